Background: an optimization exercise with open tools, aiming at small area, a short achievable clock period and few clock cycles. Do not read the settings as production practice.
RTL that was checked went through simulation tests only; none was proved equivalent to the original.
The runs stand in the order in which they began. Some may have run side by side, so a run need not build on the results above it, and the first need not be the original design.
Not every run is shown, and edits may drop behaviour that the tests do not exercise.
For runs 2 to 7, 10 to 13, 17 to 19, 22 to 24 and 26 to 30, only the layout was checked, not whether the RTL still works.

### run.sh
#!/bin/bash
# synth_recipe.tcl (not shown) runs the flow's synth.tcl, then flattens the netlist and writes it again
# the make line also repeats each setting of config.mk as NAME=value (left out here)
make -C /OpenROAD-flow-scripts/flow DESIGN_CONFIG=/design/flow/config.mk WORK_HOME=/design/flow/orfs CLKGATE_MAP_FILE= SYNTH_SCRIPT=/design/flow/synth_recipe.tcl finish
### design.v
module montctx32 (
    input  wire        clk,
    input  wire        rst,       
    input  wire        start,     
    input  wire [1:0]  variant,
    input  wire [31:0] n,
    output wire        ready,
    output reg         done,
    output reg  [3:0]  status,
    output reg  [31:0] ninv,
    output reg  [31:0] rmodn,
    output reg  [31:0] r2modn
);
    localparam [3:0] ST_OK        = 4'd0,
                     ST_MOD_EVEN  = 4'd4,
                     ST_MOD_SMALL = 4'd5,
                     ST_MOD_RANGE = 4'd6;
    localparam [1:0] S_IDLE = 2'd0,
                     S_INV  = 2'd1,
                     S_DBL  = 2'd2;
    reg [1:0]  state;
    reg [6:0]  cnt;
    reg [31:0] n_q;
    reg [31:0] x_q;      
    reg [31:0] p_q;      
    reg [31:0] r_q;      
    reg [31:0] maxmod;
    always @(*) begin
        case (variant)
            2'd0: maxmod = 32'hFFFF_FFFF;
            2'd1: maxmod = 32'h7FFF_FFFF;
            2'd2: maxmod = 32'h3FFF_FFFF;
            default: maxmod = 32'h2AAA_AAA9;
        endcase
    end
    reg [3:0] check;
    always @(*) begin
        if (!n[0])
            check = ST_MOD_EVEN;
        else if (n == 32'd1)
            check = ST_MOD_SMALL;
        else if (n > maxmod)
            check = ST_MOD_RANGE;
        else
            check = ST_OK;
    end
    wire [31:0] n_shl  = n_q << cnt[4:0];
    wire        p_bit  = p_q[cnt[4:0]];
    wire [32:0] r_dbl  = {r_q, 1'b0};
    wire [32:0] r_sub  = r_dbl - {1'b0, n_q};
    wire [31:0] r_next = r_sub[32] ? r_dbl[31:0] : r_sub[31:0];
    assign ready = (state == S_IDLE);
    always @(posedge clk) begin
        if (rst) begin
            state <= S_IDLE;
            done  <= 1'b0;
        end else begin
            done <= 1'b0;
            case (state)
                S_IDLE: begin
                    if (start) begin
                        status <= check;
                        n_q    <= n;
                        x_q    <= 32'd1;
                        p_q    <= n;
                        cnt    <= 7'd1;
                        if (check != ST_OK)
                            done <= 1'b1;
                        else
                            state <= S_INV;
                    end
                end
                S_INV: begin
                    if (p_bit) begin
                        x_q <= x_q | (32'd1 << cnt[4:0]);
                        p_q <= p_q + n_shl;
                    end
                    if (cnt == 7'd31) begin
                        cnt   <= 7'd0;
                        r_q   <= 32'd1;
                        state <= S_DBL;
                    end else begin
                        cnt <= cnt + 7'd1;
                    end
                end
                S_DBL: begin
                    r_q <= r_next;
                    cnt <= cnt + 7'd1;
                    if (cnt == 7'd31)
                        rmodn <= r_next;
                    if (cnt == 7'd63) begin
                        ninv   <= x_q;
                        r2modn <= r_next;
                        done   <= 1'b1;
                        state  <= S_IDLE;
                    end
                end
                default: state <= S_IDLE;
            endcase
        end
    end
endmodule
### constraint.sdc
create_clock -name core_clock -period 5.0 [get_ports {clk}]
set_input_delay 1.0000 -clock core_clock [delete_from_list [all_inputs] [get_ports {clk}]]
set_output_delay 1.0000 -clock core_clock [all_outputs]
set_load 0.01 [all_outputs]
### config.mk
export PLATFORM = sky130hd
export DESIGN_NAME = montctx32
export DESIGN_NICKNAME = montctx32
export VERILOG_FILES = /design/flow/design.v
export SDC_FILE = /design/flow/constraint.sdc
export NUM_CORES = 4
export LEC_CHECK = 0
export CAP_MARGIN = 20
export CORE_MARGIN = 2
export CORE_UTILIZATION = 40
export SLEW_MARGIN = 20
==> flow_summary.toml, run 1 <==
[run_status]
status = "no timing/DRC/antenna violations"

[detailed_routing]
vias = 11229
drt_first_pass_iters = 5
wl_um = 40500
drt-initial-drc-count = 935
viasPerCell = 5.76
wl_per_cell_um = 20.8
ant_nets = 0
drc_errors = 0

[hold_path]
min_from = "x_q[18]$_SDFFCE_PP0P_"
hp-class = "reg2reg"
holdPathStages = 0
min_to = "ninv[18]$_DFFE_PP_"

[timing]
worstMarginPinSlew_ns = 0.924
slew-limit-headroom_pct = 38.3
period_needed_ns = 4.50
setup_viol = 0
fin_tns_setup_ns = 0
rsz0062_at_grt = "no"
hold_violations = 0
finalCritPeriodShare_pct = 89.9
drv_slew = 0
finalClockSkew_ns = 0.0161
setup_ws_ns = 0.505
fmax_mhz = 222

[worst_setup_path]
ff2ff_path_depth = 15
ff2ff_setup_slack_ns = 0.50
critPathLaunch = "cnt[1]$_DFFE_PP_"
crit_required_ns = 5.30
crit_type = "reg2reg"
critPathMaxFanout = 41
r2r_end = "p_q[31]$_DFFE_PP_"
r2r-start = "cnt[1]$_DFFE_PP_"
cp_data_arrival_time_ns = 4.79
start_kind = "flip-flop"
critPathCaptureType = "flip-flop"

[synth]
synth_fa_ha_area_share_pct = 7.21
synth_compound_gate_area_share_pct = 14.7
ys_async_sr_fraction_pct = 0
syn_inst = 1336
avgSynthCellArea_um2 = 10.9
ys_types = 77
yosys_warnings = 1
ys_seq_area_share_pct = 48.5
synthXorXnorAreaFrac_pct = 3.36
synth_mux_area_share_pct = 10.1
synth_comb_area_leader = "compound AO/OA/AOI/OAI gates"
synth_flop_cell = "edfxtp_1"
synth_area_um2 = 14600
synth-seq-cells = 237
synth_edf_count = 234
synthSimpleGateAreaFrac_pct = 12.6

[placed_design]
post-place-ws_ns = 0.187
portBuffers = 137
dpl.hpwl_um = 30000
gp_congestion = 0.966

[floorplan]
die_area_um2 = 38100
io_pins = 139
dieWidth_um = 195
rows = 69
start_util_pct = 40.9
die-height_um = 195
fp.coreArea_um2 = 35700

[final_layout]
final_cell_mix = "edfxtp_1 (234), clkdlybuf4s50_1 (137), nand2_1 (122)"
drive_gt1_share_pct = 10.8
diodes = 0
finalNetCount = 1589
syn_to_final_growth_pct = 19.6
nFillCells = 3244
final_common_cell = "edfxtp_1"

[grt]
track_usage_pct = 21.0
antenna_found_initial = 0
grt_first_pass_wirelength_um = 62800
grt_max_degree = 54
grt_pass1_vias = 10624
grt_overflow = 0

[clocking]
cts_max_path_buffers = 3
cts_buffers = 26
htreeDepth = 1
clk_pin_slew_worst_paths_ns = 0.06
cts_tree = "built"
cts_resized = 0
clkLatencyLatePin_ns = 0.55
numClockSinks = 237
root_buffer = "clkbuf_16"

[flow_run]
cap_violations = 0
## critical path, cell delays in order, from the launching register on
cell      delay [ns]
edfxtp_1        0.35
buf_4           0.47
mux4_2          0.40
mux2i_1         0.20
o21ai_0         0.14
and2_1          0.20
ha_1            0.40
nand3_1         0.15
or3_1           0.39
o221ai_1        0.31
a211o_1         0.23
a41o_1          0.26
nor4_1          0.07
o31ai_1         0.30
xnor2_1         0.10
mux2_2          0.26
## flip-flops by register name, indices dropped and copies added, names as in the netlist
signal / count
cnt: 7
done: 1
n_q: 32
ninv: 32
p_q: 32
r2modn: 32
r_q: 32
rmodn: 32
state: 2
status: 3
x_q: 32
## how the worst max path moves through the flow
stage                              to
floorplan           p_q[31]$_DFFE_PP_
global placement    p_q[31]$_DFFE_PP_
detailed placement  p_q[31]$_DFFE_PP_
CTS                 p_q[31]$_DFFE_PP_
global route        p_q[31]$_DFFE_PP_
finish              p_q[31]$_DFFE_PP_
## timing repair
item,CTS,global route
endpoints found under the setup margin,0,2
hold buffers,0,0
setup buffers,0,1
## cell usage after synthesis, drive strengths merged (26+ instances only)
cell type	n	area, µm²
ha	81	1010
mux2	54	683
xnor2	35	307
edfxtp	234	7030
a21oi	103	515
nand2	122	458
clkbuf	35	135
and2	39	244
nor2	113	424
inv	61	229
o21ai	65	329
mux2i	36	360
buf	27	143
a21o	30	225
nand3	26	130
## cells by family (layout without fill, tap and decap cells)
| family | after synthesis | in the layout |
|---|---|---|
| compound gates | 331 | 331 |
| xor+xnor | 56 | 56 |
| flops | 237 | 237 |
| buf+inv | 125 | 276 |
| other cells | 1 | 1 |
| mux | 109 | 109 |
| simple gates | 394 | 394 |
| fa+ha+maj | 83 | 83 |
## through the flow
| step | instance area (µm²) | cells | utilization (%) | hold slack (ns) |
|---|---|---|---|---|
| CTS | 17400 | 1947 | 48.8 | 0.462 |
| global route | 17500 | 1948 | 48.9 | 0.478 |
| global placement | 16500 | 1901 | 46.3 | 0.439 |
| detailed placement | 16500 | 1901 | 46.3 | 0.447 |
| floorplan | 14600 | 1336 | - | 0.427 |
| finish | 17500 | 1948 | 48.9 | 0.458 |
## area by class of cell
| type | instances | area [µm²] | area share (%) |
|---|---|---|---|
| sequential | 237 | 7090 | 40.6 |
| clock inverter | 18 | 219 | 1.25 |
| multi-input combinational | 974 | 7030 | 40.3 |
| tap | 461 | 577 | 3.30 |
| clock buffer | 28 | 679 | 3.89 |
| inverter | 63 | 236 | 1.35 |
| timing repair buffer | 167 | 1630 | 9.36 |
## layer usage
metal / share of wire, % / wire [µm] / global-route usage, %
met5: 0 / 0 / 0
met4: 2.8 / 1150 / 6.08
met3: 7.0 / 2860 / 2.76
met2: 44 / 18000 / 33.0
met1: 46 / 18500 / 30.5
Testbench counts, summed over its fixed seeds: cycles 153,600.
Power of run 1 is not shown: the default activity estimate is doubtful for this run.
==> run 2, diff against run 1 <==
==> design.v (replaced) <==
module montctx32 (
    input  wire        clk,
    input  wire        rst,       
    input  wire        start,     
    input  wire [1:0]  variant,
    input  wire [31:0] n,
    output wire        ready,
    output reg         done,
    output wire [3:0]  status,
    output wire [31:0] ninv,
    output reg  [31:0] rmodn,
    output wire [31:0] r2modn
);
    localparam [1:0] S_IDLE  = 2'd0,
                     S_SETUP = 2'd1,
                     S_RUN   = 2'd2;
    reg [1:0]  state;
    reg        ready_q;
    reg [5:0]  cnt;
    reg [31:0] n_q;
    reg [1:0]  v_q;
    reg [1:0]  st_q;      
    reg        st0_q;
    reg [31:0] r_q;       
    reg [31:0] z_q;       
    assign ready  = ready_q;
    assign status = {1'b0, st_q, st0_q};
    assign ninv   = z_q;
    assign r2modn = r_q;
    wire accept = start & ready_q;
    reg [31:0] maxmod;
    always @(*) begin
        case (v_q)
            2'd0: maxmod = 32'hFFFF_FFFF;
            2'd1: maxmod = 32'h7FFF_FFFF;
            2'd2: maxmod = 32'h3FFF_FFFF;
            default: maxmod = 32'h2AAA_AAA9;
        endcase
    end
    wire is_even  = ~n_q[0];
    wire is_one   = (n_q == 32'd1);
    wire is_range = (n_q > maxmod);
    wire bad      = is_even | is_one | is_range;
    wire [31:0] smear;
    genvar g;
    generate
        for (g = 0; g < 32; g = g + 1) begin : g_smear
            assign smear[g] = |n_q[31:g];
        end
    endgenerate
    wire [31:0] r_init = (~n_q + 32'd1) & smear;    
    reg  [5:0]  len;                                 
    integer k;
    always @(*) begin
        len = 6'd0;
        for (k = 0; k < 32; k = k + 1)
            if (n_q[k]) len = k[5:0] + 6'd1;
    end
    wire [32:0] r_dbl  = {r_q, 1'b0};
    wire [32:0] r_sub  = r_dbl - {1'b0, n_q};
    wire [31:0] r_next = r_sub[32] ? r_dbl[31:0] : r_sub[31:0];
    wire [31:0] z_sub = z_q - (z_q[0] ? n_q : 32'd0);
    wire [31:0] tmask;                   
    generate
        for (g = 0; g < 31; g = g + 1) begin : g_mask
            assign tmask[g] = (cnt[4:0] <= 5'd30 - g);
        end
    endgenerate
    assign tmask[31] = 1'b0;
    wire [31:0] z_shr  = {z_q[0], z_q[31:1]};
    wire [31:0] z_sshr = {z_q[0], z_sub[31:1]};
    wire [31:0] z_next = (tmask & z_sshr) | (~tmask & z_shr);
    always @(posedge clk) begin
        done <= 1'b0;
        case (state)
            S_SETUP: begin
                r_q   <= r_init;
                z_q   <= 32'd1;
                cnt   <= len;
                st_q  <= {bad, ~is_even & ~is_one & is_range};
                st0_q <= ~is_even & is_one;
                if (bad) begin
                    done  <= 1'b1;
                    state <= S_IDLE;
                end else begin
                    state <= S_RUN;
                end
            end
            S_RUN: begin
                r_q <= r_next;
                z_q <= (cnt == 6'd31) ? 32'd1 : z_next;
                cnt <= cnt + 6'd1;
                if (cnt == 6'd32)
                    rmodn <= r_q;
                if (cnt == 6'd63) begin
                    done  <= 1'b1;
                    state <= accept ? S_SETUP : S_IDLE;
                end
            end
            default: begin
                r_q <= r_next;
                z_q <= z_next;
                if (accept)
                    state <= S_SETUP;
            end
        endcase
        if (accept) begin
            n_q <= n;
            v_q <= variant;
        end
        ready_q <= 1'b0;
        if ((state == S_IDLE & ~accept) | (state == S_SETUP & bad) |
            (state == S_RUN & cnt == 6'd63 & ~accept) |
            (state == S_RUN & cnt == 6'd62))
            ready_q <= 1'b1;
        if (rst) begin
            state   <= S_IDLE;
            done    <= 1'b0;
            ready_q <= 1'b1;
        end
    end
endmodule
==> flow_summary.toml, run 2 <==
[timing]
fmax_mhz = 263
hold_violations = 0
finalCritPeriodShare_pct = 76.1
fin_tns_setup_ns = 0
rsz0062_at_grt = "no"
finalClockSkew_ns = 0.0111
slew-limit-headroom_pct = 33.1
worstMarginPinSlew_ns = 1.00
period_needed_ns = 3.81
setup_viol = 0
drv_slew = 0
timing.hold.ws_ns = 0.493

[final_layout]
syn_to_final_growth_pct = 20.8
final_common_cell = "clkdlybuf4s50_1"
final_cell_mix = "clkdlybuf4s50_1 (137), nand2_1 (126), nor2_1 (100)"
diodes = 0
fin_util_pct = 49.4
fin_area_um2 = 12500
nFillCells = 2414
drive_gt1_share_pct = 5.74
finalNetCount = 1439

[clocking]
hold_buffers = 0
htreeDepth = 4
clk_pin_slew_worst_paths_ns = 0.06
cts_buffers = 17
cts_resized = 0
numClockSinks = 143
post_cts_buffers = 0
root_buffer = "clkbuf_16"
cts_tree = "built"
cts_max_path_buffers = 2
clkLatencyLatePin_ns = 0.43

[worst_setup_path]
cp_data_arrival_time_ns = 4.11
critPathMaxFanout = 27
crit_required_ns = 5.31
ff2ff_path_depth = 11
crit_type = "reg2reg"
start_kind = "flip-flop"
critPathCaptureType = "flip-flop"

[placed_design]
gp_congestion = 0.885
dpl.hpwl_um = 23500
portBuffers = 137
post_dp_cell_area_um2 = 11900

[synth]
yosys_warnings = 1
synth_edf_count = 75
synth_area_leader_cell = "edfxtp_1"
synthTopCellsByCount = "nand2_1 (126), nor2_1 (101), a21oi_1 (92), ha_1 (88), o21ai_0 (79)"
ys_seq_area_share_pct = 34.9
ys_types = 88
synth.top_cells.by_area = "edfxtp_1 (22%), dfxtp_1 (13%), ha_1 (11%)"
yosysMostFrequentCell = "nand2_1"
synth_area_um2 = 10400
synth_flop_cell = "edfxtp_1"
ys_async_sr_fraction_pct = 0
avgSynthCellArea_um2 = 8.58
syn_inst = 1208
synth_top_area_share_pct = 21.7
synth-seq-cells = 143

[detailed_routing]
drc_errors = 0
drt_first_pass_iters = 7
wl_um = 31300
viasPerCell = 5.70
drt-initial-drc-count = 663
vias = 9429
ant_nets = 0
wl_per_cell_um = 18.9

[floorplan]
io_pins = 139
dieWidth_um = 165
die-height_um = 165
die_area_um2 = 27200
fp.coreArea_um2 = 25300
rows = 58
start_util_pct = 40.9

[grt]
grt_overflow = 0
track_usage_pct = 22.8
antenna_found_initial = 0
grt_max_degree = 50
grt_pass1_vias = 8659
grt_first_pass_wirelength_um = 47700

[run_status]
status = "no timing/DRC/antenna violations"

[hold_path]
hp-class = "reg2reg"
holdPathStages = 0

[flow_run]
cap_violations = 0
[run 2: cell types whose count changed after synthesis, sizes merged, moves of 22 or more]
cell and change:
nand3 +22, edfxtp -159, and2 -31, mux2 -52
dfxtp +65
[run 2: layer usage]
metal | routed length, µm | vias up | GRT usage [%]
met3 | 1630 | 21 | 3.79
li1 | - | 4678 | -
met1 | 15100 | 4454 | 32.5
met2 | 14300 | 276 | 36.2
met4 | 354 | 0 | 5.34
met5 | 0 | - | 0
[run 2: area by class of cell]
class	count	area, µm²	area share, %
flip-flops and latches	143	3610	28.9
clock buffers	21	460	3.68
inverters	61	229	1.83
clock inverters	11	140	1.12
multi-input cells	947	6260	50.0
repair buffers	142	1410	11.3
well taps	330	413	3.30
[run 2: cells by family (layout without fill, tap and decap cells)]
group                      Yosys count  in the layout  share of synthesized area [%]
muxes                               26             26                           2.53
adders and majority gates           90             90                           11.0
AOI/OAI and AO/OA                  346            346                           21.6
DFF                                143            143                           34.9
buffers and inverters              119            235                           4.92
xor gates and xnor gates            55             55                           4.65
other                                1              2                         0.0362
and+or+nand+nor                    428            428                           20.4
[run 2: through the flow]
step / setup slack (ns) / instances
after global routing: 0.939 / 1655
after CTS: 1.19 / 1655
after global placement: 1.24 / 1623
after detailed placement: 1.20 / 1623
after floorplan: 1.82 / 1209
final: 1.19 / 1655
[run 2: path summary, 6_finish.rpt]
| path | start | endpoint | slack (ns) |
|---|---|---|---|
| worst max-delay path | n_q[23]$_DFFE_PP_ | r_q[21]$_DFF_P_ | 1.19 |
| worst min-delay path | r_q[10]$_DFF_P_ | rmodn[10]$_DFFE_PP_ | 0.49 |
| worst max register to register | n_q[23]$_DFFE_PP_ | r_q[21]$_DFF_P_ | 1.19 |
| worst min register to register | r_q[10]$_DFF_P_ | rmodn[10]$_DFFE_PP_ | 0.49 |
[run 2: worst max-delay path, stage by stage (launching register included)]
cell,delay [ns]
edfxtp_1,0.65
inv_1,0.25
ha_1,0.45
nand4_1,0.16
a311oi_1,0.27
nor3_1,0.10
o21ai_0,0.26
o211ai_1,0.19
and3b_4,0.25
nor2_4,0.68
mux2i_1,0.31
mux2i_1,0.10
Power of run 2 is not shown: the default activity estimate is doubtful for this run.
==> run 3, diff against run 2 <==
--- a/design.v
+++ b/design.v
@@ -16,11 +16,12 @@
                      S_RUN   = 2'd2;
     reg [1:0]  state;
     reg        ready_q;
-    reg [5:0]  cnt;
+    reg [4:0]  cnt;
     reg [31:0] n_q;
+    reg [33:0] n3_q;      
     reg [1:0]  v_q;
     reg [1:0]  st_q;      
-    reg        st0_q;
+    reg        st0_q;     
     reg [31:0] r_q;       
     reg [31:0] z_q;       
     assign ready  = ready_q;
@@ -48,35 +49,47 @@
             assign smear[g] = |n_q[31:g];
         end
     endgenerate
-    wire [31:0] r_init = (~n_q + 32'd1) & smear;    
-    reg  [5:0]  len;                                 
+    wire [31:0] msb = smear & ~{1'b0, smear[31:1]};   
+    wire l_even = |(msb & 32'hAAAA_AAAA);
+    wire [31:0] r_init = l_even ? ((~n_q + 32'd1) & smear) : msb;
+    reg  [4:0]  half;                                
     integer k;
     always @(*) begin
-        len = 6'd0;
-        for (k = 0; k < 32; k = k + 1)
-            if (n_q[k]) len = k[5:0] + 6'd1;
+        half = 5'd0;
+        for (k = 1; k < 32; k = k + 2)
+            if (n_q[k]) half = (k + 1) >> 1;
+            else if (n_q[k-1]) half = (k - 1) >> 1;
     end
-    wire [32:0] r_dbl  = {r_q, 1'b0};
-    wire [32:0] r_sub  = r_dbl - {1'b0, n_q};
-    wire [31:0] r_next = r_sub[32] ? r_dbl[31:0] : r_sub[31:0];
-    wire [31:0] z_sub = z_q - (z_q[0] ? n_q : 32'd0);
+    wire [33:0] r4  = {r_q, 2'b00};
+    wire [34:0] c1  = {1'b0, r4} - {3'b0, n_q};
+    wire [34:0] c2  = {1'b0, r4} - {2'b0, n_q, 1'b0};
+    wire [34:0] c3  = {1'b0, r4} - {1'b0, n3_q};
+    wire [31:0] r_next = !c3[34] ? c3[31:0] :
+                         !c2[34] ? c2[31:0] :
+                         !c1[34] ? c1[31:0] : r4[31:0];
+    wire        d0 = z_q[0];
+    wire        d1 = z_q[1] ^ (z_q[0] & n_q[1]);
+    wire [31:0] dn = d1 ? (d0 ? n3_q[31:0] : {n_q[30:0], 1'b0})
+                        : (d0 ? n_q : 32'd0);
+    wire [31:0] z_sub = z_q - dn;
     wire [31:0] tmask;                   
     generate
-        for (g = 0; g < 31; g = g + 1) begin : g_mask
-            assign tmask[g] = (cnt[4:0] <= 5'd30 - g);
+        for (g = 0; g < 30; g = g + 1) begin : g_mask
+            assign tmask[g] = ({cnt[3:0], 1'b0} <= 5'd29 - g);
         end
     endgenerate
-    assign tmask[31] = 1'b0;
-    wire [31:0] z_shr  = {z_q[0], z_q[31:1]};
-    wire [31:0] z_sshr = {z_q[0], z_sub[31:1]};
-    wire [31:0] z_next = (tmask & z_sshr) | (~tmask & z_shr);
+    assign tmask[31:30] = 2'b00;
+    wire [31:0] z_shr  = {d1, d0, z_q[31:2]};
+    wire [31:0] z_sshr = {d1, d0, z_sub[31:2]};
+    wire [31:0] z_next = (tmask & z_sshr) | (~tmask & z_shr);   
     always @(posedge clk) begin
         done <= 1'b0;
+        n3_q <= {2'b0, n_q} + {1'b0, n_q, 1'b0};
         case (state)
             S_SETUP: begin
                 r_q   <= r_init;
                 z_q   <= 32'd1;
-                cnt   <= len;
+                cnt   <= half;
                 st_q  <= {bad, ~is_even & ~is_one & is_range};
                 st0_q <= ~is_even & is_one;
                 if (bad) begin
@@ -88,11 +101,11 @@
             end
             S_RUN: begin
                 r_q <= r_next;
-                z_q <= (cnt == 6'd31) ? 32'd1 : z_next;
-                cnt <= cnt + 6'd1;
-                if (cnt == 6'd32)
+                z_q <= (cnt == 5'd15) ? 32'd1 : z_next;
+                cnt <= cnt + 5'd1;
+                if (cnt == 5'd16)
                     rmodn <= r_q;
-                if (cnt == 6'd63) begin
+                if (cnt == 5'd31) begin
                     done  <= 1'b1;
                     state <= accept ? S_SETUP : S_IDLE;
                 end
@@ -110,8 +123,8 @@
         end
         ready_q <= 1'b0;
         if ((state == S_IDLE & ~accept) | (state == S_SETUP & bad) |
-            (state == S_RUN & cnt == 6'd63 & ~accept) |
-            (state == S_RUN & cnt == 6'd62))
+            (state == S_RUN & cnt == 5'd31 & ~accept) |
+            (state == S_RUN & cnt == 5'd30))
             ready_q <= 1'b1;
         if (rst) begin
             state   <= S_IDLE;
==> flow_summary.toml, run 3 <==
[grt]
antenna_found_initial = 0
grt_overflow = 0
grt_max_degree = 40
track_usage_pct = 24.8
grt_first_pass_wirelength_um = 83900
grt_pass1_vias = 14979

[synth]
ys_types = 90
synth_area_um2 = 16600
ys_async_sr_fraction_pct = 0
yosys_warnings = 1
synth_area_leader_cell = "ha_1"
synth_edf_count = 74
avgSynthCellArea_um2 = 8.29
synthTopCellsByCount = "ha_1 (217), a21oi_1 (174), nand2_1 (170), o21ai_0 (142), nor2_1 (129)"
ys_seq_area_share_pct = 25.7
synth_flop_cell = "dfxtp_1"
synth.top_cells.by_area = "ha_1 (16%), edfxtp_1 (13%), dfxtp_1 (12%)"
syn_inst = 1999
yosysMostFrequentCell = "ha_1"
synth_top_area_share_pct = 16.4
synth-seq-cells = 176

[final_layout]
finalNetCount = 2372
diodes = 0
largest_register_ffs = 34
final_common_cell = "ha_1"
regMostFlops = "n3_q"
drive_gt1_share_pct = 5.03
final_cell_mix = "ha_1 (217), a21oi_1 (174), nand2_1 (170)"
fin_util_pct = 47.0
syn_to_final_growth_pct = 15.8

[detailed_routing]
ant_nets = 0
wl_um = 54400
drt-initial-drc-count = 1104
drt_first_pass_iters = 5
drc_errors = 0
viasPerCell = 5.90
wl_per_cell_um = 20.4
vias = 15688

[timing]
period_needed_ns = 4.44
fmax_mhz = 225
setup_viol = 0
finalCritPeriodShare_pct = 88.8
hold_violations = 0
finalClockSkew_ns = 0.0108
slew-limit-headroom_pct = 38.6
fin_tns_setup_ns = 0
rsz0062_at_grt = "no"
drv_slew = 0
worstMarginPinSlew_ns = 0.921

[placed_design]
portBuffers = 137
gp_congestion = 0.949
dpl.hpwl_um = 43900

[worst_setup_path]
critPathMaxFanout = 39
cp_data_arrival_time_ns = 4.83
crit_buf_inv = 0
crit_chain = "xor2_4 > nand2_1 > o21ai_0 > a22oi_1 > ha_1 > and3_1 > o211a_1 > o31ai_1 > o31ai_4 > a21oi_2 > o31ai_4 > nand3_2 > and4_1 > or4_1 > a21oi_1"
crit_slowest_cell = "edfxtp_1"
slowest_delay_ns = 0.70
crit_required_ns = 5.39
crit_type = "reg2reg"
start_kind = "flip-flop"
crit_family = "compound AO/OA/AOI/OAI gates"
crit_top_cell = "o31ai_4"
critPathCaptureType = "flip-flop"

[clocking]
root_buffer = "clkbuf_16"
clk_pin_slew_worst_paths_ns = 0.07
clkLatencyLatePin_ns = 0.47
cts_max_path_buffers = 2
cts_buffers = 17
hold_buffers = 0
post_cts_buffers = 0
cts_tree = "built"
htreeDepth = 4
numClockSinks = 176
cts_resized = 0

[flow_run]
cap_violations = 0

[floorplan]
die_area_um2 = 43100
rows = 74
start_util_pct = 40.6
fp.coreArea_um2 = 40800
io_pins = 139
die-height_um = 208
dieWidth_um = 208

[hold_path]
hp-class = "reg2reg"

[run_status]
status = "no timing/DRC/antenna violations"
run 3: cells by family (layout without fill, tap and decap cells):
group | Yosys count | count (layout) | synth area share, %
xor+xnor | 161 | 161 | 8.51
other cells | 1 | 1 | 0.0226
buf+inv | 188 | 318 | 4.68
mux | 20 | 20 | 1.24
compound gates | 672 | 672 | 26.8
flops | 176 | 176 | 25.7
fa+ha+maj | 219 | 219 | 16.6
simple gates | 562 | 562 | 16.4
run 3: area by class of cell:
| type | count | area, µm² |
|---|---|---|
| inverter | 115 | 432 |
| clock inverter | 12 | 184 |
| multi-input combinational | 1635 | 11600 |
| timing repair buffer | 171 | 1630 |
| clock buffer | 20 | 437 |
| tap | 532 | 666 |
| fill | 4026 | 21600 |
| sequential | 176 | 4260 |
run 3: path summary, 6_finish.rpt:
check	from	endpoint	slack, ns	cells past startpoint
worst max register to register	n_q[1]$_DFFE_PP_	z_q[29]$_DFF_P_	0.56	15
worst max-delay path	n_q[1]$_DFFE_PP_	z_q[29]$_DFF_P_	0.56	15
worst min-delay path	state[1]$_SDFFE_PP0P_	state[1]$_SDFFE_PP0P_	0.50	2
worst min register to register	state[1]$_SDFFE_PP0P_	state[1]$_SDFFE_PP0P_	0.50	2
run 3: stage by stage:
stage / hold WS (ns) / worst slack [ns] / cells / cell area (µm²)
3_3_place_gp: 0.481 / 0.659 / 2629 / 18600
5_1_grt: 0.515 / 0.125 / 2661 / 19200
6_report: 0.497 / 0.560 / 2661 / 19200
4_1_cts: 0.494 / 0.519 / 2661 / 19200
2_1_floorplan: 0.433 / 0.930 / 1999 / 16600
3_5_place_dp: 0.485 / 0.566 / 2629 / 18600
run 3: per-layer routing:
metal  track usage (%)  vias up  share of wire, %
met3              3.13       85               5.7
met2              38.9      569                43
li1                  -     7646                 -
met4              9.90        0               3.5
met1              34.5     7388                47
met5                 0        -                 0
run 3: worst register-to-register path: stages (launching register included):
cell and delay, ns:
edfxtp_1 0.70, xor2_4 0.70, nand2_1 0.10, o21ai_0 0.10, a22oi_1 0.11, ha_1 0.38, and3_1 0.18, o211a_1 0.16
o31ai_1 0.12, o31ai_4 0.38, a21oi_2 0.19, o31ai_4 0.29, nand3_2 0.12, and4_1 0.22, or4_1 0.47, a21oi_1 0.15
Power of run 3 is not shown: the default activity estimate is doubtful for this run.
==> run 4, diff against run 3 <==
==> design.v: back to that of run 2 <==
--- a/config.mk
+++ b/config.mk
@@ -5,7 +5,9 @@
 export SDC_FILE = /design/flow/constraint.sdc
 export NUM_CORES = 4
 export LEC_CHECK = 0
+export ABC_CLOCK_PERIOD_IN_PS = 2500
 export CAP_MARGIN = 20
 export CORE_MARGIN = 2
 export CORE_UTILIZATION = 40
+export SETUP_SLACK_MARGIN = 2.2
 export SLEW_MARGIN = 20
==> flow_summary.toml, run 4 <==
[run_status]
status = "no timing/DRC/antenna violations"

[final_layout]
final_cell_mix = "clkdlybuf4s50_1 (137), nand2_1 (116), buf_4 (104)"
syn_to_final_growth_pct = 38.4
nFillCells = 2265
finalNetCount = 1560
final_common_cell = "clkdlybuf4s50_1"
diodes = 0
drive_gt1_share_pct = 21.6
fin_util_pct = 56.7
fin_area_um2 = 14400

[grt]
grt_first_pass_wirelength_um = 52300
track_usage_pct = 25.0
grt_pass1_vias = 9630
antenna_found_initial = 0
grt_overflow = 0
grt_max_degree = 50

[floorplan]
rows = 58
start_util_pct = 40.9
io_pins = 139
fp.coreArea_um2 = 25300
dieWidth_um = 165
die_area_um2 = 27200
die-height_um = 165

[timing]
hold_violations = 0
setup_ws_ns = 2.00
drv_slew = 0
finalCritPeriodShare_pct = 60.0
fmax_mhz = 333
worstMarginPinSlew_ns = 0.975
fin_tns_setup_ns = 0
finalClockSkew_ns = 0.0105
setup_viol = 0
slew-limit-headroom_pct = 34.9
rsz0062_at_grt = "yes"
period_needed_ns = 3.00

[worst_setup_path]
critPathMaxFanout = 7
crit_family = "compound AO/OA/AOI/OAI gates"
worst-path-stages = 13
ff2ff_path_depth = 13
ff2ff_setup_slack_ns = 2.00
slowest_delay_ns = 0.46
start_kind = "flip-flop"
crit_slowest_cell = "edfxtp_1"
endpoint = "r_q[30]$_DFF_P_"
critPathCaptureType = "flip-flop"
crit_type = "reg2reg"
r2r_end = "r_q[30]$_DFF_P_"
r2r-start = "n_q[2]$_DFFE_PP_"
crit_chain = "inv_4 > ha_4 > nor2b_4 > o31a_1 > o31ai_4 > a21oi_4 > o211ai_1 > buf_4 > and3b_4 > or2_4 > buf_12 > a311oi_2 > a311o_1"
critPathLaunch = "n_q[2]$_DFFE_PP_"
crit_required_ns = 5.32
crit_buf_inv = 3
cp_data_arrival_time_ns = 3.32

[synth]
yosysMostFrequentCell = "nand2_1"
synth-seq-cells = 143
ys_async_sr_fraction_pct = 0
synth_flop_cell = "edfxtp_1"
synth_top_area_share_pct = 21.7
avgSynthCellArea_um2 = 8.58
synth_area_leader_cell = "edfxtp_1"
yosys_warnings = 1
synth.top_cells.by_area = "edfxtp_1 (22%), dfxtp_1 (13%), ha_1 (11%)"
ys_types = 88
syn_inst = 1208
synthTopCellsByCount = "nand2_1 (126), nor2_1 (101), a21oi_1 (92), ha_1 (88), o21ai_0 (79)"
ys_seq_area_share_pct = 34.9
synth_edf_count = 75
synth_area_um2 = 10400

[hold_path]
hp-class = "reg2reg"
min_from = "z_q[27]$_DFF_P_"

[placed_design]
dpl.hpwl_um = 23900
post_dp_cell_area_um2 = 12000
gp_congestion = 0.952
post-place-ws_ns = 1.43
portBuffers = 137

[flow_run]
cap_violations = 0

[clocking]
numClockSinks = 143
cts_max_path_buffers = 2
root_buffer = "clkbuf_16"
cts_tree = "built"
clkLatencyLatePin_ns = 0.43
clk_pin_slew_worst_paths_ns = 0.06
cts_buffers = 17
htreeDepth = 4
hold_buffers = 0

[detailed_routing]
wl_per_cell_um = 19.8
viasPerCell = 5.84
ant_nets = 0
drc_errors = 0
vias = 10378
drt_first_pass_iters = 5
drt-initial-drc-count = 860
wl_um = 35100
==> run 4: cell count changes after synthesis, sizes merged, moves of 44 or more <==
cell	delta
ha	-129
a21oi	-82
xnor2	-82
o21ai	-66
inv	-55
a21o	-48
nand2	-44
==> run 4: worst reg2reg max path, cell delays in order (launching register included) <==
cell	delay [ns]
edfxtp_1	0.46
inv_4	0.10
ha_4	0.20
nor2b_4	0.12
o31a_1	0.34
o31ai_4	0.24
a21oi_4	0.11
o211ai_1	0.18
buf_4	0.16
and3b_4	0.26
or2_4	0.25
buf_12	0.13
a311oi_2	0.04
a311o_1	0.28
==> run 4: cell type report <==
class	count	area, µm²	area share (%)
tap	330	413	2.88
clock inverter	12	143	0.994
timing repair buffer	261	2410	16.8
inverter	61	235	1.64
multi-input combinational	949	7090	49.4
sequential	143	3620	25.2
clock buffer	20	447	3.11
==> run 4: how the worst min path moves through the flow <==
stage / endpoint / slack, ns / cells past startpoint
after floorplan: z_q[26]$_DFF_P_ / 0.49 / 2
after global placement: z_q[26]$_DFF_P_ / 0.48 / 2
after detailed placement: rmodn[19]$_DFFE_PP_ / 0.48 / 0
after CTS: rmodn[0]$_DFFE_PP_ / 0.48 / 0
after global routing: rmodn[0]$_DFFE_PP_ / 0.50 / 0
final: z_q[26]$_DFF_P_ / 0.49 / 2
==> run 4: kinds of logic (layout without fill, tap and decap cells) <==
| family | after synthesis | after routing | share of synthesized area (%) |
|---|---|---|---|
| and+or+nand+nor | 428 | 430 | 20.4 |
| AOI/OAI and AO/OA | 346 | 346 | 21.6 |
| DFF | 143 | 143 | 34.9 |
| buffers and inverters | 119 | 354 | 4.92 |
| adders and majority gates | 90 | 90 | 11.0 |
| xor gates and xnor gates | 55 | 55 | 4.65 |
| muxes | 26 | 26 | 2.53 |
| other | 1 | 2 | 0.0362 |
==> run 4: layer usage <==
metal  track usage (%)  vias to the layer above  part of all wire (%)
met5                 0                        -                     0
met4              10.3                        0                   3.6
met3              3.94                       80                   6.8
met2              38.7                      420                    45
met1              34.8                     4947                    45
li1                  -                     4931                     -
==> run 4: repair_timing <==
item / 4_1_cts / 5_1_grt
gates resized for setup: 102 / 77
gates cloned: 2 / 0
hold endpoints to repair: 0 / 0
endpoints found under the setup margin: 57 / 54
pin swaps: 54 / 45
setup buffers: 85 / 36
==> run 4: per-stage QoR <==
step | hold slack [ns] | instances
after detailed placement | 0.483 | 1621
after global routing | 0.503 | 1776
after floorplan | 0.492 | 1209
after global placement | 0.479 | 1621
after CTS | 0.484 | 1740
final | 0.491 | 1776
Power of run 4 is not shown: the default activity estimate is doubtful for this run.
==> run 5, diff against run 4 <==
==> design.v: back to that of run 3 <==
--- a/config.mk
+++ b/config.mk
@@ -5,9 +5,9 @@
 export SDC_FILE = /design/flow/constraint.sdc
 export NUM_CORES = 4
 export LEC_CHECK = 0
-export ABC_CLOCK_PERIOD_IN_PS = 2500
+export ABC_CLOCK_PERIOD_IN_PS = 3000
 export CAP_MARGIN = 20
 export CORE_MARGIN = 2
 export CORE_UTILIZATION = 40
-export SETUP_SLACK_MARGIN = 2.2
+export SETUP_SLACK_MARGIN = 1.8
 export SLEW_MARGIN = 20
==> flow_summary.toml, run 5 <==
[final_layout]
drive_gt1_share_pct = 26.0
syn_to_final_growth_pct = 39.3
final_cell_mix = "ha_1 (178), buf_4 (163), nand2_1 (142)"
largest_register_ffs = 34
final_common_cell = "ha_1"
finalNetCount = 2575
nFillCells = 3596
regMostFlops = "n3_q"
diodes = 0

[floorplan]
fp.coreArea_um2 = 40800
die-height_um = 208
rows = 74
dieWidth_um = 208
io_pins = 139
start_util_pct = 40.6
die_area_um2 = 43100

[grt]
grtUsageMet1_pct = 37.7
grt_overflow = 0
track_usage_pct = 27.2
antenna_found_initial = 0
grt-busiest-layer = "met2"
grt_max_degree = 39
met3_usage_pct = 2.68
met2_usage_pct = 44.3
grt_first_pass_wirelength_um = 92000
grt_pass1_vias = 16150

[placed_design]
dpl.hpwl_um = 44000
portBuffers = 137
gp_congestion = 0.978

[timing]
finalClockSkew_ns = 0.0125
rsz0062_at_grt = "yes"
finalCritPeriodShare_pct = 73.2
hold_violations = 0
fmax_mhz = 273
slew-limit-headroom_pct = 36.5
timing.hold.ws_ns = 0.504
drv_slew = 0
worstMarginPinSlew_ns = 0.953
period_needed_ns = 3.66
fin_tns_setup_ns = 0
setup_viol = 0

[hold_path]
min_from = "z_q[25]$_DFF_P_"
holdPathStages = 2
hp-class = "reg2reg"
min_to = "z_q[23]$_DFF_P_"

[clocking]
numClockSinks = 176
clkLatencyLatePin_ns = 0.48
root_buffer = "clkbuf_16"
hold_buffers = 0
cts_max_path_buffers = 2
cts_buffers = 17
htreeDepth = 4
cts_tree = "built"
clk_pin_slew_worst_paths_ns = 0.08

[detailed_routing]
wl_um = 61400
viasPerCell = 5.87
wl_per_cell_um = 21.5
drt-initial-drc-count = 1321
vias = 16803
drc_errors = 0
ant_nets = 0
drt_first_pass_iters = 5

[synth]
yosys_warnings = 1
ys_types = 90
synth-seq-cells = 176
synth_area_leader_cell = "ha_1"
synth_edf_count = 74
synthTopCellsByCount = "ha_1 (217), a21oi_1 (174), nand2_1 (170), o21ai_0 (142), nor2_1 (129)"
synth.top_cells.by_area = "ha_1 (16%), edfxtp_1 (13%), dfxtp_1 (12%)"
yosysMostFrequentCell = "ha_1"
ys_async_sr_fraction_pct = 0
avgSynthCellArea_um2 = 8.29
syn_inst = 1999
synth_top_area_share_pct = 16.4
synth_flop_cell = "dfxtp_1"
ys_seq_area_share_pct = 25.7
synth_area_um2 = 16600

[worst_setup_path]
r2r_end = "z_q[29]$_DFF_P_"
start_kind = "flip-flop"
ff2ff_setup_slack_ns = 1.34
cp_data_arrival_time_ns = 4.07
crit_required_ns = 5.41
critPathMaxFanout = 4
ff2ff_path_depth = 17
r2r-start = "n_q[1]$_DFFE_PP_"
crit_type = "reg2reg"
critPathCaptureType = "flip-flop"

[flow_run]
cap_violations = 0

[run_status]
status = "no timing/DRC/antenna violations"
## run 5: worst max-delay path by stage
stage	start	to	slack [ns]	depth (start not counted)
2_1_floorplan	n_q[1]$_DFFE_PP_	z_q[29]$_DFF_P_	1.41	18
3_3_place_gp	n_q[1]$_DFFE_PP_	z_q[29]$_DFF_P_	0.70	15
3_5_place_dp	n_q[1]$_DFFE_PP_	z_q[29]$_DFF_P_	0.67	15
4_1_cts	n_q[1]$_DFFE_PP_	z_q[29]$_DFF_P_	1.32	17
5_1_grt	n_q[1]$_DFFE_PP_	z_q[28]$_DFF_P_	1.20	20
6_report	n_q[1]$_DFFE_PP_	z_q[29]$_DFF_P_	1.34	17
## run 5: logic make-up after synthesis
| group | after synthesis | share of synthesized area [%] |
|---|---|---|
| AOI/OAI and AO/OA | 672 | 26.8 |
| muxes | 20 | 1.24 |
| and+or+nand+nor | 562 | 16.4 |
| other | 1 | 0.0226 |
| xor gates and xnor gates | 161 | 8.51 |
| DFF | 176 | 25.7 |
| buffers and inverters | 188 | 4.68 |
| adders and majority gates | 219 | 16.6 |
## run 5: stage by stage
step	instance area, µm²	utilization, %	setup WS, ns	instances
floorplan	16700	-	1.41	1999
global placement	18600	45.6	0.701	2631
detailed placement	18600	45.6	0.667	2631
CTS	21400	52.5	1.32	2800
global route	23100	56.5	1.20	2864
finish	23100	56.5	1.34	2864
## run 5: cell type report
cell class                 count  area (µm²)  area share (%)
multi-input combinational   1638       13400            58.1
sequential                   176        4270            18.5
timing repair buffer         371        3640            15.8
tap                          532         666            2.88
inverter                     115         458            1.98
clock buffer                  18         429            1.86
clock inverter                14         206           0.894
## run 5: worst max-delay path, stage by stage, from the launching register on
cell	delay [ns]
edfxtp_1	0.43
buf_6	0.15
buf_6	0.12
xor2_4	0.16
buf_6	0.15
o21ai_4	0.13
a22oi_2	0.10
ha_4	0.32
o21ai_1	0.08
nor2_1	0.25
o31ai_4	0.10
o31ai_4	0.30
a21oi_4	0.12
o31ai_4	0.23
nand3_2	0.11
and4_1	0.18
or4_4	0.48
a21oi_2	0.14
## run 5: routing by layer
layer	vias to the layer above	wire (µm)	part of all wire, %
li1	8046	-	-
met1	8068	27700	45
met2	592	28300	46
met3	97	3390	5.5
met4	0	2000	3.2
met5	-	0	0
## run 5: repair_timing
action	CTS	global route
setup buffers	131	61
gates resized for setup	262	242
endpoints found under the setup margin	78	69
gates cloned	6	3
pin swaps	99	170
Power of run 5 is not shown: the default activity estimate is doubtful for this run.
==> run 6, diff against run 5 <==
--- a/config.mk
+++ b/config.mk
@@ -5,9 +5,8 @@
 export SDC_FILE = /design/flow/constraint.sdc
 export NUM_CORES = 4
 export LEC_CHECK = 0
-export ABC_CLOCK_PERIOD_IN_PS = 3000
 export CAP_MARGIN = 20
 export CORE_MARGIN = 2
 export CORE_UTILIZATION = 40
-export SETUP_SLACK_MARGIN = 1.8
+export SETUP_SLACK_MARGIN = 2.0
 export SLEW_MARGIN = 20
==> flow_summary.toml, run 6 <==
[synth]
ys_types = 90
synth_fa_ha_area_share_pct = 16.6
avgSynthCellArea_um2 = 8.29
ys_seq_area_share_pct = 25.7
synth_mux_area_share_pct = 1.24
synth.top_cells.by_area = "ha_1 (16%), edfxtp_1 (13%), dfxtp_1 (12%)"
synth_top_area_share_pct = 16.4
synthSimpleGateAreaFrac_pct = 16.4
yosysMostFrequentCell = "ha_1"
synth-seq-cells = 176
synthXorXnorAreaFrac_pct = 8.51
synth_flop_cell = "dfxtp_1"
ys_async_sr_fraction_pct = 0
synth_compound_gate_area_share_pct = 26.8
syn_inst = 1999
synth_edf_count = 74
synth_comb_area_leader = "compound AO/OA/AOI/OAI gates"
synth_area_um2 = 16600
yosys_warnings = 1
synth_area_leader_cell = "ha_1"
synthTopCellsByCount = "ha_1 (217), a21oi_1 (174), nand2_1 (170), o21ai_0 (142), nor2_1 (129)"

[floorplan]
dieWidth_um = 208
start_util_pct = 40.6
fp.coreArea_um2 = 40800
io_pins = 139
die-height_um = 208
die_area_um2 = 43100
rows = 74

[final_layout]
syn_to_final_growth_pct = 39.4
final_common_cell = "ha_1"
final_cell_mix = "ha_1 (184), buf_4 (174), nand2_1 (158)"
finalNetCount = 2590
diodes = 0
nFillCells = 3696
fin_util_pct = 56.6
regMostFlops = "n3_q"
largest_register_ffs = 34
drive_gt1_share_pct = 24.8

[worst_setup_path]
crit_chain = "buf_12 > xor2_4 > buf_12 > o21ai_4 > a22oi_2 > ha_1 > and3_4 > o211a_1 > o31ai_4 > o31ai_4 > a21oi_4 > o31ai_4 > nand3_2 > and4_1 > or4_1 > a21oi_1"
crit_required_ns = 5.42
ff2ff_setup_slack_ns = 1.27
crit_top_cell = "o31ai_4"
crit_type = "reg2reg"
r2r_end = "z_q[29]$_DFF_P_"
ff2ff_path_depth = 16
slowest_delay_ns = 0.48
critPathMaxFanout = 6
crit_slowest_cell = "or4_1"
r2r-start = "n_q[1]$_DFFE_PP_"
cp_data_arrival_time_ns = 4.15
crit_family = "compound AO/OA/AOI/OAI gates"
crit_buf_inv = 2
critPathCaptureType = "flip-flop"
start_kind = "flip-flop"

[timing]
slew-limit-headroom_pct = 3.50
finalCritPeriodShare_pct = 74.6
hold_violations = 0
fmax_mhz = 268
drv_slew = 0
period_needed_ns = 3.73
finalClockSkew_ns = 0.0169
rsz0062_at_grt = "yes"
timing.hold.ws_ns = 0.501
fin_tns_setup_ns = 0
worstMarginPinSlew_ns = 1.44
setup_viol = 0

[detailed_routing]
ant_nets = 0
wl_per_cell_um = 22.6
wl_um = 65100
drt_first_pass_iters = 7
drc_errors = 0
viasPerCell = 5.94
vias = 17099
drt-initial-drc-count = 1194

[clocking]
cts_tree = "built"
hold_buffers = 0
cts_max_path_buffers = 2
root_buffer = "clkbuf_16"
cts_buffers = 17
numClockSinks = 176
clk_pin_slew_worst_paths_ns = 0.08
clkLatencyLatePin_ns = 0.49
htreeDepth = 4

[placed_design]
gp_congestion = 0.940
portBuffers = 137
dpl.hpwl_um = 46000

[grt]
antenna_found_initial = 0
track_usage_pct = 29.1
grt_max_degree = 39
grt_pass1_vias = 16866
grt_overflow = 0
grt_first_pass_wirelength_um = 97600

[hold_path]
hp-class = "reg2reg"
min_from = "z_q[8]$_DFF_P_"
holdPathStages = 2
min_to = "z_q[6]$_DFF_P_"

[run_status]
status = "no timing/DRC/antenna violations"

[flow_run]
cap_violations = 0
==> run 6: how the worst max path moves through the flow <==
stage	slack [ns]	depth (start not counted)	startpoint	to
floorplan	1.41	18	n_q[1]$_DFFE_PP_	z_q[29]$_DFF_P_
global placement	0.65	14	z_q[1]$_DFF_P_	z_q[29]$_DFF_P_
detailed placement	0.60	15	z_q[1]$_DFF_P_	z_q[29]$_DFF_P_
CTS	1.38	16	n_q[1]$_DFFE_PP_	z_q[29]$_DFF_P_
global route	1.14	18	n_q[1]$_DFFE_PP_	z_q[29]$_DFF_P_
finish	1.27	16	n_q[1]$_DFFE_PP_	z_q[29]$_DFF_P_
==> run 6: cell type report <==
| cell class | count | area, µm² | share of cell area (%) |
|---|---|---|---|
| clock buffers | 17 | 425 | 1.84 |
| clock inverters | 15 | 208 | 0.899 |
| multi-input cells | 1646 | 13400 | 58.2 |
| well taps | 532 | 666 | 2.88 |
| inverters | 115 | 472 | 2.04 |
| repair buffers | 378 | 3620 | 15.7 |
| flip-flops and latches | 176 | 4280 | 18.5 |
==> run 6: kinds of logic (layout without fill, tap and decap cells) <==
kind of cell / after synthesis / in the layout
AO/OA/AOI/OAI: 672 / 680
AND/OR/NAND/NOR: 562 / 562
adder cells (fa/ha/maj): 219 / 219
buffers and inverters: 188 / 525
flip-flops: 176 / 176
XOR/XNOR: 161 / 164
multiplexers: 20 / 20
other: 1 / 1
==> run 6: metrics by stage <==
step                setup slack, ns  cell area (µm²)  instances
floorplan                      1.41            16700       1999
global placement              0.652            18600       2627
detailed placement            0.600            18600       2627
CTS                            1.38            22100       2838
global route                   1.14            23100       2879
finish                         1.27            23100       2879
==> run 6: metal layers <==
layer,vias up,share of wire (%),GRT usage (%)
li1,8097,-,-
met1,8230,44,38.0
met2,630,46,48.4
met3,142,5.7,3.89
met4,0,4.1,12.4
met5,-,0,0
==> run 6: what timing repair did <==
| item | CTS | global route |
|---|---|---|
| cloned | 14 | 2 |
| setup endpoints to repair | 84 | 75 |
| pin swaps | 111 | 136 |
| setup buffers | 165 | 39 |
| gates resized for setup | 303 | 154 |
==> run 6: worst register-to-register path: cells and delay by family (launching register included) <==
family                   cells  cell delay, ns
AO/OA/AOI/OAI                8            1.34
XOR/XNOR                     1            0.22
adder cells (fa/ha/maj)      1            0.34
buffers and inverters        2            0.34
flip-flops                   1            0.46
AND/OR/NAND/NOR              4            0.96
Power of run 6 is not shown: the default activity estimate is doubtful for this run.
==> run 7, diff against run 6 <==
==> design.v: back to that of run 2 <==
--- a/config.mk
+++ b/config.mk
@@ -8,5 +8,5 @@
 export CAP_MARGIN = 20
 export CORE_MARGIN = 2
 export CORE_UTILIZATION = 40
-export SETUP_SLACK_MARGIN = 2.0
+export SETUP_SLACK_MARGIN = 2.6
 export SLEW_MARGIN = 20
==> flow_summary.toml, run 7 <==
[run_status]
status = "no timing/DRC/antenna violations"

[hold_path]
hp-class = "reg2reg"

[clocking]
clkLatencyLatePin_ns = 0.44
root_buffer = "clkbuf_16"
htreeDepth = 4
cts_max_path_buffers = 2
cts_tree = "built"
numClockSinks = 143
clk_pin_slew_worst_paths_ns = 0.06
cts_buffers = 17

[synth]
synth_top_area_share_pct = 21.7
yosys_warnings = 1
yosysMostFrequentCell = "nand2_1"
synthTopCellsByCount = "nand2_1 (126), nor2_1 (101), a21oi_1 (92), ha_1 (88), o21ai_0 (79)"
syn_inst = 1208
synth.top_cells.by_area = "edfxtp_1 (22%), dfxtp_1 (13%), ha_1 (11%)"
synth_area_um2 = 10400
synth_edf_count = 75
ys_seq_area_share_pct = 34.9
avgSynthCellArea_um2 = 8.58
ys_async_sr_fraction_pct = 0
synth-seq-cells = 143
synth_area_leader_cell = "edfxtp_1"
ys_types = 88
synth_flop_cell = "edfxtp_1"

[floorplan]
rows = 58
io_pins = 139
dieWidth_um = 165
die-height_um = 165
start_util_pct = 40.9
fp.coreArea_um2 = 25300
die_area_um2 = 27200

[detailed_routing]
wl_um = 37700
drt-met1-wl_um = 16700
dr_wl_met2_um = 17300
viasPerCell = 5.89
drc_errors = 0
dr_wl_met3_um = 2550
routed.top_layer = "met4"
vias = 10637
ant_nets = 0
drt-initial-drc-count = 940
drt_first_pass_iters = 7
wl_per_cell_um = 20.8

[worst_setup_path]
crit_type = "reg2reg"
start_kind = "flip-flop"
critPathCaptureType = "flip-flop"
cp_data_arrival_time_ns = 3.32
critPathMaxFanout = 7
crit_required_ns = 5.30

[placed_design]
dpl.cell_count = 1623
gp_congestion = 0.905
dpl.hpwl_um = 24200
portBuffers = 137

[grt]
track_usage_pct = 26.3
grt_max_degree = 49
grt_pass1_vias = 9645
grt_overflow = 0
grt_first_pass_wirelength_um = 54700
antenna_found_initial = 0

[final_layout]
final_common_cell = "buf_4"
seq_area_um2 = 3650
final_cell_mix = "buf_4 (116), clkdlybuf4s50_1 (111), nand2_1 (102)"
instances_no_fill = 1807
nFillCells = 2180
diodes = 0
multiInputGateArea_um2 = 7480
drive_gt1_share_pct = 28.8
syn_to_final_growth_pct = 45.7
finalNetCount = 1591

[timing]
fin_tns_setup_ns = 0
worstMarginPinSlew_ns = 0.683
rsz0062_at_grt = "yes"
finalClockSkew_ns = 0.0125
period_needed_ns = 3.02
slew-limit-headroom_pct = 54.0
hold_violations = 0
drv_slew = 0
setup_viol = 0
fmax_mhz = 331
finalCritPeriodShare_pct = 60.4

[flow_run]
cap_violations = 0
[run 7: cell types whose count changed in the layout (fill, tap and decap cells not counted), sizes merged, moves of 21 or more]
cell | previous run | this run
a21o | 64 | 16
a21oi | 176 | 94
a22oi | 34 | 4
buf | 240 | 153
clkdlybuf4s50 | 137 | 111
dfxtp | 102 | 68
ha | 217 | 88
inv | 123 | 61
nand2 | 170 | 126
nand3 | 69 | 48
nor2 | 133 | 104
o21ai | 150 | 84
xnor2 | 114 | 32
xor2 | 50 | 23
[run 7: worst max-delay path: stages (launching register included)]
cell and delay (ns):
edfxtp_1 0.43, inv_1 0.10, ha_1 0.28, a211oi_2 0.30, nand2_1 0.15, nor3_4 0.19, a21oi_4 0.11, o211ai_1 0.23
buf_4 0.16, a21boi_4 0.05, buf_6 0.14, nor2_4 0.14, buf_6 0.12, buf_12 0.13, mux2i_1 0.23, mux2i_1 0.11
[run 7: cell type report]
class | instances | share of cell area, %
inverter | 61 | 1.56
multi-input combinational | 950 | 49.5
timing repair buffer | 291 | 18.1
clock inverter | 7 | 0.480
sequential | 143 | 24.2
clock buffer | 25 | 3.43
tap | 330 | 2.73
[run 7: cell families (layout without fill, tap and decap cells)]
kind of cell,after synthesis,after routing,synth area share [%]
compound gates,346,346,21.6
xor+xnor,55,55,4.65
fa+ha+maj,90,90,11.0
buf+inv,119,384,4.92
flops,143,143,34.9
mux,26,26,2.53
other cells,1,2,0.0362
simple gates,428,431,20.4
[run 7: final timing paths]
check | from | endpoint | cells after the start | slack [ns]
max | n_q[11]$_DFFE_PP_ | r_q[21]$_DFF_P_ | 15 | 1.98
min | r_q[15]$_DFF_P_ | rmodn[15]$_DFFE_PP_ | 0 | 0.48
max reg2reg | n_q[11]$_DFFE_PP_ | r_q[21]$_DFF_P_ | 15 | 1.98
min reg2reg | r_q[15]$_DFF_P_ | rmodn[15]$_DFFE_PP_ | 0 | 0.48
[run 7: repair_timing]
item                       CTS  global route
hold buffers                 0             0
pin swaps                   79            84
setup endpoints to repair  157           107
gates cloned                 4             0
setup buffers               97            51
resized for setup          157           121
[run 7: per-layer routing]
metal	vias up	GRT usage, %
met5	-	0
met4	0	9.72
met3	81	4.45
met2	464	40.5
met1	5095	36.9
li1	4997	-
[run 7: metrics by stage]
step	area (µm²)	hold WS [ns]	utilization, %	setup WS (ns)
after CTS	14100	0.481	55.8	2.05
after detailed placement	12300	0.497	48.4	1.44
after global routing	15100	0.491	59.6	1.88
final	15100	0.481	59.6	1.98
after global placement	12300	0.495	48.4	1.38
after floorplan	10800	0.496	-	2.19
Power of run 7 is not shown: the default activity estimate is doubtful for this run.
==> run 8, diff against run 7 <==
--- a/design.v
+++ b/design.v
@@ -16,13 +16,16 @@
                      S_RUN   = 2'd2;
     reg [1:0]  state;
     reg        ready_q;
-    reg [5:0]  cnt;
+    reg [4:0]  cnt;
     reg [31:0] n_q;
+    reg [33:0] n3_q;      
     reg [1:0]  v_q;
     reg [1:0]  st_q;      
-    reg        st0_q;
+    reg        st0_q;     
     reg [31:0] r_q;       
     reg [31:0] z_q;       
+    reg [31:0] c_q;       
+    reg        cin_q;     
     assign ready  = ready_q;
     assign status = {1'b0, st_q, st0_q};
     assign ninv   = z_q;
@@ -48,35 +51,53 @@
             assign smear[g] = |n_q[31:g];
         end
     endgenerate
-    wire [31:0] r_init = (~n_q + 32'd1) & smear;    
-    reg  [5:0]  len;                                 
+    wire [31:0] msb = smear & ~{1'b0, smear[31:1]};   
+    wire l_even = |(msb & 32'hAAAA_AAAA);
+    wire [31:0] r_init = l_even ? ((~n_q + 32'd1) & smear) : msb;
+    reg  [4:0]  half;                                
     integer k;
     always @(*) begin
-        len = 6'd0;
-        for (k = 0; k < 32; k = k + 1)
-            if (n_q[k]) len = k[5:0] + 6'd1;
+        half = 5'd0;
+        for (k = 1; k < 32; k = k + 2)
+            if (n_q[k]) half = (k + 1) >> 1;
+            else if (n_q[k-1]) half = (k - 1) >> 1;
     end
-    wire [32:0] r_dbl  = {r_q, 1'b0};
-    wire [32:0] r_sub  = r_dbl - {1'b0, n_q};
-    wire [31:0] r_next = r_sub[32] ? r_dbl[31:0] : r_sub[31:0];
-    wire [31:0] z_sub = z_q - (z_q[0] ? n_q : 32'd0);
+    wire [33:0] r4  = {r_q, 2'b00};
+    wire [34:0] c1  = {1'b0, r4} - {3'b0, n_q};
+    wire [34:0] c2  = {1'b0, r4} - {2'b0, n_q, 1'b0};
+    wire [34:0] c3  = {1'b0, r4} - {1'b0, n3_q};
+    wire [31:0] r_next = !c3[34] ? c3[31:0] :
+                         !c2[34] ? c2[31:0] :
+                         !c1[34] ? c1[31:0] : r4[31:0];
+    wire [1:0]  t_lo = z_q[1:0] + c_q[1:0] + {1'b0, cin_q};
+    wire        d0 = t_lo[0];
+    wire        d1 = t_lo[1] ^ (t_lo[0] & n_q[1]);
+    wire [31:0] dn = d1 ? (d0 ? n3_q[31:0] : {n_q[30:0], 1'b0})
+                        : (d0 ? n_q : 32'd0);
+    wire [31:0] fa_s = z_q ^ c_q ^ ~dn;
+    wire [31:0] fa_c = (z_q & c_q) | (z_q & ~dn) | (c_q & ~dn);
+    wire [32:0] cy   = {fa_c, cin_q};                 
+    wire [2:0]  lo_sum = {1'b0, fa_s[1:0]} + {1'b0, cy[1:0]} + 3'd1;
+    wire        cin_nx = lo_sum[2];
     wire [31:0] tmask;                   
     generate
-        for (g = 0; g < 31; g = g + 1) begin : g_mask
-            assign tmask[g] = (cnt[4:0] <= 5'd30 - g);
+        for (g = 0; g < 30; g = g + 1) begin : g_mask
+            assign tmask[g] = ({cnt[3:0], 1'b0} <= 5'd29 - g);
         end
     endgenerate
-    assign tmask[31] = 1'b0;
-    wire [31:0] z_shr  = {z_q[0], z_q[31:1]};
-    wire [31:0] z_sshr = {z_q[0], z_sub[31:1]};
-    wire [31:0] z_next = (tmask & z_sshr) | (~tmask & z_shr);
+    assign tmask[31:30] = 2'b00;
+    wire [31:0] z_next = {d1, d0, (tmask[29:0] & fa_s[31:2]) | (~tmask[29:0] & z_q[31:2])};
+    wire [31:0] c_next = {2'b00, tmask[29:0] & cy[31:2]};
     always @(posedge clk) begin
         done <= 1'b0;
+        n3_q <= {2'b0, n_q} + {1'b0, n_q, 1'b0};
         case (state)
             S_SETUP: begin
                 r_q   <= r_init;
                 z_q   <= 32'd1;
-                cnt   <= len;
+                c_q   <= 32'd0;
+                cin_q <= 1'b0;
+                cnt   <= half;
                 st_q  <= {bad, ~is_even & ~is_one & is_range};
                 st0_q <= ~is_even & is_one;
                 if (bad) begin
@@ -88,18 +109,22 @@
             end
             S_RUN: begin
                 r_q <= r_next;
-                z_q <= (cnt == 6'd31) ? 32'd1 : z_next;
-                cnt <= cnt + 6'd1;
-                if (cnt == 6'd32)
+                z_q   <= (cnt == 5'd15) ? 32'd1 : z_next;
+                c_q   <= (cnt == 5'd15) ? 32'd0 : c_next;
+                cin_q <= (cnt != 5'd15) & cin_nx;
+                cnt <= cnt + 5'd1;
+                if (cnt == 5'd16)
                     rmodn <= r_q;
-                if (cnt == 6'd63) begin
+                if (cnt == 5'd31) begin
                     done  <= 1'b1;
                     state <= accept ? S_SETUP : S_IDLE;
                 end
             end
             default: begin
-                r_q <= r_next;
-                z_q <= z_next;
+                r_q   <= r_next;
+                z_q   <= z_next;
+                c_q   <= c_next;
+                cin_q <= cin_nx;
                 if (accept)
                     state <= S_SETUP;
             end
@@ -110,8 +135,8 @@
         end
         ready_q <= 1'b0;
         if ((state == S_IDLE & ~accept) | (state == S_SETUP & bad) |
-            (state == S_RUN & cnt == 6'd63 & ~accept) |
-            (state == S_RUN & cnt == 6'd62))
+            (state == S_RUN & cnt == 5'd31 & ~accept) |
+            (state == S_RUN & cnt == 5'd30))
             ready_q <= 1'b1;
         if (rst) begin
             state   <= S_IDLE;
--- a/config.mk
+++ b/config.mk
@@ -7,6 +7,6 @@
 export LEC_CHECK = 0
 export CAP_MARGIN = 20
 export CORE_MARGIN = 2
-export CORE_UTILIZATION = 40
-export SETUP_SLACK_MARGIN = 2.6
+export CORE_UTILIZATION = 60
+export SETUP_SLACK_MARGIN = 2.0
 export SLEW_MARGIN = 20
==> flow_summary.toml, run 8 <==
[timing]
finalCritPeriodShare_pct = 64.7
drv_slew = 0
fmax_mhz = 309
setup_viol = 0
hold_violations = 0
period_needed_ns = 3.23
worstMarginPinSlew_ns = 0.894
finalClockSkew_ns = 0.0237
fin_tns_setup_ns = 0
rsz0062_at_grt = "yes"
slew-limit-headroom_pct = 40.3

[placed_design]
post_dp_cell_area_um2 = 19400
dpl.hpwl_um = 45200
portBuffers = 137
gp_congestion = 1.09
dpl.cell_count = 2577

[final_layout]
regMostFlops = "n3_q"
multiInputGateArea_um2 = 13500
final_cell_mix = "nand2_1 (189), buf_4 (166), inv_1 (143)"
nFillCells = 1646
final_common_cell = "nand2_1"
largest_register_ffs = 34
drive_gt1_share_pct = 24.8
fin_util_pct = 83.2
finalNetCount = 2670
syn_to_final_growth_pct = 35.9
diodes = 0
instances_no_fill = 2814
fin_area_um2 = 23900
seq_area_um2 = 4930

[grt]
grt_overflow = 0
grt_pass1_vias = 17263
grt_max_degree = 64
grt_first_pass_wirelength_um = 97000
antenna_found_initial = 0
track_usage_pct = 40.3

[worst_setup_path]
critPathCaptureType = "flip-flop"
start_kind = "flip-flop"
cp_data_arrival_time_ns = 3.72
crit_slowest_cell = "edfxtp_1"
crit_type = "reg2reg"
crit_buf_inv = 3
slowest_delay_ns = 0.41
crit_chain = "buf_6 > ha_4 > inv_2 > fa_2 > nor2b_2 > o21ai_2 > a21bo_2 > a211oi_4 > o41ai_4 > buf_4 > o21ai_2 > a31oi_4 > o211ai_1 > a31o_2"
crit_top_cell = "o21ai_2"
r2r-start = "n_q[1]$_DFFE_PP_"
critPathLaunch = "n_q[1]$_DFFE_PP_"
crit_required_ns = 5.49
critPathMaxFanout = 6
crit_family = "compound AO/OA/AOI/OAI gates"

[detailed_routing]
vias = 19207
drt_first_pass_iters = 9
drc_errors = 0
drt-initial-drc-count = 2765
ant_nets = 0
viasPerCell = 6.83
wl_per_cell_um = 25.1
wl_um = 70500

[synth]
avgSynthCellArea_um2 = 8.35
synthTopCellsByCount = "nand2_1 (197), ha_1 (190), inv_1 (174), a21oi_1 (148), nor2_1 (145)"
ys_async_sr_fraction_pct = 0
synth_area_um2 = 17600
synth_flop_cell = "dfxtp_1"
ys_types = 88
yosys_warnings = 1
yosysMostFrequentCell = "nand2_1"
syn_inst = 2110
synth_area_leader_cell = "dfxtp_1"
synth_top_area_share_pct = 15.1
ys_seq_area_share_pct = 27.7
synth-seq-cells = 207
synth.top_cells.by_area = "dfxtp_1 (15%), ha_1 (13%), edfxtp_1 (13%)"
synth_edf_count = 74

[hold_path]
min_from = "z_q[5]$_DFF_P_"
hp-class = "reg2reg"

[clocking]
cts_buffers = 26
clkLatencyLatePin_ns = 0.57
root_buffer = "clkbuf_16"
htreeDepth = 1
hold_buffers = 0
numClockSinks = 207
cts_tree = "built"
cts_max_path_buffers = 3
clk_pin_slew_worst_paths_ns = 0.06

[floorplan]
die-height_um = 175
start_util_pct = 61.2
rows = 62
fp.coreArea_um2 = 28800
io_pins = 139
dieWidth_um = 175
die_area_um2 = 30700

[run_status]
status = "no timing/DRC/antenna violations"

[flow_run]
cap_violations = 0
run 8: cell types whose count changed after synthesis, sizes merged, moves of 29 or more:
cell,delta
fa,+31
a21oi,+54
dfxtp,+65
xnor2,+59
nand2,+71
ha,+102
a21o,+40
o21ai,+56
nor2,+44
o31ai,+45
inv,+114
a211oi,+35
clkbuf,+29
run 8: repair_timing:
| action | 4_1_cts | 5_1_grt |
|---|---|---|
| cloned | 3 | 4 |
| gates resized for setup | 267 | 233 |
| setup buffers | 112 | 70 |
| pin swaps | 63 | 118 |
| setup endpoints to repair | 92 | 76 |
run 8: per-layer routing:
metal | vias up | part of all wire [%] | GRT usage (%)
met5 | - | 0 | 0
met4 | 0 | 7.5 | 22.3
met3 | 381 | 11 | 6.95
met2 | 1511 | 45 | 64.4
met1 | 8996 | 36 | 51.8
li1 | 8319 | - | -
run 8: path summary, 6_finish.rpt:
path,endpoint,slack (ns),depth (start not counted)
setup reg to reg,n3_q[33]$_DFF_P_,1.77,14
setup / recovery,n3_q[33]$_DFF_P_,1.77,14
hold reg to reg,z_q[3]$_DFF_P_,0.53,2
hold / removal,z_q[3]$_DFF_P_,0.53,2
run 8: worst min-delay path: stages (launching register included):
cell and delay (ns):
dfxtp_1 0.32, nor2_1 0.10, a211oi_1 0.06
run 8: logic make-up after synthesis:
kind of cell / Yosys count / synth area share (%)
AOI/OAI and AO/OA: 655 / 25.0
xor gates and xnor gates: 124 / 6.17
adders and majority gates: 223 / 17.2
buffers and inverters: 255 / 5.66
DFF: 207 / 27.7
muxes: 22 / 1.34
other: 1 / 0.0213
and+or+nand+nor: 623 / 16.8
run 8: final cells by class:
| type | count | share of cell area (%) |
|---|---|---|
| multi-input cells | 1648 | 56.5 |
| flip-flops and latches | 207 | 20.6 |
| repair buffers | 352 | 14.2 |
| clock buffers | 43 | 3.64 |
| inverters | 175 | 3.02 |
| well taps | 384 | 2.01 |
| clock inverters | 5 | 0.105 |
run 8: through the flow:
step / hold slack [ns] / worst slack [ns]
floorplan: 0.436 / 2.01
global placement: 0.475 / 0.984
detailed placement: 0.488 / 0.746
CTS: 0.503 / 1.95
global route: 0.542 / 1.70
finish: 0.533 / 1.77
Testbench counts for the RTL of run 8, summed over its fixed seeds: cycles 40,553.
Power of run 8 is not shown: the default activity estimate is doubtful for this run.
==> run 9, diff against run 8 <==
--- a/config.mk
+++ b/config.mk
@@ -7,6 +7,6 @@
 export LEC_CHECK = 0
 export CAP_MARGIN = 20
 export CORE_MARGIN = 2
-export CORE_UTILIZATION = 60
+export CORE_UTILIZATION = 40
 export SETUP_SLACK_MARGIN = 2.0
 export SLEW_MARGIN = 20
==> flow_summary.toml, run 9 <==
[timing]
rsz0062_at_grt = "yes"
slew-limit-headroom_pct = 47.0
hold_violations = 0
period_needed_ns = 3.22
fmax_mhz = 310
finalClockSkew_ns = 0.00810
drv_slew = 0
worstMarginPinSlew_ns = 0.795
setup_viol = 0
finalCritPeriodShare_pct = 64.4
fin_tns_setup_ns = 0

[detailed_routing]
wl_um = 70300
drc_errors = 0
drt-initial-drc-count = 1891
wl_per_cell_um = 23.0
viasPerCell = 5.95
drt_first_pass_iters = 7
ant_nets = 0
vias = 18154

[worst_setup_path]
start_kind = "flip-flop"
crit_type = "reg2reg"
ff2ff_path_depth = 13
r2r-start = "n_q[9]$_DFFE_PP_"
r2r_end = "r_q[27]$_DFF_P_"
critPathCaptureType = "flip-flop"
critPathLaunch = "n_q[9]$_DFFE_PP_"
ff2ff_setup_slack_ns = 1.78
cp_data_arrival_time_ns = 3.68
critPathMaxFanout = 7
crit_required_ns = 5.46

[placed_design]
portBuffers = 137
dpl.hpwl_um = 49700
gp_congestion = 0.978

[synth]
synth_area_leader_cell = "dfxtp_1"
synth.top_cells.by_area = "dfxtp_1 (15%), ha_1 (13%), edfxtp_1 (13%)"
ys_types = 88
synth_area_um2 = 17600
ys_seq_area_share_pct = 27.7
avgSynthCellArea_um2 = 8.35
synthTopCellsByCount = "nand2_1 (197), ha_1 (190), inv_1 (174), a21oi_1 (148), nor2_1 (145)"
yosys_warnings = 1
yosysMostFrequentCell = "nand2_1"
synth_edf_count = 74
syn_inst = 2110
ys_async_sr_fraction_pct = 0
synth_top_area_share_pct = 15.1
synth_flop_cell = "dfxtp_1"
synth-seq-cells = 207

[hold_path]
holdPathStages = 2
hp-class = "reg2reg"
min_from = "state[1]$_SDFFE_PP0P_"
min_to = "state[1]$_SDFFE_PP0P_"

[grt]
track_usage_pct = 29.3
grt_max_degree = 64
grt_overflow = 0
grt_first_pass_wirelength_um = 102000
antenna_found_initial = 0
grt_pass1_vias = 17140

[floorplan]
fp.coreArea_um2 = 43300
die-height_um = 214
die_area_um2 = 45700
io_pins = 139
start_util_pct = 40.7
rows = 76
dieWidth_um = 214

[clocking]
clkLatencyLatePin_ns = 0.57
numClockSinks = 207
cts_max_path_buffers = 3
clk_pin_slew_worst_paths_ns = 0.06
htreeDepth = 1
cts_tree = "built"
root_buffer = "clkbuf_16"
cts_buffers = 28

[final_layout]
final_common_cell = "buf_4"
regMostFlops = "n3_q"
diodes = 0
largest_register_ffs = 34
finalNetCount = 2707
final_cell_mix = "buf_4 (196), nand2_1 (184), inv_1 (141)"
syn_to_final_growth_pct = 39.9
drive_gt1_share_pct = 27.1

[flow_run]
cap_violations = 0

[run_status]
status = "no timing/DRC/antenna violations"
[run 9: cell counts after synthesis]
No cell type changed its count.
[run 9: worst max-delay path by stage]
stage | slack, ns | to
after global placement | 0.75 | r_q[8]$_DFF_P_
after detailed placement | 0.68 | r_q[8]$_DFF_P_
after global routing | 1.59 | r_q[19]$_DFF_P_
final | 1.78 | r_q[27]$_DFF_P_
after floorplan | 2.01 | r_q[27]$_DFF_P_
after CTS | 1.88 | r_q[27]$_DFF_P_
[run 9: logic make-up (layout without fill, tap and decap cells)]
group	Yosys count	after routing	synth area share (%)
AO/OA/AOI/OAI	655	655	25.0
AND/OR/NAND/NOR	623	623	16.8
buffers and inverters	255	612	5.66
adder cells (fa/ha/maj)	223	223	17.2
flip-flops	207	207	27.7
XOR/XNOR	124	125	6.17
multiplexers	22	22	1.34
other	1	1	0.0213
[run 9: per-stage QoR]
stage	hold slack, ns	utilization (%)	instance area (µm²)	std cells	setup WS (ns)
2_1_floorplan	0.436	-	17700	2110	2.01
4_1_cts	0.504	53.2	23000	2971	1.88
3_3_place_gp	0.478	45.5	19700	2779	0.754
6_report	0.515	57.0	24600	3053	1.78
3_5_place_dp	0.496	45.5	19700	2779	0.678
5_1_grt	0.532	57.0	24600	3053	1.59
[run 9: repair_timing]
item,in CTS,in global routing
endpoints found under the setup margin,100,65
hold endpoints to repair,0,0
hold buffers,0,0
pin swaps,98,124
gates cloned,2,5
setup buffers,139,77
gates resized for setup,318,215
[run 9: layer usage]
| metal | track usage [%] | vias up | wire length, µm |
|---|---|---|---|
| met5 | 0 | - | 0 |
| met4 | 12.9 | 0 | 3860 |
| met3 | 3.24 | 199 | 4310 |
| met2 | 48.4 | 788 | 32400 |
| met1 | 38.7 | 8780 | 29700 |
| li1 | - | 8387 | - |
[run 9: critical path, cell delays in order, from the launching register on]
cell and delay (ns):
edfxtp_1 0.47, inv_4 0.14, ha_4 0.23, a211oi_4 0.27, nor3b_4 0.26, and3_4 0.24, nor2_4 0.06, a2111oi_4 0.31
buf_4 0.18, nor2_4 0.05, buf_8 0.16, and3_1 0.18, a32o_1 0.21, o41a_1 0.35
[run 9: layout make-up]
cell class	count	area [µm²]
multi-input cells	1649	13600
flip-flops and latches	207	4940
clock inverters	15	188
clock buffers	36	776
repair buffers	386	3640
fillers	3821	18600
inverters	175	728
well taps	585	732
Power of run 9 is not shown: the default activity estimate is doubtful for this run.
==> run 10, diff against run 9 <==
--- a/design.v
+++ b/design.v
@@ -51,16 +51,14 @@
             assign smear[g] = |n_q[31:g];
         end
     endgenerate
-    wire [31:0] msb = smear & ~{1'b0, smear[31:1]};   
-    wire l_even = |(msb & 32'hAAAA_AAAA);
-    wire [31:0] r_init = l_even ? ((~n_q + 32'd1) & smear) : msb;
+    wire [31:0] msb    = smear & ~{1'b0, smear[31:1]};
+    wire [31:0] r_init = (msb | {1'b0, msb[31:1]}) & 32'h5555_5555;
     reg  [4:0]  half;                                
     integer k;
     always @(*) begin
         half = 5'd0;
         for (k = 1; k < 32; k = k + 2)
-            if (n_q[k]) half = (k + 1) >> 1;
-            else if (n_q[k-1]) half = (k - 1) >> 1;
+            if (n_q[k] | n_q[k-1]) half = (k - 1) >> 1;
     end
     wire [33:0] r4  = {r_q, 2'b00};
     wire [34:0] c1  = {1'b0, r4} - {3'b0, n_q};
==> flow_summary.toml, run 10 <==
[final_layout]
regMostFlops = "n3_q"
diodes = 0
seq_area_um2 = 4950
finalNetCount = 2478
largest_register_ffs = 34
final_common_cell = "nand2_1"
nFillCells = 3606
multiInputGateArea_um2 = 12200
syn_to_final_growth_pct = 37.2
final_cell_mix = "nand2_1 (198), inv_1 (146), buf_4 (142)"
drive_gt1_share_pct = 23.0

[grt]
grt_overflow = 0
grt_pass1_vias = 15337
grt_max_degree = 64
antenna_found_initial = 0
track_usage_pct = 27.2
grt_first_pass_wirelength_um = 89200

[synth]
yosys_warnings = 1
synth_compound_gate_area_share_pct = 25.3
synth_edf_count = 74
synth_area_um2 = 16400
synth-seq-cells = 207
synth.top_cells.by_area = "dfxtp_1 (16%), ha_1 (14%), edfxtp_1 (14%)"
avgSynthCellArea_um2 = 8.46
synth_flop_cell = "dfxtp_1"
yosysMostFrequentCell = "nand2_1"
ys_types = 88
synthXorXnorAreaFrac_pct = 5.65
synth_area_leader_cell = "dfxtp_1"
synthTopCellsByCount = "nand2_1 (203), ha_1 (181), inv_1 (181), a21oi_1 (166), nor2_1 (139)"
synth_top_area_share_pct = 16.2
synth_mux_area_share_pct = 0.838
syn_inst = 1942
synthSimpleGateAreaFrac_pct = 14.6
ys_async_sr_fraction_pct = 0
synth_fa_ha_area_share_pct = 17.9
synth_comb_area_leader = "compound AO/OA/AOI/OAI gates"
ys_seq_area_share_pct = 29.7

[worst_setup_path]
start_kind = "flip-flop"
crit_family = "compound AO/OA/AOI/OAI gates"
critPathMaxFanout = 7
crit_chain = "inv_4 > ha_4 > nor2b_4 > o31a_1 > a31oi_4 > a211oi_4 > o311ai_4 > o21ai_4 > a41o_4 > buf_8 > o21a_1 > a311o_1 > a31oi_1"
crit_buf_inv = 2
cp_data_arrival_time_ns = 3.67
critPathCaptureType = "flip-flop"
crit_type = "reg2reg"
crit_required_ns = 5.49
slowest_delay_ns = 0.48
crit_slowest_cell = "edfxtp_1"

[clocking]
numClockSinks = 207
hold_buffers = 0
clkLatencyLatePin_ns = 0.57
root_buffer = "clkbuf_16"
cts_max_path_buffers = 3
htreeDepth = 1
clk_pin_slew_worst_paths_ns = 0.06
cts_buffers = 27
cts_tree = "built"

[timing]
fmax_mhz = 314
fin_tns_setup_ns = 0
hold_violations = 0
finalCritPeriodShare_pct = 63.6
rsz0062_at_grt = "yes"
setup_viol = 0
drv_slew = 0
slew-limit-headroom_pct = 42.8
finalClockSkew_ns = 0.0350
period_needed_ns = 3.18
worstMarginPinSlew_ns = 0.858

[placed_design]
portBuffers = 137
gp_congestion = 0.951
dpl.hpwl_um = 41500

[hold_path]
hp-class = "reg2reg"

[run_status]
status = "no timing/DRC/antenna violations"

[floorplan]
dieWidth_um = 207
io_pins = 139
start_util_pct = 40.4
rows = 74
fp.coreArea_um2 = 40600
die-height_um = 207
die_area_um2 = 42700

[detailed_routing]
drc_errors = 0
drt_first_pass_iters = 5
ant_nets = 0
drt-initial-drc-count = 1419
vias = 16191
viasPerCell = 5.82
wl_per_cell_um = 21.6
wl_um = 60000

[flow_run]
cap_violations = 0
==> run 10: final timing paths <==
path | start | to | slack [ns] | cells past startpoint
setup / recovery | n_q[1]$_DFFE_PP_ | r_q[4]$_DFF_P_ | 1.82 | 13
hold / removal | z_q[8]$_DFF_P_ | z_q[6]$_DFF_P_ | 0.51 | 2
setup reg to reg | n_q[1]$_DFFE_PP_ | r_q[4]$_DFF_P_ | 1.82 | 13
hold reg to reg | z_q[8]$_DFF_P_ | z_q[6]$_DFF_P_ | 0.51 | 2
==> run 10: repair_timing <==
item / CTS / global route
setup buffers: 99 / 54
pin swaps: 68 / 64
resized for setup: 243 / 136
endpoints found under the setup margin: 91 / 80
cloned: 11 / 1
==> run 10: cell type report <==
cell class,count,area share (%)
Multi-Input combinational cell,1494,53.9
Clock inverter,12,0.799
Clock buffer,38,3.50
Tap cell,532,2.95
Inverter,181,3.09
Sequential cell,207,21.9
Timing Repair Buffer,316,13.8
==> run 10: worst min-delay path, delay by kind of cell (launching register included) <==
| kind | cells | cell delay (ns) |
|---|---|---|
| simple gates | 1 | 0.10 |
| flops | 1 | 0.33 |
| compound gates | 1 | 0.04 |
==> run 10: logic make-up (layout without fill, tap and decap cells) <==
| family | count (synthesis) | in the layout |
|---|---|---|
| buffers and inverters | 248 | 547 |
| adders and majority gates | 216 | 216 |
| other | 1 | 1 |
| DFF | 207 | 207 |
| xor gates and xnor gates | 106 | 107 |
| muxes | 13 | 13 |
| and+or+nand+nor | 528 | 532 |
| AOI/OAI and AO/OA | 623 | 625 |
==> run 10: through the flow <==
| step | worst slack [ns] | utilization, % | hold WS (ns) | cells | cell area [µm²] |
|---|---|---|---|---|---|
| finish | 1.82 | 55.5 | 0.515 | 2780 | 22500 |
| global route | 1.75 | 55.5 | 0.547 | 2780 | 22500 |
| CTS | 1.78 | 52.9 | 0.517 | 2725 | 21500 |
| detailed placement | 0.973 | 45.3 | 0.512 | 2565 | 18400 |
| global placement | 1.08 | 45.3 | 0.505 | 2565 | 18400 |
| floorplan | 1.95 | - | 0.502 | 1942 | 16500 |
==> run 10: per-layer routing <==
metal | track usage [%] | up-vias | share of wire (%) | routed length [µm]
met5 | 0 | - | 0 | 0
met4 | 13.7 | 0 | 5.8 | 3450
met3 | 3.30 | 163 | 5.9 | 3550
met2 | 43.7 | 621 | 46 | 27600
met1 | 36.0 | 7818 | 42 | 25400
li1 | - | 7589 | - | -
Power of run 10 is not shown: the default activity estimate is doubtful for this run.
==> run 11, diff against run 10 <==
--- a/config.mk
+++ b/config.mk
@@ -10,3 +10,4 @@
 export CORE_UTILIZATION = 40
 export SETUP_SLACK_MARGIN = 2.0
 export SLEW_MARGIN = 20
+export TNS_END_PERCENT = 0
==> flow_summary.toml, run 11 <==
[floorplan]
die-height_um = 207
rows = 74
io_pins = 139
dieWidth_um = 207
start_util_pct = 40.4
die_area_um2 = 42700
fp.coreArea_um2 = 40600

[grt]
track_usage_pct = 26.8
grt_first_pass_wirelength_um = 88100
grt_overflow = 0
grt_max_degree = 64
antenna_found_initial = 0
grt_pass1_vias = 14976

[placed_design]
dpl.cell_count = 2566
post-place-ws_ns = 0.759
portBuffers = 137
gp_congestion = 0.919
dpl.hpwl_um = 42300
post_dp_cell_area_um2 = 18400

[hold_path]
holdPathStages = 2
hp-class = "reg2reg"

[clocking]
clk_pin_slew_worst_paths_ns = 0.06
cts_max_path_buffers = 3
clkLatencyLatePin_ns = 0.57
numClockSinks = 207
htreeDepth = 1
cts_buffers = 28
cts_tree = "built"
hold_buffers = 0
root_buffer = "clkbuf_16"

[final_layout]
largest_register_ffs = 34
instances_no_fill = 2707
syn_to_final_growth_pct = 27.3
diodes = 0
multiInputGateArea_um2 = 11300
final_cell_mix = "nand2_1 (201), ha_1 (154), inv_1 (153)"
seq_area_um2 = 4900
finalNetCount = 2405
nFillCells = 3832
fin_area_um2 = 20900
regMostFlops = "n3_q"
drive_gt1_share_pct = 14.7
final_common_cell = "nand2_1"

[detailed_routing]
wl_per_cell_um = 21.6
drt-initial-drc-count = 1357
viasPerCell = 5.79
ant_nets = 0
drt_first_pass_iters = 5
drc_errors = 0
wl_um = 58300
vias = 15669

[run_status]
status = "no timing/DRC/antenna violations"

[timing]
finalClockSkew_ns = 0.0130
drv_slew = 0
finalCritPeriodShare_pct = 66.0
fin_tns_setup_ns = 0
setup_ws_ns = 1.70
setup_viol = 0
hold_violations = 0
fmax_mhz = 303
slew-limit-headroom_pct = 43.9
worstMarginPinSlew_ns = 0.842
period_needed_ns = 3.30
rsz0062_at_grt = "yes"

[synth]
synthTopCellsByCount = "nand2_1 (203), ha_1 (181), inv_1 (181), a21oi_1 (166), nor2_1 (139)"
synth_edf_count = 74
synth_area_leader_cell = "dfxtp_1"
syn_inst = 1942
synth_top_area_share_pct = 16.2
synth_flop_cell = "dfxtp_1"
ys_seq_area_share_pct = 29.7
yosys_warnings = 1
synth-seq-cells = 207
ys_types = 88
yosysMostFrequentCell = "nand2_1"
ys_async_sr_fraction_pct = 0
synth.top_cells.by_area = "dfxtp_1 (16%), ha_1 (14%), edfxtp_1 (14%)"
synth_area_um2 = 16400
avgSynthCellArea_um2 = 8.46

[flow_run]
cap_violations = 0

[worst_setup_path]
cp_data_arrival_time_ns = 3.76
ff2ff_path_depth = 14
crit_required_ns = 5.46
critPathMaxFanout = 8
critPathCaptureType = "flip-flop"
start_kind = "flip-flop"
crit_type = "reg2reg"
## run 11: metrics by stage
step,util (%),hold WS [ns]
after floorplan,-,0.502
after global placement,45.2,0.504
after detailed placement,45.3,0.506
after CTS,50.8,0.521
after global routing,51.4,0.548
final,51.4,0.522
## run 11: worst max-delay path, stage by stage (launching register included)
cell	delay, ns
edfxtp_1	0.46
inv_4	0.12
ha_4	0.20
nor2b_4	0.13
o31a_1	0.31
a31oi_4	0.26
a211oi_4	0.11
o311ai_4	0.39
o21ai_4	0.14
a41oi_4	0.32
buf_12	0.18
buf_12	0.14
buf_4	0.12
o32ai_1	0.09
a31o_2	0.22
## run 11: cell type report
type / instances / share of cell area (%)
flip-flops and latches: 207 / 23.5
clock inverters: 5 / 0.383
well taps: 532 / 3.18
repair buffers: 248 / 11.6
multi-input cells: 1488 / 54.0
clock buffers: 46 / 4.07
inverters: 181 / 3.36
## run 11: worst paths after layout
path                                       start            endpoint  slack [ns]
worst max-delay path            n_q[1]$_DFFE_PP_  r_q[31]$_SDFF_PP0_        1.70
worst min-delay path              z_q[7]$_DFF_P_      z_q[5]$_DFF_P_        0.52
worst max register to register  n_q[1]$_DFFE_PP_  r_q[31]$_SDFF_PP0_        1.70
worst min register to register    z_q[7]$_DFF_P_      z_q[5]$_DFF_P_        0.52
## run 11: per-layer routing
layer  GRT usage [%]  up-vias  share of wire (%)
li1                -     7440                  -
met1            35.8     7601                 44
met2            44.6      520                 47
met3            3.34      108                5.3
met4            9.64        0                4.0
met5               0        -                  0
## run 11: cell families (layout without fill, tap and decap cells)
family,after synthesis,after routing,share of synthesized area [%]
multiplexers,13,13,0.838
XOR/XNOR,106,107,5.65
other,1,1,0.0228
AND/OR/NAND/NOR,528,528,14.6
adder cells (fa/ha/maj),216,216,17.9
AO/OA/AOI/OAI,623,623,25.3
buffers and inverters,248,480,5.94
flip-flops,207,207,29.7
## run 11: repair_timing
action / CTS / global route
resized for setup: 155 / 41
cloned: 4 / 1
setup endpoints to repair: 105 / 81
setup buffers: 77 / 8
endpoints found under the hold margin: 0 / 0
pin swaps: 37 / 27
Power of run 11 is not shown: the default activity estimate is doubtful for this run.
==> run 12, diff against run 11 <==
--- a/design.v
+++ b/design.v
@@ -64,9 +64,12 @@
     wire [34:0] c1  = {1'b0, r4} - {3'b0, n_q};
     wire [34:0] c2  = {1'b0, r4} - {2'b0, n_q, 1'b0};
     wire [34:0] c3  = {1'b0, r4} - {1'b0, n3_q};
-    wire [31:0] r_next = !c3[34] ? c3[31:0] :
-                         !c2[34] ? c2[31:0] :
-                         !c1[34] ? c1[31:0] : r4[31:0];
+    wire        sel3 = ~c3[34];
+    wire        sel2 = c3[34] & ~c2[34];
+    wire        sel1 = c2[34] & ~c1[34];
+    wire        sel0 = c1[34];
+    wire [31:0] r_next = ({32{sel3}} & c3[31:0]) | ({32{sel2}} & c2[31:0]) |
+                         ({32{sel1}} & c1[31:0]) | ({32{sel0}} & r4[31:0]);
     wire [1:0]  t_lo = z_q[1:0] + c_q[1:0] + {1'b0, cin_q};
     wire        d0 = t_lo[0];
     wire        d1 = t_lo[1] ^ (t_lo[0] & n_q[1]);
--- a/config.mk
+++ b/config.mk
@@ -8,6 +8,6 @@
 export CAP_MARGIN = 20
 export CORE_MARGIN = 2
 export CORE_UTILIZATION = 40
-export SETUP_SLACK_MARGIN = 2.0
+export SETUP_SLACK_MARGIN = 2.4
 export SLEW_MARGIN = 20
 export TNS_END_PERCENT = 0
==> flow_summary.toml, run 12 <==
[run_status]
status = "no timing/DRC/antenna violations"

[hold_path]
hp-class = "reg2reg"
min_to = "z_q[5]$_DFF_P_"
holdPathStages = 2
min_from = "z_q[7]$_DFF_P_"

[final_layout]
finalNetCount = 2333
regMostFlops = "n3_q"
diodes = 0
final_cell_mix = "a21oi_1 (172), ha_1 (162), nor2_1 (160)"
largest_register_ffs = 34
drive_gt1_share_pct = 13.1
final_common_cell = "a21oi_1"
syn_to_final_growth_pct = 25.1

[detailed_routing]
drc_errors = 0
drt_first_pass_iters = 6
wl_um = 52500
vias = 14931
viasPerCell = 5.68
wl_per_cell_um = 20.0
ant_nets = 0
drt-initial-drc-count = 913

[worst_setup_path]
ff2ff_setup_slack_ns = 1.76
crit_chain = "clkinv_4 > ha_4 > nor2b_4 > o31a_4 > o211ai_1 > buf_4 > a2111oi_4 > buf_4 > o21ai_4 > a22oi_2 > clkbuf_4 > nor3_1 > a2111oi_2 > nor2_1"
crit_top_cell = "buf_4"
r2r-start = "n_q[1]$_DFFE_PP_"
critPathMaxFanout = 8
crit_required_ns = 5.43
critPathLaunch = "n_q[1]$_DFFE_PP_"
start_kind = "flip-flop"
slowest_delay_ns = 0.44
crit_family = "compound AO/OA/AOI/OAI gates"
cp_data_arrival_time_ns = 3.67
crit_slowest_cell = "edfxtp_1"
crit_buf_inv = 4
ff2ff_path_depth = 14
r2r_end = "r_q[2]$_DFF_P_"
critPathCaptureType = "flip-flop"
crit_type = "reg2reg"

[grt]
grt_first_pass_wirelength_um = 78900
antenna_found_initial = 0
grt_pass1_vias = 13971
grt_max_degree = 62
grt_overflow = 0
track_usage_pct = 24.2

[synth]
avgSynthCellArea_um2 = 8.48
yosysMostFrequentCell = "ha_1"
syn_inst = 1885
synth_edf_count = 74
synth.top_cells.by_area = "dfxtp_1 (17%), ha_1 (14%), edfxtp_1 (14%)"
synth_top_area_share_pct = 16.7
synth_area_leader_cell = "dfxtp_1"
yosys_warnings = 1
synth-seq-cells = 207
synth_flop_cell = "dfxtp_1"
ys_async_sr_fraction_pct = 0
ys_seq_area_share_pct = 30.6
synthTopCellsByCount = "ha_1 (181), a21oi_1 (180), inv_1 (178), nor2_1 (161)"
ys_types = 80
synth_area_um2 = 16000

[clocking]
root_buffer = "clkbuf_16"
cts_buffers = 27
clk_pin_slew_worst_paths_ns = 0.06
clkLatencyLatePin_ns = 0.56
cts_tree = "built"
cts_max_path_buffers = 3
hold_buffers = 0
htreeDepth = 1
numClockSinks = 207

[placed_design]
portBuffers = 137
dpl.hpwl_um = 39200
gp_congestion = 0.953

[floorplan]
rows = 73
fp.coreArea_um2 = 39500
io_pins = 139
die_area_um2 = 41600
dieWidth_um = 204
start_util_pct = 40.4
die-height_um = 204

[timing]
period_needed_ns = 3.24
worstMarginPinSlew_ns = 0.914
fin_tns_setup_ns = 0
finalCritPeriodShare_pct = 64.8
fmax_mhz = 309
rsz0062_at_grt = "yes"
drv_slew = 0
finalClockSkew_ns = 0.0166
slew-limit-headroom_pct = 39.1
hold_violations = 0
setup_viol = 0

[flow_run]
cap_violations = 0
## run 12: cell count changes in the layout (fill, tap and decap cells not counted), sizes merged, moves of 11 or more
cell and delta:
nand2 -71, nand3 +38, o31ai -30, nor2 +24
buf -20, a21oi +14, a21o -12, and3 +12
a221oi +11, a22oi +11, a311o -11
## run 12: tightest hold or removal path: cells and delay by family, from the launching register on
| kind | cells | cell delay (ns) |
|---|---|---|
| AO/OA/AOI/OAI | 1 | 0.06 |
| flip-flops | 1 | 0.32 |
| AND/OR/NAND/NOR | 1 | 0.11 |
## run 12: metal layers
layer | track usage [%] | share of wire, % | vias up
li1 | - | - | 7188
met1 | 35.0 | 46 | 7114
met2 | 37.9 | 44 | 539
met3 | 2.31 | 6.0 | 90
met4 | 7.92 | 3.6 | 0
met5 | 0 | 0 | -
## run 12: logic make-up after synthesis
| family | after synthesis | share of synthesized area (%) |
|---|---|---|
| mux | 10 | 0.658 |
| xor+xnor | 111 | 6.08 |
| other cells | 1 | 0.0235 |
| fa+ha+maj | 216 | 18.4 |
| simple gates | 534 | 15.8 |
| flops | 207 | 30.6 |
| compound gates | 563 | 22.5 |
| buf+inv | 243 | 5.90 |
## run 12: area by class of cell
class,instances,area [µm²]
Inverter,180,689
Fill cell,3712,19500
Timing Repair Buffer,228,2120
Clock buffer,37,797
Sequential cell,207,4900
Clock inverter,13,82.6
Multi-Input combinational cell,1438,10800
Tap cell,525,657
## run 12: worst max-delay path by stage
| stage | end | slack, ns | cells past startpoint |
|---|---|---|---|
| finish | r_q[2]$_DFF_P_ | 1.76 | 14 |
| global route | r_q[2]$_DFF_P_ | 1.67 | 14 |
| CTS | n3_q[27]$_DFF_P_ | 1.73 | 13 |
| detailed placement | r_q[14]$_DFF_P_ | 0.97 | 11 |
| global placement | r_q[14]$_DFF_P_ | 1.03 | 11 |
| floorplan | n3_q[27]$_DFF_P_ | 1.93 | 12 |
## run 12: metrics by stage
step	area [µm²]	worst slack (ns)	std cells	utilization (%)	hold WS, ns
floorplan	16000	1.93	1885	-	0.420
global placement	17900	1.03	2498	45.3	0.505
detailed placement	17900	0.967	2498	45.3	0.509
CTS	19400	1.73	2584	48.9	0.527
global route	20000	1.67	2628	50.6	0.550
finish	20000	1.76	2628	50.6	0.526
## run 12: repair_timing
item,4_1_cts,5_1_grt
endpoints found under the hold margin,0,0
gates resized for setup,62,83
setup endpoints to repair,149,186
gates cloned,2,3
pin swaps,19,35
setup buffers,34,41
Power of run 12 is not shown: the default activity estimate is doubtful for this run.
==> run 13, diff against run 12 <==
--- a/config.mk
+++ b/config.mk
@@ -8,6 +8,6 @@
 export CAP_MARGIN = 20
 export CORE_MARGIN = 2
 export CORE_UTILIZATION = 40
-export SETUP_SLACK_MARGIN = 2.4
+export SETUP_SLACK_MARGIN = 2.0
 export SLEW_MARGIN = 20
 export TNS_END_PERCENT = 0
==> flow_summary.toml, run 13 <==
[detailed_routing]
ant_nets = 0
wl_um = 51100
dr_wl_met3_um = 3620
routed.top_layer = "met4"
drt-initial-drc-count = 1084
vias = 14599
drt-met1-wl_um = 24100
drt_first_pass_iters = 7
dr_wl_met2_um = 22000
drc_errors = 0
viasPerCell = 5.63
wl_per_cell_um = 19.7

[clocking]
htreeDepth = 1
numClockSinks = 207
cts_max_path_buffers = 3
cts_buffers = 27
cts_tree = "built"
clkLatencyLatePin_ns = 0.55
clk_pin_slew_worst_paths_ns = 0.06
root_buffer = "clkbuf_16"

[final_layout]
final_cell_mix = "a21oi_1 (176), ha_1 (171), nor2_1 (159)"
final_common_cell = "a21oi_1"
largest_register_ffs = 34
regMostFlops = "n3_q"
drive_gt1_share_pct = 9.58
syn_to_final_growth_pct = 21.6
finalNetCount = 2298
diodes = 0
nFillCells = 3800

[timing]
worstMarginPinSlew_ns = 0.895
setup_ws_ns = 1.62
timing.hold.ws_ns = 0.520
drv_slew = 0
finalCritPeriodShare_pct = 67.7
slew-limit-headroom_pct = 40.3
rsz0062_at_grt = "yes"
hold_violations = 0
setup_viol = 0
fmax_mhz = 296
fin_tns_setup_ns = 0
finalClockSkew_ns = 0.0149
period_needed_ns = 3.38

[floorplan]
dieWidth_um = 204
fp.coreArea_um2 = 39500
start_util_pct = 40.4
die_area_um2 = 41600
die-height_um = 204
rows = 73
io_pins = 139

[worst_setup_path]
start_kind = "flip-flop"
r2r-start = "n_q[18]$_DFFE_PP_"
cp_data_arrival_time_ns = 3.86
endpoint = "r_q[8]$_DFF_P_"
slowest_delay_ns = 0.43
crit_family = "simple AND/OR/NAND/NOR gates"
critPathMaxFanout = 21
critPathCaptureType = "flip-flop"
crit_type = "reg2reg"
crit_slowest_cell = "ha_2"
crit_top_cell = "buf_4"
ff2ff_path_depth = 13
worst-path-stages = 13
crit_required_ns = 5.47
r2r_end = "r_q[8]$_DFF_P_"
ff2ff_setup_slack_ns = 1.62
crit_chain = "inv_1 > ha_2 > nand3_1 > nor3_2 > and3_1 > nand4_1 > buf_4 > a311oi_2 > o21ai_2 > buf_4 > clkbuf_16 > or3_1 > a32oi_1"
critPathLaunch = "n_q[18]$_DFFE_PP_"
crit_buf_inv = 4

[grt]
antenna_found_initial = 0
track_usage_pct = 23.9
grt_first_pass_wirelength_um = 78000
grt_pass1_vias = 13704
grt_overflow = 0
grt_max_degree = 61

[synth]
syn_inst = 1885
synth-seq-cells = 207
yosysMostFrequentCell = "ha_1"
synth_top_area_share_pct = 16.7
synth_area_um2 = 16000
ys_types = 80
synthTopCellsByCount = "ha_1 (181), a21oi_1 (180), inv_1 (178), nor2_1 (161)"
ys_async_sr_fraction_pct = 0
avgSynthCellArea_um2 = 8.48
ys_seq_area_share_pct = 30.6
synth.top_cells.by_area = "dfxtp_1 (17%), ha_1 (14%), edfxtp_1 (14%)"
yosys_warnings = 1
synth_edf_count = 74
synth_flop_cell = "dfxtp_1"
synth_area_leader_cell = "dfxtp_1"

[flow_run]
cap_violations = 0

[placed_design]
dpl.hpwl_um = 39600
gp_congestion = 0.946
portBuffers = 137
post-place-ws_ns = 1.07

[run_status]
status = "no timing/DRC/antenna violations"

[hold_path]
hp-class = "reg2reg"
min_from = "z_q[26]$_DFF_P_"
## run 13: cell counts after synthesis
No cell type changed its count.
## run 13: worst min-delay path by stage
stage | endpoint | slack (ns) | cells after the start
after floorplan | n3_q[0]$_DFF_P_ | 0.42 | 0
after global placement | z_q[24]$_DFF_P_ | 0.51 | 2
after detailed placement | z_q[20]$_DFF_P_ | 0.51 | 2
after CTS | z_q[12]$_DFF_P_ | 0.53 | 2
after global routing | rmodn[30]$_DFFE_PP_ | 0.55 | 0
final | z_q[24]$_DFF_P_ | 0.52 | 2
## run 13: area by class of cell
type | instances | area, µm² | area share [%]
Clock buffer | 40 | 826 | 4.25
Tap cell | 525 | 657 | 3.38
Multi-Input combinational cell | 1435 | 10500 | 53.8
Clock inverter | 9 | 55.1 | 0.283
Timing Repair Buffer | 196 | 1870 | 9.63
Sequential cell | 207 | 4890 | 25.2
Inverter | 180 | 686 | 3.53
## run 13: kinds of logic after synthesis
family	share of synthesized area [%]
compound gates	22.5
buf+inv	5.90
xor+xnor	6.08
flops	30.6
fa+ha+maj	18.4
other cells	0.0235
mux	0.658
simple gates	15.8
## run 13: layer usage
layer / track usage (%) / vias up
met1: 35.4 / 6915
met5: 0 / -
li1: - / 7117
met4: 6.78 / 0
met2: 36.4 / 495
met3: 3.00 / 72
## run 13: timing repair
action	4_1_cts	5_1_grt
hold buffers	0	0
endpoints found under the setup margin	108	108
gates cloned	0	1
setup buffers	11	33
resized for setup	40	47
pin swaps	14	19
endpoints found under the hold margin	0	0
## run 13: through the flow
stage	cells	cell area [µm²]	util, %
2_1_floorplan	1885	16000	-
3_3_place_gp	2498	17900	45.2
3_5_place_dp	2498	17900	45.2
4_1_cts	2558	19000	48.1
5_1_grt	2592	19400	49.1
6_report	2592	19400	49.1
## run 13: worst register-to-register path, cell delays in order, from the launching register on
cell       delay [ns]
edfxtp_1         0.41
inv_1            0.16
ha_2             0.43
nand3_1          0.12
nor3_2           0.21
and3_1           0.25
nand4_1          0.11
buf_4            0.18
a311oi_2         0.34
o21ai_2          0.14
buf_4            0.17
clkbuf_16        0.19
or3_1            0.39
a32oi_1          0.19
Power of run 13 is not shown: the default activity estimate is doubtful for this run.
==> run 14, diff against run 13 <==
--- a/design.v
+++ b/design.v
@@ -64,12 +64,14 @@
     wire [34:0] c1  = {1'b0, r4} - {3'b0, n_q};
     wire [34:0] c2  = {1'b0, r4} - {2'b0, n_q, 1'b0};
     wire [34:0] c3  = {1'b0, r4} - {1'b0, n3_q};
-    wire        sel3 = ~c3[34];
-    wire        sel2 = c3[34] & ~c2[34];
-    wire        sel1 = c2[34] & ~c1[34];
-    wire        sel0 = c1[34];
+    wire        setup = (state == S_SETUP);
+    wire        sel3 = ~setup & ~c3[34];
+    wire        sel2 = ~setup & c3[34] & ~c2[34];
+    wire        sel1 = ~setup & c2[34] & ~c1[34];
+    wire        sel0 = ~setup & c1[34];
     wire [31:0] r_next = ({32{sel3}} & c3[31:0]) | ({32{sel2}} & c2[31:0]) |
-                         ({32{sel1}} & c1[31:0]) | ({32{sel0}} & r4[31:0]);
+                         ({32{sel1}} & c1[31:0]) | ({32{sel0}} & r4[31:0]) |
+                         ({32{setup}} & r_init);
     wire [1:0]  t_lo = z_q[1:0] + c_q[1:0] + {1'b0, cin_q};
     wire        d0 = t_lo[0];
     wire        d1 = t_lo[1] ^ (t_lo[0] & n_q[1]);
@@ -94,7 +96,7 @@
         n3_q <= {2'b0, n_q} + {1'b0, n_q, 1'b0};
         case (state)
             S_SETUP: begin
-                r_q   <= r_init;
+                r_q   <= r_next;
                 z_q   <= 32'd1;
                 c_q   <= 32'd0;
                 cin_q <= 1'b0;
--- a/config.mk
+++ b/config.mk
@@ -8,6 +8,6 @@
 export CAP_MARGIN = 20
 export CORE_MARGIN = 2
 export CORE_UTILIZATION = 40
-export SETUP_SLACK_MARGIN = 2.0
+export SETUP_SLACK_MARGIN = 2.8
 export SLEW_MARGIN = 20
 export TNS_END_PERCENT = 0
==> flow_summary.toml, run 14 <==
[run_status]
status = "no timing/DRC/antenna violations"

[final_layout]
finalNetCount = 2306
largest_register_ffs = 34
drive_gt1_share_pct = 13.7
syn_to_final_growth_pct = 25.0
diodes = 0
fin_area_um2 = 20100
final_cell_mix = "ha_1 (177), inv_1 (152), nor2_1 (150)"
final_common_cell = "ha_1"
regMostFlops = "n3_q"

[clocking]
htreeDepth = 1
clkLatencyLatePin_ns = 0.54
cts_tree = "built"
cts_max_path_buffers = 3
hold_buffers = 0
numClockSinks = 207
clk_pin_slew_worst_paths_ns = 0.06
root_buffer = "clkbuf_16"
cts_buffers = 25

[grt]
grt_overflow = 0
grtUsageMet1_pct = 34.2
antenna_found_initial = 0
track_usage_pct = 23.9
met3_usage_pct = 2.59
met2_usage_pct = 38.7
grt_pass1_vias = 14099
grt-busiest-layer = "met2"
grt_max_degree = 59
grt_first_pass_wirelength_um = 78700

[detailed_routing]
wl_per_cell_um = 20.1
wl_um = 52000
viasPerCell = 5.66
ant_nets = 0
vias = 14662
drt_first_pass_iters = 8
drc_errors = 0
drt-initial-drc-count = 1173

[synth]
yosys_warnings = 1
synth.top_cells.by_area = "dfxtp_1 (17%), ha_1 (15%), edfxtp_1 (14%)"
synth_top_area_share_pct = 16.6
ys_seq_area_share_pct = 30.4
syn_inst = 1847
synth_edf_count = 74
synth-seq-cells = 207
synth_flop_cell = "dfxtp_1"
ys_async_sr_fraction_pct = 0
ys_types = 90
yosysMostFrequentCell = "ha_1"
synthTopCellsByCount = "ha_1 (190), inv_1 (180), a21oi_1 (159), nor2_1 (156), dfxtp_1 (133)"
avgSynthCellArea_um2 = 8.71
synth_area_leader_cell = "dfxtp_1"
synth_area_um2 = 16100

[hold_path]
min_from = "z_q[25]$_DFF_P_"
min_to = "z_q[23]$_DFF_P_"
holdPathStages = 2
hp-class = "reg2reg"

[worst_setup_path]
r2r-start = "n_q[11]$_DFFE_PP_"
critPathCaptureType = "flip-flop"
crit_slowest_cell = "edfxtp_1"
critPathLaunch = "n_q[11]$_DFFE_PP_"
ff2ff_path_depth = 10
cp_data_arrival_time_ns = 3.45
crit_type = "reg2reg"
crit_buf_inv = 1
crit_family = "compound AO/OA/AOI/OAI gates"
r2r_end = "r_q[11]$_DFF_P_"
ff2ff_setup_slack_ns = 1.96
slowest_delay_ns = 0.47
crit_chain = "inv_4 > ha_4 > and3_4 > a221o_1 > nor4_2 > a211o_1 > a21oi_4 > o211a_4 > a222oi_1 > o31ai_1"
crit_required_ns = 5.41
start_kind = "flip-flop"
critPathMaxFanout = 8

[timing]
slew-limit-headroom_pct = 47.7
worstMarginPinSlew_ns = 0.784
finalCritPeriodShare_pct = 60.9
fmax_mhz = 329
setup_viol = 0
rsz0062_at_grt = "yes"
drv_slew = 0
finalClockSkew_ns = 0.0152
period_needed_ns = 3.04
hold_violations = 0
fin_tns_setup_ns = 0

[placed_design]
dpl.hpwl_um = 38700
portBuffers = 137
post_dp_cell_area_um2 = 18000
gp_congestion = 0.967

[floorplan]
rows = 73
fp.coreArea_um2 = 39700
start_util_pct = 40.5
dieWidth_um = 204
die_area_um2 = 41800
die-height_um = 204
io_pins = 139

[flow_run]
cap_violations = 0
==> run 14: final cells by class <==
type / instances / area [µm²]
inverter: 180 / 691
timing repair buffer: 223 / 2110
clock buffer: 34 / 711
fill: 3738 / 19600
sequential: 207 / 4900
tap: 525 / 657
multi-input combinational: 1409 / 10900
clock inverter: 11 / 87.6
==> run 14: worst max-delay path by stage <==
stage | to | slack (ns) | depth (start not counted)
2_1_floorplan | r_q[26]$_DFF_P_ | 2.19 | 12
3_3_place_gp | r_q[11]$_DFF_P_ | 1.20 | 10
3_5_place_dp | r_q[11]$_DFF_P_ | 1.11 | 10
4_1_cts | r_q[16]$_DFF_P_ | 1.99 | 13
5_1_grt | r_q[7]$_DFF_P_ | 1.86 | 12
6_report | r_q[11]$_DFF_P_ | 1.96 | 10
==> run 14: stage by stage <==
step | hold WS [ns] | utilization [%] | std cells | setup WS [ns]
2_1_floorplan | 0.458 | - | 1847 | 2.19
3_3_place_gp | 0.487 | 45.4 | 2469 | 1.20
3_5_place_dp | 0.491 | 45.4 | 2469 | 1.11
4_1_cts | 0.509 | 49.1 | 2558 | 1.99
5_1_grt | 0.542 | 50.6 | 2589 | 1.86
6_report | 0.519 | 50.6 | 2589 | 1.96
==> run 14: cell families after synthesis <==
| kind of cell | Yosys count | share of synthesized area [%] |
|---|---|---|
| flip-flops | 207 | 30.4 |
| buffers and inverters | 234 | 5.68 |
| other | 1 | 0.0233 |
| AO/OA/AOI/OAI | 564 | 23.3 |
| adder cells (fa/ha/maj) | 224 | 19.0 |
| multiplexers | 15 | 0.965 |
| XOR/XNOR | 109 | 5.94 |
| AND/OR/NAND/NOR | 493 | 14.7 |
==> run 14: worst register-to-register path: cells and delay by family (launching register included) <==
kind                       cells  cell delay, ns
AOI/OAI and AO/OA              6            1.58
adders and majority gates      1            0.23
buffers and inverters          1            0.14
DFF                            1            0.47
and+or+nand+nor                2            0.49
==> run 14: layer usage <==
metal	up-vias	routed length [µm]
li1	7084	-
met1	7015	24200
met2	499	23500
met3	64	3190
met4	0	1090
met5	-	0
==> run 14: what timing repair did <==
action,in CTS,in global routing
gates cloned,1,3
endpoints found under the hold margin,0,0
pin swaps,18,37
resized for setup,103,85
setup buffers,43,28
setup endpoints to repair,263,264
Testbench counts for the RTL of run 14, summed over its fixed seeds: cycles 41,451.
Power of run 14 is not shown: the default activity estimate is doubtful for this run.
==> run 15, diff against run 14 <==
--- a/config.mk
+++ b/config.mk
@@ -8,6 +8,6 @@
 export CAP_MARGIN = 20
 export CORE_MARGIN = 2
 export CORE_UTILIZATION = 40
-export SETUP_SLACK_MARGIN = 2.8
+export SETUP_SLACK_MARGIN = 2.4
 export SLEW_MARGIN = 20
 export TNS_END_PERCENT = 0
==> flow_summary.toml, run 15 <==
[run_status]
status = "no timing/DRC/antenna violations"

[detailed_routing]
vias = 14662
drt-initial-drc-count = 1173
drc_errors = 0
wl_um = 52000
drt_first_pass_iters = 8
wl_per_cell_um = 20.1
viasPerCell = 5.66
ant_nets = 0

[worst_setup_path]
crit_type = "reg2reg"
cp_data_arrival_time_ns = 3.45
crit_required_ns = 5.41
crit_slowest_cell = "edfxtp_1"
crit_buf_inv = 1
ff2ff_path_depth = 10
slowest_delay_ns = 0.47
worst-path-stages = 10
critPathCaptureType = "flip-flop"
crit_family = "compound AO/OA/AOI/OAI gates"
start_kind = "flip-flop"
critPathMaxFanout = 8
crit_chain = "inv_4 > ha_4 > and3_4 > a221o_1 > nor4_2 > a211o_1 > a21oi_4 > o211a_4 > a222oi_1 > o31ai_1"

[final_layout]
regMostFlops = "n3_q"
fin_util_pct = 50.6
diodes = 0
nFillCells = 3738
final_cell_mix = "ha_1 (177), inv_1 (152), nor2_1 (150)"
fin_area_um2 = 20100
largest_register_ffs = 34
syn_to_final_growth_pct = 25.0
drive_gt1_share_pct = 13.7
final_common_cell = "ha_1"
finalNetCount = 2306

[hold_path]
hp-class = "reg2reg"
holdPathStages = 2

[grt]
antenna_found_initial = 0
grt_max_degree = 59
grt_overflow = 0
grt_first_pass_wirelength_um = 78700
track_usage_pct = 23.9
grt_pass1_vias = 14099

[timing]
slew-limit-headroom_pct = 47.7
finalCritPeriodShare_pct = 60.9
worstMarginPinSlew_ns = 0.784
finalClockSkew_ns = 0.0152
hold_violations = 0
fmax_mhz = 329
period_needed_ns = 3.04
rsz0062_at_grt = "yes"
drv_slew = 0
fin_tns_setup_ns = 0
setup_ws_ns = 1.96
setup_viol = 0

[floorplan]
fp.coreArea_um2 = 39700
die-height_um = 204
rows = 73
dieWidth_um = 204
io_pins = 139
start_util_pct = 40.5
die_area_um2 = 41800

[synth]
yosys_warnings = 1
synth_top_area_share_pct = 16.6
ys_async_sr_fraction_pct = 0
synth_flop_cell = "dfxtp_1"
synthTopCellsByCount = "ha_1 (190), inv_1 (180), a21oi_1 (159), nor2_1 (156), dfxtp_1 (133)"
synth_area_um2 = 16100
avgSynthCellArea_um2 = 8.71
ys_seq_area_share_pct = 30.4
synth-seq-cells = 207
syn_inst = 1847
ys_types = 90
synth_edf_count = 74
yosysMostFrequentCell = "ha_1"
synth.top_cells.by_area = "dfxtp_1 (17%), ha_1 (15%), edfxtp_1 (14%)"
synth_area_leader_cell = "dfxtp_1"

[placed_design]
portBuffers = 137
post-place-ws_ns = 1.11
dpl.hpwl_um = 38700
post_dp_cell_area_um2 = 18000
gp_congestion = 0.967

[clocking]
clkLatencyLatePin_ns = 0.54
htreeDepth = 1
clk_pin_slew_worst_paths_ns = 0.06
numClockSinks = 207
cts_buffers = 25
cts_tree = "built"
cts_max_path_buffers = 3
root_buffer = "clkbuf_16"
hold_buffers = 0

[flow_run]
cap_violations = 0
## run 15: per-layer routing
metal | vias up | track usage [%] | wire length [µm]
met4 | 0 | 5.36 | 1090
met5 | - | 0 | 0
met2 | 499 | 38.7 | 23500
li1 | 7084 | - | -
met1 | 7015 | 34.2 | 24200
met3 | 64 | 2.59 | 3190
## run 15: cell families (layout without fill, tap and decap cells)
kind of cell / after synthesis / count (layout) / share of synthesized area (%)
fa+ha+maj: 224 / 224 / 19.0
other cells: 1 / 1 / 0.0233
mux: 15 / 15 / 0.965
xor+xnor: 109 / 109 / 5.94
flops: 207 / 207 / 30.4
simple gates: 493 / 493 / 14.7
buf+inv: 234 / 448 / 5.68
compound gates: 564 / 567 / 23.3
## run 15: path summary, 6_finish.rpt
kind / from / to / slack [ns]
setup / recovery: n_q[11]$_DFFE_PP_ / r_q[11]$_DFF_P_ / 1.96
hold / removal: z_q[25]$_DFF_P_ / z_q[23]$_DFF_P_ / 0.52
setup reg to reg: n_q[11]$_DFFE_PP_ / r_q[11]$_DFF_P_ / 1.96
hold reg to reg: z_q[25]$_DFF_P_ / z_q[23]$_DFF_P_ / 0.52
## run 15: stage by stage
| stage | hold slack (ns) | instances |
|---|---|---|
| floorplan | 0.458 | 1847 |
| global placement | 0.487 | 2469 |
| detailed placement | 0.491 | 2469 |
| CTS | 0.509 | 2558 |
| global route | 0.542 | 2589 |
| finish | 0.519 | 2589 |
## run 15: cell type report
type | instances | area [µm²] | share of cell area, %
Clock buffer | 34 | 711 | 3.54
Clock inverter | 11 | 87.6 | 0.436
Inverter | 180 | 691 | 3.44
Multi-Input combinational cell | 1409 | 10900 | 54.5
Sequential cell | 207 | 4900 | 24.4
Tap cell | 525 | 657 | 3.27
Timing Repair Buffer | 223 | 2110 | 10.5
## run 15: worst register-to-register path, cell delays in order (launching register included)
cell and delay [ns]:
edfxtp_1 0.47, inv_4 0.14, ha_4 0.23, and3_4 0.17
a221o_1 0.41, nor4_2 0.32, a211o_1 0.28, a21oi_4 0.12
o211a_4 0.31, a222oi_1 0.34, o31ai_1 0.12
## run 15: repair_timing
item                                    CTS  global route
gates cloned                              1             3
endpoints found under the hold margin     0             0
pin swaps                                18            37
endpoints found under the setup margin  179           179
gates resized for setup                 103            85
setup buffers                            43            28
Power of run 15 is not shown: the default activity estimate is doubtful for this run.
==> run 16, diff against run 15 <==
--- a/config.mk
+++ b/config.mk
@@ -7,7 +7,7 @@
 export LEC_CHECK = 0
 export CAP_MARGIN = 20
 export CORE_MARGIN = 2
-export CORE_UTILIZATION = 40
+export CORE_UTILIZATION = 55
 export SETUP_SLACK_MARGIN = 2.4
 export SLEW_MARGIN = 20
 export TNS_END_PERCENT = 0
==> flow_summary.toml, run 16 <==
[clocking]
cts_max_path_buffers = 3
htreeDepth = 1
cts_buffers = 24
hold_buffers = 0
cts_tree = "built"
numClockSinks = 207
clk_pin_slew_worst_paths_ns = 0.07
root_buffer = "clkbuf_16"
clkLatencyLatePin_ns = 0.55

[synth]
ys_seq_area_share_pct = 30.4
avgSynthCellArea_um2 = 8.71
yosys_warnings = 1
syn_inst = 1847
synth.top_cells.by_area = "dfxtp_1 (17%), ha_1 (15%), edfxtp_1 (14%)"
synth_flop_cell = "dfxtp_1"
synth_area_um2 = 16100
synth_area_leader_cell = "dfxtp_1"
ys_types = 90
synthTopCellsByCount = "ha_1 (190), inv_1 (180), a21oi_1 (159), nor2_1 (156), dfxtp_1 (133)"
synth_top_area_share_pct = 16.6
yosysMostFrequentCell = "ha_1"
ys_async_sr_fraction_pct = 0
synth_edf_count = 74
synth-seq-cells = 207

[floorplan]
rows = 62
die-height_um = 175
io_pins = 139
dieWidth_um = 175
fp.coreArea_um2 = 28800
start_util_pct = 55.9
die_area_um2 = 30600

[worst_setup_path]
r2r-start = "n3_q[2]$_DFF_P_"
start_kind = "flip-flop"
cp_data_arrival_time_ns = 3.45
slowest_delay_ns = 0.41
critPathCaptureType = "flip-flop"
crit_required_ns = 5.43
crit_top_cell = "o211ai_1"
critPathMaxFanout = 7
crit_slowest_cell = "o211ai_1"
critPathLaunch = "n3_q[2]$_DFF_P_"
crit_chain = "inv_1 > ha_4 > a211oi_2 > o211ai_1 > nand3_2 > o211ai_1 > a21oi_4 > o31ai_4 > or3_4 > buf_12 > nor2_1 > a211o_1"
crit_type = "reg2reg"

[grt]
grt_max_degree = 59
grt_first_pass_wirelength_um = 80000
antenna_found_initial = 0
grt_pass1_vias = 14536
grt_overflow = 0
track_usage_pct = 33.2

[run_status]
status = "no timing/DRC/antenna violations"

[timing]
fmax_mhz = 331
period_needed_ns = 3.02
worstMarginPinSlew_ns = 0.822
hold_violations = 0
finalClockSkew_ns = 0.0168
slew-limit-headroom_pct = 45.2
rsz0062_at_grt = "yes"
drv_slew = 0
finalCritPeriodShare_pct = 60.4
timing.hold.ws_ns = 0.503
fin_tns_setup_ns = 0
setup_viol = 0

[final_layout]
largest_register_ffs = 34
regMostFlops = "n3_q"
final_common_cell = "ha_1"
syn_to_final_growth_pct = 26.4
finalNetCount = 2316
drive_gt1_share_pct = 15.5
diodes = 0
final_cell_mix = "ha_1 (156), nor2_1 (152), inv_1 (150)"

[detailed_routing]
drt_first_pass_iters = 6
vias = 15083
wl_um = 52000
drc_errors = 0
drt-initial-drc-count = 1310
viasPerCell = 6.14
ant_nets = 0
wl_per_cell_um = 21.1

[placed_design]
gp_congestion = 0.939
portBuffers = 137
dpl.hpwl_um = 37200

[flow_run]
cap_violations = 0

[hold_path]
hp-class = "reg2reg"
min_from = "z_q[30]$_DFF_P_"
-- run 16: cell counts after synthesis --
No cell type changed its count.
-- run 16: final timing paths --
kind	endpoint	slack (ns)	cells past startpoint
max	r_q[12]$_DFF_P_	1.98	12
min	z_q[28]$_DFF_P_	0.50	2
max reg2reg	r_q[12]$_DFF_P_	1.98	12
min reg2reg	z_q[28]$_DFF_P_	0.50	2
-- run 16: what timing repair did --
item,CTS,global route
gates cloned,7,1
gates resized for setup,160,59
setup buffers,65,14
pin swaps,43,31
endpoints found under the setup margin,178,174
-- run 16: kinds of logic (layout without fill, tap and decap cells) --
kind of cell             count (synthesis)  after routing  synth area share [%]
AO/OA/AOI/OAI                          564            567                  23.3
AND/OR/NAND/NOR                        493            493                  14.7
buffers and inverters                  234            458                  5.68
adder cells (fa/ha/maj)                224            224                  19.0
flip-flops                             207            207                  30.4
XOR/XNOR                               109            109                  5.94
multiplexers                            15             15                 0.965
other                                    1              1                0.0233
-- run 16: layout make-up --
| class | count | area, µm² |
|---|---|---|
| Multi-Input combinational cell | 1409 | 11200 |
| Fill cell | 2220 | 8460 |
| Sequential cell | 207 | 4910 |
| Timing Repair Buffer | 234 | 2250 |
| Inverter | 180 | 683 |
| Clock buffer | 30 | 653 |
| Tap cell | 384 | 480 |
| Clock inverter | 14 | 188 |
-- run 16: stage by stage --
step,utilization [%],instances,cell area [µm²],setup WS [ns]
after floorplan,-,1847,16100,2.19
after global placement,62.0,2327,17800,1.23
after detailed placement,62.0,2327,17800,1.42
after CTS,69.6,2443,20000,2.06
after global routing,70.6,2458,20300,1.88
final,70.6,2458,20300,1.98
-- run 16: per-layer routing --
metal,up-vias,GRT usage [%],share of wire [%]
li1,7110,-,-
met1,7140,46.0,43
met2,741,53.2,45
met3,92,4.90,8.7
met4,0,11.5,3.4
met5,-,0,0
-- run 16: critical path: cells and delay by family (launching register included) --
family                     cells  cell delay [ns]
AOI/OAI and AO/OA              6             1.48
adders and majority gates      1             0.29
buffers and inverters          2             0.22
DFF                            1             0.35
and+or+nand+nor                3             0.55
Power of run 16 is not shown: the default activity estimate is doubtful for this run.
==> run 17, diff against run 16 <==
--- a/design.v
+++ b/design.v
@@ -44,21 +44,26 @@
     wire is_one   = (n_q == 32'd1);
     wire is_range = (n_q > maxmod);
     wire bad      = is_even | is_one | is_range;
-    wire [31:0] smear;
+    wire [15:0] pr;                      
+    wire [15:0] psm;                     
     genvar g;
     generate
-        for (g = 0; g < 32; g = g + 1) begin : g_smear
-            assign smear[g] = |n_q[31:g];
+        for (g = 0; g < 16; g = g + 1) begin : g_pair
+            assign pr[g]  = n_q[2*g+1] | n_q[2*g];
+            assign psm[g] = |pr[15:g];
         end
     endgenerate
-    wire [31:0] msb    = smear & ~{1'b0, smear[31:1]};
-    wire [31:0] r_init = (msb | {1'b0, msb[31:1]}) & 32'h5555_5555;
+    wire [15:0] ptop = psm & ~{1'b0, psm[15:1]};     
+    reg  [31:0] r_init;
     reg  [4:0]  half;                                
     integer k;
     always @(*) begin
-        half = 5'd0;
-        for (k = 1; k < 32; k = k + 2)
-            if (n_q[k] | n_q[k-1]) half = (k - 1) >> 1;
+        r_init = 32'd0;
+        half   = 5'd0;
+        for (k = 0; k < 16; k = k + 1) begin
+            r_init[2*k] = ptop[k];
+            if (ptop[k]) half = half | k[4:0];
+        end
     end
     wire [33:0] r4  = {r_q, 2'b00};
     wire [34:0] c1  = {1'b0, r4} - {3'b0, n_q};
@@ -90,7 +95,7 @@
     endgenerate
     assign tmask[31:30] = 2'b00;
     wire [31:0] z_next = {d1, d0, (tmask[29:0] & fa_s[31:2]) | (~tmask[29:0] & z_q[31:2])};
-    wire [31:0] c_next = {2'b00, tmask[29:0] & cy[31:2]};
+    wire [31:0] c_next = {2'b00, cy[31:2]};
     always @(posedge clk) begin
         done <= 1'b0;
         n3_q <= {2'b0, n_q} + {1'b0, n_q, 1'b0};
--- a/config.mk
+++ b/config.mk
@@ -7,7 +7,7 @@
 export LEC_CHECK = 0
 export CAP_MARGIN = 20
 export CORE_MARGIN = 2
-export CORE_UTILIZATION = 55
+export CORE_UTILIZATION = 40
 export SETUP_SLACK_MARGIN = 2.4
 export SLEW_MARGIN = 20
 export TNS_END_PERCENT = 0
==> flow_summary.toml, run 17 <==
[synth]
avgSynthCellArea_um2 = 8.62
ys_seq_area_share_pct = 30.9
ys_async_sr_fraction_pct = 0
synth-seq-cells = 207
ys_types = 81
synthTopCellsByCount = "inv_1 (180), ha_1 (174), nand2_1 (165), nor2_1 (157), a21oi_1 (137)"
yosys_warnings = 1
synth_edf_count = 74
synth_top_area_share_pct = 16.9
synth_flop_cell = "dfxtp_1"
synth.top_cells.by_area = "dfxtp_1 (17%), edfxtp_1 (14%), ha_1 (14%)"
synth_area_um2 = 15800
yosysMostFrequentCell = "inv_1"
synth_area_leader_cell = "dfxtp_1"
syn_inst = 1833

[worst_setup_path]
crit_type = "reg2reg"
cp_data_arrival_time_ns = 3.70
critPathMaxFanout = 4
crit_required_ns = 5.40
critPathCaptureType = "flip-flop"
start_kind = "flip-flop"

[detailed_routing]
viasPerCell = 5.75
vias = 14691
drt_first_pass_iters = 7
ant_nets = 0
wl_um = 54300
drt-initial-drc-count = 1160
drc_errors = 0
wl_per_cell_um = 21.3

[grt]
grt_max_degree = 64
grt_overflow = 0
grt_first_pass_wirelength_um = 82200
antenna_found_initial = 0
grt_pass1_vias = 14191
track_usage_pct = 25.8

[placed_design]
dpl.hpwl_um = 41300
portBuffers = 137
gp_congestion = 0.976
dpl.cell_count = 2439
post-place-ws_ns = 1.09

[run_status]
status = "no timing/DRC/antenna violations"

[clocking]
htreeDepth = 1
clk_pin_slew_worst_paths_ns = 0.06
cts_max_path_buffers = 3
hold_buffers = 0
clkLatencyLatePin_ns = 0.56
cts_buffers = 27
root_buffer = "clkbuf_16"
cts_tree = "built"
numClockSinks = 207

[final_layout]
regMostFlops = "n3_q"
finalNetCount = 2261
final_common_cell = "nand2_1"
fin_util_pct = 50.8
diodes = 0
multiInputGateArea_um2 = 10600
nFillCells = 3716
final_cell_mix = "nand2_1 (162), nor2_1 (155), inv_1 (154)"
drive_gt1_share_pct = 12.9
syn_to_final_growth_pct = 24.8
instances_no_fill = 2554
seq_area_um2 = 4900
largest_register_ffs = 34

[hold_path]
hp-class = "reg2reg"

[floorplan]
fp.coreArea_um2 = 38800
start_util_pct = 40.7
die_area_um2 = 41100
dieWidth_um = 203
die-height_um = 203
io_pins = 139
rows = 72

[timing]
worstMarginPinSlew_ns = 0.825
hold_violations = 0
fin_tns_setup_ns = 0
fmax_mhz = 302
setup_viol = 0
setup_ws_ns = 1.69
rsz0062_at_grt = "yes"
period_needed_ns = 3.31
drv_slew = 0
finalClockSkew_ns = 0.0181
slew-limit-headroom_pct = 44.9
finalCritPeriodShare_pct = 66.2

[flow_run]
cap_violations = 0
[run 17: cell types whose count changed in the layout (fill, tap and decap cells not counted), sizes merged, moves of 16 or more]
cell	delta
nand2	+62
nand3	-32
o31ai	+29
a21oi	-26
buf	-18
nor3	-17
ha	-16
[run 17: worst max-delay path, cell delays in order (launching register included)]
cell,delay (ns)
edfxtp_1,0.43
inv_2,0.16
ha_4,0.23
a21o_1,0.17
o41a_1,0.41
a221o_1,0.43
a211oi_4,0.40
o31ai_4,0.09
a31oi_1,0.22
mux2i_1,0.40
o2111ai_1,0.21
[run 17: metal layers]
metal  share of wire, %  GRT usage [%]
met5                  0              0
met4                2.5           7.01
met3                 10           5.87
met2                 43           39.6
met1                 44           36.2
[run 17: area by class of cell]
| type | count | share of cell area [%] |
|---|---|---|
| multi-input combinational | 1386 | 53.7 |
| sequential | 207 | 24.8 |
| timing repair buffer | 215 | 10.3 |
| clock buffer | 35 | 3.78 |
| inverter | 180 | 3.48 |
| tap | 518 | 3.29 |
| clock inverter | 13 | 0.609 |
[run 17: path summary, 6_finish.rpt]
check,from,to,slack [ns],cells past startpoint
hold reg to reg,state[1]$_SDFFE_PP0P_,state[1]$_SDFFE_PP0P_,0.50,2
setup / recovery,n_q[5]$_DFFE_PP_,r_q[31]$_DFF_P_,1.69,10
setup reg to reg,n_q[5]$_DFFE_PP_,r_q[31]$_DFF_P_,1.69,10
hold / removal,state[1]$_SDFFE_PP0P_,state[1]$_SDFFE_PP0P_,0.50,2
[run 17: cell families after synthesis]
group | after synthesis | share of synthesized area [%]
AO/OA/AOI/OAI | 551 | 23.5
AND/OR/NAND/NOR | 505 | 14.8
buffers and inverters | 242 | 6.05
adder cells (fa/ha/maj) | 207 | 18.0
flip-flops | 207 | 30.9
XOR/XNOR | 108 | 5.99
multiplexers | 12 | 0.784
other | 1 | 0.0237
[run 17: repair_timing]
action                     in CTS  in global routing
cloned                          1                  1
setup buffers                  36                 28
setup endpoints to repair     178                177
gates resized for setup        89                 41
pin swaps                      23                 21
[run 17: through the flow]
step	hold slack, ns	cell area, µm²
2_1_floorplan	0.443	15900
3_3_place_gp	0.472	17800
3_5_place_dp	0.482	17800
4_1_cts	0.492	19300
5_1_grt	0.527	19700
6_report	0.495	19700
Power of run 17 is not shown: the default activity estimate is doubtful for this run.
==> run 18, diff against run 17 <==
--- a/design.v
+++ b/design.v
@@ -19,6 +19,7 @@
     reg [4:0]  cnt;
     reg [31:0] n_q;
     reg [33:0] n3_q;      
+    reg [31:0] nd_q;      
     reg [1:0]  v_q;
     reg [1:0]  st_q;      
     reg        st0_q;     
@@ -66,8 +67,8 @@
         end
     end
     wire [33:0] r4  = {r_q, 2'b00};
-    wire [34:0] c1  = {1'b0, r4} - {3'b0, n_q};
-    wire [34:0] c2  = {1'b0, r4} - {2'b0, n_q, 1'b0};
+    wire [34:0] c1  = {1'b0, r4} - {3'b0, nd_q};
+    wire [34:0] c2  = {1'b0, r4} - {2'b0, nd_q, 1'b0};
     wire [34:0] c3  = {1'b0, r4} - {1'b0, n3_q};
     wire        setup = (state == S_SETUP);
     wire        sel3 = ~setup & ~c3[34];
@@ -95,10 +96,11 @@
     endgenerate
     assign tmask[31:30] = 2'b00;
     wire [31:0] z_next = {d1, d0, (tmask[29:0] & fa_s[31:2]) | (~tmask[29:0] & z_q[31:2])};
-    wire [31:0] c_next = {2'b00, cy[31:2]};
+    wire [31:0] c_next = {2'b00, tmask[29:0] & cy[31:2]};
     always @(posedge clk) begin
         done <= 1'b0;
         n3_q <= {2'b0, n_q} + {1'b0, n_q, 1'b0};
+        nd_q <= n_q;
         case (state)
             S_SETUP: begin
                 r_q   <= r_next;
==> flow_summary.toml, run 18 <==
[run_status]
status = "no timing/DRC/antenna violations"

[final_layout]
final_cell_mix = "inv_1 (196), nand2_1 (160), clkdlybuf4s50_1 (137)"
largest_register_ffs = 33
nFillCells = 3732
regMostFlops = "n3_q"
final_common_cell = "inv_1"
diodes = 0
drive_gt1_share_pct = 19.3
finalNetCount = 2333
syn_to_final_growth_pct = 31.6

[timing]
fmax_mhz = 344
period_needed_ns = 2.91
setup_viol = 0
worstMarginPinSlew_ns = 0.978
rsz0062_at_grt = "yes"
drv_slew = 0
finalClockSkew_ns = 0.0270
timing.hold.ws_ns = 0.499
fin_tns_setup_ns = 0
slew-limit-headroom_pct = 34.8
finalCritPeriodShare_pct = 58.1
hold_violations = 0

[detailed_routing]
vias = 15156
wl_per_cell_um = 21.3
drc_errors = 0
viasPerCell = 5.73
drt_first_pass_iters = 7
ant_nets = 0
drt-initial-drc-count = 1061
wl_um = 56200

[worst_setup_path]
r2r-start = "n_q[3]$_DFFE_PP_"
crit_required_ns = 5.46
ff2ff_setup_slack_ns = 2.09
cp_data_arrival_time_ns = 3.37
critPathCaptureType = "flip-flop"
start_kind = "flip-flop"
critPathMaxFanout = 4
ff2ff_path_depth = 10
r2r_end = "n3_q[32]$_DFF_P_"
crit_type = "reg2reg"

[hold_path]
holdPathStages = 0
min_to = "nd_q[18]$_DFF_P_"
hp-class = "reg2reg"
min_from = "n_q[18]$_DFFE_PP_"

[grt]
grt_first_pass_wirelength_um = 84100
grt_max_degree = 64
grt_overflow = 0
grt_pass1_vias = 14761
track_usage_pct = 24.7
antenna_found_initial = 1

[floorplan]
rows = 74
dieWidth_um = 208
start_util_pct = 40.6
io_pins = 139
die-height_um = 208
fp.coreArea_um2 = 40900
die_area_um2 = 43100

[synth]
synth_edf_count = 74
synthTopCellsByCount = "inv_1 (202), ha_1 (175), nand2_1 (169), dfxtp_1 (164), a21oi_1 (133)"
synth_top_area_share_pct = 19.8
avgSynthCellArea_um2 = 8.82
yosys_warnings = 1
ys_seq_area_share_pct = 33.2
ys_async_sr_fraction_pct = 0
synth_area_um2 = 16600
syn_inst = 1882
ys_types = 89
synth.top_cells.by_area = "dfxtp_1 (20%), edfxtp_1 (13%), ha_1 (13%)"
synth-seq-cells = 238
synth_flop_cell = "dfxtp_1"
synth_area_leader_cell = "dfxtp_1"
yosysMostFrequentCell = "inv_1"

[clocking]
clkLatencyLatePin_ns = 0.60
cts_max_path_buffers = 3
htreeDepth = 1
cts_tree = "built"
hold_buffers = 0
cts_buffers = 30
numClockSinks = 238
clk_pin_slew_worst_paths_ns = 0.06
root_buffer = "clkbuf_16"

[placed_design]
portBuffers = 137
gp_congestion = 0.931
dpl.hpwl_um = 40300

[flow_run]
cap_violations = 0
run 18: cell count changes after synthesis, moves of 8 or more:
cell / delta
xor2_1: +9
a21o_1: +18
nor2_1: -57
o21ai_1: -8
dfxtp_1: +31
and2_1: +11
o21ai_0: +15
nor3_1: +19
inv_1: +22
run 18: area by class of cell:
class / instances / area, µm² / area share [%]
flip-flops and latches: 238 / 5580 / 25.5
clock buffers: 46 / 916 / 4.19
multi-input cells: 1383 / 11500 / 52.4
well taps: 532 / 666 / 3.05
clock inverters: 10 / 118 / 0.538
inverters: 203 / 762 / 3.49
repair buffers: 232 / 2350 / 10.8
run 18: worst max-delay path: stages (launching register included):
cell and delay, ns:
edfxtp_1 0.48, ha_1 0.41, a21o_1 0.14, a21oi_1 0.09, a21oi_2 0.24, o41ai_4 0.12
o41a_1 0.50, or3_4 0.38, a21oi_2 0.14, o22ai_1 0.12, xnor2_1 0.14
run 18: cells by family after synthesis:
kind of cell / after synthesis / share of synthesized area, %
adders and majority gates: 208 / 17.2
buffers and inverters: 262 / 6.20
DFF: 238 / 33.2
xor gates and xnor gates: 115 / 6.07
other: 1 / 0.0226
and+or+nand+nor: 484 / 13.9
AOI/OAI and AO/OA: 572 / 23.3
muxes: 2 / 0.121
run 18: metal layers:
metal  up-vias  global-route usage (%)  wire [µm]
met5         -                   0.111         11
met4         2                    9.07       2270
met3       127                    3.25       3490
met2       563                    39.0      25000
met1      7264                    34.5      25400
li1       7200                       -          -
run 18: repair_timing:
item                                    4_1_cts  5_1_grt
gates resized for setup                     193      149
endpoints found under the setup margin      180      186
gates cloned                                  6        2
hold endpoints to repair                      0        0
pin swaps                                    56       74
setup buffers                                47       29
run 18: stage by stage:
step                setup slack [ns]  cells  utilization [%]  cell area (µm²)
finish                          2.09   2644             53.4            21800
global route                    2.02   2644             53.4            21800
CTS                             2.15   2613             51.1            20900
detailed placement              1.48   2504             45.3            18500
global placement                1.63   2504             45.3            18500
floorplan                       2.31   1882                -            16700
run 18: worst max-delay path by stage:
stage | startpoint | end | slack (ns) | cells after the start
floorplan | r_q[5]$_DFF_P_ | r_q[1]$_DFF_P_ | 2.31 | 10
global placement | r_q[5]$_DFF_P_ | r_q[4]$_DFF_P_ | 1.63 | 10
detailed placement | nd_q[0]$_DFF_P_ | r_q[12]$_DFF_P_ | 1.48 | 11
CTS | cin_q$_DFF_P_ | z_q[23]$_DFF_P_ | 2.15 | 12
global route | nd_q[23]$_DFF_P_ | r_q[24]$_DFF_P_ | 2.02 | 13
finish | n_q[3]$_DFFE_PP_ | n3_q[32]$_DFF_P_ | 2.09 | 10
Power of run 18 is not shown: the default activity estimate is doubtful for this run.
==> run 19, diff against run 18 <==
--- a/design.v
+++ b/design.v
@@ -17,9 +17,9 @@
     reg [1:0]  state;
     reg        ready_q;
     reg [4:0]  cnt;
-    reg [31:0] n_q;
+    reg [31:0] nn_q;      
+    wire [31:0] n_q = ~nn_q;
     reg [33:0] n3_q;      
-    reg [31:0] nd_q;      
     reg [1:0]  v_q;
     reg [1:0]  st_q;      
     reg        st0_q;     
@@ -67,8 +67,8 @@
         end
     end
     wire [33:0] r4  = {r_q, 2'b00};
-    wire [34:0] c1  = {1'b0, r4} - {3'b0, nd_q};
-    wire [34:0] c2  = {1'b0, r4} - {2'b0, nd_q, 1'b0};
+    wire [34:0] c1  = {1'b0, r4} - {3'b0, n_q};
+    wire [34:0] c2  = {1'b0, r4} - {2'b0, n_q, 1'b0};
     wire [34:0] c3  = {1'b0, r4} - {1'b0, n3_q};
     wire        setup = (state == S_SETUP);
     wire        sel3 = ~setup & ~c3[34];
@@ -100,7 +100,6 @@
     always @(posedge clk) begin
         done <= 1'b0;
         n3_q <= {2'b0, n_q} + {1'b0, n_q, 1'b0};
-        nd_q <= n_q;
         case (state)
             S_SETUP: begin
                 r_q   <= r_next;
@@ -140,7 +139,7 @@
             end
         endcase
         if (accept) begin
-            n_q <= n;
+            nn_q <= ~n;
             v_q <= variant;
         end
         ready_q <= 1'b0;
==> flow_summary.toml, run 19 <==
[worst_setup_path]
crit_type = "reg2reg"
critPathCaptureType = "flip-flop"
cp_data_arrival_time_ns = 3.66
worst-path-stages = 14
endpoint = "n3_q[31]$_DFF_P_"
crit_top_cell = "buf_4"
start_kind = "flip-flop"
crit_required_ns = 5.46
ff2ff_path_depth = 14
crit_family = "compound AO/OA/AOI/OAI gates"
slowest_delay_ns = 0.42
critPathLaunch = "nn_q[0]$_DFFE_PP_"
r2r-start = "nn_q[0]$_DFFE_PP_"
r2r_end = "n3_q[31]$_DFF_P_"
ff2ff_setup_slack_ns = 1.80
crit_buf_inv = 4
critPathMaxFanout = 6
crit_slowest_cell = "edfxtp_1"
crit_chain = "buf_4 > inv_2 > ha_4 > inv_1 > fa_2 > nor2b_1 > o21ai_1 > a2111o_1 > o211ai_1 > buf_4 > a31oi_1 > nor2_1 > o221ai_2 > a211o_1"

[synth]
synth.top_cells.by_area = "dfxtp_1 (16%), edfxtp_1 (14%), ha_1 (13%)"
synth-seq-cells = 207
synth_fa_ha_area_share_pct = 17.5
synth_edf_count = 74
avgSynthCellArea_um2 = 8.57
synth_flop_cell = "dfxtp_1"
synthXorXnorAreaFrac_pct = 6.15
synth_mux_area_share_pct = 0.247
ys_async_sr_fraction_pct = 0
yosys_warnings = 1
synth_area_leader_cell = "dfxtp_1"
ys_types = 90
synth_area_um2 = 16200
synthSimpleGateAreaFrac_pct = 14.7
synth_comb_area_leader = "compound AO/OA/AOI/OAI gates"
synthTopCellsByCount = "inv_1 (215), ha_1 (174), nand2_1 (158), a21oi_1 (144), nor2_1 (141)"
ys_seq_area_share_pct = 30.1
yosysMostFrequentCell = "inv_1"
synth_compound_gate_area_share_pct = 24.5
syn_inst = 1895
synth_top_area_share_pct = 16.4

[final_layout]
diodes = 0
regMostFlops = "n3_q"
final_cell_mix = "inv_1 (213), ha_1 (164), nand2_1 (157)"
drive_gt1_share_pct = 8.43
nFillCells = 3788
finalNetCount = 2299
multiInputGateArea_um2 = 10600
largest_register_ffs = 34
seq_area_um2 = 4890
syn_to_final_growth_pct = 21.8
final_common_cell = "inv_1"

[detailed_routing]
drc_errors = 0
drt-met1-wl_um = 24800
wl_um = 53800
vias = 14715
ant_nets = 0
viasPerCell = 5.66
routed.top_layer = "met4"
drt_first_pass_iters = 5
dr_wl_met2_um = 24700
drt-initial-drc-count = 1021
wl_per_cell_um = 20.7
dr_wl_met3_um = 2690

[flow_run]
cap_violations = 0

[grt]
grt_overflow = 0
antenna_found_initial = 0
grt_first_pass_wirelength_um = 81600
grt_pass1_vias = 14141
track_usage_pct = 25.2
grt_max_degree = 65

[floorplan]
dieWidth_um = 205
rows = 73
start_util_pct = 40.7
die-height_um = 205
io_pins = 139
die_area_um2 = 42200
fp.coreArea_um2 = 39900

[clocking]
htreeDepth = 1
hold_buffers = 0
root_buffer = "clkbuf_16"
cts_tree = "built"
cts_max_path_buffers = 3
cts_buffers = 27
clk_pin_slew_worst_paths_ns = 0.06
clkLatencyLatePin_ns = 0.57
numClockSinks = 207

[timing]
drv_slew = 0
fmax_mhz = 313
slew-limit-headroom_pct = 50.7
period_needed_ns = 3.20
fin_tns_setup_ns = 0
finalClockSkew_ns = 0.0193
worstMarginPinSlew_ns = 0.739
hold_violations = 0
finalCritPeriodShare_pct = 64.0
setup_viol = 0
rsz0062_at_grt = "yes"

[hold_path]
min_from = "z_q[9]$_DFF_P_"
hp-class = "reg2reg"

[run_status]
status = "no timing/DRC/antenna violations"

[placed_design]
dpl.hpwl_um = 40500
gp_congestion = 0.949
portBuffers = 137
run 19: cell types whose count changed after synthesis, sizes merged, moves of 13 or more:
cell and delta:
xnor2 +13, o211ai +34, xor2 -14, nor2 +43
dfxtp -31, o21ai -36
run 19: kinds of logic (layout without fill, tap and decap cells):
group           count (synthesis)  after routing
compound gates                575            575
xor+xnor                      114            116
fa+ha+maj                     207            207
buf+inv                       283            461
flops                         207            207
mux                             4              4
other cells                     1              1
simple gates                  504            505
run 19: cell type report:
| class | instances | share of cell area, % |
|---|---|---|
| clock buffers | 41 | 4.16 |
| clock inverters | 9 | 0.822 |
| well taps | 525 | 3.32 |
| multi-input cells | 1408 | 53.5 |
| inverters | 215 | 4.08 |
| repair buffers | 196 | 9.34 |
| flip-flops and latches | 207 | 24.7 |
run 19: worst min-delay path by stage:
| stage | to | slack [ns] | depth (start not counted) |
|---|---|---|---|
| detailed placement | z_q[7]$_DFF_P_ | 0.51 | 2 |
| floorplan | z_q[28]$_DFF_P_ | 0.50 | 2 |
| global placement | z_q[7]$_DFF_P_ | 0.51 | 2 |
| CTS | z_q[7]$_DFF_P_ | 0.52 | 2 |
| finish | z_q[7]$_DFF_P_ | 0.51 | 2 |
| global route | z_q[13]$_DFF_P_ | 0.54 | 2 |
run 19: routing by layer:
metal  vias to the layer above  global-route usage [%]
li1                       7148                       -
met1                      7066                    34.8
met2                       426                    41.0
met3                        75                    2.85
met4                         0                    8.02
met5                         -                       0
run 19: worst register-to-register path: stages, from the launching register on:
cell	delay (ns)
edfxtp_1	0.42
buf_4	0.20
inv_2	0.14
ha_4	0.17
inv_1	0.05
fa_2	0.36
nor2b_1	0.16
o21ai_1	0.11
a2111o_1	0.42
o211ai_1	0.10
buf_4	0.18
a31oi_1	0.17
nor2_1	0.19
o221ai_2	0.16
a211o_1	0.27
run 19: through the flow:
step           hold WS (ns)  setup slack (ns)  util (%)  cells  instance area (µm²)
2_1_floorplan         0.496              2.21         -   1895                16300
3_3_place_gp          0.507              1.54      45.5   2502                18200
3_5_place_dp          0.507              1.40      45.5   2502                18200
4_1_cts               0.515              1.84      49.5   2599                19700
5_1_grt               0.538              1.63      49.5   2601                19800
6_report              0.511              1.80      49.5   2601                19800
run 19: repair_timing:
| item | in CTS | in global routing |
|---|---|---|
| pin swaps | 11 | 1 |
| cloned | 4 | 0 |
| gates resized for setup | 41 | 4 |
| hold endpoints to repair | 0 | 0 |
| setup endpoints to repair | 186 | 189 |
| setup buffers | 43 | 2 |
Power of run 19 is not shown: the default activity estimate is doubtful for this run.
==> run 20, diff against run 19 <==
--- a/design.v
+++ b/design.v
@@ -17,8 +17,7 @@
     reg [1:0]  state;
     reg        ready_q;
     reg [4:0]  cnt;
-    reg [31:0] nn_q;      
-    wire [31:0] n_q = ~nn_q;
+    reg [31:0] n_q;
     reg [33:0] n3_q;      
     reg [1:0]  v_q;
     reg [1:0]  st_q;      
@@ -139,7 +138,7 @@
             end
         endcase
         if (accept) begin
-            nn_q <= ~n;
+            n_q <= n;
             v_q <= variant;
         end
         ready_q <= 1'b0;
==> flow_summary.toml, run 20 <==
[synth]
syn_inst = 1799
synth.top_cells.by_area = "dfxtp_1 (17%), edfxtp_1 (14%), ha_1 (14%)"
synth_edf_count = 74
ys_types = 88
synth_flop_cell = "dfxtp_1"
yosys_warnings = 1
ys_seq_area_share_pct = 31.2
avgSynthCellArea_um2 = 8.70
synth-seq-cells = 207
synth_top_area_share_pct = 17.0
ys_async_sr_fraction_pct = 0
synth_area_um2 = 15600
synth_area_leader_cell = "dfxtp_1"
synthTopCellsByCount = "ha_1 (174), inv_1 (174), nand2_1 (168), a21oi_1 (136), dfxtp_1 (133)"

[clocking]
clkLatencyLatePin_ns = 0.56
cts_max_path_buffers = 3
cts_tree = "built"
numClockSinks = 207
hold_buffers = 0
htreeDepth = 1
root_buffer = "clkbuf_16"
cts_buffers = 27
clk_pin_slew_worst_paths_ns = 0.06

[placed_design]
dpl.hpwl_um = 38600
gp_congestion = 0.960
portBuffers = 137

[grt]
grt_pass1_vias = 13707
antenna_found_initial = 0
grt_max_degree = 64
grt_overflow = 0
track_usage_pct = 24.2
grt_first_pass_wirelength_um = 77500

[detailed_routing]
wl_um = 50200
viasPerCell = 5.59
drt-initial-drc-count = 897
vias = 14026
drt_first_pass_iters = 7
ant_nets = 0
drc_errors = 0
wl_per_cell_um = 20.0

[floorplan]
fp.coreArea_um2 = 38600
die_area_um2 = 40700
dieWidth_um = 202
start_util_pct = 40.5
die-height_um = 202
rows = 72
io_pins = 139

[hold_path]
hp-class = "reg2reg"

[timing]
slew-limit-headroom_pct = 36.6
timing.hold.ws_ns = 0.503
finalCritPeriodShare_pct = 63.9
setup_viol = 0
finalClockSkew_ns = 0.0216
fmax_mhz = 313
worstMarginPinSlew_ns = 0.950
period_needed_ns = 3.19
fin_tns_setup_ns = 0
drv_slew = 0
rsz0062_at_grt = "yes"
hold_violations = 0

[final_layout]
finalNetCount = 2214
drive_gt1_share_pct = 10.3
nFillCells = 3677
largest_register_ffs = 34
final_common_cell = "nand2_1"
regMostFlops = "n3_q"
final_cell_mix = "nand2_1 (168), ha_1 (166), inv_1 (151)"
syn_to_final_growth_pct = 22.4
fin_util_pct = 49.6

[worst_setup_path]
critPathCaptureType = "flip-flop"
crit_top_cell = "o31ai_4"
crit_chain = "buf_6 > fa_2 > nor2b_4 > o31ai_4 > a2111oi_4 > o21ai_2 > a31o_4 > o31ai_4 > a31o_2 > xor2_1 > a22o_1 > a221o_1"
slowest_delay_ns = 0.48
crit_type = "reg2reg"
critPathMaxFanout = 4
start_kind = "flip-flop"
crit_required_ns = 5.44
cp_data_arrival_time_ns = 3.63
crit_buf_inv = 1
crit_family = "compound AO/OA/AOI/OAI gates"
crit_slowest_cell = "edfxtp_1"

[flow_run]
cap_violations = 0

[run_status]
status = "no timing/DRC/antenna violations"
## run 20: cell count changes after synthesis, moves of 8 or more
| cell | previous run | this run |
|---|---|---|
| nand2_1 | 158 | 168 |
| a211o_1 | 10 | 2 |
| a21o_1 | 54 | 64 |
| o21ai_1 | 2 | 10 |
| clkbuf_1 | 50 | 40 |
| nand3_1 | 30 | 42 |
| a21oi_1 | 144 | 136 |
| inv_1 | 215 | 174 |
| nor2_1 | 141 | 119 |
| o211ai_1 | 57 | 11 |
| o21ai_0 | 77 | 97 |
## run 20: stage by stage
stage	area, µm²	worst slack, ns	instances
2_1_floorplan	15700	2.07	1799
3_3_place_gp	17600	1.33	2416
3_5_place_dp	17600	1.23	2416
4_1_cts	18900	1.85	2493
5_1_grt	19200	1.70	2509
6_report	19200	1.81	2510
## run 20: routing by layer
| layer | global-route usage [%] | share of wire [%] | vias up |
|---|---|---|---|
| li1 | - | - | 6832 |
| met1 | 30.4 | 43 | 6708 |
| met2 | 42.2 | 49 | 374 |
| met3 | 3.03 | 4.2 | 112 |
| met4 | 9.56 | 4.4 | 0 |
| met5 | 0 | 0 | - |
## run 20: path summary, 6_finish.rpt
path / startpoint / to / slack (ns) / depth (start not counted)
worst min register to register: r_q[2]$_DFF_P_ / r_q[4]$_DFF_P_ / 0.50 / 2
worst max-delay path: n_q[1]$_DFFE_PP_ / r_q[29]$_DFF_P_ / 1.81 / 12
worst min-delay path: r_q[2]$_DFF_P_ / r_q[4]$_DFF_P_ / 0.50 / 2
worst max register to register: n_q[1]$_DFFE_PP_ / r_q[29]$_DFF_P_ / 1.81 / 12
## run 20: final cells by class
cell class / instances / area (µm²) / share of cell area [%]
well taps: 518 / 648 / 3.38
flip-flops and latches: 207 / 4890 / 25.5
multi-input cells: 1366 / 10300 / 53.9
diodes: 1 / 2.50 / 0.0131
inverters: 174 / 653 / 3.41
clock inverters: 10 / 62.6 / 0.327
clock buffers: 40 / 754 / 3.94
repair buffers: 194 / 1830 / 9.56
## run 20: kinds of logic (layout without fill, tap and decap cells)
group	after synthesis	count (layout)	share of synthesized area (%)
xor+xnor	112	112	6.27
flops	207	207	31.2
fa+ha+maj	207	207	18.1
simple gates	490	490	14.6
mux	6	6	0.400
compound gates	550	550	23.7
other cells	1	2	0.0240
buf+inv	226	418	5.69
## run 20: worst reg2reg max path, delay by kind of cell (launching register included)
family,cells,cell delay (ns)
buffers and inverters,1,0.17
and+or+nand+nor,1,0.15
AOI/OAI and AO/OA,8,1.79
adders and majority gates,1,0.38
xor gates and xnor gates,1,0.10
DFF,1,0.48
## run 20: repair_timing
item                                    CTS  global route
setup buffers                            27            16
endpoints found under the hold margin     0             0
endpoints found under the setup margin  148           185
pin swaps                                19            15
cloned                                    0             0
gates resized for setup                  59            41
Testbench counts for the RTL of run 20, summed over its fixed seeds: cycles 41,451.
Power of run 20 is not shown: the default activity estimate is doubtful for this run.
==> run 21, diff against run 20 <==
--- a/config.mk
+++ b/config.mk
@@ -8,6 +8,6 @@
 export CAP_MARGIN = 20
 export CORE_MARGIN = 2
 export CORE_UTILIZATION = 40
-export SETUP_SLACK_MARGIN = 2.4
+export SETUP_SLACK_MARGIN = 2.2
 export SLEW_MARGIN = 20
 export TNS_END_PERCENT = 0
==> flow_summary.toml, run 21 <==
[timing]
slew-limit-headroom_pct = 35.2
period_needed_ns = 3.18
finalClockSkew_ns = 0.0215
finalCritPeriodShare_pct = 63.5
setup_viol = 0
drv_slew = 0
hold_violations = 0
rsz0062_at_grt = "yes"
fmax_mhz = 315
fin_tns_setup_ns = 0
worstMarginPinSlew_ns = 0.972

[detailed_routing]
viasPerCell = 5.63
ant_nets = 0
drc_errors = 0
wl_um = 51800
vias = 14271
wl_per_cell_um = 20.5
drt_first_pass_iters = 5
drt-initial-drc-count = 921

[synth]
syn_inst = 1799
avgSynthCellArea_um2 = 8.70
synth_top_area_share_pct = 17.0
ys_types = 88
synth-seq-cells = 207
synth_flop_cell = "dfxtp_1"
ys_async_sr_fraction_pct = 0
synth_area_leader_cell = "dfxtp_1"
ys_seq_area_share_pct = 31.2
synth_edf_count = 74
synth.top_cells.by_area = "dfxtp_1 (17%), edfxtp_1 (14%), ha_1 (14%)"
synthTopCellsByCount = "ha_1 (174), inv_1 (174), nand2_1 (168), a21oi_1 (136), dfxtp_1 (133)"
synth_area_um2 = 15600
yosys_warnings = 1

[final_layout]
seq_area_um2 = 4900
fin_area_um2 = 19800
syn_to_final_growth_pct = 26.6
final_common_cell = "nand2_1"
finalNetCount = 2240
multiInputGateArea_um2 = 10600
drive_gt1_share_pct = 14.1
final_cell_mix = "nand2_1 (168), ha_1 (150), inv_1 (147)"
nFillCells = 3621
regMostFlops = "n3_q"
largest_register_ffs = 34
diodes = 0
instances_no_fill = 2534

[clocking]
cts_max_path_buffers = 3
htreeDepth = 1
clkLatencyLatePin_ns = 0.56
numClockSinks = 207
cts_buffers = 26
clk_pin_slew_worst_paths_ns = 0.06
cts_tree = "built"
root_buffer = "clkbuf_16"
hold_buffers = 0

[worst_setup_path]
critPathMaxFanout = 5
slowest_delay_ns = 0.51
start_kind = "flip-flop"
crit_required_ns = 5.43
cp_data_arrival_time_ns = 3.61
crit_chain = "inv_2 > ha_1 > nor2b_2 > o31a_1 > o21ai_4 > o22ai_4 > a21oi_4 > nor3_4 > o21ai_4 > a21oi_4 > buf_4 > a22o_1 > a221o_1"
crit_slowest_cell = "edfxtp_1"
crit_type = "reg2reg"
critPathCaptureType = "flip-flop"

[placed_design]
dpl.hpwl_um = 38400
post_dp_cell_area_um2 = 17600
dpl.cell_count = 2417
gp_congestion = 0.988
portBuffers = 137

[hold_path]
hp-class = "reg2reg"

[grt]
grt_max_degree = 64
track_usage_pct = 24.4
grt_pass1_vias = 13672
grt_first_pass_wirelength_um = 77700
antenna_found_initial = 0
grt_overflow = 0

[floorplan]
rows = 72
die_area_um2 = 40700
fp.coreArea_um2 = 38600
die-height_um = 202
start_util_pct = 40.5
dieWidth_um = 202
io_pins = 139

[flow_run]
cap_violations = 0

[run_status]
status = "no timing/DRC/antenna violations"
==> run 21: cell type report <==
type	count	share of cell area (%)
clock buffers	36	3.89
clock inverters	12	0.834
inverters	174	3.30
multi-input cells	1367	53.6
flip-flops and latches	207	24.7
well taps	518	3.27
repair buffers	220	10.4
==> run 21: worst paths after layout <==
path	end	start	cells past startpoint	slack, ns
min	z_q[1]$_DFF_P_	z_q[3]$_DFF_P_	2	0.51
min reg2reg	z_q[1]$_DFF_P_	z_q[3]$_DFF_P_	2	0.51
max	r_q[29]$_DFF_P_	n_q[1]$_DFFE_PP_	13	1.82
max reg2reg	r_q[29]$_DFF_P_	n_q[1]$_DFFE_PP_	13	1.82
==> run 21: worst max-delay path, delay by kind of cell (launching register included) <==
| kind | cells | cell delay [ns] |
|---|---|---|
| adders and majority gates | 1 | 0.23 |
| AOI/OAI and AO/OA | 8 | 1.73 |
| and+or+nand+nor | 2 | 0.25 |
| buffers and inverters | 2 | 0.32 |
| DFF | 1 | 0.51 |
==> run 21: layer usage <==
metal | vias to the layer above | global-route usage [%] | routed length [µm]
met5 | - | 0 | 0
met4 | 0 | 10.1 | 2170
met3 | 101 | 2.43 | 2460
met2 | 426 | 42.3 | 25000
met1 | 6863 | 31.0 | 22200
li1 | 6881 | - | -
==> run 21: what timing repair did <==
item | CTS | global route
setup buffers | 36 | 31
pin swaps | 29 | 32
endpoints found under the setup margin | 114 | 105
resized for setup | 119 | 53
gates cloned | 0 | 2
endpoints found under the hold margin | 0 | 0
==> run 21: kinds of logic after synthesis <==
kind of cell	share of synthesized area (%)
AND/OR/NAND/NOR	14.6
other	0.0240
AO/OA/AOI/OAI	23.7
buffers and inverters	5.69
adder cells (fa/ha/maj)	18.1
multiplexers	0.400
XOR/XNOR	6.27
flip-flops	31.2
==> run 21: per-stage QoR <==
stage	utilization, %	hold WS (ns)	setup slack (ns)
after detailed placement	45.5	0.510	1.16
after global placement	45.5	0.506	1.25
after global routing	51.3	0.521	1.69
after CTS	49.9	0.520	1.90
final	51.3	0.515	1.82
after floorplan	-	0.458	1.83
Power of run 21 is not shown: the default activity estimate is doubtful for this run.
==> run 22, diff against run 21 <==
--- a/design.v
+++ b/design.v
@@ -65,10 +65,13 @@
             if (ptop[k]) half = half | k[4:0];
         end
     end
+    wire [33:0] n3;
+    add_sk #(34) u_n3 (.a({2'b0, n_q}), .b({1'b0, n_q, 1'b0}), .ci(1'b0), .y(n3));
     wire [33:0] r4  = {r_q, 2'b00};
-    wire [34:0] c1  = {1'b0, r4} - {3'b0, n_q};
-    wire [34:0] c2  = {1'b0, r4} - {2'b0, n_q, 1'b0};
-    wire [34:0] c3  = {1'b0, r4} - {1'b0, n3_q};
+    wire [34:0] c1, c2, c3;              
+    add_sk #(35) u_c1 (.a({1'b0, r4}), .b(~{3'b0, n_q}),       .ci(1'b1), .y(c1));
+    add_sk #(35) u_c2 (.a({1'b0, r4}), .b(~{2'b0, n_q, 1'b0}), .ci(1'b1), .y(c2));
+    add_sk #(35) u_c3 (.a({1'b0, r4}), .b(~{1'b0, n3_q}),      .ci(1'b1), .y(c3));
     wire        setup = (state == S_SETUP);
     wire        sel3 = ~setup & ~c3[34];
     wire        sel2 = ~setup & c3[34] & ~c2[34];
@@ -98,7 +101,7 @@
     wire [31:0] c_next = {2'b00, tmask[29:0] & cy[31:2]};
     always @(posedge clk) begin
         done <= 1'b0;
-        n3_q <= {2'b0, n_q} + {1'b0, n_q, 1'b0};
+        n3_q <= n3;
         case (state)
             S_SETUP: begin
                 r_q   <= r_next;
@@ -153,3 +156,33 @@
         end
     end
 endmodule
+module add_sk #(parameter W = 35) (
+    input  wire [W-1:0] a,
+    input  wire [W-1:0] b,
+    input  wire         ci,
+    output wire [W-1:0] y
+);
+    localparam LV = $clog2(W);
+    wire [W-1:0] g0 = a & b;
+    wire [W-1:0] p0 = a ^ b;
+    wire [W-1:0] gl [0:LV];
+    wire [W-1:0] pl [0:LV];
+    assign gl[0] = {g0[W-1:1], g0[0] | (p0[0] & ci)};
+    assign pl[0] = p0;
+    genvar l, i;
+    generate
+        for (l = 0; l < LV; l = l + 1) begin : g_lv
+            for (i = 0; i < W; i = i + 1) begin : g_bit
+                if ((i >> l) & 1) begin : g_op
+                    localparam integer J = ((i >> l) << l) - 1;
+                    assign gl[l+1][i] = gl[l][i] | (pl[l][i] & gl[l][J]);
+                    assign pl[l+1][i] = pl[l][i] & pl[l][J];
+                end else begin : g_pass
+                    assign gl[l+1][i] = gl[l][i];
+                    assign pl[l+1][i] = pl[l][i];
+                end
+            end
+        end
+    endgenerate
+    assign y = p0 ^ {gl[LV][W-2:0], ci};
+endmodule
--- a/config.mk
+++ b/config.mk
@@ -8,6 +8,6 @@
 export CAP_MARGIN = 20
 export CORE_MARGIN = 2
 export CORE_UTILIZATION = 40
-export SETUP_SLACK_MARGIN = 2.2
+export SETUP_SLACK_MARGIN = 2.8
 export SLEW_MARGIN = 20
 export TNS_END_PERCENT = 0
==> flow_summary.toml, run 22 <==
[run_status]
status = "no timing/DRC/antenna violations"

[hold_path]
min_to = "state[1]$_SDFFE_PP0P_"
min_from = "state[1]$_SDFFE_PP0P_"
hp-class = "reg2reg"
holdPathStages = 2

[grt]
track_usage_pct = 22.7
met3_usage_pct = 2.85
grt_max_degree = 40
antenna_found_initial = 0
met2_usage_pct = 36.4
grt_first_pass_wirelength_um = 68100
grt_overflow = 0
grt-busiest-layer = "met2"
grt_pass1_vias = 12152
grtUsageMet1_pct = 32.6

[final_layout]
finalNetCount = 2012
largest_register_ffs = 34
drive_gt1_share_pct = 10.6
final_common_cell = "ha_1"
diodes = 0
regMostFlops = "n3_q"
final_cell_mix = "ha_1 (163), inv_1 (159), clkdlybuf4s50_1 (137)"
syn_to_final_growth_pct = 23.5

[worst_setup_path]
ff2ff_path_depth = 12
r2r_end = "n3_q[32]$_DFF_P_"
start_kind = "flip-flop"
critPathCaptureType = "flip-flop"
r2r-start = "n_q[2]$_DFFE_PP_"
ff2ff_setup_slack_ns = 1.72
critPathMaxFanout = 4
cp_data_arrival_time_ns = 3.70
crit_required_ns = 5.42
crit_type = "reg2reg"

[synth]
syn_inst = 1566
ys_seq_area_share_pct = 33.4
ys_types = 86
synth-seq-cells = 207
synth_top_area_share_pct = 18.2
synth.top_cells.by_area = "dfxtp_1 (18%), edfxtp_1 (15%), ha_1 (15%)"
synth_area_um2 = 14600
synthTopCellsByCount = "ha_1 (172), inv_1 (172), dfxtp_1 (133), nor2_1 (112), nand2_1 (100)"
synth_area_leader_cell = "dfxtp_1"
synth_edf_count = 74
avgSynthCellArea_um2 = 9.34
synth_flop_cell = "dfxtp_1"
yosys_warnings = 3
ys_async_sr_fraction_pct = 0

[timing]
worstMarginPinSlew_ns = 0.946
slew-limit-headroom_pct = 35.3
hold_violations = 0
period_needed_ns = 3.28
fmax_mhz = 305
finalCritPeriodShare_pct = 65.6
setup_viol = 0
fin_tns_setup_ns = 0
rsz0062_at_grt = "yes"
drv_slew = 0
finalClockSkew_ns = 0.0106

[placed_design]
portBuffers = 137
gp_congestion = 0.892
dpl.hpwl_um = 33000

[detailed_routing]
viasPerCell = 5.49
ant_nets = 0
wl_per_cell_um = 19.4
drt_first_pass_iters = 6
drt-initial-drc-count = 850
vias = 12329
drc_errors = 0
wl_um = 43600

[flow_run]
cap_violations = 0

[floorplan]
rows = 70
start_util_pct = 40.2
io_pins = 139
die-height_um = 195
dieWidth_um = 195
die_area_um2 = 38100
fp.coreArea_um2 = 36300

[clocking]
cts_max_path_buffers = 3
root_buffer = "clkbuf_16"
numClockSinks = 207
htreeDepth = 1
cts_tree = "built"
cts_buffers = 26
clkLatencyLatePin_ns = 0.53
clk_pin_slew_worst_paths_ns = 0.06
[run 22: cell families (layout without fill, tap and decap cells)]
kind of cell | Yosys count | in the layout | share of synthesized area [%]
compound gates | 401 | 401 | 18.9
xor+xnor | 92 | 92 | 5.51
fa+ha+maj | 219 | 219 | 21.1
buf+inv | 216 | 425 | 5.87
flops | 207 | 207 | 33.4
mux | 23 | 23 | 1.57
other cells | 1 | 1 | 0.0256
simple gates | 407 | 408 | 13.6
[run 22: per-layer routing]
metal	share of wire, %	up-vias
met1	47	5916
met4	2.1	0
met5	0	-
met2	45	368
li1	-	6000
met3	5.9	45
[run 22: critical path, cell delays in order, from the launching register on]
cell	delay [ns]
edfxtp_1	0.50
buf_6	0.17
ha_4	0.27
a211oi_4	0.06
o211ai_1	0.29
a21oi_2	0.14
o31a_1	0.32
o31ai_4	0.32
a22o_2	0.22
nor4_4	0.05
o41ai_2	0.42
a21o_1	0.17
ha_1	0.22
[run 22: how the worst max path moves through the flow]
stage	from	endpoint	slack, ns	depth (start not counted)
2_1_floorplan	n_q[3]$_DFFE_PP_	n3_q[32]$_DFF_P_	2.11	12
3_3_place_gp	z_q[0]$_DFF_P_	z_q[26]$_DFF_P_	1.41	8
3_5_place_dp	z_q[0]$_DFF_P_	z_q[9]$_DFF_P_	1.37	8
4_1_cts	n_q[1]$_DFFE_PP_	n3_q[32]$_DFF_P_	1.86	12
5_1_grt	n_q[2]$_DFFE_PP_	n3_q[32]$_DFF_P_	1.57	12
6_report	n_q[2]$_DFFE_PP_	n3_q[32]$_DFF_P_	1.72	12
[run 22: repair_timing]
action / in CTS / in global routing
setup endpoints to repair: 262 / 264
hold buffers: 0 / 0
hold endpoints to repair: 0 / 0
resized for setup: 37 / 14
gates cloned: 1 / 0
setup buffers: 42 / 11
pin swaps: 13 / 12
[run 22: area by class of cell]
| cell class | instances | area, µm² |
|---|---|---|
| clock inverters | 10 | 86.3 |
| flip-flops and latches | 207 | 4890 |
| fillers | 3345 | 18300 |
| well taps | 468 | 586 |
| multi-input cells | 1144 | 9160 |
| repair buffers | 205 | 1910 |
| clock buffers | 38 | 777 |
| inverters | 172 | 648 |
[run 22: per-stage QoR]
step / hold slack [ns] / setup WS, ns / util, % / cell area [µm²] / cells
after CTS: 0.501 / 1.86 / 49.2 / 17900 / 2233
after global routing: 0.535 / 1.57 / 49.7 / 18100 / 2244
after floorplan: 0.469 / 2.11 / - / 14700 / 1566
final: 0.504 / 1.72 / 49.7 / 18100 / 2244
after global placement: 0.489 / 1.41 / 45.6 / 16600 / 2142
after detailed placement: 0.478 / 1.37 / 45.6 / 16600 / 2142
Power of run 22 is not shown: the default activity estimate is doubtful for this run.
==> run 23, diff against run 22 <==
--- a/config.mk
+++ b/config.mk
@@ -8,6 +8,6 @@
 export CAP_MARGIN = 20
 export CORE_MARGIN = 2
 export CORE_UTILIZATION = 40
-export SETUP_SLACK_MARGIN = 2.8
+export SETUP_SLACK_MARGIN = 2.4
 export SLEW_MARGIN = 20
 export TNS_END_PERCENT = 0
==> flow_summary.toml, run 23 <==
[timing]
hold_violations = 0
slew-limit-headroom_pct = 35.3
finalCritPeriodShare_pct = 65.6
setup_viol = 0
rsz0062_at_grt = "yes"
worstMarginPinSlew_ns = 0.946
fin_tns_setup_ns = 0
drv_slew = 0
period_needed_ns = 3.28
finalClockSkew_ns = 0.0106
fmax_mhz = 305

[final_layout]
final_cell_mix = "ha_1 (163), inv_1 (159), clkdlybuf4s50_1 (137)"
finalNetCount = 2012
regMostFlops = "n3_q"
fin_area_um2 = 18100
largest_register_ffs = 34
syn_to_final_growth_pct = 23.5
seq_area_um2 = 4890
multiInputGateArea_um2 = 9160
drive_gt1_share_pct = 10.6
final_common_cell = "ha_1"
nFillCells = 3345
diodes = 0

[clocking]
cts_max_path_buffers = 3
cts_buffers = 26
clk_pin_slew_worst_paths_ns = 0.06
htreeDepth = 1
numClockSinks = 207
clkLatencyLatePin_ns = 0.53
root_buffer = "clkbuf_16"
cts_tree = "built"

[grt]
grt_pass1_vias = 12152
antenna_found_initial = 0
track_usage_pct = 22.7
grt_first_pass_wirelength_um = 68100
grt_max_degree = 40
grt_overflow = 0

[floorplan]
fp.coreArea_um2 = 36300
die_area_um2 = 38100
dieWidth_um = 195
rows = 70
start_util_pct = 40.2
io_pins = 139
die-height_um = 195

[worst_setup_path]
start_kind = "flip-flop"
critPathCaptureType = "flip-flop"
crit_family = "compound AO/OA/AOI/OAI gates"
crit_required_ns = 5.42
crit_buf_inv = 1
slowest_delay_ns = 0.50
crit_type = "reg2reg"
ff2ff_setup_slack_ns = 1.72
cp_data_arrival_time_ns = 3.70
crit_slowest_cell = "edfxtp_1"
crit_chain = "buf_6 > ha_4 > a211oi_4 > o211ai_1 > a21oi_2 > o31a_1 > o31ai_4 > a22o_2 > nor4_4 > o41ai_2 > a21o_1 > ha_1"
r2r_end = "n3_q[32]$_DFF_P_"
ff2ff_path_depth = 12
r2r-start = "n_q[2]$_DFFE_PP_"
critPathMaxFanout = 4

[synth]
yosys_warnings = 3
synth_area_leader_cell = "dfxtp_1"
synth_edf_count = 74
synth_top_area_share_pct = 18.2
synth_area_um2 = 14600
syn_inst = 1566
ys_seq_area_share_pct = 33.4
synth.top_cells.by_area = "dfxtp_1 (18%), edfxtp_1 (15%), ha_1 (15%)"
synth-seq-cells = 207
ys_async_sr_fraction_pct = 0
synthTopCellsByCount = "ha_1 (172), inv_1 (172), dfxtp_1 (133), nor2_1 (112), nand2_1 (100)"
avgSynthCellArea_um2 = 9.34
ys_types = 86
synth_flop_cell = "dfxtp_1"

[placed_design]
portBuffers = 137
post_dp_cell_area_um2 = 16600
dpl.hpwl_um = 33000
gp_congestion = 0.892

[detailed_routing]
ant_nets = 0
drt_first_pass_iters = 6
vias = 12329
wl_um = 43600
drc_errors = 0
viasPerCell = 5.49
wl_per_cell_um = 19.4
drt-initial-drc-count = 850

[run_status]
status = "no timing/DRC/antenna violations"

[flow_run]
cap_violations = 0

[hold_path]
min_from = "state[1]$_SDFFE_PP0P_"
holdPathStages = 2
hp-class = "reg2reg"
min_to = "state[1]$_SDFFE_PP0P_"
## run 23: cell counts after synthesis
No cell type changed its count.
## run 23: worst max-delay path by stage
stage / depth (start not counted) / end / slack (ns) / startpoint
floorplan: 12 / n3_q[32]$_DFF_P_ / 2.11 / n_q[3]$_DFFE_PP_
CTS: 12 / n3_q[32]$_DFF_P_ / 1.86 / n_q[1]$_DFFE_PP_
finish: 12 / n3_q[32]$_DFF_P_ / 1.72 / n_q[2]$_DFFE_PP_
global route: 12 / n3_q[32]$_DFF_P_ / 1.57 / n_q[2]$_DFFE_PP_
detailed placement: 8 / z_q[9]$_DFF_P_ / 1.37 / z_q[0]$_DFF_P_
global placement: 8 / z_q[26]$_DFF_P_ / 1.41 / z_q[0]$_DFF_P_
## run 23: tightest hold or removal path: stages (launching register included)
cell and delay [ns]:
dfxtp_1 0.33, nand2b_1 0.07, o32ai_1 0.06
## run 23: cell families after synthesis
kind of cell / share of synthesized area, %
AOI/OAI and AO/OA: 18.9
xor gates and xnor gates: 5.51
adders and majority gates: 21.1
buffers and inverters: 5.87
DFF: 33.4
muxes: 1.57
other: 0.0256
and+or+nand+nor: 13.6
## run 23: cell type report
| cell class | count | area share, % |
|---|---|---|
| Clock inverter | 10 | 0.478 |
| Clock buffer | 38 | 4.30 |
| Multi-Input combinational cell | 1144 | 50.7 |
| Sequential cell | 207 | 27.1 |
| Inverter | 172 | 3.59 |
| Timing Repair Buffer | 205 | 10.6 |
| Tap cell | 468 | 3.24 |
## run 23: layer usage
layer  track usage (%)  up-vias  share of wire, %
li1                  -     6000                 -
met1              32.6     5916                47
met2              36.4      368                45
met3              2.85       45               5.9
met4              5.57        0               2.1
met5                 0        -                 0
## run 23: repair_timing
action                                 4_1_cts  5_1_grt
setup endpoints to repair                  146      183
gates resized for setup                     37       14
setup buffers                               42       11
endpoints found under the hold margin        0        0
hold buffers                                 0        0
cloned                                       1        0
pin swaps                                   13       12
## run 23: stage by stage
stage	worst slack (ns)	util [%]	hold WS, ns	cells
3_3_place_gp	1.41	45.6	0.489	2142
2_1_floorplan	2.11	-	0.469	1566
6_report	1.72	49.7	0.504	2244
4_1_cts	1.86	49.2	0.501	2233
3_5_place_dp	1.37	45.6	0.478	2142
5_1_grt	1.57	49.7	0.535	2244
Power of run 23 is not shown: the default activity estimate is doubtful for this run.
==> run 24, diff against run 23 <==
--- a/design.v
+++ b/design.v
@@ -66,12 +66,12 @@
         end
     end
     wire [33:0] n3;
-    add_sk #(34) u_n3 (.a({2'b0, n_q}), .b({1'b0, n_q, 1'b0}), .ci(1'b0), .y(n3));
+    add_bk #(34) u_n3 (.a({2'b0, n_q}), .b({1'b0, n_q, 1'b0}), .ci(1'b0), .y(n3));
     wire [33:0] r4  = {r_q, 2'b00};
     wire [34:0] c1, c2, c3;              
-    add_sk #(35) u_c1 (.a({1'b0, r4}), .b(~{3'b0, n_q}),       .ci(1'b1), .y(c1));
-    add_sk #(35) u_c2 (.a({1'b0, r4}), .b(~{2'b0, n_q, 1'b0}), .ci(1'b1), .y(c2));
-    add_sk #(35) u_c3 (.a({1'b0, r4}), .b(~{1'b0, n3_q}),      .ci(1'b1), .y(c3));
+    add_bk #(35) u_c1 (.a({1'b0, r4}), .b(~{3'b0, n_q}),       .ci(1'b1), .y(c1));
+    add_bk #(35) u_c2 (.a({1'b0, r4}), .b(~{2'b0, n_q, 1'b0}), .ci(1'b1), .y(c2));
+    add_bk #(35) u_c3 (.a({1'b0, r4}), .b(~{1'b0, n3_q}),      .ci(1'b1), .y(c3));
     wire        setup = (state == S_SETUP);
     wire        sel3 = ~setup & ~c3[34];
     wire        sel2 = ~setup & c3[34] & ~c2[34];
@@ -156,33 +156,29 @@
         end
     end
 endmodule
-module add_sk #(parameter W = 35) (
+module add_bk #(parameter W = 35) (
     input  wire [W-1:0] a,
     input  wire [W-1:0] b,
     input  wire         ci,
     output wire [W-1:0] y
 );
-    localparam LV = $clog2(W);
-    wire [W-1:0] g0 = a & b;
     wire [W-1:0] p0 = a ^ b;
-    wire [W-1:0] gl [0:LV];
-    wire [W-1:0] pl [0:LV];
-    assign gl[0] = {g0[W-1:1], g0[0] | (p0[0] & ci)};
-    assign pl[0] = p0;
-    genvar l, i;
-    generate
-        for (l = 0; l < LV; l = l + 1) begin : g_lv
-            for (i = 0; i < W; i = i + 1) begin : g_bit
-                if ((i >> l) & 1) begin : g_op
-                    localparam integer J = ((i >> l) << l) - 1;
-                    assign gl[l+1][i] = gl[l][i] | (pl[l][i] & gl[l][J]);
-                    assign pl[l+1][i] = pl[l][i] & pl[l][J];
-                end else begin : g_pass
-                    assign gl[l+1][i] = gl[l][i];
-                    assign pl[l+1][i] = pl[l][i];
-                end
+    reg  [W-1:0] g, p;
+    integer i, j;
+    always @(*) begin
+        g = a & b;
+        p = p0;
+        g[0] = g[0] | (p[0] & ci);
+        for (i = 1; (1 << i) <= W; i = i + 1)
+            for (j = (1 << i) - 1; j < W; j = j + (1 << i)) begin
+                g[j] = g[j] | (p[j] & g[j - (1 << (i-1))]);
+                p[j] = p[j] & p[j - (1 << (i-1))];
             end
-        end
-    endgenerate
-    assign y = p0 ^ {gl[LV][W-2:0], ci};
+        for (i = $clog2(W); i > 0; i = i - 1)
+            for (j = (1 << i) + (1 << (i-1)) - 1; j < W; j = j + (1 << i)) begin
+                g[j] = g[j] | (p[j] & g[j - (1 << (i-1))]);
+                p[j] = p[j] & p[j - (1 << (i-1))];
+            end
+    end
+    assign y = p0 ^ {g[W-2:0], ci};
 endmodule
==> flow_summary.toml, run 24 <==
[run_status]
status = "no timing/DRC/antenna violations"

[clocking]
clkLatencyLatePin_ns = 0.56
cts_max_path_buffers = 3
cts_buffers = 26
numClockSinks = 207
htreeDepth = 1
clk_pin_slew_worst_paths_ns = 0.06
cts_tree = "built"
root_buffer = "clkbuf_16"

[floorplan]
die-height_um = 195
io_pins = 139
dieWidth_um = 195
rows = 69
die_area_um2 = 37900
start_util_pct = 40.7
fp.coreArea_um2 = 35700

[synth]
synth_area_leader_cell = "dfxtp_1"
synth_area_um2 = 14600
ys_seq_area_share_pct = 33.6
synth_edf_count = 74
synth.top_cells.by_area = "dfxtp_1 (18%), edfxtp_1 (15%), ha_1 (15%)"
yosysMostFrequentCell = "ha_1"
synth-seq-cells = 207
ys_async_sr_fraction_pct = 0
yosys_warnings = 3
synth_flop_cell = "dfxtp_1"
ys_types = 69
avgSynthCellArea_um2 = 9.74
synth_top_area_share_pct = 18.3
synthTopCellsByCount = "ha_1 (173), inv_1 (165), dfxtp_1 (133), nor2_1 (114), a21oi_1 (93)"
syn_inst = 1495

[detailed_routing]
routed.top_layer = "met4"
dr_wl_met3_um = 2830
viasPerCell = 5.59
wl_per_cell_um = 21.5
dr_wl_met2_um = 22400
drt-initial-drc-count = 983
wl_um = 47000
drt_first_pass_iters = 6
drt-met1-wl_um = 20400
ant_nets = 0
drc_errors = 0
vias = 12213

[final_layout]
final_common_cell = "ha_1"
multiInputGateArea_um2 = 9330
largest_register_ffs = 34
nFillCells = 3333
syn_to_final_growth_pct = 26.8
finalNetCount = 2006
regMostFlops = "n3_q"
diodes = 0
seq_area_um2 = 4900
final_cell_mix = "ha_1 (154), inv_1 (147), clkdlybuf4s50_1 (137)"
drive_gt1_share_pct = 13.5

[timing]
fin_tns_setup_ns = 0
finalCritPeriodShare_pct = 65.9
finalClockSkew_ns = 0.0265
worstMarginPinSlew_ns = 0.948
period_needed_ns = 3.30
fmax_mhz = 303
slew-limit-headroom_pct = 36.8
rsz0062_at_grt = "yes"
setup_viol = 0
hold_violations = 0
drv_slew = 0

[worst_setup_path]
crit_type = "reg2reg"
start_kind = "flip-flop"
ff2ff_path_depth = 14
cp_data_arrival_time_ns = 3.70
crit_required_ns = 5.40
critPathMaxFanout = 7
critPathCaptureType = "flip-flop"

[placed_design]
portBuffers = 137
dpl.hpwl_um = 35000
gp_congestion = 0.922

[flow_run]
cap_violations = 0

[grt]
grt_pass1_vias = 12432
antenna_found_initial = 0
track_usage_pct = 24.6
grt_max_degree = 37
grt_first_pass_wirelength_um = 72100
grt_overflow = 0

[hold_path]
holdPathStages = 2
hp-class = "reg2reg"
[run 24: kinds of logic after synthesis]
logic type,synth area share [%]
other,0.0258
AO/OA/AOI/OAI,18.1
multiplexers,0.0688
XOR/XNOR,3.91
AND/OR/NAND/NOR,11.3
buffers and inverters,5.56
flip-flops,33.6
adder cells (fa/ha/maj),27.4
[run 24: worst paths after layout]
| path | endpoint | slack (ns) | from |
|---|---|---|---|
| setup / recovery | r_q[28]$_DFF_P_ | 1.70 | n_q[17]$_DFFE_PP_ |
| setup reg to reg | r_q[28]$_DFF_P_ | 1.70 | n_q[17]$_DFFE_PP_ |
| hold / removal | z_q[28]$_DFF_P_ | 0.51 | z_q[30]$_DFF_P_ |
| hold reg to reg | z_q[28]$_DFF_P_ | 0.51 | z_q[30]$_DFF_P_ |
[run 24: timing repair]
action                     4_1_cts  5_1_grt
resized for setup               44       43
hold buffers                     0        0
setup endpoints to repair      148      167
pin swaps                       19       26
setup buffers                   36       19
cloned                           0        0
[run 24: area by class of cell]
type | instances | area share, %
Multi-Input combinational cell | 1077 | 50.6
Sequential cell | 207 | 26.5
Timing Repair Buffer | 225 | 11.4
Clock buffer | 41 | 4.68
Inverter | 168 | 3.49
Tap cell | 461 | 3.12
Clock inverter | 7 | 0.237
[run 24: routing by layer]
metal	GRT usage, %	up-vias
met5	0	-
li1	-	5737
met4	7.77	0
met3	3.82	81
met1	32.5	5993
met2	41.4	402
[run 24: critical path, cell delays in order, from the launching register on]
cell        delay (ns)
edfxtp_1          0.35
buf_6             0.15
clkinvlp_4        0.13
buf_4             0.17
ha_1              0.31
and4_1            0.25
o211ai_1          0.17
o211a_1           0.23
o21a_1            0.25
o21a_1            0.20
buf_4             0.14
fa_1              0.51
inv_1             0.05
a31oi_1           0.12
o311ai_1          0.12
[run 24: metrics by stage]
step	setup WS, ns	area [µm²]	utilization, %	cells	hold WS, ns
5_1_grt	1.61	18500	51.6	2186	0.534
4_1_cts	1.72	18100	50.6	2167	0.505
2_1_floorplan	1.86	14700	-	1495	0.480
3_5_place_dp	1.24	16700	46.8	2083	0.492
3_3_place_gp	1.36	16700	46.7	2081	0.502
6_report	1.70	18500	51.6	2186	0.511
Power of run 24 is not shown: the default activity estimate is doubtful for this run.
==> run 25, diff against run 24 <==
--- a/design.v
+++ b/design.v
@@ -66,12 +66,12 @@
         end
     end
     wire [33:0] n3;
-    add_bk #(34) u_n3 (.a({2'b0, n_q}), .b({1'b0, n_q, 1'b0}), .ci(1'b0), .y(n3));
+    add_sk #(34) u_n3 (.a({2'b0, n_q}), .b({1'b0, n_q, 1'b0}), .ci(1'b0), .y(n3));
     wire [33:0] r4  = {r_q, 2'b00};
     wire [34:0] c1, c2, c3;              
-    add_bk #(35) u_c1 (.a({1'b0, r4}), .b(~{3'b0, n_q}),       .ci(1'b1), .y(c1));
-    add_bk #(35) u_c2 (.a({1'b0, r4}), .b(~{2'b0, n_q, 1'b0}), .ci(1'b1), .y(c2));
-    add_bk #(35) u_c3 (.a({1'b0, r4}), .b(~{1'b0, n3_q}),      .ci(1'b1), .y(c3));
+    add_sk #(35) u_c1 (.a({1'b0, r4}), .b(~{3'b0, n_q}),       .ci(1'b1), .y(c1));
+    add_sk #(35) u_c2 (.a({1'b0, r4}), .b(~{2'b0, n_q, 1'b0}), .ci(1'b1), .y(c2));
+    add_sk #(35) u_c3 (.a({1'b0, r4}), .b(~{1'b0, n3_q}),      .ci(1'b1), .y(c3));
     wire        setup = (state == S_SETUP);
     wire        sel3 = ~setup & ~c3[34];
     wire        sel2 = ~setup & c3[34] & ~c2[34];
@@ -156,29 +156,33 @@
         end
     end
 endmodule
-module add_bk #(parameter W = 35) (
+module add_sk #(parameter W = 35) (
     input  wire [W-1:0] a,
     input  wire [W-1:0] b,
     input  wire         ci,
     output wire [W-1:0] y
 );
+    localparam LV = (W > 32) ? 6 : (W > 16) ? 5 : (W > 8) ? 4 : 3;    
+    wire [W-1:0] g0 = a & b;
     wire [W-1:0] p0 = a ^ b;
-    reg  [W-1:0] g, p;
-    integer i, j;
-    always @(*) begin
-        g = a & b;
-        p = p0;
-        g[0] = g[0] | (p[0] & ci);
-        for (i = 1; (1 << i) <= W; i = i + 1)
-            for (j = (1 << i) - 1; j < W; j = j + (1 << i)) begin
-                g[j] = g[j] | (p[j] & g[j - (1 << (i-1))]);
-                p[j] = p[j] & p[j - (1 << (i-1))];
+    wire [W-1:0] gl [0:LV];
+    wire [W-1:0] pl [0:LV];
+    assign gl[0] = {g0[W-1:1], g0[0] | (p0[0] & ci)};
+    assign pl[0] = p0;
+    genvar l, i;
+    generate
+        for (l = 0; l < LV; l = l + 1) begin : g_lv
+            for (i = 0; i < W; i = i + 1) begin : g_bit
+                if ((i >> l) & 1) begin : g_op
+                    localparam integer J = ((i >> l) << l) - 1;
+                    assign gl[l+1][i] = gl[l][i] | (pl[l][i] & gl[l][J]);
+                    assign pl[l+1][i] = pl[l][i] & pl[l][J];
+                end else begin : g_pass
+                    assign gl[l+1][i] = gl[l][i];
+                    assign pl[l+1][i] = pl[l][i];
+                end
             end
-        for (i = $clog2(W); i > 0; i = i - 1)
-            for (j = (1 << i) + (1 << (i-1)) - 1; j < W; j = j + (1 << i)) begin
-                g[j] = g[j] | (p[j] & g[j - (1 << (i-1))]);
-                p[j] = p[j] & p[j - (1 << (i-1))];
-            end
-    end
-    assign y = p0 ^ {g[W-2:0], ci};
+        end
+    endgenerate
+    assign y = p0 ^ {gl[LV][W-2:0], ci};
 endmodule
==> flow_summary.toml, run 25 <==
[run_status]
status = "no timing/DRC/antenna violations"

[flow_run]
cap_violations = 0

[synth]
synth_comb_area_leader = "adder cells"
synth_compound_gate_area_share_pct = 18.9
synth_flop_cell = "dfxtp_1"
synth_fa_ha_area_share_pct = 21.1
synth_area_um2 = 14600
synth_edf_count = 74
ys_types = 86
synthSimpleGateAreaFrac_pct = 13.6
synth_area_leader_cell = "dfxtp_1"
syn_inst = 1566
synth_top_area_share_pct = 18.2
ys_seq_area_share_pct = 33.4
yosys_warnings = 3
synthXorXnorAreaFrac_pct = 5.51
synth_mux_area_share_pct = 1.57
synth.top_cells.by_area = "dfxtp_1 (18%), edfxtp_1 (15%), ha_1 (15%)"
ys_async_sr_fraction_pct = 0
synthTopCellsByCount = "ha_1 (172), inv_1 (172), dfxtp_1 (133), nor2_1 (112), nand2_1 (100)"
synth-seq-cells = 207
avgSynthCellArea_um2 = 9.34

[timing]
hold_violations = 0
period_needed_ns = 3.28
finalClockSkew_ns = 0.0106
fmax_mhz = 305
setup_viol = 0
finalCritPeriodShare_pct = 65.6
drv_slew = 0
fin_tns_setup_ns = 0
slew-limit-headroom_pct = 35.3
worstMarginPinSlew_ns = 0.946
rsz0062_at_grt = "yes"

[worst_setup_path]
ff2ff_path_depth = 12
start_kind = "flip-flop"
worst-path-stages = 12
critPathCaptureType = "flip-flop"
crit_family = "compound AO/OA/AOI/OAI gates"
crit_buf_inv = 1
crit_type = "reg2reg"
crit_required_ns = 5.42
cp_data_arrival_time_ns = 3.70
crit_chain = "buf_6 > ha_4 > a211oi_4 > o211ai_1 > a21oi_2 > o31a_1 > o31ai_4 > a22o_2 > nor4_4 > o41ai_2 > a21o_1 > ha_1"
critPathMaxFanout = 4
slowest_delay_ns = 0.50
crit_slowest_cell = "edfxtp_1"

[placed_design]
portBuffers = 137
dpl.hpwl_um = 33000
gp_congestion = 0.892

[floorplan]
io_pins = 139
die_area_um2 = 38100
die-height_um = 195
rows = 70
start_util_pct = 40.2
dieWidth_um = 195
fp.coreArea_um2 = 36300

[grt]
track_usage_pct = 22.7
grt_overflow = 0
grt_max_degree = 40
antenna_found_initial = 0
grt_first_pass_wirelength_um = 68100
grt_pass1_vias = 12152

[clocking]
clk_pin_slew_worst_paths_ns = 0.06
cts_tree = "built"
cts_max_path_buffers = 3
root_buffer = "clkbuf_16"
numClockSinks = 207
clkLatencyLatePin_ns = 0.53
hold_buffers = 0
cts_buffers = 26
htreeDepth = 1

[detailed_routing]
viasPerCell = 5.49
wl_per_cell_um = 19.4
drc_errors = 0
drt_first_pass_iters = 6
vias = 12329
drt-initial-drc-count = 850
wl_um = 43600
ant_nets = 0

[final_layout]
nFillCells = 3345
largest_register_ffs = 34
regMostFlops = "n3_q"
syn_to_final_growth_pct = 23.5
drive_gt1_share_pct = 10.6
final_cell_mix = "ha_1 (163), inv_1 (159), clkdlybuf4s50_1 (137)"
diodes = 0
finalNetCount = 2012
final_common_cell = "ha_1"

[hold_path]
hp-class = "reg2reg"
holdPathStages = 2
run 25: changes by cell type after synthesis, moves of 10 or more:
cell	previous run	this run
a21o_1	74	35
a222oi_1	17	7
fa_1	91	47
mux2i_1	1	23
nand2_1	79	100
o21ai_0	57	80
o21ai_1	26	2
o21bai_1	4	14
xnor2_1	22	50
run 25: tightest hold or removal path: stages (launching register included):
cell,delay (ns)
dfxtp_1,0.33
nand2b_1,0.07
o32ai_1,0.06
run 25: cell type report:
| type | instances | area (µm²) | share of cell area (%) |
|---|---|---|---|
| clock buffer | 38 | 777 | 4.30 |
| clock inverter | 10 | 86.3 | 0.478 |
| inverter | 172 | 648 | 3.59 |
| multi-input combinational | 1144 | 9160 | 50.7 |
| sequential | 207 | 4890 | 27.1 |
| tap | 468 | 586 | 3.24 |
| timing repair buffer | 205 | 1910 | 10.6 |
run 25: logic make-up after synthesis:
logic type	count (synthesis)
and+or+nand+nor	407
AOI/OAI and AO/OA	401
adders and majority gates	219
buffers and inverters	216
DFF	207
xor gates and xnor gates	92
muxes	23
other	1
run 25: final timing paths:
check | from | to | slack (ns)
worst min-delay path | state[1]$_SDFFE_PP0P_ | state[1]$_SDFFE_PP0P_ | 0.50
worst max register to register | n_q[2]$_DFFE_PP_ | n3_q[32]$_DFF_P_ | 1.72
worst max-delay path | n_q[2]$_DFFE_PP_ | n3_q[32]$_DFF_P_ | 1.72
worst min register to register | state[1]$_SDFFE_PP0P_ | state[1]$_SDFFE_PP0P_ | 0.50
run 25: what timing repair did:
item | in CTS | in global routing
gates resized for setup | 37 | 14
gates cloned | 1 | 0
setup buffers | 42 | 11
pin swaps | 13 | 12
setup endpoints to repair | 146 | 183
run 25: routing by layer:
metal  GRT usage [%]  wire (µm)  vias to the layer above
met5               0          0                        -
met3            2.85       2590                       45
met1            32.6      20700                     5916
met4            5.57        901                        0
li1                -          -                     6000
met2            36.4      19400                      368
run 25: through the flow:
step | utilization, % | area, µm² | worst slack, ns | instances | hold WS [ns]
2_1_floorplan | - | 14700 | 2.11 | 1566 | 0.469
3_3_place_gp | 45.6 | 16600 | 1.41 | 2142 | 0.489
3_5_place_dp | 45.6 | 16600 | 1.37 | 2142 | 0.478
4_1_cts | 49.2 | 17900 | 1.86 | 2233 | 0.501
5_1_grt | 49.7 | 18100 | 1.57 | 2244 | 0.535
6_report | 49.7 | 18100 | 1.72 | 2244 | 0.504
Testbench counts for the RTL of run 25, summed over its fixed seeds: cycles 41,451.
Power of run 25 is not shown: the default activity estimate is doubtful for this run.
==> run 26, diff against run 25 <==
--- a/design.v
+++ b/design.v
@@ -65,8 +65,7 @@
             if (ptop[k]) half = half | k[4:0];
         end
     end
-    wire [33:0] n3;
-    add_sk #(34) u_n3 (.a({2'b0, n_q}), .b({1'b0, n_q, 1'b0}), .ci(1'b0), .y(n3));
+    wire [33:0] n3 = {2'b0, n_q} + {1'b0, n_q, 1'b0};
     wire [33:0] r4  = {r_q, 2'b00};
     wire [34:0] c1, c2, c3;              
     add_sk #(35) u_c1 (.a({1'b0, r4}), .b(~{3'b0, n_q}),       .ci(1'b1), .y(c1));
==> flow_summary.toml, run 26 <==
[timing]
finalCritPeriodShare_pct = 63.9
period_needed_ns = 3.19
hold_violations = 0
slew-limit-headroom_pct = 26.0
fin_tns_setup_ns = 0
fmax_mhz = 313
timing.hold.ws_ns = 0.510
finalClockSkew_ns = 0.0140
rsz0062_at_grt = "yes"
setup_viol = 0
worstMarginPinSlew_ns = 1.10
drv_slew = 0

[placed_design]
dpl.hpwl_um = 34300
dpl.cell_count = 2206
portBuffers = 137
post_dp_cell_area_um2 = 16800
gp_congestion = 0.937

[clocking]
clk_pin_slew_worst_paths_ns = 0.06
numClockSinks = 207
cts_max_path_buffers = 3
cts_buffers = 26
hold_buffers = 0
clkLatencyLatePin_ns = 0.54
root_buffer = "clkbuf_16"
cts_tree = "built"
htreeDepth = 1

[floorplan]
io_pins = 139
rows = 70
fp.coreArea_um2 = 36600
die-height_um = 197
dieWidth_um = 197
die_area_um2 = 38700
start_util_pct = 40.6

[synth]
synthXorXnorAreaFrac_pct = 6.25
synth.top_cells.by_area = "dfxtp_1 (18%), edfxtp_1 (15%), ha_1 (15%)"
yosys_warnings = 2
synth_mux_area_share_pct = 0.497
yosysMostFrequentCell = "inv_1"
synth_edf_count = 74
synth_area_um2 = 14900
synth_flop_cell = "dfxtp_1"
ys_types = 83
synth_top_area_share_pct = 17.9
synthTopCellsByCount = "inv_1 (174), ha_1 (173), nor2_1 (134), dfxtp_1 (133), a21oi_1 (132)"
avgSynthCellArea_um2 = 9.09
synth_fa_ha_area_share_pct = 20.6
ys_async_sr_fraction_pct = 0
synth_compound_gate_area_share_pct = 20.4
syn_inst = 1634
synth_area_leader_cell = "dfxtp_1"
ys_seq_area_share_pct = 32.9
synth_comb_area_leader = "adder cells"
synth-seq-cells = 207
synthSimpleGateAreaFrac_pct = 13.5

[worst_setup_path]
crit_slowest_cell = "or3_1"
critPathMaxFanout = 8
start_kind = "flip-flop"
crit_type = "reg2reg"
crit_chain = "ha_1 > a21oi_1 > o21ai_1 > a221o_1 > nand2b_1 > or3_1 > nand3_4 > nor4_4 > buf_6 > a221o_1 > a211o_1"
crit_top_cell = "a221o_1"
critPathCaptureType = "flip-flop"
crit_required_ns = 5.43
slowest_delay_ns = 0.44
cp_data_arrival_time_ns = 3.62

[detailed_routing]
vias = 12958
drt-initial-drc-count = 836
viasPerCell = 5.59
ant_nets = 0
drc_errors = 0
drt_first_pass_iters = 5
wl_per_cell_um = 19.7
wl_um = 45700

[final_layout]
largest_register_ffs = 34
finalNetCount = 2085
instances_no_fill = 2319
final_cell_mix = "ha_1 (165), inv_1 (149), clkdlybuf4s50_1 (137)"
drive_gt1_share_pct = 11.6
fin_area_um2 = 18500
final_common_cell = "ha_1"
regMostFlops = "n3_q"
diodes = 0
syn_to_final_growth_pct = 24.3

[grt]
grt_first_pass_wirelength_um = 70400
grt_max_degree = 53
antenna_found_initial = 0
grt_pass1_vias = 12489
grt_overflow = 0
track_usage_pct = 23.3

[hold_path]
hp-class = "reg2reg"

[flow_run]
cap_violations = 0

[run_status]
status = "no timing/DRC/antenna violations"
run 26: layout make-up:
type,instances,area [µm²]
Clock inverter,10,52.6
Sequential cell,207,4890
Timing Repair Buffer,213,2020
Inverter,175,667
Tap cell,468,586
Multi-Input combinational cell,1208,9490
Clock buffer,38,767
Fill cell,3411,18100
run 26: path summary, 6_finish.rpt:
check | startpoint | endpoint | slack, ns | cells past startpoint
max reg2reg | r_q[15]$_DFF_P_ | r_q[22]$_DFF_P_ | 1.81 | 11
max | r_q[15]$_DFF_P_ | r_q[22]$_DFF_P_ | 1.81 | 11
min | z_q[30]$_DFF_P_ | z_q[28]$_DFF_P_ | 0.51 | 2
min reg2reg | z_q[30]$_DFF_P_ | z_q[28]$_DFF_P_ | 0.51 | 2
run 26: kinds of logic after synthesis:
| family | after synthesis |
|---|---|
| flip-flops | 207 |
| AND/OR/NAND/NOR | 418 |
| buffers and inverters | 221 |
| other | 1 |
| AO/OA/AOI/OAI | 456 |
| multiplexers | 7 |
| XOR/XNOR | 106 |
| adder cells (fa/ha/maj) | 218 |
run 26: worst max-delay path, delay by kind of cell, from the launching register on:
kind                     cells  cell delay [ns]
AO/OA/AOI/OAI                5             1.28
AND/OR/NAND/NOR              4             0.83
flip-flops                   1             0.40
adder cells (fa/ha/maj)      1             0.40
buffers and inverters        1             0.18
run 26: per-layer routing:
metal | GRT usage (%) | up-vias | share of wire, %
met5 | 0 | - | 0
met4 | 6.15 | 0 | 2.2
met3 | 3.25 | 53 | 6.8
met2 | 35.9 | 437 | 44
met1 | 34.2 | 6189 | 47
li1 | - | 6279 | -
run 26: what timing repair did:
| item | in CTS | in global routing |
|---|---|---|
| hold endpoints to repair | 0 | 0 |
| resized for setup | 55 | 25 |
| pin swaps | 21 | 17 |
| cloned | 2 | 1 |
| setup endpoints to repair | 185 | 198 |
| setup buffers | 52 | 10 |
run 26: per-stage QoR:
stage          utilization (%)  setup slack [ns]
2_1_floorplan                -              2.19
3_3_place_gp              46.0              1.28
3_5_place_dp              46.0              1.16
4_1_cts                   49.9              1.86
5_1_grt                   50.5              1.72
6_report                  50.5              1.81
Power of run 26 is not shown: the default activity estimate is doubtful for this run.
==> run 27, diff against run 26 <==
--- a/design.v
+++ b/design.v
@@ -65,12 +65,13 @@
             if (ptop[k]) half = half | k[4:0];
         end
     end
-    wire [33:0] n3 = {2'b0, n_q} + {1'b0, n_q, 1'b0};
+    wire [33:0] n3;
+    add_hc #(34) u_n3 (.a({2'b0, n_q}), .b({1'b0, n_q, 1'b0}), .ci(1'b0), .y(n3));
     wire [33:0] r4  = {r_q, 2'b00};
     wire [34:0] c1, c2, c3;              
-    add_sk #(35) u_c1 (.a({1'b0, r4}), .b(~{3'b0, n_q}),       .ci(1'b1), .y(c1));
-    add_sk #(35) u_c2 (.a({1'b0, r4}), .b(~{2'b0, n_q, 1'b0}), .ci(1'b1), .y(c2));
-    add_sk #(35) u_c3 (.a({1'b0, r4}), .b(~{1'b0, n3_q}),      .ci(1'b1), .y(c3));
+    add_hc #(35) u_c1 (.a({1'b0, r4}), .b(~{3'b0, n_q}),       .ci(1'b1), .y(c1));
+    add_hc #(35) u_c2 (.a({1'b0, r4}), .b(~{2'b0, n_q, 1'b0}), .ci(1'b1), .y(c2));
+    add_hc #(35) u_c3 (.a({1'b0, r4}), .b(~{1'b0, n3_q}),      .ci(1'b1), .y(c3));
     wire        setup = (state == S_SETUP);
     wire        sel3 = ~setup & ~c3[34];
     wire        sel2 = ~setup & c3[34] & ~c2[34];
@@ -155,33 +156,36 @@
         end
     end
 endmodule
-module add_sk #(parameter W = 35) (
+module add_hc #(parameter W = 35) (
     input  wire [W-1:0] a,
     input  wire [W-1:0] b,
     input  wire         ci,
     output wire [W-1:0] y
 );
-    localparam LV = (W > 32) ? 6 : (W > 16) ? 5 : (W > 8) ? 4 : 3;    
-    wire [W-1:0] g0 = a & b;
     wire [W-1:0] p0 = a ^ b;
-    wire [W-1:0] gl [0:LV];
-    wire [W-1:0] pl [0:LV];
-    assign gl[0] = {g0[W-1:1], g0[0] | (p0[0] & ci)};
-    assign pl[0] = p0;
-    genvar l, i;
-    generate
-        for (l = 0; l < LV; l = l + 1) begin : g_lv
-            for (i = 0; i < W; i = i + 1) begin : g_bit
-                if ((i >> l) & 1) begin : g_op
-                    localparam integer J = ((i >> l) << l) - 1;
-                    assign gl[l+1][i] = gl[l][i] | (pl[l][i] & gl[l][J]);
-                    assign pl[l+1][i] = pl[l][i] & pl[l][J];
-                end else begin : g_pass
-                    assign gl[l+1][i] = gl[l][i];
-                    assign pl[l+1][i] = pl[l][i];
+    reg  [W-1:0] g, p, gn, pn;
+    integer i, d;
+    always @(*) begin
+        g = a & b;
+        p = p0;
+        g[0] = g[0] | (p[0] & ci);
+        for (i = 1; i < W; i = i + 2) begin
+            g[i] = g[i] | (p[i] & g[i-1]);
+            p[i] = p[i] & p[i-1];
+        end
+        for (d = 2; d < W; d = d * 2) begin
+            gn = g;
+            pn = p;
+            for (i = 1; i < W; i = i + 2)
+                if (i >= d + 1) begin
+                    gn[i] = g[i] | (p[i] & g[i-d]);
+                    pn[i] = p[i] & p[i-d];
                 end
-            end
+            g = gn;
+            p = pn;
         end
-    endgenerate
-    assign y = p0 ^ {gl[LV][W-2:0], ci};
+        for (i = 2; i < W; i = i + 2)
+            g[i] = g[i] | (p[i] & g[i-1]);
+    end
+    assign y = p0 ^ {g[W-2:0], ci};
 endmodule
==> flow_summary.toml, run 27 <==
[flow_run]
cap_violations = 0

[detailed_routing]
drc_errors = 0
wl_per_cell_um = 19.8
drt-initial-drc-count = 555
vias = 12007
ant_nets = 0
drt_first_pass_iters = 5
viasPerCell = 5.45
wl_um = 43700

[clocking]
htreeDepth = 1
numClockSinks = 207
cts_buffers = 26
root_buffer = "clkbuf_16"
clk_pin_slew_worst_paths_ns = 0.06
cts_tree = "built"
cts_max_path_buffers = 3
hold_buffers = 0
clkLatencyLatePin_ns = 0.55

[synth]
yosysMostFrequentCell = "inv_1"
yosys_warnings = 3
avgSynthCellArea_um2 = 9.60
ys_seq_area_share_pct = 33.2
synthTopCellsByCount = "inv_1 (173), ha_1 (172), dfxtp_1 (133), nor2_1 (120), nand2_1 (102)"
synth_area_um2 = 14700
synth_edf_count = 74
synth_area_leader_cell = "dfxtp_1"
synth-seq-cells = 207
ys_types = 67
ys_async_sr_fraction_pct = 0
syn_inst = 1530
synth.top_cells.by_area = "dfxtp_1 (18%), edfxtp_1 (15%), ha_1 (15%)"
synth_top_area_share_pct = 18.1
synth_flop_cell = "dfxtp_1"

[timing]
slew-limit-headroom_pct = 30.9
finalCritPeriodShare_pct = 67.3
fin_tns_setup_ns = 0
period_needed_ns = 3.37
finalClockSkew_ns = 0.00970
fmax_mhz = 297
worstMarginPinSlew_ns = 1.03
hold_violations = 0
setup_viol = 0
drv_slew = 0
rsz0062_at_grt = "yes"

[run_status]
status = "no timing/DRC/antenna violations"

[final_layout]
final_common_cell = "ha_1"
drive_gt1_share_pct = 9.98
syn_to_final_growth_pct = 22.6
largest_register_ffs = 34
diodes = 0
finalNetCount = 2015
final_cell_mix = "ha_1 (171), inv_1 (156), clkdlybuf4s50_1 (137)"
regMostFlops = "n3_q"

[grt]
antenna_found_initial = 0
grt_first_pass_wirelength_um = 67900
grt_pass1_vias = 12109
grt_overflow = 0
track_usage_pct = 22.8
grt_max_degree = 51

[placed_design]
gp_congestion = 0.894
dpl.hpwl_um = 33000
portBuffers = 137

[hold_path]
hp-class = "reg2reg"

[floorplan]
rows = 70
dieWidth_um = 196
start_util_pct = 40.3
die_area_um2 = 38300
io_pins = 139
fp.coreArea_um2 = 36400
die-height_um = 196

[worst_setup_path]
critPathCaptureType = "flip-flop"
start_kind = "flip-flop"
crit_type = "reg2reg"
crit_required_ns = 5.43
critPathMaxFanout = 7
cp_data_arrival_time_ns = 3.79
## run 27: metal layers
metal  wire [µm]  GRT usage [%]  vias to the layer above  share of wire, %
met4        1590           8.19                        0               3.6
met1       18700           28.8                     5831                43
met3        2340           4.21                       92               5.4
met2       21000           39.2                      300                48
met5           0              0                        -                 0
li1            -              -                     5784                 -
## run 27: metrics by stage
| stage | utilization (%) | instances | instance area [µm²] | hold slack (ns) | worst slack, ns |
|---|---|---|---|---|---|
| finish | 49.5 | 2202 | 18000 | 0.511 | 1.63 |
| global route | 49.5 | 2202 | 18000 | 0.542 | 1.45 |
| CTS | 48.7 | 2176 | 17700 | 0.514 | 1.61 |
| detailed placement | 45.6 | 2103 | 16600 | 0.505 | 1.25 |
| global placement | 45.6 | 2103 | 16600 | 0.505 | 1.24 |
| floorplan | - | 1530 | 14700 | 0.468 | 1.78 |
## run 27: area by class of cell
| class | instances | area, µm² |
|---|---|---|
| clock inverter | 9 | 72.6 |
| sequential | 207 | 4900 |
| inverter | 174 | 653 |
| multi-input combinational | 1100 | 9140 |
| timing repair buffer | 206 | 1900 |
| fill | 3359 | 18400 |
| tap | 468 | 586 |
| clock buffer | 38 | 768 |
## run 27: path summary, 6_finish.rpt
path,cells after the start,from,slack (ns),end
setup / recovery,13,n_q[1]$_DFFE_PP_,1.63,n3_q[31]$_DFF_P_
hold / removal,2,z_q[30]$_DFF_P_,0.51,z_q[28]$_DFF_P_
setup reg to reg,13,n_q[1]$_DFFE_PP_,1.63,n3_q[31]$_DFF_P_
hold reg to reg,2,z_q[30]$_DFF_P_,0.51,z_q[28]$_DFF_P_
## run 27: timing repair
action,in CTS,in global routing
setup endpoints to repair,159,191
resized for setup,30,21
setup buffers,26,26
pin swaps,4,11
## run 27: worst max-delay path, stage by stage (launching register included)
cell and delay [ns]:
edfxtp_1 0.45, buf_4 0.21, ha_1 0.31, a211oi_1 0.26
o21bai_1 0.15, o211ai_1 0.20, buf_4 0.16, a31oi_4 0.13
a21oi_4 0.18, o31ai_2 0.11, o41ai_2 0.41, o21ai_1 0.13
fa_1 0.38, xor2_1 0.17
## run 27: kinds of logic (layout without fill, tap and decap cells)
group / count (synthesis) / count (layout) / share of synthesized area, %
flip-flops: 207 / 207 / 33.2
other: 1 / 1 / 0.0255
XOR/XNOR: 65 / 65 / 3.87
AO/OA/AOI/OAI: 384 / 384 / 17.6
AND/OR/NAND/NOR: 384 / 384 / 12.1
adder cells (fa/ha/maj): 264 / 264 / 27.1
buffers and inverters: 223 / 427 / 5.89
multiplexers: 2 / 2 / 0.136
Power of run 27 is not shown: the default activity estimate is doubtful for this run.
==> run 28, diff against run 27 <==
--- a/config.mk
+++ b/config.mk
@@ -7,7 +7,7 @@
 export LEC_CHECK = 0
 export CAP_MARGIN = 20
 export CORE_MARGIN = 2
-export CORE_UTILIZATION = 40
+export CORE_UTILIZATION = 55
 export SETUP_SLACK_MARGIN = 2.4
 export SLEW_MARGIN = 20
 export TNS_END_PERCENT = 0
==> flow_summary.toml, run 28 <==
[clocking]
numClockSinks = 207
cts_buffers = 24
hold_buffers = 0
cts_tree = "built"
cts_max_path_buffers = 3
htreeDepth = 1
root_buffer = "clkbuf_16"
clk_pin_slew_worst_paths_ns = 0.06
clkLatencyLatePin_ns = 0.53

[worst_setup_path]
crit_buf_inv = 2
critPathMaxFanout = 3
critPathCaptureType = "flip-flop"
crit_required_ns = 5.40
cp_data_arrival_time_ns = 3.83
start_kind = "flip-flop"
crit_slowest_cell = "edfxtp_1"
ff2ff_path_depth = 15
crit_top_cell = "o31a_1"
slowest_delay_ns = 0.43
crit_family = "compound AO/OA/AOI/OAI gates"
crit_chain = "inv_2 > ha_1 > nor2b_1 > o31a_1 > o31a_1 > o211ai_2 > buf_4 > o211ai_4 > a21o_1 > a211oi_2 > o21bai_1 > fa_2 > xor2_1 > a32oi_1 > o211ai_1"
worst-path-stages = 15
crit_type = "reg2reg"

[detailed_routing]
drc_errors = 0
drt_first_pass_iters = 16
drt-met1-wl_um = 18600
vias = 12189
wl_um = 42800
ant_nets = 0
drt-initial-drc-count = 1098
dr_wl_met3_um = 2440
viasPerCell = 5.92
wl_per_cell_um = 20.8
routed.top_layer = "met4"
dr_wl_met2_um = 20200

[placed_design]
gp_congestion = 0.916
dpl.cell_count = 1974
dpl.hpwl_um = 32000
portBuffers = 137
post_dp_cell_area_um2 = 16500

[synth]
ys_async_sr_fraction_pct = 0
ys_types = 67
avgSynthCellArea_um2 = 9.60
synth_top_area_share_pct = 18.1
synth_area_leader_cell = "dfxtp_1"
synth_edf_count = 74
syn_inst = 1530
yosys_warnings = 3
synth-seq-cells = 207
synth.top_cells.by_area = "dfxtp_1 (18%), edfxtp_1 (15%), ha_1 (15%)"
synth_area_um2 = 14700
synth_flop_cell = "dfxtp_1"
ys_seq_area_share_pct = 33.2
synthTopCellsByCount = "inv_1 (173), ha_1 (172), dfxtp_1 (133), nor2_1 (120), nand2_1 (102)"
yosysMostFrequentCell = "inv_1"

[final_layout]
syn_to_final_growth_pct = 20.9
regMostFlops = "n3_q"
drive_gt1_share_pct = 9.28
final_common_cell = "ha_1"
finalNetCount = 2006
diodes = 0
largest_register_ffs = 34
fin_area_um2 = 17800
instances_no_fill = 2059
final_cell_mix = "ha_1 (171), inv_1 (158), clkdlybuf4s50_1 (137)"

[grt]
grt_max_degree = 47
antenna_found_initial = 0
grt_pass1_vias = 12007
track_usage_pct = 30.3
grt_overflow = 0
grt_first_pass_wirelength_um = 66800

[timing]
rsz0062_at_grt = "yes"
finalClockSkew_ns = 0.0129
finalCritPeriodShare_pct = 68.7
drv_slew = 0
fin_tns_setup_ns = 0
worstMarginPinSlew_ns = 1.05
setup_viol = 0
slew-limit-headroom_pct = 29.2
timing.hold.ws_ns = 0.503
hold_violations = 0
fmax_mhz = 291
period_needed_ns = 3.43

[floorplan]
rows = 59
io_pins = 139
die-height_um = 167
fp.coreArea_um2 = 26100
dieWidth_um = 167
start_util_pct = 56.2
die_area_um2 = 28000

[hold_path]
holdPathStages = 2
hp-class = "reg2reg"

[run_status]
status = "no timing/DRC/antenna violations"

[flow_run]
cap_violations = 0
## run 28: kinds of logic (layout without fill, tap and decap cells)
group           count (synthesis)  count (layout)  synth area share [%]
compound gates                384             384                  17.6
fa+ha+maj                     264             264                  27.1
xor+xnor                       65              66                  3.87
flops                         207             207                  33.2
buf+inv                       223             416                  5.89
other cells                     1               1                0.0255
simple gates                  384             384                  12.1
mux                             2               2                 0.136
## run 28: final cells by class
class	count	area, µm²
multi-input combinational	1101	9120
timing repair buffer	198	1840
inverter	174	653
fill	2087	8370
tap	335	419
clock inverter	5	52.6
clock buffer	39	791
sequential	207	4890
## run 28: what timing repair did
| action | 4_1_cts | 5_1_grt |
|---|---|---|
| resized for setup | 24 | 19 |
| pin swaps | 3 | 15 |
| cloned | 0 | 1 |
| endpoints found under the setup margin | 153 | 189 |
| setup buffers | 18 | 22 |
| hold endpoints to repair | 0 | 0 |
## run 28: path summary, 6_finish.rpt
| kind | to | startpoint | slack, ns |
|---|---|---|---|
| hold / removal | z_q[28]$_DFF_P_ | z_q[30]$_DFF_P_ | 0.50 |
| setup reg to reg | r_q[31]$_DFF_P_ | n_q[1]$_DFFE_PP_ | 1.57 |
| setup / recovery | r_q[31]$_DFF_P_ | n_q[1]$_DFFE_PP_ | 1.57 |
| hold reg to reg | z_q[28]$_DFF_P_ | z_q[30]$_DFF_P_ | 0.50 |
## run 28: routing by layer
metal / vias to the layer above / GRT usage [%]
met5: - / 0
met4: 0 / 10.1
met3: 78 / 2.79
met2: 445 / 50.3
li1: 5762 / -
met1: 5904 / 42.0
## run 28: through the flow
stage / utilization, % / worst slack (ns)
final: 68.0 / 1.57
after global routing: 68.0 / 1.43
after CTS: 67.0 / 1.54
after detailed placement: 63.1 / 1.30
after global placement: 63.1 / 1.29
after floorplan: - / 1.78
## run 28: worst min-delay path: stages (launching register included)
cell     delay, ns
dfxtp_1       0.34
nand2_1       0.06
a21oi_1       0.05
Power of run 28 is not shown: the default activity estimate is doubtful for this run.
==> run 29, diff against run 28 <==
--- a/design.v
+++ b/design.v
@@ -17,8 +17,8 @@
     reg [1:0]  state;
     reg        ready_q;
     reg [4:0]  cnt;
-    reg [31:0] n_q;
-    reg [33:0] n3_q;      
+    reg [31:0] nc_q;      
+    reg [33:0] n3c_q;     
     reg [1:0]  v_q;
     reg [1:0]  st_q;      
     reg        st0_q;     
@@ -40,16 +40,16 @@
             default: maxmod = 32'h2AAA_AAA9;
         endcase
     end
-    wire is_even  = ~n_q[0];
-    wire is_one   = (n_q == 32'd1);
-    wire is_range = (n_q > maxmod);
+    wire is_even  = nc_q[0];
+    wire is_one   = (nc_q == 32'hFFFF_FFFE);
+    wire is_range = (nc_q < ~maxmod);
     wire bad      = is_even | is_one | is_range;
     wire [15:0] pr;                      
     wire [15:0] psm;                     
     genvar g;
     generate
         for (g = 0; g < 16; g = g + 1) begin : g_pair
-            assign pr[g]  = n_q[2*g+1] | n_q[2*g];
+            assign pr[g]  = ~(nc_q[2*g+1] & nc_q[2*g]);
             assign psm[g] = |pr[15:g];
         end
     endgenerate
@@ -65,13 +65,13 @@
             if (ptop[k]) half = half | k[4:0];
         end
     end
-    wire [33:0] n3;
-    add_hc #(34) u_n3 (.a({2'b0, n_q}), .b({1'b0, n_q, 1'b0}), .ci(1'b0), .y(n3));
+    wire [33:0] n3c;
+    add_sk #(34) u_n3 (.a({2'b11, nc_q}), .b({1'b1, nc_q, 1'b1}), .ci(1'b1), .y(n3c));
     wire [33:0] r4  = {r_q, 2'b00};
     wire [34:0] c1, c2, c3;              
-    add_hc #(35) u_c1 (.a({1'b0, r4}), .b(~{3'b0, n_q}),       .ci(1'b1), .y(c1));
-    add_hc #(35) u_c2 (.a({1'b0, r4}), .b(~{2'b0, n_q, 1'b0}), .ci(1'b1), .y(c2));
-    add_hc #(35) u_c3 (.a({1'b0, r4}), .b(~{1'b0, n3_q}),      .ci(1'b1), .y(c3));
+    add_sk #(35) u_c1 (.a({1'b0, r4}), .b({3'b111, nc_q}),      .ci(1'b1), .y(c1));
+    add_sk #(35) u_c2 (.a({1'b0, r4}), .b({2'b11, nc_q, 1'b1}), .ci(1'b1), .y(c2));
+    add_sk #(35) u_c3 (.a({1'b0, r4}), .b({1'b1, n3c_q}),       .ci(1'b1), .y(c3));
     wire        setup = (state == S_SETUP);
     wire        sel3 = ~setup & ~c3[34];
     wire        sel2 = ~setup & c3[34] & ~c2[34];
@@ -82,11 +82,11 @@
                          ({32{setup}} & r_init);
     wire [1:0]  t_lo = z_q[1:0] + c_q[1:0] + {1'b0, cin_q};
     wire        d0 = t_lo[0];
-    wire        d1 = t_lo[1] ^ (t_lo[0] & n_q[1]);
-    wire [31:0] dn = d1 ? (d0 ? n3_q[31:0] : {n_q[30:0], 1'b0})
-                        : (d0 ? n_q : 32'd0);
-    wire [31:0] fa_s = z_q ^ c_q ^ ~dn;
-    wire [31:0] fa_c = (z_q & c_q) | (z_q & ~dn) | (c_q & ~dn);
+    wire        d1 = t_lo[1] ^ (t_lo[0] & ~nc_q[1]);
+    wire [31:0] ndn = d1 ? (d0 ? n3c_q[31:0] : {nc_q[30:0], 1'b1})    
+                         : (d0 ? nc_q : 32'hFFFF_FFFF);
+    wire [31:0] fa_s = z_q ^ c_q ^ ndn;
+    wire [31:0] fa_c = (z_q & c_q) | (z_q & ndn) | (c_q & ndn);
     wire [32:0] cy   = {fa_c, cin_q};                 
     wire [2:0]  lo_sum = {1'b0, fa_s[1:0]} + {1'b0, cy[1:0]} + 3'd1;
     wire        cin_nx = lo_sum[2];
@@ -101,7 +101,7 @@
     wire [31:0] c_next = {2'b00, tmask[29:0] & cy[31:2]};
     always @(posedge clk) begin
         done <= 1'b0;
-        n3_q <= n3;
+        n3c_q <= n3c;
         case (state)
             S_SETUP: begin
                 r_q   <= r_next;
@@ -141,7 +141,7 @@
             end
         endcase
         if (accept) begin
-            n_q <= n;
+            nc_q <= ~n;
             v_q <= variant;
         end
         ready_q <= 1'b0;
@@ -156,36 +156,33 @@
         end
     end
 endmodule
-module add_hc #(parameter W = 35) (
+module add_sk #(parameter W = 35) (
     input  wire [W-1:0] a,
     input  wire [W-1:0] b,
     input  wire         ci,
     output wire [W-1:0] y
 );
+    localparam LV = (W > 32) ? 6 : (W > 16) ? 5 : (W > 8) ? 4 : 3;    
+    wire [W-1:0] g0 = a & b;
     wire [W-1:0] p0 = a ^ b;
-    reg  [W-1:0] g, p, gn, pn;
-    integer i, d;
-    always @(*) begin
-        g = a & b;
-        p = p0;
-        g[0] = g[0] | (p[0] & ci);
-        for (i = 1; i < W; i = i + 2) begin
-            g[i] = g[i] | (p[i] & g[i-1]);
-            p[i] = p[i] & p[i-1];
+    wire [W-1:0] gl [0:LV];
+    wire [W-1:0] pl [0:LV];
+    assign gl[0] = {g0[W-1:1], g0[0] | (p0[0] & ci)};
+    assign pl[0] = p0;
+    genvar l, i;
+    generate
+        for (l = 0; l < LV; l = l + 1) begin : g_lv
+            for (i = 0; i < W; i = i + 1) begin : g_bit
+                if ((i >> l) & 1) begin : g_op
+                    localparam integer J = ((i >> l) << l) - 1;
+                    assign gl[l+1][i] = gl[l][i] | (pl[l][i] & gl[l][J]);
+                    assign pl[l+1][i] = pl[l][i] & pl[l][J];
+                end else begin : g_pass
+                    assign gl[l+1][i] = gl[l][i];
+                    assign pl[l+1][i] = pl[l][i];
+                end
+            end
         end
-        for (d = 2; d < W; d = d * 2) begin
-            gn = g;
-            pn = p;
-            for (i = 1; i < W; i = i + 2)
-                if (i >= d + 1) begin
-                    gn[i] = g[i] | (p[i] & g[i-d]);
-                    pn[i] = p[i] & p[i-d];
-                end
-            g = gn;
-            p = pn;
-        end
-        for (i = 2; i < W; i = i + 2)
-            g[i] = g[i] | (p[i] & g[i-1]);
-    end
-    assign y = p0 ^ {g[W-2:0], ci};
+    endgenerate
+    assign y = p0 ^ {gl[LV][W-2:0], ci};
 endmodule
--- a/config.mk
+++ b/config.mk
@@ -7,7 +7,7 @@
 export LEC_CHECK = 0
 export CAP_MARGIN = 20
 export CORE_MARGIN = 2
-export CORE_UTILIZATION = 55
+export CORE_UTILIZATION = 40
 export SETUP_SLACK_MARGIN = 2.4
 export SLEW_MARGIN = 20
 export TNS_END_PERCENT = 0
==> flow_summary.toml, run 29 <==
[run_status]
status = "no timing/DRC/antenna violations"

[grt]
grt_first_pass_wirelength_um = 66700
grt_pass1_vias = 11626
track_usage_pct = 23.9
grt_overflow = 0
antenna_found_initial = 0
grt_max_degree = 56

[synth]
synth_flop_cell = "dfxtp_1"
avgSynthCellArea_um2 = 9.43
synth_area_um2 = 14000
synth_area_leader_cell = "dfxtp_1"
yosysMostFrequentCell = "ha_1"
ys_seq_area_share_pct = 34.8
ys_async_sr_fraction_pct = 0
yosys_warnings = 3
synth_top_area_share_pct = 19.0
synthTopCellsByCount = "ha_1 (156), inv_1 (143), dfxtp_1 (133), nand2_1 (117), nor2_1 (110)"
synth.top_cells.by_area = "dfxtp_1 (19%), edfxtp_1 (16%), ha_1 (14%)"
synth-seq-cells = 207
syn_inst = 1489
synth_edf_count = 74
ys_types = 84

[floorplan]
die-height_um = 191
fp.coreArea_um2 = 34500
io_pins = 139
dieWidth_um = 191
die_area_um2 = 36600
start_util_pct = 40.7
rows = 68

[clocking]
root_buffer = "clkbuf_16"
cts_buffers = 26
htreeDepth = 1
clkLatencyLatePin_ns = 0.56
cts_max_path_buffers = 3
cts_tree = "built"
numClockSinks = 207
clk_pin_slew_worst_paths_ns = 0.07

[worst_setup_path]
cp_data_arrival_time_ns = 3.86
crit_required_ns = 5.52
critPathMaxFanout = 5
crit_type = "reg2reg"
start_kind = "flip-flop"
critPathLaunch = "nc_q[2]$_DFFE_PP_"
critPathCaptureType = "flip-flop"
r2r-start = "nc_q[2]$_DFFE_PP_"

[timing]
fmax_mhz = 299
setup_viol = 0
finalClockSkew_ns = 0.0233
fin_tns_setup_ns = 0
rsz0062_at_grt = "yes"
drv_slew = 0
finalCritPeriodShare_pct = 66.8
hold_violations = 0
slew-limit-headroom_pct = 26.4
worstMarginPinSlew_ns = 1.10
period_needed_ns = 3.34

[final_layout]
final_common_cell = "ha_1"
syn_to_final_growth_pct = 26.3
largest_register_ffs = 34
regMostFlops = "n3c_q"
diodes = 0
drive_gt1_share_pct = 11.4
fin_area_um2 = 17700
final_cell_mix = "ha_1 (148), inv_1 (142), clkdlybuf4s50_1 (137)"
nFillCells = 3230
finalNetCount = 1935

[detailed_routing]
drt-initial-drc-count = 1024
drc_errors = 0
vias = 12056
drt_first_pass_iters = 5
wl_um = 44500
wl_per_cell_um = 20.5
ant_nets = 0
viasPerCell = 5.56

[flow_run]
cap_violations = 0

[placed_design]
gp_congestion = 0.939
dpl.hpwl_um = 32600
post_dp_cell_area_um2 = 16000
portBuffers = 137

[hold_path]
min_from = "state[1]$_SDFFE_PP0P_"
hp-class = "reg2reg"
## run 29: cell count changes in the layout (fill, tap and decap cells not counted), moves of 16 or more
| cell | previous run | this run |
|---|---|---|
| fa_1 | 90 | 46 |
| a21o_1 | 55 | 30 |
| xnor2_1 | 23 | 55 |
| inv_1 | 158 | 142 |
| nand3_1 | 48 | 26 |
| buf_4 | 59 | 77 |
| a221o_1 | 1 | 20 |
| a32oi_1 | 20 | 3 |
| ha_1 | 171 | 148 |
| o31ai_1 | 2 | 21 |
## run 29: metrics by stage
step / setup WS [ns] / util (%) / hold WS (ns) / std cells
finish: 1.66 / 51.4 / 0.521 / 2170
global route: 1.55 / 51.4 / 0.542 / 2170
CTS: 1.63 / 50.2 / 0.507 / 2144
detailed placement: 0.985 / 46.2 / 0.497 / 2051
global placement: 1.10 / 46.2 / 0.496 / 2051
floorplan: 1.82 / - / 0.415 / 1489
## run 29: logic make-up after synthesis
logic type,after synthesis,share of synthesized area [%]
and+or+nand+nor,392,13.3
xor gates and xnor gates,97,6.05
buffers and inverters,186,5.14
muxes,9,0.650
AOI/OAI and AO/OA,393,19.4
other,1,0.0267
adders and majority gates,204,20.7
DFF,207,34.8
## run 29: layer usage
layer  global-route usage [%]  part of all wire (%)
met1                     32.2                    45
met2                     38.7                    46
met3                     3.14                   5.0
met4                     9.64                   4.3
met5                        0                     0
## run 29: critical path, stage by stage, from the launching register on
cell and delay, ns:
edfxtp_1 0.52, buf_6 0.18, ha_4 0.24, o21a_1 0.16, o31a_1 0.12, o41a_1 0.40, a31oi_4 0.30, o21bai_4 0.12
a21o_1 0.19, o21a_1 0.23, o41a_1 0.42, a21oi_2 0.13, ha_1 0.23, inv_1 0.05
## run 29: worst paths after layout
| kind | end | slack [ns] | cells past startpoint |
|---|---|---|---|
| setup / recovery | n3c_q[32]$_DFF_P_ | 1.66 | 13 |
| hold / removal | state[1]$_SDFFE_PP0P_ | 0.52 | 2 |
| setup reg to reg | n3c_q[32]$_DFF_P_ | 1.66 | 13 |
| hold reg to reg | state[1]$_SDFFE_PP0P_ | 0.52 | 2 |
## run 29: final cells by class
class	instances	area, µm²	share of cell area [%]
inverters	143	537	3.02
repair buffers	219	2010	11.4
clock inverters	8	97.6	0.550
flip-flops and latches	207	4890	27.5
well taps	455	569	3.21
multi-input cells	1098	8820	49.7
clock buffers	40	817	4.60
## run 29: timing repair
action	4_1_cts	5_1_grt
gates cloned	2	0
setup endpoints to repair	157	202
hold buffers	0	0
pin swaps	12	18
endpoints found under the hold margin	0	0
setup buffers	43	26
gates resized for setup	21	35
Power of run 29 is not shown: the default activity estimate is doubtful for this run.
==> run 30, diff against run 29 <==
--- a/config.mk
+++ b/config.mk
@@ -7,7 +7,7 @@
 export LEC_CHECK = 0
 export CAP_MARGIN = 20
 export CORE_MARGIN = 2
-export CORE_UTILIZATION = 40
+export CORE_UTILIZATION = 55
 export SETUP_SLACK_MARGIN = 2.4
 export SLEW_MARGIN = 20
 export TNS_END_PERCENT = 0
==> flow_summary.toml, run 30 <==
[synth]
synth-seq-cells = 207
ys_seq_area_share_pct = 34.8
yosysMostFrequentCell = "ha_1"
synth_top_area_share_pct = 19.0
ys_types = 84
syn_inst = 1489
synth_edf_count = 74
synth.top_cells.by_area = "dfxtp_1 (19%), edfxtp_1 (16%), ha_1 (14%)"
ys_async_sr_fraction_pct = 0
synth_area_leader_cell = "dfxtp_1"
synth_area_um2 = 14000
synthTopCellsByCount = "ha_1 (156), inv_1 (143), dfxtp_1 (133), nand2_1 (117), nor2_1 (110)"
yosys_warnings = 3
avgSynthCellArea_um2 = 9.43
synth_flop_cell = "dfxtp_1"

[detailed_routing]
wl_per_cell_um = 20.8
drt_first_pass_iters = 5
drc_errors = 0
viasPerCell = 5.99
vias = 12212
ant_nets = 0
wl_um = 42400
drt-initial-drc-count = 952

[timing]
rsz0062_at_grt = "yes"
period_needed_ns = 3.37
finalCritPeriodShare_pct = 67.3
setup_viol = 0
hold_violations = 0
finalClockSkew_ns = 0.0102
fmax_mhz = 297
timing.hold.ws_ns = 0.515
slew-limit-headroom_pct = 36.1
fin_tns_setup_ns = 0
worstMarginPinSlew_ns = 0.952
drv_slew = 0

[floorplan]
dieWidth_um = 164
io_pins = 139
rows = 58
fp.coreArea_um2 = 25100
start_util_pct = 55.9
die-height_um = 164
die_area_um2 = 26800

[worst_setup_path]
cp_data_arrival_time_ns = 3.78
start_kind = "flip-flop"
crit_required_ns = 5.41
critPathMaxFanout = 8
critPathCaptureType = "flip-flop"
crit_type = "reg2reg"

[placed_design]
gp_congestion = 0.931
dpl.hpwl_um = 31200
portBuffers = 137

[final_layout]
nFillCells = 2079
regMostFlops = "n3c_q"
finalNetCount = 1930
syn_to_final_growth_pct = 24.3
multiInputGateArea_um2 = 8830
fin_util_pct = 69.5
largest_register_ffs = 34
final_cell_mix = "ha_1 (151), inv_1 (142), clkdlybuf4s50_1 (137)"
final_common_cell = "ha_1"
seq_area_um2 = 4890
drive_gt1_share_pct = 10.9
diodes = 0

[grt]
track_usage_pct = 31.3
grt_pass1_vias = 11597
grt_first_pass_wirelength_um = 64800
grt_max_degree = 56
grtUsageMet1_pct = 42.9
met2_usage_pct = 52.9
grt_overflow = 0
antenna_found_initial = 0
grt-busiest-layer = "met2"
met3_usage_pct = 3.41

[clocking]
htreeDepth = 1
numClockSinks = 207
cts_tree = "built"
root_buffer = "clkbuf_16"
clkLatencyLatePin_ns = 0.53
clk_pin_slew_worst_paths_ns = 0.06
hold_buffers = 0
cts_buffers = 25
cts_max_path_buffers = 3

[run_status]
status = "no timing/DRC/antenna violations"

[hold_path]
hp-class = "reg2reg"

[flow_run]
cap_violations = 0
## run 30: layout make-up
class                           instances  share of cell area [%]
Inverter                              143                    3.07
Timing Repair Buffer                  216                    11.4
Multi-Input combinational cell       1097                    50.5
Clock buffer                           38                    4.28
Clock inverter                          7                   0.380
Tap cell                              330                    2.36
Sequential cell                       207                    28.0
## run 30: final timing paths
| check | to | cells after the start | slack (ns) | start |
|---|---|---|---|---|
| setup / recovery | r_q[20]$_DFF_P_ | 10 | 1.63 | nc_q[9]$_DFFE_PP_ |
| hold / removal | z_q[12]$_DFF_P_ | 2 | 0.51 | z_q[14]$_DFF_P_ |
| setup reg to reg | r_q[20]$_DFF_P_ | 10 | 1.63 | nc_q[9]$_DFFE_PP_ |
| hold reg to reg | z_q[12]$_DFF_P_ | 2 | 0.51 | z_q[14]$_DFF_P_ |
## run 30: cell families (layout without fill, tap and decap cells)
kind of cell | after synthesis | after routing | synth area share, %
adder cells (fa/ha/maj) | 204 | 204 | 20.7
multiplexers | 9 | 9 | 0.650
other | 1 | 1 | 0.0267
buffers and inverters | 186 | 404 | 5.14
XOR/XNOR | 97 | 97 | 6.05
flip-flops | 207 | 207 | 34.8
AND/OR/NAND/NOR | 392 | 393 | 13.3
AO/OA/AOI/OAI | 393 | 393 | 19.4
## run 30: metal layers
metal  share of wire, %  wire length [µm]
met5                  0                 0
met4                2.6              1110
met3                5.1              2170
met2                 49             20600
met1                 44             18500
## run 30: worst max-delay path: stages, from the launching register on
cell and delay (ns):
edfxtp_1 0.55, ha_4 0.37, a21oi_1 0.07, o21ai_1 0.38, a22oi_2 0.18, a21oi_4 0.25
o21ai_4 0.10, o31ai_4 0.40, a31oi_4 0.23, a221o_1 0.41, a221o_1 0.29
## run 30: metrics by stage
stage	worst slack, ns	instance area [µm²]	instances
floorplan	1.82	14100	1489
global placement	1.00	15800	1930
detailed placement	0.886	15800	1930
CTS	1.68	17000	2002
global route	1.56	17500	2038
finish	1.63	17500	2038
## run 30: timing repair
item                       4_1_cts  5_1_grt
gates resized for setup         26       34
setup endpoints to repair      148      189
pin swaps                       12       19
setup buffers                   26       36
gates cloned                     1        0
Power of run 30 is not shown: the default activity estimate is doubtful for this run.
==> run 31, diff against run 30 <==
==> design.v: back to that of run 25 <==
==> flow_summary.toml, run 31 <==
[floorplan]
start_util_pct = 56.1
die-height_um = 167
die_area_um2 = 27900
rows = 59
fp.coreArea_um2 = 26100
io_pins = 139
dieWidth_um = 167

[synth]
synthSimpleGateAreaFrac_pct = 13.6
syn_inst = 1566
synth.top_cells.by_area = "dfxtp_1 (18%), edfxtp_1 (15%), ha_1 (15%)"
synth_edf_count = 74
synth_area_um2 = 14600
yosys_warnings = 3
ys_seq_area_share_pct = 33.4
synth-seq-cells = 207
avgSynthCellArea_um2 = 9.34
synth_area_leader_cell = "dfxtp_1"
ys_async_sr_fraction_pct = 0
synth_fa_ha_area_share_pct = 21.1
synth_compound_gate_area_share_pct = 18.9
synth_mux_area_share_pct = 1.57
synth_comb_area_leader = "adder cells"
ys_types = 86
synthXorXnorAreaFrac_pct = 5.51
synthTopCellsByCount = "ha_1 (172), inv_1 (172), dfxtp_1 (133), nor2_1 (112), nand2_1 (100)"
synth_flop_cell = "dfxtp_1"
synth_top_area_share_pct = 18.2

[placed_design]
dpl.cell_count = 2011
dpl.hpwl_um = 34100
portBuffers = 137
post-place-ws_ns = 1.20
gp_congestion = 0.940

[grt]
grt_max_degree = 30
grt_first_pass_wirelength_um = 69700
grt_overflow = 0
track_usage_pct = 31.9
grt_pass1_vias = 12433
antenna_found_initial = 0

[run_status]
status = "no timing/DRC/antenna violations"

[detailed_routing]
viasPerCell = 6.02
wl_um = 45700
drc_errors = 0
vias = 12803
drt-initial-drc-count = 1152
wl_per_cell_um = 21.5
ant_nets = 0
drt_first_pass_iters = 5

[final_layout]
final_common_cell = "ha_1"
final_cell_mix = "ha_1 (160), inv_1 (156), clkdlybuf4s50_1 (137)"
fin_util_pct = 69.9
largest_register_ffs = 34
diodes = 0
regMostFlops = "n3_q"
drive_gt1_share_pct = 12.7
instances_no_fill = 2128
finalNetCount = 2030
syn_to_final_growth_pct = 24.6

[timing]
finalCritPeriodShare_pct = 63.5
finalClockSkew_ns = 0.0144
drv_slew = 0
fmax_mhz = 315
slew-limit-headroom_pct = 30.9
worstMarginPinSlew_ns = 1.04
rsz0062_at_grt = "yes"
period_needed_ns = 3.17
hold_violations = 0
setup_ws_ns = 1.83
fin_tns_setup_ns = 0
setup_viol = 0

[flow_run]
cap_violations = 0

[clocking]
clk_pin_slew_worst_paths_ns = 0.06
htreeDepth = 1
cts_max_path_buffers = 3
hold_buffers = 0
cts_tree = "built"
cts_buffers = 25
root_buffer = "clkbuf_16"
numClockSinks = 207
clkLatencyLatePin_ns = 0.55

[hold_path]
hp-class = "reg2reg"

[worst_setup_path]
crit_buf_inv = 2
crit_top_cell = "a21o_1"
crit_slowest_cell = "edfxtp_1"
crit_chain = "buf_4 > buf_4 > ha_1 > a21o_1 > a21o_1 > a21o_1 > a311oi_2 > o31ai_4 > a22o_4 > nor4_4 > o41ai_4 > a21o_1 > ha_1"
crit_family = "compound AO/OA/AOI/OAI gates"
cp_data_arrival_time_ns = 3.60
critPathMaxFanout = 6
critPathCaptureType = "flip-flop"
start_kind = "flip-flop"
crit_required_ns = 5.43
slowest_delay_ns = 0.43
crit_type = "reg2reg"
==> run 31: area by class of cell <==
class,instances,area [µm²]
clock buffer,31,688
clock inverter,15,204
fill,2108,7830
inverter,172,652
multi-input combinational,1144,9250
sequential,207,4900
tap,335,419
timing repair buffer,223,2120
timing repair inverter,1,5.00
==> run 31: per-layer routing <==
| metal | track usage (%) | up-vias | share of wire (%) |
|---|---|---|---|
| li1 | - | 6043 | - |
| met1 | 44.7 | 6135 | 44 |
| met2 | 50.8 | 517 | 45 |
| met3 | 3.90 | 108 | 7.0 |
| met4 | 11.5 | 0 | 3.6 |
| met5 | 0 | - | 0 |
==> run 31: through the flow <==
| stage | instance area (µm²) | hold WS, ns |
|---|---|---|
| after floorplan | 14700 | 0.469 |
| after CTS | 17800 | 0.504 |
| after global placement | 16500 | 0.491 |
| final | 18200 | 0.495 |
| after global routing | 18200 | 0.512 |
| after detailed placement | 16500 | 0.495 |
==> run 31: path summary, 6_finish.rpt <==
kind | start | endpoint | slack [ns] | cells past startpoint
worst max-delay path | n_q[16]$_DFFE_PP_ | n3_q[32]$_DFF_P_ | 1.83 | 13
worst min-delay path | z_q[30]$_DFF_P_ | z_q[28]$_DFF_P_ | 0.49 | 2
worst max register to register | n_q[16]$_DFFE_PP_ | n3_q[32]$_DFF_P_ | 1.83 | 13
worst min register to register | z_q[30]$_DFF_P_ | z_q[28]$_DFF_P_ | 0.49 | 2
==> run 31: what timing repair did <==
item	in CTS	in global routing
cloned	2	0
resized for setup	34	45
endpoints found under the setup margin	175	192
setup buffers	41	28
pin swaps	17	24
==> run 31: worst min-delay path, cell delays in order (launching register included) <==
cell     delay (ns)
dfxtp_1        0.33
nand2_1        0.06
a21oi_1        0.06
==> run 31: logic make-up (layout without fill, tap and decap cells) <==
kind of cell | count (synthesis) | count (layout)
muxes | 23 | 23
xor gates and xnor gates | 92 | 92
adders and majority gates | 219 | 219
AOI/OAI and AO/OA | 401 | 401
buffers and inverters | 216 | 442
DFF | 207 | 207
and+or+nand+nor | 407 | 408
other | 1 | 1
Testbench counts for the RTL of run 31, summed over its fixed seeds: cycles 41,451.
Power of run 31 is not shown: the default activity estimate is doubtful for this run.
==> run 32, diff against run 31 <==
--- a/config.mk
+++ b/config.mk
@@ -7,7 +7,7 @@
 export LEC_CHECK = 0
 export CAP_MARGIN = 20
 export CORE_MARGIN = 2
-export CORE_UTILIZATION = 55
+export CORE_UTILIZATION = 60
 export SETUP_SLACK_MARGIN = 2.4
 export SLEW_MARGIN = 20
 export TNS_END_PERCENT = 0
==> flow_summary.toml, run 32 <==
[worst_setup_path]
crit_chain = "buf_4 > ha_2 > o211ai_1 > o211ai_1 > a21oi_4 > o31a_1 > o31ai_4 > a22o_4 > nor4_4 > o41ai_2 > a21o_1 > ha_1"
slowest_delay_ns = 0.46
crit_slowest_cell = "edfxtp_1"
start_kind = "flip-flop"
crit_required_ns = 5.42
ff2ff_path_depth = 12
cp_data_arrival_time_ns = 3.69
ff2ff_setup_slack_ns = 1.73
critPathLaunch = "n_q[2]$_DFFE_PP_"
crit_type = "reg2reg"
r2r-start = "n_q[2]$_DFFE_PP_"
critPathMaxFanout = 3
r2r_end = "n3_q[32]$_DFF_P_"
critPathCaptureType = "flip-flop"
crit_top_cell = "o211ai_1"

[hold_path]
hp-class = "reg2reg"
holdPathStages = 2
min_from = "z_q[31]$_DFF_P_"
min_to = "z_q[29]$_DFF_P_"

[timing]
hold_violations = 0
slew-limit-headroom_pct = 32.9
finalClockSkew_ns = 0.00943
setup_ws_ns = 1.73
finalCritPeriodShare_pct = 65.5
fmax_mhz = 305
setup_viol = 0
rsz0062_at_grt = "yes"
timing.hold.ws_ns = 0.493
worstMarginPinSlew_ns = 1.00
drv_slew = 0
fin_tns_setup_ns = 0
period_needed_ns = 3.27

[grt]
grt_overflow = 0
grt_max_degree = 40
grt_first_pass_wirelength_um = 66900
antenna_found_initial = 0
track_usage_pct = 33.1
grt_pass1_vias = 12243

[floorplan]
die_area_um2 = 25600
dieWidth_um = 160
fp.coreArea_um2 = 24100
rows = 57
start_util_pct = 60.7
die-height_um = 160
io_pins = 139

[detailed_routing]
drt_first_pass_iters = 6
drc_errors = 0
wl_per_cell_um = 20.5
vias = 12685
wl_um = 42800
drt-initial-drc-count = 1227
viasPerCell = 6.08
ant_nets = 0

[synth]
synth_top_area_share_pct = 18.2
avgSynthCellArea_um2 = 9.34
syn_inst = 1566
ys_seq_area_share_pct = 33.4
synth_flop_cell = "dfxtp_1"
yosys_warnings = 3
synthTopCellsByCount = "ha_1 (172), inv_1 (172), dfxtp_1 (133), nor2_1 (112), nand2_1 (100)"
ys_types = 86
synth_area_leader_cell = "dfxtp_1"
ys_async_sr_fraction_pct = 0
synth_area_um2 = 14600
synth-seq-cells = 207
synth_edf_count = 74
synth.top_cells.by_area = "dfxtp_1 (18%), edfxtp_1 (15%), ha_1 (15%)"

[clocking]
cts_buffers = 24
clkLatencyLatePin_ns = 0.53
clk_pin_slew_worst_paths_ns = 0.06
cts_max_path_buffers = 3
cts_tree = "built"
numClockSinks = 207
root_buffer = "clkbuf_16"
htreeDepth = 1

[final_layout]
syn_to_final_growth_pct = 21.6
regMostFlops = "n3_q"
finalNetCount = 2002
final_cell_mix = "inv_1 (163), ha_1 (163), clkdlybuf4s50_1 (137)"
drive_gt1_share_pct = 9.64
diodes = 0
largest_register_ffs = 34

[placed_design]
post-place-ws_ns = 1.30
dpl.hpwl_um = 31700
gp_congestion = 0.949
portBuffers = 137

[run_status]
status = "no timing/DRC/antenna violations"

[flow_run]
cap_violations = 0
run 32: cell counts after synthesis:
Identical to the previous run, type by type.
run 32: stage by stage:
| step | util [%] | instances | instance area, µm² |
|---|---|---|---|
| CTS | 72.7 | 2068 | 17500 |
| global route | 73.8 | 2088 | 17800 |
| finish | 73.8 | 2088 | 17800 |
| detailed placement | 68.1 | 1999 | 16400 |
| global placement | 68.1 | 1999 | 16400 |
| floorplan | - | 1566 | 14700 |
run 32: final cells by class:
cell class,instances,area [µm²]
clock buffer,33,696
clock inverter,11,92.6
fill,1912,6320
inverter,172,654
multi-input combinational,1145,9180
sequential,207,4890
tap,324,405
timing repair buffer,196,1870
run 32: critical path: cells and delay by family, from the launching register on:
family                   cells  cell delay, ns
AO/OA/AOI/OAI                8            2.04
AND/OR/NAND/NOR              1            0.04
adder cells (fa/ha/maj)      2            0.44
flip-flops                   1            0.46
buffers and inverters        1            0.17
run 32: layer usage:
metal / global-route usage, % / vias up / share of wire (%)
li1: - / 5983 / -
met1: 46.2 / 6020 / 43
met2: 51.4 / 585 / 44
met3: 6.44 / 97 / 9.1
met4: 12.1 / 0 / 3.5
met5: 0 / - / 0
run 32: logic make-up (layout without fill, tap and decap cells):
group / after synthesis / after routing / share of synthesized area [%]
DFF: 207 / 207 / 33.4
buffers and inverters: 216 / 412 / 5.87
xor gates and xnor gates: 92 / 92 / 5.51
muxes: 23 / 23 / 1.57
adders and majority gates: 219 / 219 / 21.1
AOI/OAI and AO/OA: 401 / 401 / 18.9
other: 1 / 1 / 0.0256
and+or+nand+nor: 407 / 409 / 13.6
run 32: what timing repair did:
action / in CTS / in global routing
resized for setup: 37 / 16
hold buffers: 0 / 0
pin swaps: 11 / 13
hold endpoints to repair: 0 / 0
gates cloned: 2 / 0
endpoints found under the setup margin: 142 / 179
setup buffers: 23 / 20
run 32: worst max-delay path by stage:
stage / end / slack (ns) / cells past startpoint
after floorplan: n3_q[32]$_DFF_P_ / 2.11 / 12
after global placement: r_q[22]$_DFF_P_ / 1.33 / 10
after detailed placement: r_q[24]$_DFF_P_ / 1.30 / 12
after CTS: n3_q[32]$_DFF_P_ / 1.75 / 12
after global routing: n3_q[32]$_DFF_P_ / 1.56 / 12
final: n3_q[32]$_DFF_P_ / 1.73 / 12
Power of run 32 is not shown: the default activity estimate is doubtful for this run.
==> run 33, diff against run 32 <==
--- a/config.mk
+++ b/config.mk
@@ -7,7 +7,8 @@
 export LEC_CHECK = 0
 export CAP_MARGIN = 20
 export CORE_MARGIN = 2
-export CORE_UTILIZATION = 60
+export CORE_UTILIZATION = 55
+export PLACE_DENSITY = 0.75
 export SETUP_SLACK_MARGIN = 2.4
 export SLEW_MARGIN = 20
 export TNS_END_PERCENT = 0
==> flow_summary.toml, run 33 <==
[run_status]
status = "no timing/DRC/antenna violations"

[clocking]
cts_max_path_buffers = 3
cts_tree = "built"
root_buffer = "clkbuf_16"
cts_buffers = 24
hold_buffers = 0
clkLatencyLatePin_ns = 0.53
clk_pin_slew_worst_paths_ns = 0.06
numClockSinks = 207
htreeDepth = 1

[grt]
grt_overflow = 0
grt_first_pass_wirelength_um = 68800
antenna_found_initial = 0
grt_max_degree = 40
grt_pass1_vias = 12536
track_usage_pct = 31.2

[floorplan]
die_area_um2 = 27900
io_pins = 139
start_util_pct = 56.1
rows = 59
fp.coreArea_um2 = 26100
die-height_um = 167
dieWidth_um = 167

[synth]
syn_inst = 1566
synth.top_cells.by_area = "dfxtp_1 (18%), edfxtp_1 (15%), ha_1 (15%)"
ys_types = 86
avgSynthCellArea_um2 = 9.34
synth_flop_cell = "dfxtp_1"
synth_area_um2 = 14600
synth-seq-cells = 207
ys_async_sr_fraction_pct = 0
yosys_warnings = 3
ys_seq_area_share_pct = 33.4
synthTopCellsByCount = "ha_1 (172), inv_1 (172), dfxtp_1 (133), nor2_1 (112), nand2_1 (100)"
synth_top_area_share_pct = 18.2
synth_edf_count = 74
synth_area_leader_cell = "dfxtp_1"

[placed_design]
dpl.hpwl_um = 33200
gp_congestion = 0.934
portBuffers = 137

[final_layout]
finalNetCount = 2041
final_cell_mix = "inv_1 (164), ha_1 (160), clkdlybuf4s50_1 (137)"
regMostFlops = "n3_q"
multiInputGateArea_um2 = 9250
nFillCells = 2056
largest_register_ffs = 34
seq_area_um2 = 4890
final_common_cell = "inv_1"
drive_gt1_share_pct = 12.2
syn_to_final_growth_pct = 24.6
diodes = 0

[timing]
finalClockSkew_ns = 0.00826
drv_slew = 0
rsz0062_at_grt = "yes"
slew-limit-headroom_pct = 40.9
fmax_mhz = 306
fin_tns_setup_ns = 0
setup_viol = 0
hold_violations = 0
period_needed_ns = 3.27
worstMarginPinSlew_ns = 0.885
finalCritPeriodShare_pct = 65.3

[worst_setup_path]
critPathMaxFanout = 13
crit_type = "reg2reg"
start_kind = "flip-flop"
slowest_delay_ns = 0.43
crit_required_ns = 5.44
crit_buf_inv = 1
ff2ff_path_depth = 11
cp_data_arrival_time_ns = 3.71
critPathCaptureType = "flip-flop"
worst-path-stages = 11
ff2ff_setup_slack_ns = 1.73
crit_family = "compound AO/OA/AOI/OAI gates"
crit_slowest_cell = "a2111o_1"
crit_chain = "inv_1 > ha_1 > a21oi_1 > o21ai_0 > a2111o_1 > a221oi_2 > a21o_2 > a21bo_4 > nor2_8 > o311ai_1 > o2111ai_1"

[flow_run]
cap_violations = 0

[detailed_routing]
drc_errors = 0
drt_first_pass_iters = 6
wl_per_cell_um = 21.6
viasPerCell = 6.17
wl_um = 46200
drt-initial-drc-count = 1352
ant_nets = 0
vias = 13199

[hold_path]
hp-class = "reg2reg"
holdPathStages = 2
-- run 33: cells by family (layout without fill, tap and decap cells) --
logic type	after synthesis	in the layout	share of synthesized area, %
AOI/OAI and AO/OA	401	401	18.9
buffers and inverters	216	452	5.87
xor gates and xnor gates	92	92	5.51
DFF	207	207	33.4
other	1	1	0.0256
and+or+nand+nor	407	408	13.6
muxes	23	23	1.57
adders and majority gates	219	219	21.1
-- run 33: what timing repair did --
item                       4_1_cts  5_1_grt
pin swaps                       17       20
gates resized for setup         40       35
gates cloned                     1        1
setup endpoints to repair      176      202
setup buffers                   44       41
-- run 33: cell type report --
type	count	share of cell area, %
Timing Repair Buffer	236	12.0
Clock inverter	10	0.680
Inverter	172	3.59
Multi-Input combinational cell	1144	50.8
Sequential cell	207	26.8
Tap cell	335	2.30
Clock buffer	34	3.84
-- run 33: final timing paths --
path,from,to
max,n3_q[25]$_DFF_P_,r_q[19]$_DFF_P_
min,z_q[31]$_DFF_P_,z_q[29]$_DFF_P_
max reg2reg,n3_q[25]$_DFF_P_,r_q[19]$_DFF_P_
min reg2reg,z_q[31]$_DFF_P_,z_q[29]$_DFF_P_
-- run 33: layer usage --
| layer | share of wire (%) | wire length (µm) | global-route usage (%) |
|---|---|---|---|
| met3 | 8.2 | 3800 | 5.04 |
| met5 | 0 | 0 | 0 |
| met2 | 47 | 21600 | 51.7 |
| met4 | 5.9 | 2720 | 15.3 |
| met1 | 39 | 18100 | 39.6 |
-- run 33: worst reg2reg max path, stage by stage (launching register included) --
cell       delay (ns)
dfxtp_1          0.39
inv_1            0.08
ha_1             0.35
a21oi_1          0.18
o21ai_0          0.23
a2111o_1         0.43
a221oi_2         0.29
a21o_2           0.25
a21bo_4          0.30
nor2_8           0.35
o311ai_1         0.21
o2111ai_1        0.13
-- run 33: through the flow --
step                      hold slack, ns  util [%]  instances  instance area (µm²)  setup WS (ns)
final                              0.489      69.9       2138                18200           1.73
after global routing               0.518      69.9       2138                18200           1.68
after CTS                          0.491      68.1       2096                17700           1.75
after detailed placement           0.483      63.0       2007                16400          0.939
after global placement             0.476      63.0       2007                16400           1.02
after floorplan                    0.469         -       1566                14700           2.11
Power of run 33 is not shown: the default activity estimate is doubtful for this run.

[port drivers added, routing unchanged]
The flow's constraints put no driver on any port. The routed layouts listed below were extracted and timed again, unchanged, in two steps.
Step 1 (the two cells are an assumption about what drives the block):
set clk [get_ports {clk}]
set_driving_cell -lib_cell sky130_fd_sc_hd__clkbuf_16 $clk
set_driving_cell -lib_cell sky130_fd_sc_hd__buf_2 [delete_from_list [all_inputs] $clk]
Step 2, shift: input delay + t, output delay - t, t = (earliest + latest rising clock arrival at the registers) / 2. This alone moves slack from input paths to output paths.
a / b / c = ideal ports / drivers / drivers and shift; a / b = the first two.
run | shift t [ns] | setup WS [ns] | worst setup path at the end | slew at the worst register clock pin (ns)
run 1 | 0.591 | 0.505 / 0.505 / 0.505 | register to register | 0.07 / 0.07
run 2 | 0.479 | 1.194 / 1.194 / 1.194 | register to register | 0.06 / 0.06
run 3 | 0.516 | 0.560 / 0.560 / 0.560 | register to register | 0.08 / 0.08
run 4 | 0.477 | 2.000 / 2.000 / 2.000 | register to register | 0.06 / 0.06
run 5 | 0.530 | 1.341 / 1.341 / 1.341 | register to register | 0.08 / 0.08
run 6 | 0.538 | 1.269 / 1.269 / 1.269 | register to register | 0.08 / 0.08
run 7 | 0.479 | 1.981 / 1.981 / 1.981 | register to register | 0.07 / 0.07
run 8 | 0.611 | 1.767 / 1.767 / 1.767 | register to register | 0.07 / 0.07
run 9 | 0.621 | 1.778 / 1.778 / 1.778 | register to register | 0.06 / 0.06
run 10 | 0.611 | 1.820 / 1.820 / 1.820 | register to register | 0.07 / 0.07
run 11 | 0.617 | 1.701 / 1.701 / 1.701 | register to register | 0.06 / 0.06
run 12 | 0.609 | 1.759 / 1.759 / 1.759 | register to register | 0.06 / 0.06
run 13 | 0.605 | 1.616 / 1.616 / 1.616 | register to register | 0.06 / 0.06
run 14 | 0.589 | 1.957 / 1.957 / 1.957 | register to register | 0.07 / 0.07
run 15 | 0.589 | 1.957 / 1.957 / 1.957 | register to register | 0.07 / 0.07
run 16 | 0.593 | 1.980 / 1.980 / 1.980 | register to register | 0.07 / 0.07
run 17 | 0.605 | 1.692 / 1.692 / 1.692 | register to register | 0.07 / 0.07
run 18 | 0.645 | 2.093 / 2.093 / 1.946 | input to register | 0.07 / 0.07
run 19 | 0.618 | 1.801 / 1.801 / 1.801 | register to register | 0.06 / 0.06
run 20 | 0.606 | 1.806 / 1.806 / 1.806 | register to register | 0.07 / 0.07
run 21 | 0.606 | 1.824 / 1.824 / 1.824 | register to register | 0.06 / 0.06
run 22 | 0.582 | 1.720 / 1.720 / 1.720 | register to register | 0.06 / 0.06
run 23 | 0.582 | 1.720 / 1.720 / 1.720 | register to register | 0.06 / 0.06
run 24 | 0.596 | 1.703 / 1.703 / 1.703 | register to register | 0.07 / 0.07
run 25 | 0.582 | 1.720 / 1.720 / 1.720 | register to register | 0.06 / 0.06
run 26 | 0.585 | 1.805 / 1.805 / 1.805 | register to register | 0.06 / 0.06
run 27 | 0.595 | 1.634 / 1.634 / 1.634 | register to register | 0.06 / 0.06
run 28 | 0.570 | 1.565 / 1.565 / 1.565 | register to register | 0.06 / 0.06
run 29 | 0.603 | 1.659 / 1.659 / 1.659 | register to register | 0.07 / 0.07
run 30 | 0.571 | 1.635 / 1.635 / 1.635 | register to register | 0.06 / 0.06
run 31 | 0.589 | 1.827 / 1.827 / 1.827 | register to register | 0.07 / 0.07
run 32 | 0.574 | 1.726 / 1.726 / 1.726 | register to register | 0.06 / 0.06
run 33 | 0.573 | 1.734 / 1.734 / 1.734 | register to register | 0.06 / 0.06
After both steps setup and hold are still met in every run listed. The setup slack of run 18, which loses most, moves by 0.000 ns with the drivers and by -0.147 ns with both steps.
